This is an optimization exercise on Yosys and OpenROAD, whose aim is small area, a short achievable clock period and few clock cycles per item, not a production implementation. At most, simulation tests tie the RTL to the original design; equivalence was not proved. The runs stand in the order in which they began. Some may have run side by side, so a run need not build on the results above it, and the first need not be the original design. Not every run is shown, and edits may drop behaviour that the tests do not exercise. Function not checked in runs 2 to 6 and 9 to 15: the RTL went through the layout flow alone. Power figures rest on the tool's default switching activity, not on a simulated workload.

===== config.mk =====
export PLATFORM = sky130hd
export DESIGN_NAME = ironfe_sdb
export DESIGN_NICKNAME = ironfe_sdb
export VERILOG_FILES = /design/flow/design.v
export SDC_FILE = /design/flow/constraint.sdc
export NUM_CORES = 4
export LEC_CHECK = 0
export CAP_MARGIN = 20
export CORE_MARGIN = 2
export CORE_UTILIZATION = 40
export SLEW_MARGIN = 20

===== constraint.sdc =====
create_clock -name core_clock -period 10.0 [get_ports {clk}]
set_input_delay 2.0000 -clock core_clock [delete_from_list [all_inputs] [get_ports {clk}]]
set_output_delay 2.0000 -clock core_clock [all_outputs]
set_load 0.01 [all_outputs]

===== design.v =====
module ironfe_sdb (
    input  wire         clk,
    input  wire         rst,           
    input  wire         cmd_valid,
    output wire         cmd_ready,
    input  wire [103:0] cmd_word,
    output wire         rsp_valid,
    output wire [47:0]  rsp_word,
    output wire         src_ready,
    input  wire         src_valid,
    input  wire         src_eos,
    input  wire [7:0]   src_data,
    output reg          src_close,
    output wire         dst_we,
    output wire [30:0]  dst_addr,
    output wire [7:0]   dst_data
);
    localparam [2:0] P_IDLE  = 3'd0,
                     P_DRAIN = 3'd1,
                     P_FETCH = 3'd2,
                     P_COUNT = 3'd3,
                     P_FILL  = 3'd4,
                     P_RESP  = 3'd5,
                     P_START = 3'd6;
    localparam [1:0] L_UNBOUND  = 2'd0,
                     L_BOUND    = 2'd1,
                     L_DISPOSED = 2'd2;
    localparam [2:0] OP_CON_RLE = 3'd0,
                     OP_CON_BH4 = 3'd1,
                     OP_READ    = 3'd2,
                     OP_DISPOSE = 3'd3;
    localparam [2:0] E_ARG     = 3'd1,
                     E_UNSUP   = 3'd2,
                     E_RUNLIT  = 3'd3,
                     E_RUNLEN  = 3'd4,
                     E_INVCHR  = 3'd5,
                     E_NOSTART = 3'd6,
                     E_NOEND   = 3'd7;
    localparam [7:0] RLE_MARKER = 8'h90;
    localparam [7:0] BH_MARK    = 8'h3A;
    localparam [7:0] BH_LF      = 8'h0A;
    localparam [7:0] BH_CR      = 8'h0D;
    function [6:0] t6;
        input [7:0] c;
        begin
            case (c)
                8'h21: t6 = {1'b1, 6'd0};   8'h22: t6 = {1'b1, 6'd1};
                8'h23: t6 = {1'b1, 6'd2};   8'h24: t6 = {1'b1, 6'd3};
                8'h25: t6 = {1'b1, 6'd4};   8'h26: t6 = {1'b1, 6'd5};
                8'h27: t6 = {1'b1, 6'd6};   8'h28: t6 = {1'b1, 6'd7};
                8'h29: t6 = {1'b1, 6'd8};   8'h2A: t6 = {1'b1, 6'd9};
                8'h2B: t6 = {1'b1, 6'd10};  8'h2C: t6 = {1'b1, 6'd11};
                8'h2D: t6 = {1'b1, 6'd12};  8'h30: t6 = {1'b1, 6'd13};
                8'h31: t6 = {1'b1, 6'd14};  8'h32: t6 = {1'b1, 6'd15};
                8'h33: t6 = {1'b1, 6'd16};  8'h34: t6 = {1'b1, 6'd17};
                8'h35: t6 = {1'b1, 6'd18};  8'h36: t6 = {1'b1, 6'd19};
                8'h38: t6 = {1'b1, 6'd20};  8'h39: t6 = {1'b1, 6'd21};
                8'h40: t6 = {1'b1, 6'd22};  8'h41: t6 = {1'b1, 6'd23};
                8'h42: t6 = {1'b1, 6'd24};  8'h43: t6 = {1'b1, 6'd25};
                8'h44: t6 = {1'b1, 6'd26};  8'h45: t6 = {1'b1, 6'd27};
                8'h46: t6 = {1'b1, 6'd28};  8'h47: t6 = {1'b1, 6'd29};
                8'h48: t6 = {1'b1, 6'd30};  8'h49: t6 = {1'b1, 6'd31};
                8'h4A: t6 = {1'b1, 6'd32};  8'h4B: t6 = {1'b1, 6'd33};
                8'h4C: t6 = {1'b1, 6'd34};  8'h4D: t6 = {1'b1, 6'd35};
                8'h4E: t6 = {1'b1, 6'd36};  8'h50: t6 = {1'b1, 6'd37};
                8'h51: t6 = {1'b1, 6'd38};  8'h52: t6 = {1'b1, 6'd39};
                8'h53: t6 = {1'b1, 6'd40};  8'h54: t6 = {1'b1, 6'd41};
                8'h55: t6 = {1'b1, 6'd42};  8'h56: t6 = {1'b1, 6'd43};
                8'h58: t6 = {1'b1, 6'd44};  8'h59: t6 = {1'b1, 6'd45};
                8'h5A: t6 = {1'b1, 6'd46};  8'h5B: t6 = {1'b1, 6'd47};
                8'h60: t6 = {1'b1, 6'd48};  8'h61: t6 = {1'b1, 6'd49};
                8'h62: t6 = {1'b1, 6'd50};  8'h63: t6 = {1'b1, 6'd51};
                8'h64: t6 = {1'b1, 6'd52};  8'h65: t6 = {1'b1, 6'd53};
                8'h66: t6 = {1'b1, 6'd54};  8'h68: t6 = {1'b1, 6'd55};
                8'h69: t6 = {1'b1, 6'd56};  8'h6A: t6 = {1'b1, 6'd57};
                8'h6B: t6 = {1'b1, 6'd58};  8'h6C: t6 = {1'b1, 6'd59};
                8'h6D: t6 = {1'b1, 6'd60};  8'h70: t6 = {1'b1, 6'd61};
                8'h71: t6 = {1'b1, 6'd62};  8'h72: t6 = {1'b1, 6'd63};
                default: t6 = 7'd0;
            endcase
        end
    endfunction
    reg [2:0]  phase;
    reg [1:0]  life;
    reg        kind;           
    reg        cfg_b;
    reg        cfg_l;
    reg [7:0]  last;
    reg        last_valid;
    reg [7:0]  bl_len;         
    reg [15:0] acc;
    reg [3:0]  held;
    reg        eos_seen;
    reg [31:0] off;
    reg [31:0] cnt;
    reg [31:0] n;
    reg [7:0]  rem;
    reg [2:0]  rsp_code;
    reg [1:0]  rsp_sub;
    reg [7:0]  rsp_info;
    reg        rsp_is_read;
    wire [2:0]  op       = cmd_word[2:0];
    wire        fb       = cmd_word[3];
    wire        fl       = cmd_word[4];
    wire [31:0] a_cap    = cmd_word[39:8];
    wire [31:0] a_offset = cmd_word[71:40];
    wire [31:0] a_count  = cmd_word[103:72];
    wire [31:0] room     = a_cap - a_offset;
    wire        bad_off  = a_offset[31];
    wire        bad_cnt  = a_count[31];
    wire        bad_room = $signed(a_count) > $signed(room);
    assign cmd_ready = (phase == P_IDLE);
    wire   cmd_fire  = cmd_valid && cmd_ready;
    assign src_ready = (phase == P_FETCH) || (phase == P_COUNT) || (phase == P_START);
    wire   src_fire  = src_valid && src_ready;
    wire [31:0] n_inc   = n + 32'd1;
    wire        full    = (n == cnt);
    wire        full_nx = (n_inc == cnt);    
    wire [6:0]  t6_out  = t6(src_data);
    wire        t6_ok   = t6_out[6];
    wire [5:0]  sextet  = t6_out[5:0];
    wire [15:0] acc_sh  = {acc[9:0], sextet};
    wire [3:0]  held_sh = held + 4'd6;
    wire [3:0]  held_rm = held_sh - 4'd8;
    wire [15:0] acc_out = acc_sh >> held_rm;
    wire [15:0] acc_msk = (16'd1 << held_rm) - 16'd1;
    wire is_eos  = src_fire && src_eos;
    wire is_byte = src_fire && !src_eos;
    reg       emit;
    reg [7:0] emit_val;
    always @(*) begin
        emit     = 1'b0;
        emit_val = last;
        case (phase)
            P_DRAIN: begin
                emit     = 1'b1;
                emit_val = last;
            end
            P_FETCH: begin
                if (!kind) begin
                    if (is_byte && src_data != RLE_MARKER) begin
                        emit     = 1'b1;
                        emit_val = src_data;
                    end
                end else begin
                    if (is_byte && src_data != BH_LF && src_data != BH_CR &&
                        src_data != BH_MARK && t6_ok && held_sh >= 4'd8) begin
                        emit     = 1'b1;
                        emit_val = acc_out[7:0];
                    end
                end
            end
            P_COUNT: begin
                if (is_byte && src_data == 8'h00) begin
                    emit     = 1'b1;
                    emit_val = RLE_MARKER;
                end
            end
            P_FILL: begin
                if (rem != 8'd0 && !full) begin
                    emit     = 1'b1;
                    emit_val = last;
                end
            end
            default: ;
        endcase
    end
    assign dst_we   = emit;
    assign dst_data = emit_val;
    assign dst_addr = off[30:0] + n[30:0];
    assign rsp_valid = (phase == P_RESP);
    assign rsp_word  = {(rsp_is_read && rsp_code == 3'd0) ? n : 32'd0,
                        rsp_info, 3'b000, rsp_sub, rsp_code};
    always @(posedge clk) begin
        if (rst) begin
            phase       <= P_IDLE;
            life        <= L_UNBOUND;
            kind        <= 1'b0;
            cfg_b       <= 1'b0;
            cfg_l       <= 1'b0;
            last        <= 8'd0;
            last_valid  <= 1'b0;
            bl_len      <= 8'd0;
            acc         <= 16'd0;
            held        <= 4'd0;
            eos_seen    <= 1'b0;
            off         <= 32'd0;
            cnt         <= 32'd0;
            n           <= 32'd0;
            rem         <= 8'd0;
            rsp_code    <= 3'd0;
            rsp_sub     <= 2'd0;
            rsp_info    <= 8'd0;
            rsp_is_read <= 1'b0;
            src_close   <= 1'b0;
        end else begin
            src_close <= 1'b0;
            if (emit)
                n <= n_inc;
            case (phase)
                P_IDLE: begin
                    if (cmd_fire) begin
                        rsp_code    <= 3'd0;
                        rsp_sub     <= 2'd0;
                        rsp_info    <= 8'd0;
                        rsp_is_read <= 1'b0;
                        case (op)
                            OP_CON_RLE, OP_CON_BH4: begin
                                kind       <= (op == OP_CON_BH4);
                                cfg_b      <= (op == OP_CON_RLE) ? fb : 1'b0;
                                cfg_l      <= fl;
                                last       <= 8'd0;
                                last_valid <= 1'b0;
                                bl_len     <= 8'd0;
                                acc        <= 16'd0;
                                held       <= 4'd0;
                                eos_seen   <= 1'b0;
                                if (op == OP_CON_RLE) begin
                                    life  <= L_BOUND;
                                    phase <= P_RESP;
                                end else begin
                                    life  <= L_UNBOUND;
                                    phase <= P_START;
                                end
                            end
                            OP_READ: begin
                                if (bad_off || bad_cnt || bad_room) begin
                                    rsp_code <= E_ARG;
                                    rsp_sub  <= bad_off ? 2'd1 : bad_cnt ? 2'd2 : 2'd3;
                                    phase    <= P_RESP;
                                end else begin
                                    off         <= a_offset;
                                    cnt         <= a_count;
                                    n           <= 32'd0;
                                    rsp_is_read <= 1'b1;
                                    if (a_count == 32'd0)
                                        phase <= P_RESP;
                                    else if (bl_len != 8'd0)
                                        phase <= P_DRAIN;
                                    else if (kind && eos_seen)
                                        phase <= P_RESP;
                                    else
                                        phase <= P_FETCH;
                                end
                            end
                            OP_DISPOSE: begin
                                if (life == L_BOUND) begin
                                    src_close <= !cfg_l;
                                    life      <= L_DISPOSED;
                                end
                                phase <= P_RESP;
                            end
                            default: begin
                                rsp_code <= E_UNSUP;
                                phase    <= P_RESP;
                            end
                        endcase
                    end
                end
                P_DRAIN: begin
                    bl_len <= bl_len - 8'd1;
                    if (full_nx)
                        phase <= P_RESP;
                    else if (bl_len == 8'd1)
                        phase <= P_FETCH;
                end
                P_FETCH: begin
                    if (src_fire) begin
                        if (!kind) begin
                            if (src_eos) begin
                                phase <= P_RESP;                  
                            end else if (src_data == RLE_MARKER) begin
                                phase <= P_COUNT;
                            end else begin
                                last       <= src_data;           
                                last_valid <= 1'b1;
                                if (full_nx)
                                    phase <= P_RESP;
                            end
                        end else begin
                            if (src_eos) begin
                                rsp_code <= E_NOEND;              
                                phase    <= P_RESP;
                            end else if (src_data == BH_LF || src_data == BH_CR) begin
                            end else if (src_data == BH_MARK) begin
                                eos_seen <= 1'b1;                 
                                acc      <= 16'd0;
                                held     <= 4'd0;
                                phase    <= P_RESP;
                            end else if (!t6_ok) begin
                                rsp_code <= E_INVCHR;             
                                rsp_info <= src_data;
                                phase    <= P_RESP;
                            end else begin
                                if (held_sh >= 4'd8) begin
                                    held <= held_rm;
                                    acc  <= acc_sh & acc_msk;
                                    if (full_nx)
                                        phase <= P_RESP;
                                end else begin
                                    held <= held_sh;
                                    acc  <= acc_sh;
                                end
                            end
                        end
                    end
                end
                P_COUNT: begin
                    if (src_fire) begin
                        if (src_eos) begin
                            rsp_code <= E_RUNLEN;                 
                            phase    <= P_RESP;
                        end else if (src_data == 8'h00) begin
                            if (cfg_b) begin                      
                                last       <= RLE_MARKER;
                                last_valid <= 1'b1;
                            end
                            phase <= full_nx ? P_RESP : P_FETCH;
                        end else if (!last_valid) begin
                            rsp_code <= E_RUNLIT;
                            phase    <= P_RESP;
                        end else begin
                            rem   <= src_data - 8'd1;             
                            phase <= P_FILL;
                        end
                    end
                end
                P_FILL: begin
                    if (rem == 8'd0) begin
                        phase <= full ? P_RESP : P_FETCH;
                    end else if (!full) begin
                        rem <= rem - 8'd1;
                    end else begin
                        bl_len <= rem;                            
                        rem    <= 8'd0;
                        phase  <= P_RESP;
                    end
                end
                P_START: begin
                    if (src_fire) begin
                        if (!src_eos && src_data == BH_MARK) begin
                            life <= L_BOUND;
                        end else begin
                            rsp_code <= E_NOSTART;
                            rsp_info <= src_eos ? 8'd0 : src_data;
                        end
                        phase <= P_RESP;
                    end
                end
                P_RESP: begin
                    phase <= P_IDLE;
                end
                default: phase <= P_IDLE;
            endcase
        end
    end
endmodule

===== run.sh =====
#!/bin/bash
# synth_recipe.tcl (not shown) runs the flow's synth.tcl, then flattens the netlist and writes it again
# the make line also repeats each setting of config.mk as NAME=value (left out here)
make -C /OpenROAD-flow-scripts/flow DESIGN_CONFIG=/design/flow/config.mk WORK_HOME=/design/flow/orfs CLKGATE_MAP_FILE= SYNTH_SCRIPT=/design/flow/synth_recipe.tcl finish

==> results of run 1 <==
==> worst max-delay path, delay by kind of cell <==
family / cells / cell delay (ns)
AO/OA/AOI/OAI: 8 / 2.45
buffers and inverters: 3 / 0.75
multiplexers: 1 / 0.13
adder cells (fa/ha/maj): 3 / 0.81
AND/OR/NAND/NOR: 9 / 2.85
==> per-layer routing <==
| metal | global-route usage (%) | share of wire, % | up-vias | routed length (µm) |
|---|---|---|---|---|
| met5 | 0 | 0 | - | 0 |
| met4 | 6.59 | 1.8 | 0 | 775 |
| met3 | 2.72 | 4.0 | 41 | 1730 |
| met2 | 42.3 | 50 | 325 | 21800 |
| met1 | 30.2 | 44 | 6562 | 19300 |
| li1 | - | - | 6842 | - |
==> flip-flops by register name (all words and copies together), names as in the netlist, 8 cells and up <==
| name | cells |
|---|---|
| cnt | 32 |
| n | 32 |
| off | 31 |
| acc | 8 |
| bl_len | 8 |
| last | 8 |
| rem | 8 |
| rsp_info | 8 |
==> kinds of logic after synthesis <==
logic type / count (synthesis) / share of synthesized area [%]
AND/OR/NAND/NOR: 700 / 25.1
AO/OA/AOI/OAI: 439 / 20.7
buffers and inverters: 195 / 5.72
flip-flops: 155 / 22.3
XOR/XNOR: 147 / 9.24
adder cells (fa/ha/maj): 117 / 10.6
multiplexers: 82 / 6.29
other: 2 / 0.0539
==> final cells by class <==
type | count | share of cell area, %
inverter | 90 | 2.01
multi-input combinational | 1489 | 59.8
tap | 455 | 3.39
sequential | 155 | 18.5
clock inverter | 13 | 1.26
clock buffer | 19 | 2.57
timing repair buffer | 212 | 12.5
==> through the flow <==
stage | util [%] | hold WS (ns) | worst slack [ns] | instances | power [mW]
2_1_floorplan | - | 0.398 | 3.14 | 1839 | 1.32
3_3_place_gp | 46.9 | 0.412 | 1.02 | 2401 | 1.59
3_5_place_dp | 46.9 | 0.422 | 0.846 | 2401 | 1.60
4_1_cts | 48.8 | 0.427 | 1.29 | 2433 | 2.34
5_1_grt | 48.8 | 0.460 | 0.973 | 2433 | 2.47
6_report | 48.8 | 0.427 | 1.27 | 2433 | 2.33
==> final timing paths <==
path,from,end,slack (ns),cells after the start
max,cmd_word[40],n[8],1.27,24
min,cfg_l,src_close,0.43,1
min reg2reg,cfg_l,src_close,0.43,1
max reg2reg,held[1],n[12],5.86,11
==> power groups by stage <==
stage	Clock [mW]	Combinational [mW]	Sequential (mW)
floorplan	0	0.623	0.696
global placement	0	0.865	0.726
detailed placement	0	0.875	0.726
CTS	0.748	0.878	0.712
global route	0.771	0.976	0.721
finish	0.736	0.879	0.714
==> placed cells by master, fill, tap and decap left out, drive strengths merged, types with 48 or more instances in the layout <==
master,count
ha,114
clkdlybuf4s50,201
nor2,236
xnor2,108
nor3,48
mux2i,74
inv,90
o21ai,85
a21oi,129
nand3,66
dfxtp,155
nand2,120
==> metrics.cfg, run 1 <==
[worst_setup_path]
path_cells = clkdlybuf4s50_1 > ha_1 > inv_1 > fa_1 > a211oi_1 > o21a_1 > nor3_1 > o21a_1 > o311ai_0 > nand2b_1 > a21o_1 > mux2i_1 > a2111oi_0 > ha_1 > nand3_1 > nor4_1 > and3_1 > o2bb2ai_1 > a31oi_1 > buf_4 > nor3_1 > and2_4 > or2_2 > nor2_1
cp.arrival_ns = 9.02
cp.required_ns = 10.29
worstPathMaxFanout = 33
worstSetupEndpointType = flip-flop
startpoint_type = input pin
cp_slowest_cell = o311ai_0
crit_type = input pin to flip-flop
slowest_delay_ns = 0.75

[global_routing]
antenna_found_initial = 0
grt_pass1_wl_um = 69600
overflow = 0
grt_max_degree = 79
grt_pass1_vias = 13234
grtUsageTotal_pct = 23.8

[clock_tree]
clk_path_buf_depth = 2
clkTransAtPathRegs_ns = 0.07
clockRootBuffer = clkbuf_16
post_cts_buffers = 0
cts_tree = done
post_cts_resized = 0
cts.sinks = 155
clock_latency_ns = 0.44
hold_buffers = 0
ctsHtreeMaxLevel = 4
numCtsBuffers = 17

[pwr]
p_comb_share_pct = 37.7
power.net_switching_mw = 0.867
p_int_mw = 1.46
pwr_density_cell_nw_per_um2 = 138
power_frac_seq_pct = 30.7
pwr-share-clk_pct = 31.6
ir_drop_mv = 0.125
leakagePower_nw = 6.37
swShare_pct = 37.2

[sta]
tightest_slew_ns = 0.979
fmax_ghz = 0.115
rsz0062_at_grt = no
period_needed_ns = 8.73
period_share_pct = 87.3
slew_violations = 0
tns_ns = 0
hold_viol = 0
finalSetupViolCount = 0
fin_skew_ns = 0.0164
relSlewSlack_pct = 34.5

[detailed_routing]
vias = 13770
via_per_inst = 5.66
dr.pass1.iters = 5
routed_wl_um = 43600
drt.antenna.violating_nets = 0
wl_per_cell_um = 17.9
drt_iter0_markers = 767
drc = 0

[die]
core_um2 = 34500
ios = 209
start_util_pct = 40.4
die_y_um = 191
dieArea_um2 = 36300
core.rowCount = 68
die_w_um = 191

[job]
maxCapViolCount = 0

[yosys]
ys_ff_latch = 155
syn-mean-instance-area_um2 = 7.59
synth_area_um2 = 13900
synth-edff-count = 0
synth_top_cell_area_share_pct = 22.3
ys_async_sr_fraction_pct = 0
yosys_warnings = 1
synth_area_leaders = dfxtp_1 (22%), ha_1 (10%), xnor2_1 (6.8%)
netlist-cell-type-count = 91
synth_common_cells = nor2_1 (233), dfxtp_1 (155), a21oi_1 (129)
syn_inst = 1837
ys_seq_area_share_pct = 22.3
yosys.area.top_type = dfxtp_1
synth.most_common_cell = nor2_1
synthFlopType = dfxtp_1

[finish]
multi_input_area_um2 = 10100
antennaDiodeCount = 0
drive_gt1_share_pct = 4.25
nNetsFinal = 2198
area_delta_synth_final_pct = 20.7
regArea_um2 = 3100
fillers = 3430
postLayoutCellArea_um2 = 16800

[hold_path]
hold_class = flip-flop to flip-flop

[placement]
io_buffers = 202
dpl.hpwl_um = 33400
placed_cell_area_um2 = 16200
gp_congestion = 0.894

[status]
run_status = finished clean

Testbench counts, summed over its fixed seeds: cycles 198,193, bytes 160,962.
==> inputs of run 2 (changes only) <==
==> design.v (replaced) <==
module ironfe_sdb (
    input  wire         clk,
    input  wire         rst,           
    input  wire         cmd_valid,
    output wire         cmd_ready,
    input  wire [103:0] cmd_word,
    output wire         rsp_valid,
    output wire [47:0]  rsp_word,
    output wire         src_ready,
    input  wire         src_valid,
    input  wire         src_eos,
    input  wire [7:0]   src_data,
    output wire         src_close,
    output wire         dst_we,
    output wire [30:0]  dst_addr,
    output wire [7:0]   dst_data
);
    localparam [2:0] E_ARG     = 3'd1,
                     E_UNSUP   = 3'd2,
                     E_RUNLIT  = 3'd3,
                     E_RUNLEN  = 3'd4,
                     E_INVCHR  = 3'd5,
                     E_NOSTART = 3'd6,
                     E_NOEND   = 3'd7;
    localparam [7:0] RLE_MARKER = 8'h90;
    localparam [7:0] BH_MARK    = 8'h3A;
    localparam [7:0] BH_LF      = 8'h0A;
    localparam [7:0] BH_CR      = 8'h0D;
    function [6:0] t6;
        input [7:0] c;
        begin
            case (c)
                8'h21: t6 = {1'b1, 6'd0};   8'h22: t6 = {1'b1, 6'd1};
                8'h23: t6 = {1'b1, 6'd2};   8'h24: t6 = {1'b1, 6'd3};
                8'h25: t6 = {1'b1, 6'd4};   8'h26: t6 = {1'b1, 6'd5};
                8'h27: t6 = {1'b1, 6'd6};   8'h28: t6 = {1'b1, 6'd7};
                8'h29: t6 = {1'b1, 6'd8};   8'h2A: t6 = {1'b1, 6'd9};
                8'h2B: t6 = {1'b1, 6'd10};  8'h2C: t6 = {1'b1, 6'd11};
                8'h2D: t6 = {1'b1, 6'd12};  8'h30: t6 = {1'b1, 6'd13};
                8'h31: t6 = {1'b1, 6'd14};  8'h32: t6 = {1'b1, 6'd15};
                8'h33: t6 = {1'b1, 6'd16};  8'h34: t6 = {1'b1, 6'd17};
                8'h35: t6 = {1'b1, 6'd18};  8'h36: t6 = {1'b1, 6'd19};
                8'h38: t6 = {1'b1, 6'd20};  8'h39: t6 = {1'b1, 6'd21};
                8'h40: t6 = {1'b1, 6'd22};  8'h41: t6 = {1'b1, 6'd23};
                8'h42: t6 = {1'b1, 6'd24};  8'h43: t6 = {1'b1, 6'd25};
                8'h44: t6 = {1'b1, 6'd26};  8'h45: t6 = {1'b1, 6'd27};
                8'h46: t6 = {1'b1, 6'd28};  8'h47: t6 = {1'b1, 6'd29};
                8'h48: t6 = {1'b1, 6'd30};  8'h49: t6 = {1'b1, 6'd31};
                8'h4A: t6 = {1'b1, 6'd32};  8'h4B: t6 = {1'b1, 6'd33};
                8'h4C: t6 = {1'b1, 6'd34};  8'h4D: t6 = {1'b1, 6'd35};
                8'h4E: t6 = {1'b1, 6'd36};  8'h50: t6 = {1'b1, 6'd37};
                8'h51: t6 = {1'b1, 6'd38};  8'h52: t6 = {1'b1, 6'd39};
                8'h53: t6 = {1'b1, 6'd40};  8'h54: t6 = {1'b1, 6'd41};
                8'h55: t6 = {1'b1, 6'd42};  8'h56: t6 = {1'b1, 6'd43};
                8'h58: t6 = {1'b1, 6'd44};  8'h59: t6 = {1'b1, 6'd45};
                8'h5A: t6 = {1'b1, 6'd46};  8'h5B: t6 = {1'b1, 6'd47};
                8'h60: t6 = {1'b1, 6'd48};  8'h61: t6 = {1'b1, 6'd49};
                8'h62: t6 = {1'b1, 6'd50};  8'h63: t6 = {1'b1, 6'd51};
                8'h64: t6 = {1'b1, 6'd52};  8'h65: t6 = {1'b1, 6'd53};
                8'h66: t6 = {1'b1, 6'd54};  8'h68: t6 = {1'b1, 6'd55};
                8'h69: t6 = {1'b1, 6'd56};  8'h6A: t6 = {1'b1, 6'd57};
                8'h6B: t6 = {1'b1, 6'd58};  8'h6C: t6 = {1'b1, 6'd59};
                8'h6D: t6 = {1'b1, 6'd60};  8'h70: t6 = {1'b1, 6'd61};
                8'h71: t6 = {1'b1, 6'd62};  8'h72: t6 = {1'b1, 6'd63};
                default: t6 = 7'd0;
            endcase
        end
    endfunction
    reg        idle_q;         
    reg        s_fetch;        
    reg        s_count;        
    reg        s_fill;         
    reg        s_start;        
    reg        s_err;          
    reg        rv_q;           
    reg [2:0]  code_q;
    reg [1:0]  sub_q;
    reg [7:0]  info_q;
    reg [30:0] n_q;            
    reg [30:0] a_q;            
    reg [30:0] r_q;            
    reg        we_q;
    reg [7:0]  dd_q;
    reg        sr_q;           
    reg        close_q;
    reg        kind_q;         
    reg        fb_q;
    reg        fl_q;
    reg        bound_q;
    reg        bhend_q;        
    reg [7:0]  last_q;         
    reg        lv_q;           
    reg [7:0]  k_q;            
    reg [1:0]  held_q;         
    assign cmd_ready = idle_q;
    assign rsp_valid = rv_q;
    assign rsp_word  = {1'b0, n_q, info_q, 3'b000, sub_q, code_q};
    assign src_ready = sr_q;
    assign src_close = close_q;
    assign dst_we    = we_q;
    assign dst_addr  = a_q;
    assign dst_data  = dd_q;
    wire [2:0]  op       = cmd_word[2:0];
    wire        fb       = cmd_word[3];
    wire        fl       = cmd_word[4];
    wire [31:0] a_cap    = cmd_word[39:8];
    wire [31:0] a_offset = cmd_word[71:40];
    wire [31:0] a_count  = cmd_word[103:72];
    wire [31:0] room     = a_cap - a_offset;
    wire        bad_off  = a_offset[31];
    wire        bad_cnt  = a_count[31];
    wire        bad_room = $signed(a_count) > $signed(room);
    wire        cnt_zero = (a_count == 32'd0);
    wire        t0       = idle_q && cmd_valid;
    wire        fire     = sr_q && src_valid;
    wire        byte_in  = fire && !src_eos;
    wire        d_mark   = (src_data == RLE_MARKER);
    wire        d_zero   = (src_data == 8'h00);
    wire        d_one    = (src_data == 8'h01);
    wire        d_two    = (src_data == 8'h02);
    wire        d_colon  = (src_data == BH_MARK);
    wire        d_nl     = (src_data == BH_LF) || (src_data == BH_CR);
    wire [6:0]  t6_out   = t6(src_data);
    wire        t6_ok    = t6_out[6];
    wire [5:0]  sx       = t6_out[5:0];
    reg  [7:0]  bh_byte;
    reg  [5:0]  bh_acc;
    always @(*) begin
        case (held_q)
            2'd0: begin bh_byte = {2'b00, sx};            bh_acc = sx;                 end
            2'd1: begin bh_byte = {last_q[1:0], sx};      bh_acc = 6'd0;               end
            2'd2: begin bh_byte = {last_q[3:0], sx[5:2]}; bh_acc = {4'd0, sx[1:0]};    end
            default: begin bh_byte = {last_q[5:0], sx[5:4]}; bh_acc = {2'd0, sx[3:0]}; end
        endcase
    end
    wire        bh_emit  = (held_q != 2'd0);
    wire        r_one    = (r_q == 31'd1);
    wire        k_one    = (k_q == 8'd1);
    reg        sched;         
    reg        done;          
    reg        to_fetch, to_count, to_fill, to_err;
    reg [7:0]  dd_n;
    reg [2:0]  ecode;
    reg [7:0]  einfo;
    always @(*) begin
        sched    = 1'b0;
        done     = 1'b0;
        to_fetch = 1'b0;
        to_count = 1'b0;
        to_fill  = 1'b0;
        to_err   = 1'b0;
        ecode    = 3'd0;
        einfo    = 8'd0;
        dd_n     = last_q;
        if (s_fill) begin
            sched = 1'b1;
            if (r_one)      done = 1'b1;
            else if (k_one) to_fetch = 1'b1;
            else            to_fill = 1'b1;
        end
        if (s_fetch) begin
            to_fetch = 1'b1;
            if (!kind_q) begin
                dd_n = src_data;
                if (fire) begin
                    if (src_eos) begin
                        to_fetch = 1'b0;
                        done     = 1'b1;
                    end else if (d_mark) begin
                        to_fetch = 1'b0;
                        to_count = 1'b1;
                    end else begin
                        sched = 1'b1;
                        if (r_one) begin
                            to_fetch = 1'b0;
                            done     = 1'b1;
                        end
                    end
                end
            end else begin
                dd_n = bh_byte;
                if (fire) begin
                    if (src_eos) begin
                        to_fetch = 1'b0;
                        to_err   = 1'b1;
                        ecode    = E_NOEND;
                    end else if (d_nl) begin
                    end else if (d_colon) begin
                        to_fetch = 1'b0;
                        done     = 1'b1;
                    end else if (!t6_ok) begin
                        to_fetch = 1'b0;
                        to_err   = 1'b1;
                        ecode    = E_INVCHR;
                        einfo    = src_data;
                    end else if (bh_emit) begin
                        sched = 1'b1;
                        if (r_one) begin
                            to_fetch = 1'b0;
                            done     = 1'b1;
                        end
                    end
                end
            end
        end
        if (s_count) begin
            to_count = 1'b1;
            dd_n = d_zero ? RLE_MARKER : last_q;
            if (fire) begin
                to_count = 1'b0;
                if (src_eos) begin
                    to_err = 1'b1;
                    ecode  = E_RUNLEN;
                end else if (d_zero) begin
                    sched = 1'b1;
                    if (r_one) done = 1'b1;
                    else       to_fetch = 1'b1;
                end else if (!lv_q) begin
                    to_err = 1'b1;
                    ecode  = E_RUNLIT;
                end else if (d_one) begin
                    to_fetch = 1'b1;
                end else begin
                    sched = 1'b1;
                    if (r_one)      done = 1'b1;
                    else if (d_two) to_fetch = 1'b1;
                    else            to_fill = 1'b1;
                end
            end
        end
    end
    always @(posedge clk) begin
        dd_q <= dd_n;
        if (idle_q)
            a_q <= a_offset[30:0];
        else if (we_q)
            a_q <= a_q + 31'd1;
        if (idle_q || s_err)
            n_q <= 31'd0;
        else if (sched)
            n_q <= n_q + 31'd1;
        if (idle_q)
            r_q <= a_count[30:0];
        else if (sched)
            r_q <= r_q - 31'd1;
        if (s_fill)
            k_q <= k_q - 8'd1;
        else if (s_count && byte_in && lv_q && !d_zero && !d_one)
            k_q <= src_data - 8'd2;
        if (s_fetch && byte_in && !kind_q && !d_mark) begin
            last_q <= src_data;
            lv_q   <= 1'b1;
        end
        if (s_count && byte_in && d_zero && fb_q) begin
            last_q <= RLE_MARKER;
            lv_q   <= 1'b1;
        end
        if (s_fetch && byte_in && kind_q && !d_nl) begin
            if (d_colon) begin
                last_q[5:0] <= 6'd0;
                held_q      <= 2'd0;
            end else if (t6_ok) begin
                last_q[5:0] <= bh_acc;
                held_q      <= held_q + 2'd3;    
            end
        end
        if (s_fetch && byte_in && kind_q && d_colon)
            bhend_q <= 1'b1;
        if (to_err) begin
            code_q <= ecode;
            info_q <= einfo;
        end
        if (rst) begin
            idle_q  <= 1'b1;
            s_fetch <= 1'b0;
            s_count <= 1'b0;
            s_fill  <= 1'b0;
            s_start <= 1'b0;
            s_err   <= 1'b0;
            rv_q    <= 1'b0;
            we_q    <= 1'b0;
            sr_q    <= 1'b0;
            close_q <= 1'b0;
            bound_q <= 1'b0;
        end else begin
            close_q <= 1'b0;
            rv_q    <= 1'b0;
            we_q    <= sched;
            s_err   <= to_err;
            if (t0) begin
                idle_q <= 1'b0;
                code_q <= 3'd0;
                sub_q  <= 2'd0;
                info_q <= 8'd0;
                case (op)
                    3'd0, 3'd1: begin
                        kind_q  <= op[0];
                        fb_q    <= fb && !op[0];
                        fl_q    <= fl;
                        lv_q    <= 1'b0;
                        k_q     <= 8'd0;
                        held_q  <= 2'd0;
                        last_q  <= 8'd0;
                        bhend_q <= 1'b0;
                        bound_q <= !op[0];
                        if (op[0]) begin
                            s_start <= 1'b1;
                            sr_q    <= 1'b1;
                        end else begin
                            idle_q <= 1'b1;
                            rv_q   <= 1'b1;
                        end
                    end
                    3'd2: begin
                        if (bad_off || bad_cnt || bad_room) begin
                            code_q <= E_ARG;
                            sub_q  <= bad_off ? 2'd1 : bad_cnt ? 2'd2 : 2'd3;
                            idle_q <= 1'b1;
                            rv_q   <= 1'b1;
                        end else if (cnt_zero || (kind_q && bhend_q)) begin
                            idle_q <= 1'b1;
                            rv_q   <= 1'b1;
                        end else if (k_q != 8'd0) begin
                            s_fill <= 1'b1;
                        end else begin
                            s_fetch <= 1'b1;
                            sr_q    <= 1'b1;
                        end
                    end
                    3'd3: begin
                        if (bound_q) begin
                            close_q <= !fl_q;
                            bound_q <= 1'b0;
                        end
                        idle_q <= 1'b1;
                        rv_q   <= 1'b1;
                    end
                    default: begin
                        code_q <= E_UNSUP;
                        idle_q <= 1'b1;
                        rv_q   <= 1'b1;
                    end
                endcase
            end else if (s_start) begin
                if (src_valid) begin
                    s_start <= 1'b0;
                    sr_q    <= 1'b0;
                    idle_q  <= 1'b1;
                    rv_q    <= 1'b1;
                    if (!src_eos && d_colon) begin
                        bound_q <= 1'b1;
                    end else begin
                        code_q <= E_NOSTART;
                        info_q <= src_eos ? 8'd0 : src_data;
                    end
                end
            end else if (!idle_q) begin
                s_fetch <= to_fetch;
                s_count <= to_count;
                s_fill  <= to_fill;
                sr_q    <= to_fetch || to_count;
                if (done || s_err) begin
                    idle_q <= 1'b1;
                    rv_q   <= 1'b1;
                end
            end
        end
    end
endmodule
==> run 2 against run 1 <==
Compared with the run above:
- still clean
- routed wire length decreased by 18%
- final cell count decreased by 18%
- critical path depth decreased by 4
- power decreased by 20%
- die area decreased by 17%
- fmax increased by 26%
- synthesized cell count decreased by 22%
- sequential cell count decreased by 7
- sequential power increased by 4.1%
- global-route usage decreased by 0.34 points
- non-clock buffer count decreased by 3
- critical endpoint is now sr_q
- highest routed layer is now met5
==> metrics.cfg, run 2 <==
[yosys]
synth_area_leaders = edfxtp_1 (17%), dfxtp_1 (14%), ha_1 (9.1%)
yosys_warnings = 1  ; unchanged
syn-mean-instance-area_um2 = 8.07  ; +6.5%
ys_seq_area_share_pct = 31.4  ; +9.1 points
synth.most_common_cell = nand2_1
synth_top_cell_area_share_pct = 17.4  ; -4.9 points
synth_area_um2 = 11600  ; -17%
synth_common_cells = nand2_1 (141), nor2_1 (128), o21ai_0 (123)
ys_ff_latch = 148  ; -4.5%
syn_inst = 1435  ; -22%
yosys.area.top_type = edfxtp_1
netlist-cell-type-count = 81  ; -11%
ys_async_sr_fraction_pct = 0  ; unchanged
synthFlopType = dfxtp_1
synth-edff-count = 67  ; +67

[sta]
rsz0062_at_grt = no
fmax_ghz = 0.144  ; +26%
period_share_pct = 69.6  ; -18 points
hold_viol = 0  ; unchanged
tns_ns = 0  ; unchanged
finalSetupViolCount = 0  ; unchanged
fin_skew_ns = 0.0192  ; +0.00278 ns
tightest_slew_ns = 0.865  ; -0.114 ns
period_needed_ns = 6.96  ; -1.77 ns
slew_violations = 0  ; unchanged
relSlewSlack_pct = 42.2  ; +7.6 points

[worst_setup_path]
cp-startpoint = cmd_word[54]
ff2ff_path_depth = 6  ; -5
crit_type = input pin to flip-flop
cp.required_ns = 10.35  ; +0.06 ns
crit_end = sr_q
worstSetupEndpointType = flip-flop
startpoint_type = input pin
worstReg2RegEnd = r_q[4]
regToRegStartpoint = kind_q
cp.arrival_ns = 7.31  ; -1.71 ns
reg2reg_slack_ns = 6.47  ; +0.61 ns
worstPathMaxFanout = 7  ; -79%

[die]
die_y_um = 174  ; -8.6%
die_w_um = 174  ; -8.6%
core_um2 = 28600  ; -17%
ios = 209  ; unchanged
dieArea_um2 = 30300  ; -17%
start_util_pct = 40.5  ; +0.041 points
core.rowCount = 62  ; -8.8%

[global_routing]
grt_max_degree = 76  ; -3.8%
overflow = 0  ; unchanged
antenna_found_initial = 3  ; +3
grt_pass1_wl_um = 57700  ; -17%
grt_pass1_vias = 10879  ; -18%
grtUsageTotal_pct = 23.5  ; -0.34 points

[pwr]
ir_drop_mv = 0.104  ; -17%
leakagePower_nw = 5.44  ; -15%
pwr_density_cell_nw_per_um2 = 130  ; -6.2%

[job]
maxCapViolCount = 0  ; unchanged

[finish]
mostFrequentLayoutCells = clkdlybuf4s50_1 (201), nand2_1 (141), nor2_1 (128)
reg.largest.list = a_q (31), n_q (31), r_q (31)
nNetsFinal = 1796  ; -18%
postLayoutCellArea_um2 = 14400  ; -14%
drive_gt1_share_pct = 4.29  ; +0.047 points
final_common_cell = clkdlybuf4s50_1
area_delta_synth_final_pct = 24.4
fillers = 2744  ; -20%

[placement]
gp_congestion = 0.901  ; +0.70%
io_buffers = 201  ; -0.50%
placed_cell_area_um2 = 13900  ; -14%
dpl.hpwl_um = 26400  ; -21%

[clock_tree]
numCtsBuffers = 17  ; unchanged
ctsHtreeMaxLevel = 4  ; unchanged
clk_path_buf_depth = 2  ; unchanged
post_cts_buffers = 0  ; unchanged
clock_latency_ns = 0.43  ; about the same
cts_tree = done
hold_buffers = 0  ; unchanged
clkTransAtPathRegs_ns = 0.06  ; about the same
cts.sinks = 148  ; -4.5%
clockRootBuffer = clkbuf_16
post_cts_resized = 0  ; unchanged

[detailed_routing]
drt.antenna.violating_nets = 0  ; unchanged
drt_iter0_markers = 852  ; +11%
routed_wl_um = 35700  ; -18%
vias = 11242  ; -18%
drc = 0  ; unchanged
dr.pass1.iters = 5  ; unchanged
via_per_inst = 5.64  ; -0.28%
wl_per_cell_um = 17.9  ; about the same

[hold_path]
hold_class = flip-flop to flip-flop

[status]
run_status = finished clean

-- run 2: cell families (layout without fill, tap and decap cells) --
family,after synthesis,count (layout),share of synthesized area [%]
buf+inv,156,325,5.33
mux,18,18,1.72
flops,148,148,31.4
compound gates,374,374,20.5
xor+xnor,117,117,8.84
fa+ha+maj,86,86,9.33
other cells,1,5,0.0324
simple gates,535,535,22.9
-- run 2: worst min path at each step --
stage / slack [ns] / depth (start not counted) / start / to
floorplan: 0.44 / 2 / bhend_q / bhend_q
global placement: 0.46 / 2 / bhend_q / bhend_q
detailed placement: 0.46 / 2 / bhend_q / bhend_q
CTS: 0.48 / 2 / bhend_q / bhend_q
global route: 0.52 / 2 / bound_q / close_q
finish: 0.47 / 2 / bhend_q / bhend_q
-- run 2: layout make-up --
class	count	area, µm²	area share [%]
clock buffer	19	433	3.00
sequential	148	3640	25.2
timing repair buffer	209	2070	14.4
inverter	84	315	2.19
clock inverter	13	114	0.790
tap	384	480	3.33
multi-input combinational	1134	7360	51.1
antenna	1	2.50	0.0174
-- run 2: through the flow --
step / cells / util [%] / setup slack, ns / power (mW) / hold WS [ns]
after floorplan: 1438 / - / 4.15 / 1.07 / 0.437
after global placement: 1959 / 48.4 / 2.80 / 1.25 / 0.456
after detailed placement: 1959 / 48.4 / 2.70 / 1.26 / 0.461
after CTS: 1991 / 50.3 / 3.13 / 1.89 / 0.477
after global routing: 1992 / 50.3 / 2.75 / 1.98 / 0.523
final: 1992 / 50.3 / 3.04 / 1.87 / 0.475
-- run 2: metal layers --
metal,part of all wire (%),vias to the layer above,GRT usage [%]
met5,0.034,-,0
met4,2.0,2,6.79
met3,6.8,47,5.56
met2,46,347,38.4
met1,45,5337,30.8
li1,-,5509,-
-- run 2: where the power goes --
part | switching, mW | internal, mW
clock | 0.298 | 0.326
combinational | 0.266 | 0.239
sequential | 0.0571 | 0.686
-- run 2: worst max-delay path: stages --
cell and delay (ns):
clkdlybuf4s50_1 0.49, inv_1 0.05, ha_1 0.38, and3_1 0.24, and4_1 0.24, o221a_2 0.27, a221oi_1 0.54, o41ai_1 0.20
nor4_1 0.29, nor2_1 0.13, o211a_1 0.26, ha_1 0.36, nand4_1 0.14, nor2_1 0.19, and3_1 0.28, o311a_1 0.29
nor4_1 0.07, a211o_1 0.35, a311oi_1 0.32, mux2i_1 0.21
==> inputs of run 3 (changes only) <==
--- a/design.v
+++ b/design.v
@@ -73,4 +73,6 @@
     reg        s_start;        
     reg        s_err;          
+    reg        s_eval;         
+    reg        cap31_q, bad_off_q, bad_cnt_q, zero_q;
     reg        rv_q;           
     reg [2:0]  code_q;
@@ -107,10 +109,14 @@
     wire [31:0] a_offset = cmd_word[71:40];
     wire [31:0] a_count  = cmd_word[103:72];
-    wire [31:0] room     = a_cap - a_offset;
-    wire        bad_off  = a_offset[31];
-    wire        bad_cnt  = a_count[31];
-    wire        bad_room = $signed(a_count) > $signed(room);
-    wire        cnt_zero = (a_count == 32'd0);
     wire        t0       = idle_q && cmd_valid;
+    wire [31:0] ck_a   = {1'b0, a_q};
+    wire [31:0] ck_r   = {1'b0, r_q};
+    wire [31:0] ck_c   = ~{cap31_q, n_q};
+    wire [31:0] ck_s   = ck_a ^ ck_r ^ ck_c;
+    wire [31:0] ck_k   = (ck_a & ck_r) | (ck_a & ck_c) | (ck_r & ck_c);
+    wire [32:0] ck_t   = {1'b0, ck_s} + {ck_k, 1'b0};
+    wire        bad_room = ck_t[32];
+    wire        arg_bad  = bad_off_q || bad_cnt_q || bad_room;
+    wire        go       = s_eval && !arg_bad && !zero_q && !(kind_q && bhend_q);
     wire        fire     = sr_q && src_valid;
     wire        byte_in  = fire && !src_eos;
@@ -153,4 +159,9 @@
         einfo    = 8'd0;
         dd_n     = last_q;
+        if (s_eval) begin
+            if (!go)                done = 1'b1;
+            else if (k_q != 8'd0)   to_fill = 1'b1;
+            else                    to_fetch = 1'b1;
+        end
         if (s_fill) begin
             sched = 1'b1;
@@ -230,18 +241,41 @@
         end
     end
+    wire [30:0] a_p, n_p, r_p;
+    assign a_p[0] = 1'b1;
+    assign n_p[0] = 1'b1;
+    assign r_p[0] = 1'b1;
+    genvar gi;
+    generate
+        for (gi = 1; gi < 31; gi = gi + 1) begin : g_cnt
+            assign a_p[gi] = &a_q[gi-1:0];
+            assign n_p[gi] = &n_q[gi-1:0];
+            assign r_p[gi] = ~|r_q[gi-1:0];
+        end
+    endgenerate
+    wire [30:0] a_t = {31{we_q}}  & a_p;
+    wire [30:0] n_t = {31{sched}} & n_p;
+    wire [30:0] r_t = {31{sched}} & r_p;
     always @(posedge clk) begin
         dd_q <= dd_n;
         if (idle_q)
             a_q <= a_offset[30:0];
-        else if (we_q)
-            a_q <= a_q + 31'd1;
-        if (idle_q || s_err)
+        else
+            a_q <= a_q ^ a_t;
+        if (idle_q)
+            n_q <= (op == 3'd2) ? a_cap[30:0] : 31'd0;
+        else if (s_eval || s_err)
             n_q <= 31'd0;
-        else if (sched)
-            n_q <= n_q + 31'd1;
+        else
+            n_q <= n_q ^ n_t;
         if (idle_q)
             r_q <= a_count[30:0];
-        else if (sched)
-            r_q <= r_q - 31'd1;
+        else
+            r_q <= r_q ^ r_t;
+        if (idle_q) begin
+            cap31_q   <= a_cap[31];
+            bad_off_q <= a_offset[31];
+            bad_cnt_q <= a_count[31];
+            zero_q    <= (a_count == 32'd0);
+        end
         if (s_fill)
             k_q <= k_q - 8'd1;
@@ -271,6 +305,11 @@
             info_q <= einfo;
         end
+        if (s_eval && arg_bad) begin
+            code_q <= E_ARG;
+            sub_q  <= bad_off_q ? 2'd1 : bad_cnt_q ? 2'd2 : 2'd3;
+        end
         if (rst) begin
             idle_q  <= 1'b1;
+            s_eval  <= 1'b0;
             s_fetch <= 1'b0;
             s_count <= 1'b0;
@@ -288,4 +327,5 @@
             we_q    <= sched;
             s_err   <= to_err;
+            s_eval  <= 1'b0;
             if (t0) begin
                 idle_q <= 1'b0;
@@ -313,18 +353,5 @@
                     end
                     3'd2: begin
-                        if (bad_off || bad_cnt || bad_room) begin
-                            code_q <= E_ARG;
-                            sub_q  <= bad_off ? 2'd1 : bad_cnt ? 2'd2 : 2'd3;
-                            idle_q <= 1'b1;
-                            rv_q   <= 1'b1;
-                        end else if (cnt_zero || (kind_q && bhend_q)) begin
-                            idle_q <= 1'b1;
-                            rv_q   <= 1'b1;
-                        end else if (k_q != 8'd0) begin
-                            s_fill <= 1'b1;
-                        end else begin
-                            s_fetch <= 1'b1;
-                            sr_q    <= 1'b1;
-                        end
+                        s_eval <= 1'b1;
                     end
                     3'd3: begin
==> flow/run.sh (new file) <==
#!/bin/bash
# Standard ORFS layout, with repair_timing asked for more setup slack than
# the design's clock needs and small port buffers.
set -o pipefail
bash standard.sh SETUP_SLACK_MARGIN=6 "BUFFER_PORTS_ARGS=-buffer_cell sky130_fd_sc_hd__buf_1" finish > standard_flow.log 2>&1
==> standard.sh (new file) <==
#!/bin/bash
# synth_recipe.tcl (not shown) runs the flow's synth.tcl, then flattens the netlist and writes it again
# the make line also repeats each setting of config.mk as NAME=value (left out here)
make -C /OpenROAD-flow-scripts/flow DESIGN_CONFIG=/design/flow/config.mk WORK_HOME=/design/flow/orfs CLKGATE_MAP_FILE= SYNTH_SCRIPT=/design/flow/synth_recipe.tcl "${@:-finish}"
removed: run.sh
==> run 3 against run 2 <==
Compared with the run above:
- non-clock buffer count up 55
- sequential share of layout area down 1.5 points
- synthesized cell count down 9.3%
- combinational power down 4%
- hold slack worse by 0.044 ns
- power up 0.91%
- clock skew down 0.0050 ns
- highest routed layer is now met4
- sequential power up 1%
- still clean on timing, DRC and antenna
- final cell count down 6.3%
- global-route usage about the same
- sequential cell count up 5
- die area down 8.9%
==> metrics.cfg, run 3 <==
[yosys]
yosys.area.top_type = dfxtp_1
synth.most_common_cell = nand2_1
ys_async_sr_fraction_pct = 0  ; unchanged
ys_ff_latch = 153  ; +3.4%
synthFlopType = dfxtp_1
synth_area_leaders = dfxtp_1 (28%), xnor2_1 (6.0%), ha_1 (5.9%)
synthMuxAreaShare_pct = 2.00  ; +0.28 points
synth_area_um2 = 10500  ; -9.1%
synth-simple-area-share_pct = 23.3  ; +0.40 points
synth_top_cell_area_share_pct = 27.8  ; +10 points
synth_comb_area_leader = simple AND/OR/NAND/NOR gates
ys_seq_area_share_pct = 29.8  ; -1.6 points
yosys_warnings = 1  ; unchanged
synth_xor_area_share_pct = 7.82  ; -1.0 points
syn-mean-instance-area_um2 = 8.09  ; +0.21%
syn_inst = 1301  ; -9.3%
synth_fa_ha_area_share_pct = 11.8  ; +2.5 points
synth_common_cells = nand2_1 (161), dfxtp_1 (146), o21ai_0 (120)
netlist-cell-type-count = 86  ; +6.2%
synth-edff-count = 7  ; -90%
synth_compound_area_share_pct = 18.4  ; -2.2 points

[detailed_routing]
via_per_inst = 5.46  ; -3.2%
drt.antenna.violating_nets = 0  ; unchanged
vias = 10195  ; -9.3%
dr.pass1.iters = 5  ; unchanged
wl_per_cell_um = 17.8  ; -0.61%
drc = 0  ; unchanged
routed_wl_um = 33200  ; -6.9%
drt_iter0_markers = 733  ; -14%

[pwr]
power_mw = 1.89  ; +0.91%
ir_drop_mv = 0.0835  ; -20%
pwr_density_cell_nw_per_um2 = 143  ; +10%
leakagePower_nw = 5.19  ; -4.7%

[sta]
fin_hold_ws_ns = 0.431  ; -0.0440 ns
fmax_ghz = 0.234  ; +63%
relSlewSlack_pct = 31.9  ; -10 points
period_share_pct = 42.7  ; -27 points
hold_viol = 0  ; unchanged
fin_skew_ns = 0.0141  ; -0.00504 ns
rsz0062_at_grt = yes
finalSetupViolCount = 0  ; unchanged
slew_violations = 0  ; unchanged
tns_ns = 0  ; unchanged
tightest_slew_ns = 1.02  ; +0.153 ns
period_needed_ns = 4.27  ; -2.68 ns

[placement]
gp_congestion = 0.906  ; +0.60%
placedCellCount = 1779  ; -9.2%
dpl.hpwl_um = 23700  ; -10%
io_buffers = 201  ; unchanged

[clock_tree]
clockRootBuffer = clkbuf_16
numCtsBuffers = 17  ; unchanged
cts.sinks = 153  ; +3.4%
clk_path_buf_depth = 2  ; unchanged
clkTransAtPathRegs_ns = 0.08  ; +0.02 ns
ctsHtreeMaxLevel = 4  ; unchanged
clock_latency_ns = 0.44  ; about the same
cts_tree = done

[hold_path]
hold_depth = 1  ; -1
hp-start = fl_q
hold_path_end = close_q
hold_class = flip-flop to flip-flop

[die]
core_um2 = 26000  ; -9.2%
ios = 209  ; unchanged
start_util_pct = 40.5  ; about the same
die_y_um = 166  ; -4.6%
dieArea_um2 = 27600  ; -8.9%
die_w_um = 166  ; -4.6%
core.rowCount = 59  ; -4.8%

[finish]
mostFrequentLayoutCells = buf_1 (195), nand2_1 (158), dfxtp_1 (145)
fillers = 2547  ; -7.2%
multi_input_area_um2 = 7230  ; -1.7%
nNetsFinal = 1714  ; -4.6%
area_delta_synth_final_pct = 25.6
final_common_cell = buf_1
final_cells = 1866  ; -6.3%
drive_gt1_share_pct = 14.0  ; +9.7 points
regArea_um2 = 3140  ; -14%
reg.largest.list = a_q (31), n_q (31), r_q (31)
final_util_pct = 50.9  ; +0.54 points

[worst_setup_path]
regToRegStartpoint = a_q[17]
worstPathMaxFanout = 6  ; -1
crit_top_cell = buf_4
cp_slowest_cell = a311o_1
startpoint_type = input pin
crit_type = input pin to flip-flop
path_cells = buf_1 > buf_6 > buf_12 > ha_4 > mux2_4 > a311o_1 > nor3b_2 > nand3_4 > buf_4 > a21oi_4 > buf_4 > and3_1 > xnor2_1 > o21ai_0
worstReg2RegEnd = idle_q
cp.required_ns = 10.30  ; -0.05 ns
worstSetupEndpointType = flip-flop
cp.arrival_ns = 4.57  ; -2.74 ns
ff2ff_path_depth = 12  ; +6
reg2reg_slack_ns = 6.38  ; -0.09 ns
slowest_delay_ns = 0.30  ; -0.24 ns

[global_routing]
grt_pass1_wl_um = 52200  ; -9.5%
antenna_found_initial = 1  ; -2
grtUsageTotal_pct = 23.5  ; about the same
overflow = 0  ; unchanged
grt_max_degree = 95  ; +25%
grt_pass1_vias = 9646  ; -11%

[status]
run_status = finished clean

[job]
maxCapViolCount = 0  ; unchanged

==> run 3: cell type report <==
class	count	share of cell area [%]
tap	335	3.17
clock buffer	19	3.51
inverter	107	3.18
sequential	153	23.7
clock inverter	13	0.899
multi-input combinational	974	54.7
timing repair buffer	264	10.8
antenna	1	0.0189
==> run 3: worst max-delay path: cells and delay by family <==
kind	cells	cell delay [ns]
simple gates	3	0.67
compound gates	3	0.59
xor+xnor	1	0.12
buf+inv	5	0.72
mux	1	0.28
fa+ha+maj	1	0.17
==> run 3: power breakdown <==
part	total [mW]	leakage, nW	switching [mW]	internal (mW)
sequential	0.751	1.28	0.0797	0.671
clock	0.652	0.283	0.302	0.351
combinational	0.486	3.63	0.277	0.209
total	1.89	5.19	0.659	1.23
==> run 3: worst max-delay path by stage <==
stage,startpoint,endpoint,cells after the start
after global placement,src_data[0],n_q[1],11
after detailed placement,src_data[0],r_q[1],11
after global routing,src_data[1],n_q[16],14
final,src_data[1],r_q[14],14
after CTS,src_data[1],n_q[26],13
after floorplan,src_data[0],r_q[16],13
==> run 3: per-layer routing <==
metal	vias to the layer above	track usage (%)	routed length (µm)
met4	0	7.53	813
li1	4954	-	-
met2	355	37.6	15300
met5	-	0	0
met3	48	3.72	2030
met1	4838	32.5	15100
==> run 3: timing repair <==
item | 4_1_cts | 5_1_grt
resized for setup | 65 | 76
cloned | 3 | 2
pin swaps | 28 | 31
hold buffers | 0 | 0
endpoints found under the setup margin | 93 | 77
setup buffers | 27 | 22
==> run 3: metrics by stage <==
| stage | area (µm²) | setup slack (ns) |
|---|---|---|
| 2_1_floorplan | 10700 | 5.57 |
| 3_3_place_gp | 11600 | 4.40 |
| 3_5_place_dp | 11600 | 4.29 |
| 4_1_cts | 12700 | 5.75 |
| 5_1_grt | 13200 | 5.64 |
| 6_report | 13200 | 5.73 |
==> run 3: cells by family (layout without fill, tap and decap cells) <==
kind of cell	Yosys count	after routing
muxes	19	19
and+or+nand+nor	470	472
AOI/OAI and AO/OA	303	303
DFF	153	153
buffers and inverters	179	403
xor gates and xnor gates	94	94
other	1	5
adders and majority gates	82	82
==> inputs of run 4 (changes only) <==
==> flow/run.sh (replaced) <==
#!/bin/bash
# Standard ORFS layout, with repair_timing asked for more setup slack than
# the design's clock needs and small port buffers.
set -o pipefail
bash standard.sh SETUP_SLACK_MARGIN=7 "BUFFER_PORTS_ARGS=-buffer_cell sky130_fd_sc_hd__buf_1" finish > standard_flow.log 2>&1
==> run 4 against run 3 <==
Compared with the run above:
- utilization grew 5.6 points
- power grew 4.8%
- critical path depth is the same
- clock power grew 3.4%
- sequential cell count is the same
- synthesized area is the same
- combinational power grew 15%
- clock skew grew 0.00096 ns
- highest routed layer unchanged
- still clean
- first-iteration DRC count grew 14%
- sequential share of layout area shrank 1.3 points
- register-to-register slack gained 0.36 ns
==> metrics.cfg, run 4 <==
[status]
run_status = finished clean

[die]
die_y_um = 166  ; unchanged
dieArea_um2 = 27600  ; unchanged
start_util_pct = 40.5  ; unchanged
core.rowCount = 59  ; unchanged
die_w_um = 166  ; unchanged
core_um2 = 26000  ; unchanged
ios = 209  ; unchanged

[finish]
drive_gt1_share_pct = 30.2  ; +16 points
mostFrequentLayoutCells = nand2_1 (151), buf_1 (134), inv_1 (100)
final_cells = 1924  ; +3.1%
area_delta_synth_final_pct = 39.4
nNetsFinal = 1772  ; +3.4%
reg.largest.list = a_q (31), n_q (31), r_q (31)
final_util_pct = 56.5  ; +5.6 points
final_common_cell = nand2_1

[sta]
tns_ns = 0  ; unchanged
hold_viol = 0  ; unchanged
period_needed_ns = 4.08  ; -0.191 ns
period_share_pct = 40.8  ; -1.9 points
tightest_slew_ns = 0.863  ; -0.155 ns
slew_violations = 0  ; unchanged
fin_skew_ns = 0.0151  ; +0.000965 ns
rsz0062_at_grt = yes
finalSetupViolCount = 0  ; unchanged
fin_hold_ws_ns = 0.404  ; -0.0273 ns
fmax_ghz = 0.245  ; +4.7%
relSlewSlack_pct = 42.4  ; +11 points

[worst_setup_path]
slowest_delay_ns = 0.29  ; about the same
crit_type = input pin to flip-flop
regToRegStartpoint = r_q[13]
startpoint_type = input pin
worstReg2RegEnd = idle_q
worstSetupEndpointType = flip-flop
worstPathMaxFanout = 8  ; +2
crit_top_cell = buf_6
cp.required_ns = 10.31  ; about the same
ff2ff_path_depth = 12  ; unchanged
cp_slowest_cell = a311o_1
path_cells = buf_6 > buf_8 > ha_4 > mux2_4 > a311o_1 > nor3b_2 > nand3_4 > buf_12 > a2111oi_4 > buf_6 > buf_4 > buf_6 > xnor2_1 > o21ai_1
cp.arrival_ns = 4.39  ; -0.18 ns
reg2reg_slack_ns = 6.74  ; +0.36 ns

[clock_tree]
clock_latency_ns = 0.44  ; about the same
cts.sinks = 153  ; unchanged
numCtsBuffers = 17  ; unchanged
clk_path_buf_depth = 2  ; unchanged
hold_buffers = 0  ; unchanged
cts_tree = done
clockRootBuffer = clkbuf_16
ctsHtreeMaxLevel = 4  ; unchanged
clkTransAtPathRegs_ns = 0.07  ; about the same

[yosys]
syn-mean-instance-area_um2 = 8.09  ; unchanged
ys_seq_area_share_pct = 29.8  ; unchanged
synth.most_common_cell = nand2_1
ys_async_sr_fraction_pct = 0  ; unchanged
ys_ff_latch = 153  ; unchanged
synthFlopType = dfxtp_1
synth_area_leaders = dfxtp_1 (28%), xnor2_1 (6.0%), ha_1 (5.9%)
syn_inst = 1301  ; unchanged
yosys.area.top_type = dfxtp_1
synth_common_cells = nand2_1 (161), dfxtp_1 (146), o21ai_0 (120)
synth_top_cell_area_share_pct = 27.8  ; unchanged
synth-edff-count = 7  ; unchanged
yosys_warnings = 1  ; unchanged
synth_area_um2 = 10500  ; unchanged
netlist-cell-type-count = 86  ; unchanged

[global_routing]
antenna_found_initial = 1  ; unchanged
grt_pass1_wl_um = 53500  ; +2.6%
grt_max_degree = 118  ; +24%
overflow = 0  ; unchanged
grtUsageTotal_pct = 23.9  ; +0.44 points
grt_pass1_vias = 10123  ; +4.9%

[placement]
placedCellCount = 1780  ; +0.056%
io_buffers = 201  ; unchanged
gp_congestion = 0.863  ; -4.8%
dpl.hpwl_um = 22900  ; -3.3%

[detailed_routing]
routed_wl_um = 34200  ; +2.8%
dr.pass1.iters = 5  ; unchanged
drc = 0  ; unchanged
vias = 10495  ; +2.9%
via_per_inst = 5.45  ; -0.16%
drt_iter0_markers = 832  ; +14%
drt.antenna.violating_nets = 0  ; unchanged
wl_per_cell_um = 17.8  ; -0.27%

[hold_path]
hold_path_end = close_q
hp-start = fl_q
hold_depth = 1  ; unchanged
hold_class = flip-flop to flip-flop

[job]
maxCapViolCount = 0  ; unchanged

[pwr]
pwr_density_cell_nw_per_um2 = 135  ; -5.6%
leakagePower_nw = 5.94  ; +14%
ir_drop_mv = 0.100  ; +20%
power_mw = 1.98  ; +4.8%

==> run 4: cell counts after synthesis <==
No cell type changed its count.
==> run 4: worst max path at each step <==
stage	from	endpoint	slack (ns)	cells after the start
6_report	src_data[1]	n_q[23]	5.92	14
3_3_place_gp	src_data[0]	r_q[1]	4.50	12
3_5_place_dp	src_data[0]	r_q[1]	4.42	12
2_1_floorplan	src_data[0]	r_q[16]	5.57	13
4_1_cts	src_data[1]	r_q[28]	5.84	13
5_1_grt	src_data[1]	r_q[29]	5.81	13
==> run 4: per-layer routing <==
| metal | vias to the layer above | part of all wire (%) | wire (µm) | GRT usage (%) |
|---|---|---|---|---|
| li1 | 5085 | - | - | - |
| met1 | 4978 | 43 | 14800 | 31.4 |
| met2 | 368 | 48 | 16500 | 39.9 |
| met3 | 64 | 5.8 | 1980 | 3.88 |
| met4 | 0 | 2.7 | 912 | 8.51 |
| met5 | - | 0 | 0 | 0 |
==> run 4: critical path, delay by kind of cell <==
kind,cells,cell delay (ns)
AO/OA/AOI/OAI,3,0.65
XOR/XNOR,1,0.10
adder cells (fa/ha/maj),1,0.17
buffers and inverters,6,0.80
multiplexers,1,0.28
AND/OR/NAND/NOR,2,0.39
==> run 4: repair_timing <==
| action | 4_1_cts | 5_1_grt |
|---|---|---|
| pin swaps | 71 | 82 |
| endpoints found under the setup margin | 181 | 168 |
| resized for setup | 245 | 206 |
| gates cloned | 5 | 1 |
| setup buffers | 66 | 39 |
==> run 4: final cells by class <==
cell class	count	area, µm²
diodes	1	2.50
clock buffers	17	425
clock inverters	15	178
fillers	2382	11300
inverters	107	440
multi-input cells	975	7790
flip-flops and latches	153	3300
well taps	335	419
repair buffers	321	2130
==> run 4: power by group <==
part	leakage (nW)	total, mW	internal (mW)	switching, mW
registers	1.30	0.746	0.671	0.0744
logic	4.34	0.560	0.251	0.308
clock network	0.299	0.674	0.360	0.314
==> run 4: metrics by stage <==
step / worst slack, ns / cell area (µm²)
after floorplan: 5.57 / 10900
after global placement: 4.50 / 11800
after detailed placement: 4.42 / 11800
after CTS: 5.84 / 13700
after global routing: 5.81 / 14700
final: 5.92 / 14700
==> run 4: cells by family (layout without fill, tap and decap cells) <==
family                     Yosys count  count (layout)  share of synthesized area, %
buffers and inverters              179             460                          6.93
xor gates and xnor gates            94              94                          7.82
other                                1               5                        0.0356
and+or+nand+nor                    470             472                          23.3
AOI/OAI and AO/OA                  303             304                          18.4
muxes                               19              19                          2.00
adders and majority gates           82              82                          11.8
DFF                                153             153                          29.8
==> inputs of run 5 (changes only) <==
--- a/design.v
+++ b/design.v
@@ -68,11 +68,10 @@
     endfunction
     reg        idle_q;         
+    reg        s_eval;         
     reg        s_fetch;        
     reg        s_count;        
     reg        s_fill;         
     reg        s_start;        
-    reg        s_err;          
-    reg        s_eval;         
-    reg        cap31_q, bad_off_q, bad_cnt_q, zero_q;
+    reg        s_wait;         
     reg        rv_q;           
     reg [2:0]  code_q;
@@ -80,4 +79,8 @@
     reg [7:0]  info_q;
     reg [30:0] n_q;            
+    reg        cap31_q;
+    reg        bad_off_q;
+    reg        bad_cnt_q;
+    reg        zero_q;
     reg [30:0] a_q;            
     reg [30:0] r_q;            
@@ -86,4 +89,7 @@
     reg        sr_q;           
     reg        close_q;
+    reg [7:0]  b_q;            
+    reg        bv_q;           
+    reg        be_q;           
     reg        kind_q;         
     reg        fb_q;
@@ -110,22 +116,22 @@
     wire [31:0] a_count  = cmd_word[103:72];
     wire        t0       = idle_q && cmd_valid;
-    wire [31:0] ck_a   = {1'b0, a_q};
-    wire [31:0] ck_r   = {1'b0, r_q};
-    wire [31:0] ck_c   = ~{cap31_q, n_q};
-    wire [31:0] ck_s   = ck_a ^ ck_r ^ ck_c;
-    wire [31:0] ck_k   = (ck_a & ck_r) | (ck_a & ck_c) | (ck_r & ck_c);
-    wire [32:0] ck_t   = {1'b0, ck_s} + {ck_k, 1'b0};
+    wire [31:0] ck_a     = {1'b0, a_q};
+    wire [31:0] ck_r     = {1'b0, r_q};
+    wire [31:0] ck_c     = ~{cap31_q, n_q};
+    wire [31:0] ck_s     = ck_a ^ ck_r ^ ck_c;
+    wire [31:0] ck_k     = (ck_a & ck_r) | (ck_a & ck_c) | (ck_r & ck_c);
+    wire [32:0] ck_t     = {1'b0, ck_s} + {ck_k, 1'b0};
     wire        bad_room = ck_t[32];
     wire        arg_bad  = bad_off_q || bad_cnt_q || bad_room;
-    wire        go       = s_eval && !arg_bad && !zero_q && !(kind_q && bhend_q);
+    wire        go       = !arg_bad && !zero_q && !(kind_q && bhend_q);
     wire        fire     = sr_q && src_valid;
-    wire        byte_in  = fire && !src_eos;
-    wire        d_mark   = (src_data == RLE_MARKER);
-    wire        d_zero   = (src_data == 8'h00);
-    wire        d_one    = (src_data == 8'h01);
-    wire        d_two    = (src_data == 8'h02);
-    wire        d_colon  = (src_data == BH_MARK);
-    wire        d_nl     = (src_data == BH_LF) || (src_data == BH_CR);
-    wire [6:0]  t6_out   = t6(src_data);
+    wire        has      = bv_q || be_q;
+    wire        d_mark   = (b_q == RLE_MARKER);
+    wire        d_zero   = (b_q == 8'h00);
+    wire        d_one    = (b_q == 8'h01);
+    wire        d_two    = (b_q == 8'h02);
+    wire        d_colon  = (b_q == BH_MARK);
+    wire        d_nl     = (b_q == BH_LF) || (b_q == BH_CR);
+    wire [6:0]  t6_out   = t6(b_q);
     wire        t6_ok    = t6_out[6];
     wire [5:0]  sx       = t6_out[5:0];
@@ -141,6 +147,12 @@
     end
     wire        bh_emit  = (held_q != 2'd0);
-    wire        r_one    = (r_q == 31'd1);
-    wire        k_one    = (k_q == 8'd1);
+    wire        r_eq1    = (r_q == 31'd1);
+    wire        r_eq2    = (r_q == 31'd2);
+    wire        r_one    = we_q ? r_eq2 : r_eq1;
+    wire        r_ge2    = (r_q[30:1] != 30'd0);
+    wire        r_ge3    = r_ge2 && !r_eq2;
+    wire        r_ge4    = (r_q[30:2] != 29'd0);
+    wire        k_last   = (k_q == 8'd3);
+    wire        k_owed   = (k_q >= 8'd3);
     reg        sched;         
     reg        done;          
@@ -148,5 +160,4 @@
     reg [7:0]  dd_n;
     reg [2:0]  ecode;
-    reg [7:0]  einfo;
     always @(*) begin
         sched    = 1'b0;
@@ -157,26 +168,25 @@
         to_err   = 1'b0;
         ecode    = 3'd0;
-        einfo    = 8'd0;
         dd_n     = last_q;
         if (s_eval) begin
-            if (!go)                done = 1'b1;
-            else if (k_q != 8'd0)   to_fill = 1'b1;
-            else                    to_fetch = 1'b1;
+            if (!go)          done = 1'b1;
+            else if (k_owed)  to_fill = 1'b1;
+            else              to_fetch = 1'b1;
         end
         if (s_fill) begin
             sched = 1'b1;
-            if (r_one)      done = 1'b1;
-            else if (k_one) to_fetch = 1'b1;
-            else            to_fill = 1'b1;
+            if (r_one)       done = 1'b1;
+            else if (k_last) to_fetch = 1'b1;
+            else             to_fill = 1'b1;
         end
         if (s_fetch) begin
             to_fetch = 1'b1;
             if (!kind_q) begin
-                dd_n = src_data;
-                if (fire) begin
-                    if (src_eos) begin
-                        to_fetch = 1'b0;
-                        done     = 1'b1;
-                    end else if (d_mark) begin
+                dd_n = b_q;
+                if (be_q) begin
+                    to_fetch = 1'b0;
+                    done     = 1'b1;
+                end else if (bv_q) begin
+                    if (d_mark) begin
                         to_fetch = 1'b0;
                         to_count = 1'b1;
@@ -191,10 +201,10 @@
             end else begin
                 dd_n = bh_byte;
-                if (fire) begin
-                    if (src_eos) begin
-                        to_fetch = 1'b0;
-                        to_err   = 1'b1;
-                        ecode    = E_NOEND;
-                    end else if (d_nl) begin
+                if (be_q) begin
+                    to_fetch = 1'b0;
+                    to_err   = 1'b1;
+                    ecode    = E_NOEND;
+                end else if (bv_q) begin
+                    if (d_nl) begin
                     end else if (d_colon) begin
                         to_fetch = 1'b0;
@@ -204,5 +214,4 @@
                         to_err   = 1'b1;
                         ecode    = E_INVCHR;
-                        einfo    = src_data;
                     end else if (bh_emit) begin
                         sched = 1'b1;
@@ -218,10 +227,11 @@
             to_count = 1'b1;
             dd_n = d_zero ? RLE_MARKER : last_q;
-            if (fire) begin
+            if (be_q) begin
                 to_count = 1'b0;
-                if (src_eos) begin
-                    to_err = 1'b1;
-                    ecode  = E_RUNLEN;
-                end else if (d_zero) begin
+                to_err   = 1'b1;
+                ecode    = E_RUNLEN;
+            end else if (bv_q) begin
+                to_count = 1'b0;
+                if (d_zero) begin
                     sched = 1'b1;
                     if (r_one) done = 1'b1;
@@ -241,4 +251,28 @@
         end
     end
+    wire        take     = (s_fetch || s_count || s_start) && has;
+    wire        full_nx  = fire || (has && !take);
+    wire        rn_ge2   = (we_q && sched) ? r_ge4 : (we_q || sched) ? r_ge3 : r_ge2;
+    wire        k_last_nx = (s_fill && k_q == 8'd4) ||
+                            (s_count && bv_q && lv_q && b_q == 8'd3);
+    wire [6:0]  in_t6    = t6(src_data);
+    wire        in_term  = (src_data == BH_MARK) ||
+                           !(in_t6[6] || src_data == BH_LF || src_data == BH_CR);
+    wire        in_short = (src_data[7:2] == 6'd0) && !(src_data[1] && src_data[0]) &&
+                           (lv_q || src_data == 8'h00);
+    reg         sr_n;
+    always @(*) begin
+        sr_n = 1'b0;
+        if (to_fetch) begin
+            if (!kind_q)
+                sr_n = full_nx ? rn_ge2 : 1'b1;
+            else
+                sr_n = fire ? (rn_ge2 && !in_term) : 1'b1;
+        end else if (to_count) begin
+            sr_n = fire ? (rn_ge2 && in_short) : 1'b1;
+        end else if (to_fill) begin
+            sr_n = !full_nx && k_last_nx && rn_ge2;
+        end
+    end
     wire [30:0] a_p, n_p, r_p;
     assign a_p[0] = 1'b1;
@@ -253,42 +287,37 @@
         end
     endgenerate
-    wire [30:0] a_t = {31{we_q}}  & a_p;
-    wire [30:0] n_t = {31{sched}} & n_p;
-    wire [30:0] r_t = {31{sched}} & r_p;
     always @(posedge clk) begin
         dd_q <= dd_n;
-        if (idle_q)
-            a_q <= a_offset[30:0];
-        else
-            a_q <= a_q ^ a_t;
-        if (idle_q)
-            n_q <= (op == 3'd2) ? a_cap[30:0] : 31'd0;
-        else if (s_eval || s_err)
-            n_q <= 31'd0;
-        else
-            n_q <= n_q ^ n_t;
-        if (idle_q)
-            r_q <= a_count[30:0];
-        else
-            r_q <= r_q ^ r_t;
+        if (fire)
+            b_q <= src_data;
         if (idle_q) begin
+            a_q       <= a_offset[30:0];
+            r_q       <= a_count[30:0];
+            n_q       <= (op == 3'd2) ? a_cap[30:0] : 31'd0;
             cap31_q   <= a_cap[31];
             bad_off_q <= a_offset[31];
             bad_cnt_q <= a_count[31];
             zero_q    <= (a_count == 32'd0);
+        end else begin
+            a_q <= a_q ^ ({31{we_q}} & a_p);
+            r_q <= r_q ^ ({31{we_q}} & r_p);
+            if (s_eval || to_err)
+                n_q <= 31'd0;
+            else
+                n_q <= n_q ^ ({31{we_q}} & n_p);
         end
         if (s_fill)
             k_q <= k_q - 8'd1;
-        else if (s_count && byte_in && lv_q && !d_zero && !d_one)
-            k_q <= src_data - 8'd2;
-        if (s_fetch && byte_in && !kind_q && !d_mark) begin
-            last_q <= src_data;
+        else if (s_count && bv_q && lv_q)
+            k_q <= b_q;
+        if (s_fetch && bv_q && !kind_q && !d_mark) begin
+            last_q <= b_q;
             lv_q   <= 1'b1;
         end
-        if (s_count && byte_in && d_zero && fb_q) begin
+        if (s_count && bv_q && d_zero && fb_q) begin
             last_q <= RLE_MARKER;
             lv_q   <= 1'b1;
         end
-        if (s_fetch && byte_in && kind_q && !d_nl) begin
+        if (s_fetch && bv_q && kind_q && !d_nl) begin
             if (d_colon) begin
                 last_q[5:0] <= 6'd0;
@@ -299,9 +328,9 @@
             end
         end
-        if (s_fetch && byte_in && kind_q && d_colon)
+        if (s_fetch && bv_q && kind_q && d_colon)
             bhend_q <= 1'b1;
         if (to_err) begin
             code_q <= ecode;
-            info_q <= einfo;
+            info_q <= (ecode == E_INVCHR) ? b_q : 8'd0;
         end
         if (s_eval && arg_bad) begin
@@ -316,8 +345,10 @@
             s_fill  <= 1'b0;
             s_start <= 1'b0;
-            s_err   <= 1'b0;
+            s_wait  <= 1'b0;
             rv_q    <= 1'b0;
             we_q    <= 1'b0;
             sr_q    <= 1'b0;
+            bv_q    <= 1'b0;
+            be_q    <= 1'b0;
             close_q <= 1'b0;
             bound_q <= 1'b0;
@@ -326,6 +357,8 @@
             rv_q    <= 1'b0;
             we_q    <= sched;
-            s_err   <= to_err;
+            s_wait  <= done && sched;
             s_eval  <= 1'b0;
+            bv_q    <= fire ? !src_eos : (bv_q && !take && !idle_q);
+            be_q    <= fire ?  src_eos : (be_q && !take && !idle_q);
             if (t0) begin
                 idle_q <= 1'b0;
@@ -370,14 +403,14 @@
                 endcase
             end else if (s_start) begin
-                if (src_valid) begin
+                sr_q <= sr_q && !fire;
+                if (has) begin
                     s_start <= 1'b0;
-                    sr_q    <= 1'b0;
                     idle_q  <= 1'b1;
                     rv_q    <= 1'b1;
-                    if (!src_eos && d_colon) begin
+                    if (bv_q && d_colon) begin
                         bound_q <= 1'b1;
                     end else begin
                         code_q <= E_NOSTART;
-                        info_q <= src_eos ? 8'd0 : src_data;
+                        info_q <= be_q ? 8'd0 : b_q;
                     end
                 end
@@ -386,6 +419,6 @@
                 s_count <= to_count;
                 s_fill  <= to_fill;
-                sr_q    <= to_fetch || to_count;
-                if (done || s_err) begin
+                sr_q    <= sr_n;
+                if ((done && !sched) || to_err || s_wait) begin
                     idle_q <= 1'b1;
                     rv_q   <= 1'b1;
==> flow/run.sh (replaced) <==
#!/bin/bash
# Standard ORFS layout, with repair_timing asked for more setup slack than
# the design's clock needs and small port buffers.
set -o pipefail
bash standard.sh SETUP_SLACK_MARGIN=6 "BUFFER_PORTS_ARGS=-buffer_cell sky130_fd_sc_hd__buf_1" finish > standard_flow.log 2>&1
==> run 5 against run 4 <==
Compared with the run above:
- clock power decreased by 3.7%
- register-to-register slack got worse by 0.43 ns
- worst setup slack improved by 0.31 ns
- largest power group unchanged
==> metrics.cfg, run 5 <==
[worst_setup_path]
slowest_delay_ns = 0.39  ; +0.10 ns
worstPathMaxFanout = 11  ; +3
crit_type = input pin to flip-flop
crit_top_cell = nand2_1
worstSetupEndpointType = flip-flop
path_cells = buf_1 > nand2_2 > clkinv_4 > nand2_1 > nand2_1 > ha_1 > nor2_1 > o21ai_0 > nand2_1 > nand3_1 > nand3_1 > o21ai_0
cp.arrival_ns = 4.09  ; -0.30 ns
cp.required_ns = 10.31  ; about the same
critPathBufInv = 2  ; -4
critPathTopFamily = simple AND/OR/NAND/NOR gates
startpoint_type = input pin
cp_slowest_cell = ha_1

[detailed_routing]
dr.pass1.iters = 5  ; unchanged
wl_per_cell_um = 16.7  ; -6.0%
vias = 10184  ; -3.0%
via_per_inst = 5.28  ; -3.1%
routed_wl_um = 32200  ; -5.8%
drt.antenna.violating_nets = 0  ; unchanged
drt_iter0_markers = 703  ; -16%
drc = 0  ; unchanged

[yosys]
synthFlopType = dfxtp_1
netlist-cell-type-count = 85  ; -1.2%
synth.most_common_cell = nand2_1
ys_ff_latch = 170  ; +11%
yosys.area.top_type = dfxtp_1
synth_area_um2 = 11100  ; +5.6%
yosys_warnings = 1  ; unchanged
synth_area_leaders = dfxtp_1 (28%), nand2_1 (6.6%), o21ai_0 (6.3%)
synth-edff-count = 15  ; +8
synth_common_cells = nand2_1 (194), dfxtp_1 (155), o21ai_0 (140)
ys_async_sr_fraction_pct = 0  ; unchanged
synth_top_cell_area_share_pct = 27.9  ; +0.16 points
ys_seq_area_share_pct = 32.0  ; +2.2 points
syn_inst = 1378  ; +5.9%
syn-mean-instance-area_um2 = 8.06  ; -0.35%

[sta]
finalSetupViolCount = 0  ; unchanged
period_needed_ns = 3.77  ; -0.311 ns
slew_violations = 0  ; unchanged
relSlewSlack_pct = 32.8  ; -9.6 points
fin_skew_ns = 0.0146  ; -0.000512 ns
fmax_ghz = 0.265  ; +8.2%
period_share_pct = 37.7  ; -3.1 points
tns_ns = 0  ; unchanged
tightest_slew_ns = 1.01  ; +0.145 ns
rsz0062_at_grt = no
hold_viol = 0  ; unchanged

[finish]
mostFrequentLayoutCells = buf_1 (201), nand2_1 (193), dfxtp_1 (154)
fillers = 2810  ; +18%
reg.largest.list = a_q (31), n_q (31), r_q (31)
nNetsFinal = 1730  ; -2.4%
final_common_cell = buf_1
drive_gt1_share_pct = 6.01  ; -24 points
area_delta_synth_final_pct = 14.4

[global_routing]
antenna_found_initial = 1  ; unchanged
grtUsageTotal_pct = 22.2  ; -1.7 points
overflow = 0  ; unchanged
grt_pass1_vias = 9770  ; -3.5%
grt_pass1_wl_um = 51300  ; -4.1%
grt_max_degree = 113  ; -4.2%

[clock_tree]
clockRootBuffer = clkbuf_16
clock_latency_ns = 0.44  ; about the same
numCtsBuffers = 17  ; unchanged
clkTransAtPathRegs_ns = 0.07  ; about the same
cts.sinks = 170  ; +11%
clk_path_buf_depth = 2  ; unchanged
hold_buffers = 0  ; unchanged
ctsHtreeMaxLevel = 4  ; unchanged
cts_tree = done

[pwr]
power_mw = 1.98  ; -0.11%
pwr-share-clk_pct = 32.8  ; -1.3 points
power_frac_seq_pct = 43.3  ; +5.6 points
power.net_switching_mw = 0.672  ; -3.6%
swShare_pct = 34.0  ; -1.2 points
p_comb_share_pct = 23.9  ; -4.4 points
leakagePower_nw = 4.79  ; -19%
ir_drop_mv = 0.0976  ; -2.4%
pwr_density_cell_nw_per_um2 = 156  ; +15%
p_int_mw = 1.31  ; +1.8%

[die]
die_y_um = 171  ; +2.7%
start_util_pct = 40.3  ; -0.18 points
core_um2 = 27600  ; +6.0%
ios = 209  ; unchanged
core.rowCount = 61  ; +3.4%
die_w_um = 171  ; +2.7%
dieArea_um2 = 29100  ; +5.4%

[job]
maxCapViolCount = 0  ; unchanged

[status]
run_status = finished clean

[hold_path]
hold_class = flip-flop to flip-flop

[placement]
dpl.hpwl_um = 24200  ; +5.7%
io_buffers = 201  ; unchanged
gp_congestion = 0.875  ; +1.5%

-- run 5: cell count changes in the layout (fill, tap and decap cells not counted), moves of 27 or more --
cell      previous run  this run
buf_2               27         0
dfxtp_4             36         1
o21ai_0             66       140
dfxtp_1             86       154
a21oi_1             40        75
buf_1              134       201
o21ai_1             66         9
clkbuf_2            32         0
nand2_1            151       193
buf_4               75         6
buf_6               36         0
-- run 5: stage by stage --
| step | setup WS, ns | utilization, % | cells | hold slack [ns] | area (µm²) |
|---|---|---|---|---|---|
| after floorplan | 6.03 | - | 1381 | 0.390 | 11100 |
| after global placement | 4.90 | 44.0 | 1893 | 0.414 | 12100 |
| after detailed placement | 4.87 | 44.0 | 1893 | 0.415 | 12100 |
| after CTS | 6.05 | 46.0 | 1925 | 0.445 | 12700 |
| after global routing | 6.06 | 46.1 | 1927 | 0.458 | 12700 |
| final | 6.23 | 46.1 | 1927 | 0.443 | 12700 |
-- run 5: layer usage --
metal	GRT usage (%)	share of wire, %	vias up
met5	0	0	-
met4	7.62	2.6	0
met3	2.96	5.2	49
met2	37.3	46	295
met1	29.4	46	4747
li1	-	-	5093
-- run 5: path summary, 6_finish.rpt --
path | from | endpoint | slack [ns] | cells past startpoint
min reg2reg | fl_q | close_q | 0.44 | 1
max reg2reg | a_q[29] | sr_q | 6.31 | 11
max | src_valid | flip-flop | 6.23 | 12
min | fl_q | close_q | 0.44 | 1
-- run 5: cell families (layout without fill, tap and decap cells) --
| kind of cell | count (synthesis) | count (layout) | synth area share (%) |
|---|---|---|---|
| flip-flops | 170 | 170 | 32.0 |
| XOR/XNOR | 90 | 90 | 7.09 |
| other | 1 | 5 | 0.0337 |
| AND/OR/NAND/NOR | 508 | 508 | 23.6 |
| multiplexers | 28 | 28 | 2.62 |
| buffers and inverters | 175 | 342 | 6.25 |
| adder cells (fa/ha/maj) | 82 | 82 | 11.2 |
| AO/OA/AOI/OAI | 324 | 324 | 17.3 |
-- run 5: repair_timing --
item | CTS | global route
gates resized for setup | 4 | 4
setup buffers | 0 | 0
endpoints found under the hold margin | 0 | 0
cloned | 0 | 1
endpoints found under the setup margin | 7 | 8
-- run 5: power by group through the flow --
stage / logic, mW / clock network [mW] / registers [mW]
global placement: 0.455 / 0 / 0.869
floorplan: 0.331 / 0 / 0.858
detailed placement: 0.469 / 0 / 0.869
finish: 0.472 / 0.649 / 0.856
global route: 0.541 / 0.684 / 0.867
CTS: 0.474 / 0.662 / 0.854
-- run 5: cell type report --
cell class / instances / area [µm²] / area share, %
Tap cell: 378 / 473 / 3.72
Timing Repair inverter: 1 / 5.00 / 0.0394
Inverter: 102 / 389 / 3.06
Clock inverter: 13 / 106 / 0.837
Multi-Input combinational cell: 1036 / 6920 / 54.5
Clock buffer: 19 / 454 / 3.57
Timing Repair Buffer: 207 / 800 / 6.29
Sequential cell: 170 / 3560 / 28.0
Antenna cell: 1 / 2.50 / 0.0197
==> inputs of run 6 (changes only) <==
==> flow/run.sh (replaced) <==
#!/bin/bash
# Standard ORFS layout, with repair_timing asked for more setup slack than
# the design's clock needs and small port buffers.
set -o pipefail
bash standard.sh SETUP_SLACK_MARGIN=7 "BUFFER_PORTS_ARGS=-buffer_cell sky130_fd_sc_hd__buf_1" finish > standard_flow.log 2>&1
==> run 6 against run 5 <==
Compared with the run above:
- first-iteration DRC count is 6.4% lower
- utilization is 6.5 points higher
- sequential cell count stayed put
- non-clock buffer count is 98 higher
- cell area is 14% higher
- clock power is 1% higher
- largest cell class unchanged
- fmax is 18% higher
- sequential power is 0.5% lower
- die area stayed put
- highest routed layer unchanged
- still clean on timing, DRC and antenna
- clock-buffer cell count is 1 lower
==> metrics.cfg, run 6 <==
[status]
run_status = finished clean

[yosys]
synth-edff-count = 15  ; unchanged
yosys.area.top_type = dfxtp_1
synth.most_common_cell = nand2_1
synth_common_cells = nand2_1 (194), dfxtp_1 (155), o21ai_0 (140)
synth_area_um2 = 11100  ; unchanged
ys_ff_latch = 170  ; unchanged
syn-mean-instance-area_um2 = 8.06  ; unchanged
ys_async_sr_fraction_pct = 0  ; unchanged
netlist-cell-type-count = 85  ; unchanged
syn_inst = 1378  ; unchanged
synth_area_leaders = dfxtp_1 (28%), nand2_1 (6.6%), o21ai_0 (6.3%)
synthFlopType = dfxtp_1
synth_top_cell_area_share_pct = 27.9  ; unchanged
ys_seq_area_share_pct = 32.0  ; unchanged
yosys_warnings = 1  ; unchanged

[sta]
period_needed_ns = 3.19  ; -0.579 ns
period_share_pct = 31.9  ; -5.8 points
relSlewSlack_pct = 35.6  ; +2.8 points
fin_skew_ns = 0.0107  ; -0.00387 ns
slew_violations = 0  ; unchanged
tightest_slew_ns = 0.966  ; -0.0419 ns
fin_hold_ws_ns = 0.423  ; -0.0199 ns
fmax_ghz = 0.313  ; +18%
finalSetupViolCount = 0  ; unchanged
tns_ns = 0  ; unchanged
hold_viol = 0  ; unchanged
rsz0062_at_grt = yes

[detailed_routing]
top_layer_used = met4
drc = 0  ; unchanged
via_per_inst = 5.37  ; +1.5%
drt.antenna.violating_nets = 0  ; unchanged
met2_length_um = 17000  ; +14%
dr.pass1.iters = 5  ; unchanged
routed_wl_um = 34600  ; +7.5%
wl_per_cell_um = 17.1  ; +2.3%
drt_iter0_markers = 658  ; -6.4%
route.met3.wl_um = 1780  ; +6.9%
wl_met1_um = 15100  ; +2.6%
vias = 10873  ; +6.8%

[hold_path]
hp-start = fl_q
hold_class = flip-flop to flip-flop
hold_path_end = close_q
hold_depth = 1  ; unchanged

[finish]
drive_gt1_share_pct = 25.1  ; +19 points
nNetsFinal = 1829  ; +5.7%
final_common_cell = nand2_1
reg.largest.list = a_q (31), n_q (31), r_q (31)
mostFrequentLayoutCells = nand2_1 (187), buf_1 (134), o21ai_0 (128)
area_delta_synth_final_pct = 30.4

[clock_tree]
clock_latency_ns = 0.44  ; about the same
hold_buffers = 0  ; unchanged
clk_path_buf_depth = 2  ; unchanged
clkTransAtPathRegs_ns = 0.07  ; about the same
ctsHtreeMaxLevel = 4  ; unchanged
cts.sinks = 170  ; unchanged
cts_tree = done
clockRootBuffer = clkbuf_16
numCtsBuffers = 17  ; unchanged

[pwr]
pwr_density_cell_nw_per_um2 = 145  ; -6.5%
ir_drop_mv = 0.112  ; +15%
leakagePower_nw = 5.69  ; +19%

[worst_setup_path]
regToRegStartpoint = a_q[30]
reg2reg_slack_ns = 6.90  ; +0.59 ns
crit_top_cell = o21ai_1
worstPathMaxFanout = 8  ; -3
cp-startpoint = src_valid
slowest_delay_ns = 0.31  ; -0.08 ns
ff2ff_path_depth = 12  ; +1
worstSetupEndpointType = flip-flop
cp.arrival_ns = 3.56  ; -0.53 ns
path_cells = buf_8 > nand2_8 > clkinv_16 > mux2i_4 > buf_4 > ha_4 > nand2_1 > a21oi_1 > a31oi_1 > o21ai_1 > nand3_1 > o21ai_1
startpoint_type = input pin
worstReg2RegEnd = rv_q
crit_type = input pin to flip-flop
cp.required_ns = 10.37  ; +0.06 ns
cp_slowest_cell = mux2i_4

[placement]
gp_congestion = 0.849  ; -3.0%
io_buffers = 201  ; unchanged
dpl.hpwl_um = 24600  ; +1.7%

[global_routing]
grt_pass1_vias = 10111  ; +3.5%
grt_pass1_wl_um = 53600  ; +4.5%
antenna_found_initial = 1  ; unchanged
grt_max_degree = 108  ; -4.4%
overflow = 0  ; unchanged
grtUsageTotal_pct = 23.3  ; +1.1 points

[die]
die_w_um = 171  ; unchanged
core.rowCount = 61  ; unchanged
die_y_um = 171  ; unchanged
start_util_pct = 40.3  ; unchanged
dieArea_um2 = 29100  ; unchanged
core_um2 = 27600  ; unchanged
ios = 209  ; unchanged

[job]
maxCapViolCount = 0  ; unchanged

## run 6: how the worst max path moves through the flow
stage / endpoint / slack (ns) / depth (start not counted)
final: flip-flop / 6.81 / 12
after global routing: flip-flop / 6.74 / 12
after CTS: flip-flop / 6.83 / 12
after detailed placement: flip-flop / 5.89 / 9
after global placement: flip-flop / 5.87 / 9
after floorplan: flip-flop / 6.52 / 11
## run 6: report_power, final
part | total, mW | internal, mW | switching, mW
sequential | 0.852 | 0.764 | 0.0870
combinational | 0.597 | 0.275 | 0.322
clock | 0.658 | 0.355 | 0.303
total | 2.11 | 1.39 | 0.712
## run 6: cell families (layout without fill, tap and decap cells)
family | after synthesis | after routing | synth area share, %
xor+xnor | 90 | 90 | 7.09
buf+inv | 175 | 441 | 6.25
mux | 28 | 28 | 2.62
flops | 170 | 170 | 32.0
simple gates | 508 | 508 | 23.6
other cells | 1 | 5 | 0.0337
compound gates | 324 | 324 | 17.3
fa+ha+maj | 82 | 82 | 11.2
## run 6: area by class of cell
type / instances / area (µm²)
repair buffers: 305 / 1830
well taps: 378 / 473
clock inverters: 14 / 136
repair inverters: 2 / 25.0
clock buffers: 18 / 439
flip-flops and latches: 170 / 3730
diodes: 1 / 2.50
multi-input cells: 1036 / 7430
inverters: 102 / 424
fillers: 2600 / 13100
## run 6: repair_timing
action	in CTS	in global routing
endpoints found under the setup margin	123	85
setup buffers	57	39
resized for setup	212	95
hold endpoints to repair	0	0
cloned	2	0
pin swaps	37	30
## run 6: metal layers
layer | global-route usage (%) | up-vias
met5 | 0 | -
met4 | 8.06 | 0
met3 | 3.10 | 39
met2 | 39.6 | 327
met1 | 30.3 | 5216
li1 | - | 5291
## run 6: stage by stage
step,power (mW),cells,worst slack (ns),util [%],instance area (µm²)
after floorplan,1.20,1381,6.52,-,11300
after global placement,1.33,1894,5.87,44.5,12300
after detailed placement,1.35,1895,5.89,44.6,12300
after CTS,2.07,1986,6.83,50.4,13900
after global routing,2.23,2026,6.74,52.6,14500
final,2.11,2026,6.81,52.6,14500
## run 6: worst max-delay path: cells and delay by family
family / cells / cell delay, ns
buf+inv: 3 / 0.33
simple gates: 3 / 0.26
fa+ha+maj: 1 / 0.15
compound gates: 4 / 0.50
mux: 1 / 0.31
==> inputs of run 7 (changes only) <==
--- a/design.v
+++ b/design.v
@@ -27,46 +27,41 @@
     localparam [7:0] BH_LF      = 8'h0A;
     localparam [7:0] BH_CR      = 8'h0D;
-    function [6:0] t6;
+    function t6_ok;
         input [7:0] c;
+        reg   [3:0] l;
         begin
-            case (c)
-                8'h21: t6 = {1'b1, 6'd0};   8'h22: t6 = {1'b1, 6'd1};
-                8'h23: t6 = {1'b1, 6'd2};   8'h24: t6 = {1'b1, 6'd3};
-                8'h25: t6 = {1'b1, 6'd4};   8'h26: t6 = {1'b1, 6'd5};
-                8'h27: t6 = {1'b1, 6'd6};   8'h28: t6 = {1'b1, 6'd7};
-                8'h29: t6 = {1'b1, 6'd8};   8'h2A: t6 = {1'b1, 6'd9};
-                8'h2B: t6 = {1'b1, 6'd10};  8'h2C: t6 = {1'b1, 6'd11};
-                8'h2D: t6 = {1'b1, 6'd12};  8'h30: t6 = {1'b1, 6'd13};
-                8'h31: t6 = {1'b1, 6'd14};  8'h32: t6 = {1'b1, 6'd15};
-                8'h33: t6 = {1'b1, 6'd16};  8'h34: t6 = {1'b1, 6'd17};
-                8'h35: t6 = {1'b1, 6'd18};  8'h36: t6 = {1'b1, 6'd19};
-                8'h38: t6 = {1'b1, 6'd20};  8'h39: t6 = {1'b1, 6'd21};
-                8'h40: t6 = {1'b1, 6'd22};  8'h41: t6 = {1'b1, 6'd23};
-                8'h42: t6 = {1'b1, 6'd24};  8'h43: t6 = {1'b1, 6'd25};
-                8'h44: t6 = {1'b1, 6'd26};  8'h45: t6 = {1'b1, 6'd27};
-                8'h46: t6 = {1'b1, 6'd28};  8'h47: t6 = {1'b1, 6'd29};
-                8'h48: t6 = {1'b1, 6'd30};  8'h49: t6 = {1'b1, 6'd31};
-                8'h4A: t6 = {1'b1, 6'd32};  8'h4B: t6 = {1'b1, 6'd33};
-                8'h4C: t6 = {1'b1, 6'd34};  8'h4D: t6 = {1'b1, 6'd35};
-                8'h4E: t6 = {1'b1, 6'd36};  8'h50: t6 = {1'b1, 6'd37};
-                8'h51: t6 = {1'b1, 6'd38};  8'h52: t6 = {1'b1, 6'd39};
-                8'h53: t6 = {1'b1, 6'd40};  8'h54: t6 = {1'b1, 6'd41};
-                8'h55: t6 = {1'b1, 6'd42};  8'h56: t6 = {1'b1, 6'd43};
-                8'h58: t6 = {1'b1, 6'd44};  8'h59: t6 = {1'b1, 6'd45};
-                8'h5A: t6 = {1'b1, 6'd46};  8'h5B: t6 = {1'b1, 6'd47};
-                8'h60: t6 = {1'b1, 6'd48};  8'h61: t6 = {1'b1, 6'd49};
-                8'h62: t6 = {1'b1, 6'd50};  8'h63: t6 = {1'b1, 6'd51};
-                8'h64: t6 = {1'b1, 6'd52};  8'h65: t6 = {1'b1, 6'd53};
-                8'h66: t6 = {1'b1, 6'd54};  8'h68: t6 = {1'b1, 6'd55};
-                8'h69: t6 = {1'b1, 6'd56};  8'h6A: t6 = {1'b1, 6'd57};
-                8'h6B: t6 = {1'b1, 6'd58};  8'h6C: t6 = {1'b1, 6'd59};
-                8'h6D: t6 = {1'b1, 6'd60};  8'h70: t6 = {1'b1, 6'd61};
-                8'h71: t6 = {1'b1, 6'd62};  8'h72: t6 = {1'b1, 6'd63};
-                default: t6 = 7'd0;
+            l = c[3:0];
+            case (c[7:4])
+                4'h2:    t6_ok = (l != 4'd0) && (l <= 4'd13);
+                4'h3:    t6_ok = (l <= 4'd6) || (l == 4'd8) || (l == 4'd9);
+                4'h4:    t6_ok = (l != 4'd15);
+                4'h5:    t6_ok = (l <= 4'd6) || (l >= 4'd8 && l <= 4'd11);
+                4'h6:    t6_ok = (l <= 4'd6) || (l >= 4'd8 && l <= 4'd13);
+                4'h7:    t6_ok = (l <= 4'd2);
+                default: t6_ok = 1'b0;
             endcase
         end
     endfunction
+    function [5:0] t6_sx;
+        input [7:0] c;
+        reg   [5:0] base;
+        reg         adj;
+        begin
+            base = 6'd0; adj = 1'b0;
+            case (c[6:4])
+                3'h2:    base = 6'd63;
+                3'h3:    begin base = 6'd13; adj = 1'b1; end
+                3'h4:    base = 6'd22;
+                3'h5:    begin base = 6'd37; adj = 1'b1; end
+                3'h6:    begin base = 6'd48; adj = 1'b1; end
+                default: base = 6'd61;
+            endcase
+            t6_sx = base + {2'b00, c[3:0]} - {5'd0, adj & c[3]};
+        end
+    endfunction
     reg        idle_q;         
+    reg        s_chk;          
     reg        s_eval;         
+    reg        bad_q;
     reg        s_fetch;        
     reg        s_count;        
@@ -123,5 +118,5 @@
     wire [32:0] ck_t     = {1'b0, ck_s} + {ck_k, 1'b0};
     wire        bad_room = ck_t[32];
-    wire        arg_bad  = bad_off_q || bad_cnt_q || bad_room;
+    wire        arg_bad  = bad_off_q || bad_cnt_q || bad_q;
     wire        go       = !arg_bad && !zero_q && !(kind_q && bhend_q);
     wire        fire     = sr_q && src_valid;
@@ -133,7 +128,6 @@
     wire        d_colon  = (b_q == BH_MARK);
     wire        d_nl     = (b_q == BH_LF) || (b_q == BH_CR);
-    wire [6:0]  t6_out   = t6(b_q);
-    wire        t6_ok    = t6_out[6];
-    wire [5:0]  sx       = t6_out[5:0];
+    wire        d_ok     = t6_ok(b_q);
+    wire [5:0]  sx       = t6_sx(b_q);
     reg  [7:0]  bh_byte;
     reg  [5:0]  bh_acc;
@@ -210,5 +204,5 @@
                         to_fetch = 1'b0;
                         done     = 1'b1;
-                    end else if (!t6_ok) begin
+                    end else if (!d_ok) begin
                         to_fetch = 1'b0;
                         to_err   = 1'b1;
@@ -256,7 +250,6 @@
     wire        k_last_nx = (s_fill && k_q == 8'd4) ||
                             (s_count && bv_q && lv_q && b_q == 8'd3);
-    wire [6:0]  in_t6    = t6(src_data);
     wire        in_term  = (src_data == BH_MARK) ||
-                           !(in_t6[6] || src_data == BH_LF || src_data == BH_CR);
+                           !(t6_ok(src_data) || src_data == BH_LF || src_data == BH_CR);
     wire        in_short = (src_data[7:2] == 6'd0) && !(src_data[1] && src_data[0]) &&
                            (lv_q || src_data == 8'h00);
@@ -302,5 +295,5 @@
             a_q <= a_q ^ ({31{we_q}} & a_p);
             r_q <= r_q ^ ({31{we_q}} & r_p);
-            if (s_eval || to_err)
+            if (s_chk || to_err)
                 n_q <= 31'd0;
             else
@@ -323,5 +316,5 @@
                 last_q[5:0] <= 6'd0;
                 held_q      <= 2'd0;
-            end else if (t6_ok) begin
+            end else if (d_ok) begin
                 last_q[5:0] <= bh_acc;
                 held_q      <= held_q + 2'd3;    
@@ -334,4 +327,6 @@
             info_q <= (ecode == E_INVCHR) ? b_q : 8'd0;
         end
+        if (s_chk)
+            bad_q <= bad_room;
         if (s_eval && arg_bad) begin
             code_q <= E_ARG;
@@ -340,4 +335,5 @@
         if (rst) begin
             idle_q  <= 1'b1;
+            s_chk   <= 1'b0;
             s_eval  <= 1'b0;
             s_fetch <= 1'b0;
@@ -358,5 +354,6 @@
             we_q    <= sched;
             s_wait  <= done && sched;
-            s_eval  <= 1'b0;
+            s_chk   <= 1'b0;
+            s_eval  <= s_chk;
             bv_q    <= fire ? !src_eos : (bv_q && !take && !idle_q);
             be_q    <= fire ?  src_eos : (be_q && !take && !idle_q);
@@ -386,5 +383,5 @@
                     end
                     3'd2: begin
-                        s_eval <= 1'b1;
+                        s_chk <= 1'b1;
                     end
                     3'd3: begin
==> flow/run.sh (replaced) <==
#!/bin/bash
# Standard ORFS layout, with repair_timing asked for more setup slack than
# the design's clock needs and small port buffers.
set -o pipefail
bash standard.sh SETUP_SLACK_MARGIN=6 "BUFFER_PORTS_ARGS=-buffer_cell sky130_fd_sc_hd__buf_1" finish > standard_flow.log 2>&1
==> run 7 against run 6 <==
Compared with the run above:
- synthesized cell count shrank 7.0%
- die area shrank 6.3%
- synthesized area shrank 6.4%
- routed wire length shrank 19%
- final cell count shrank 11%
- largest cell class unchanged
- critical path depth shrank 5
- clock power shrank 3%
- sequential power shrank 5.6%
- cell area shrank 17%
- clock skew is essentially flat
- power shrank 12%
- first-iteration DRC count shrank 0.46%
==> metrics.cfg, run 7 <==
[sta]
period_needed_ns = 3.54  ; +0.342 ns
fin_ws_ns = 6.46  ; -0.342 ns
tightest_slew_ns = 0.862  ; -0.104 ns
slew_violations = 0  ; unchanged
hold_viol = 0  ; unchanged
period_share_pct = 35.4  ; +3.4 points
tns_ns = 0  ; unchanged
finalSetupViolCount = 0  ; unchanged
fmax_ghz = 0.283  ; -9.7%
fin_skew_ns = 0.0103  ; -0.000397 ns
relSlewSlack_pct = 42.6  ; +7.0 points
rsz0062_at_grt = no

[yosys]
ys_ff_latch = 165  ; -2.9%
ys_async_sr_fraction_pct = 0  ; unchanged
ys_seq_area_share_pct = 33.3  ; +1.3 points
synth-edff-count = 16  ; +1
synth_common_cells = inv_1 (162), nand2_1 (155), dfxtp_1 (149)
netlist-cell-type-count = 80  ; -5.9%
synthFlopType = dfxtp_1
syn-mean-instance-area_um2 = 8.11  ; +0.59%
synth_top_cell_area_share_pct = 28.7  ; +0.76 points
syn_inst = 1282  ; -7.0%
yosys.area.top_type = dfxtp_1
synth.most_common_cell = inv_1
synth_area_um2 = 10400  ; -6.4%
yosys_warnings = 1  ; unchanged
synth_area_leaders = dfxtp_1 (29%), ha_1 (6.1%), xnor2_1 (6.1%)

[die]
ios = 209  ; unchanged
core_um2 = 25800  ; -6.5%
dieArea_um2 = 27300  ; -6.3%
die_y_um = 165  ; -3.2%
die_w_um = 165  ; -3.2%
core.rowCount = 59  ; -3.3%
start_util_pct = 40.4  ; about the same

[finish]
drive_gt1_share_pct = 3.83  ; -21 points
area_delta_synth_final_pct = 15.0
nNetsFinal = 1653  ; -9.6%
reg.largest.list = a_q (31), n_q (31), r_q (31)
mostFrequentLayoutCells = buf_1 (201), inv_1 (162), nand2_1 (155)
final_common_cell = buf_1
postLayoutCellArea_um2 = 12000  ; -17%
final_cells = 1800  ; -11%

[worst_setup_path]
crit_end = n_q[3]
crit_type = flip-flop to flip-flop
critPathBufInv = 0  ; -3
startpoint_type = flip-flop
worstPathMaxFanout = 31  ; +23
cp_slowest_cell = or3_2
cp_num_cells = 7  ; -5
critPathTopFamily = simple AND/OR/NAND/NOR gates
path_cells = or4_4 > a211oi_2 > nor2_1 > a31oi_2 > nand3_1 > or3_2 > o21ai_0
reg2reg_slack_ns = 6.46  ; -0.44 ns
cp.required_ns = 10.35  ; -0.02 ns
cp-startpoint = b_q[4]
regToRegStartpoint = b_q[4]
cp.arrival_ns = 3.88  ; +0.32 ns
ff2ff_path_depth = 7  ; -5
slowest_delay_ns = 0.78  ; +0.47 ns
worstReg2RegEnd = n_q[3]
worstSetupEndpointType = flip-flop

[global_routing]
grtUsageTotal_pct = 21.1  ; -2.2 points
grt_pass1_wl_um = 45300  ; -15%
grt_max_degree = 99  ; -8.3%
overflow = 0  ; unchanged
grt_pass1_vias = 8964  ; -11%
antenna_found_initial = 4  ; +3

[status]
run_status = finished clean

[clock_tree]
post_cts_buffers = 0  ; -100%
cts_tree = done
cts.sinks = 165  ; -2.9%
clockRootBuffer = clkbuf_16
clkTransAtPathRegs_ns = 0.06  ; about the same
hold_buffers = 0  ; unchanged
post_cts_resized = 0  ; -100%
numCtsBuffers = 17  ; unchanged
clock_latency_ns = 0.42  ; -0.02 ns
clk_path_buf_depth = 2  ; unchanged
ctsHtreeMaxLevel = 4  ; unchanged

[placement]
placed_cell_area_um2 = 11400  ; -7.3%
dpl.hpwl_um = 21900  ; -11%
gp_congestion = 0.893  ; +5.2%
pre_cts_ws_ns = 6.21  ; +0.319 ns
placedCellCount = 1770  ; -6.6%
io_buffers = 201  ; unchanged

[hold_path]
hold_class = flip-flop to flip-flop
hold_depth = 1  ; unchanged

[job]
maxCapViolCount = 0  ; unchanged

[detailed_routing]
via_per_inst = 5.19  ; -3.2%
wl_per_cell_um = 15.7  ; -8.3%
vias = 9348  ; -14%
drt_iter0_markers = 655  ; -0.46%
drc = 0  ; unchanged
routed_wl_um = 28200  ; -19%
drt.antenna.violating_nets = 0  ; unchanged
dr.pass1.iters = 6  ; +1

[pwr]
leakagePower_nw = 4.88  ; -14%
ir_drop_mv = 0.0912  ; -19%
pwr_density_cell_nw_per_um2 = 155  ; +6.3%

run 7: cell types whose count changed in the layout (fill, tap and decap cells not counted), moves of 21 or more:
cell	before	now
buf_1	134	201
buf_2	34	0
buf_4	80	4
buf_6	33	0
dfxtp_1	81	148
dfxtp_2	40	0
dfxtp_4	34	1
inv_1	84	162
nand2_1	187	155
o21ai_0	128	107
run 7: layer usage:
| layer | vias to the layer above | wire, µm | share of wire (%) | GRT usage, % |
|---|---|---|---|---|
| li1 | 4699 | - | - | - |
| met1 | 4351 | 12300 | 44 | 26.1 |
| met2 | 251 | 13900 | 49 | 36.6 |
| met3 | 43 | 1520 | 5.4 | 4.37 |
| met4 | 4 | 535 | 1.9 | 6.88 |
| met5 | - | 26 | 0.092 | 0 |
run 7: how the worst min path moves through the flow:
stage,slack [ns],to,from
2_1_floorplan,0.39,close_q,fl_q
3_3_place_gp,0.42,close_q,fl_q
3_5_place_dp,0.39,close_q,fl_q
4_1_cts,0.42,close_q,fl_q
5_1_grt,0.44,close_q,fl_q
6_report,0.43,close_q,fl_q
run 7: final cells by class:
class	instances	area [µm²]
fill	2567	13800
timing repair buffer	205	785
clock inverter	7	72.6
tap	335	419
sequential	165	3470
clock buffer	22	487
inverter	163	612
multi-input combinational	902	6110
antenna	1	2.50
run 7: report_power, final:
part	switching [mW]	internal, mW	total [mW]	leakage (nW)
clock	0.271	0.369	0.640	0.265
combinational	0.226	0.179	0.405	3.23
sequential	0.0771	0.727	0.804	1.38
run 7: logic make-up (layout without fill, tap and decap cells):
| logic type | count (synthesis) | after routing | synth area share, % |
|---|---|---|---|
| xor+xnor | 95 | 95 | 8.00 |
| buf+inv | 218 | 397 | 8.12 |
| other cells | 1 | 5 | 0.0361 |
| compound gates | 282 | 282 | 16.9 |
| fa+ha+maj | 83 | 83 | 12.2 |
| simple gates | 425 | 425 | 20.1 |
| flops | 165 | 165 | 33.3 |
| mux | 13 | 13 | 1.28 |
run 7: worst register-to-register path, delay by kind of cell, from the launching register on:
kind	cells	cell delay, ns
and+or+nand+nor	4	1.86
AOI/OAI and AO/OA	3	0.96
DFF	1	0.63
run 7: through the flow:
stage	util (%)	power (mW)	hold slack (ns)
after floorplan	-	1.10	0.390
after global placement	44.2	1.22	0.422
after detailed placement	44.2	1.23	0.395
after CTS	46.4	1.87	0.422
after global routing	46.4	1.97	0.440
final	46.4	1.85	0.426
Testbench counts for the RTL of run 7, summed over its fixed seeds: cycles 190,245, bytes 160,962.
==> inputs of run 8 (changes only) <==
==> flow/run.sh (replaced) <==
#!/bin/bash
# Standard ORFS layout, with repair_timing asked for more setup slack than
# the design's clock needs and small port buffers.
set -o pipefail
bash standard.sh SETUP_SLACK_MARGIN=7 "BUFFER_PORTS_ARGS=-buffer_cell sky130_fd_sc_hd__buf_1" finish > standard_flow.log 2>&1
==> run 8 against run 7 <==
Compared with the run above:
- still clean
- clock power grew 2%
- power grew 2.5%
- critical path depth is the same
- sequential power shrank 1%
- via count grew 3.1%
- routed wire length grew 7.6%
- critical path type is now input pin to flip-flop
- highest routed layer unchanged
==> metrics.cfg, run 8 <==
[status]
run_status = finished clean

[yosys]
synth_area_um2 = 10400  ; unchanged
synth_compound_area_share_pct = 16.9  ; unchanged
synth_top_cell_area_share_pct = 28.7  ; unchanged
yosys.area.top_type = dfxtp_1
ys_ff_latch = 165  ; unchanged
ys_async_sr_fraction_pct = 0  ; unchanged
syn-mean-instance-area_um2 = 8.11  ; unchanged
synth_comb_area_leader = simple AND/OR/NAND/NOR gates
synth_common_cells = inv_1 (162), nand2_1 (155), dfxtp_1 (149)
synth_xor_area_share_pct = 8.00  ; unchanged
synthFlopType = dfxtp_1
yosys_warnings = 1  ; unchanged
ys_seq_area_share_pct = 33.3  ; unchanged
synth_fa_ha_area_share_pct = 12.2  ; unchanged
netlist-cell-type-count = 80  ; unchanged
synth-simple-area-share_pct = 20.1  ; unchanged
synthMuxAreaShare_pct = 1.28  ; unchanged
synth.most_common_cell = inv_1
syn_inst = 1282  ; unchanged
synth-edff-count = 16  ; unchanged
synth_area_leaders = dfxtp_1 (29%), ha_1 (6.1%), xnor2_1 (6.1%)

[clock_tree]
clkTransAtPathRegs_ns = 0.07  ; about the same
ctsHtreeMaxLevel = 4  ; unchanged
clockRootBuffer = clkbuf_16
clock_latency_ns = 0.44  ; +0.02 ns
hold_buffers = 0  ; unchanged
cts.sinks = 165  ; unchanged
numCtsBuffers = 17  ; unchanged
clk_path_buf_depth = 2  ; unchanged
cts_tree = done

[pwr]
leakagePower_nw = 5.42  ; +11%
power_mw = 1.90  ; +2.5%
ir_drop_mv = 0.0993  ; +8.9%
pwr_density_cell_nw_per_um2 = 148  ; -4.0%

[global_routing]
grt_pass1_vias = 9330  ; +4.1%
grtUsageTotal_pct = 22.5  ; +1.4 points
antenna_found_initial = 4  ; unchanged
grt_max_degree = 111  ; +12%
overflow = 0  ; unchanged
met1_usage_pct = 27.5  ; +1.4 points
gr-usage-met2_pct = 39.3  ; +2.7 points
grt.busiest_layer = met2
grt_pass1_wl_um = 47900  ; +5.6%
gr-usage-met3_pct = 4.72  ; +0.35 points

[worst_setup_path]
cp.arrival_ns = 3.32  ; -0.56 ns
cp.required_ns = 10.34  ; about the same
startpoint_type = input pin
reg2reg_slack_ns = 7.06  ; +0.60 ns
regToRegStartpoint = b_q[5]
ff2ff_path_depth = 16  ; +9
worstPathMaxFanout = 7  ; -77%
crit_type = input pin to flip-flop
worstSetupEndpointType = flip-flop
worstReg2RegEnd = dd_q[2]

[finish]
drive_gt1_share_pct = 17.0  ; +13 points
area_delta_synth_final_pct = 22.8
mostFrequentLayoutCells = inv_1 (162), nand2_1 (155), buf_1 (141)
nNetsFinal = 1698  ; +2.7%
reg.largest.list = a_q (31), n_q (31), r_q (31)
final_common_cell = inv_1

[detailed_routing]
routed_wl_um = 30400  ; +7.6%
drc = 0  ; unchanged
drt_iter0_markers = 624  ; -4.7%
via_per_inst = 5.22  ; +0.47%
dr.pass1.iters = 5  ; -1
drt.antenna.violating_nets = 0  ; unchanged
wl_per_cell_um = 16.4  ; +4.8%
vias = 9642  ; +3.1%

[sta]
period_share_pct = 29.8  ; -5.5 points
period_needed_ns = 2.98  ; -0.552 ns
tightest_slew_ns = 0.995  ; +0.133 ns
rsz0062_at_grt = yes
tns_ns = 0  ; unchanged
fmax_ghz = 0.335  ; +18%
relSlewSlack_pct = 33.7  ; -8.9 points
fin_hold_ws_ns = 0.416  ; -0.0101 ns
slew_violations = 0  ; unchanged
fin_skew_ns = 0.0147  ; +0.00435 ns
finalSetupViolCount = 0  ; unchanged
hold_viol = 0  ; unchanged

[die]
start_util_pct = 40.4  ; unchanged
core_um2 = 25800  ; unchanged
die_y_um = 165  ; unchanged
dieArea_um2 = 27300  ; unchanged
core.rowCount = 59  ; unchanged
ios = 209  ; unchanged
die_w_um = 165  ; unchanged

[job]
maxCapViolCount = 0  ; unchanged

[hold_path]
hold_class = flip-flop to flip-flop
hold_depth = 1  ; unchanged
hp-start = fl_q
hold_path_end = close_q

[placement]
dpl.hpwl_um = 22100  ; +1.0%
gp_congestion = 0.849  ; -4.9%
io_buffers = 201  ; unchanged

run 8: cell counts after synthesis:
Identical to the previous run, type by type.
run 8: kinds of logic after synthesis:
| group | after synthesis |
|---|---|
| and+or+nand+nor | 425 |
| AOI/OAI and AO/OA | 282 |
| buffers and inverters | 218 |
| DFF | 165 |
| xor gates and xnor gates | 95 |
| adders and majority gates | 83 |
| muxes | 13 |
| other | 1 |
run 8: final cells by class:
type	instances	area (µm²)
Antenna cell	1	2.50
Clock buffer	19	464
Clock inverter	13	110
Fill cell	2540	13000
Inverter	163	614
Multi-Input combinational cell	904	6350
Sequential cell	165	3620
Tap cell	335	419
Timing Repair Buffer	248	1190
run 8: worst max-delay path: stages:
cell	delay [ns]
buf_4	0.14
o21ai_2	0.14
a211oi_2	0.08
or4b_4	0.49
a41oi_2	0.22
nor3_2	0.06
o31ai_1	0.19
run 8: stage by stage:
| step | worst slack, ns | util, % | instances | cell area (µm²) |
|---|---|---|---|---|
| global placement | 6.30 | 44.4 | 1771 | 11400 |
| detailed placement | 6.29 | 44.4 | 1771 | 11400 |
| CTS | 6.99 | 48.4 | 1831 | 12500 |
| floorplan | 6.72 | - | 1285 | 10500 |
| global route | 6.90 | 49.6 | 1847 | 12800 |
| finish | 7.02 | 49.6 | 1848 | 12800 |
run 8: power by group:
| group | switching (mW) | leakage, nW | internal [mW] | total (mW) |
|---|---|---|---|---|
| clock | 0.305 | 0.279 | 0.347 | 0.652 |
| sequential | 0.0714 | 1.41 | 0.723 | 0.795 |
| combinational | 0.249 | 3.73 | 0.200 | 0.449 |
run 8: how the worst max path moves through the flow:
stage                start        end  slack [ns]  cells after the start
6_report       src_data[3]       sr_q        7.02                      7
5_1_grt             b_q[5]    dd_q[3]        6.90                     15
4_1_cts            r_q[13]       sr_q        6.99                      8
3_5_place_dp     cmd_valid  last_q[4]        6.29                      6
3_3_place_gp        b_q[5]     n_q[0]        6.30                      7
2_1_floorplan  src_data[1]       sr_q        6.72                      7
run 8: metal layers:
layer  wire [µm]  vias up  share of wire [%]
li1            -     4809                  -
met1       13100     4504                 43
met2       14900      268                 49
met3        1580       55                5.2
met4         782        6                2.6
met5          31        -               0.10
run 8: timing repair:
action | CTS | global route
hold endpoints to repair | 0 | 0
gates cloned | 2 | 0
gates resized for setup | 121 | 81
setup endpoints to repair | 130 | 99
setup buffers | 26 | 16
pin swaps | 12 | 18
==> inputs of run 9 (changes only) <==
--- a/design.v
+++ b/design.v
@@ -68,5 +68,4 @@
     reg        s_fill;         
     reg        s_start;        
-    reg        s_wait;         
     reg        rv_q;           
     reg [2:0]  code_q;
@@ -141,10 +140,8 @@
     end
     wire        bh_emit  = (held_q != 2'd0);
-    wire        r_eq1    = (r_q == 31'd1);
+    wire        r_one    = (r_q == 31'd1);
     wire        r_eq2    = (r_q == 31'd2);
-    wire        r_one    = we_q ? r_eq2 : r_eq1;
     wire        r_ge2    = (r_q[30:1] != 30'd0);
     wire        r_ge3    = r_ge2 && !r_eq2;
-    wire        r_ge4    = (r_q[30:2] != 29'd0);
     wire        k_last   = (k_q == 8'd3);
     wire        k_owed   = (k_q >= 8'd3);
@@ -245,7 +242,6 @@
         end
     end
-    wire        take     = (s_fetch || s_count || s_start) && has;
-    wire        full_nx  = fire || (has && !take);
-    wire        rn_ge2   = (we_q && sched) ? r_ge4 : (we_q || sched) ? r_ge3 : r_ge2;
+    wire        full_nx  = fire;
+    wire        rn_ge2   = sched ? r_ge3 : r_ge2;
     wire        k_last_nx = (s_fill && k_q == 8'd4) ||
                             (s_count && bv_q && lv_q && b_q == 8'd3);
@@ -282,6 +278,5 @@
     always @(posedge clk) begin
         dd_q <= dd_n;
-        if (fire)
-            b_q <= src_data;
+        b_q <= src_data;
         if (idle_q) begin
             a_q       <= a_offset[30:0];
@@ -294,9 +289,9 @@
         end else begin
             a_q <= a_q ^ ({31{we_q}} & a_p);
-            r_q <= r_q ^ ({31{we_q}} & r_p);
+            r_q <= r_q ^ ({31{sched}} & r_p);
             if (s_chk || to_err)
                 n_q <= 31'd0;
             else
-                n_q <= n_q ^ ({31{we_q}} & n_p);
+                n_q <= n_q ^ ({31{sched}} & n_p);
         end
         if (s_fill)
@@ -341,5 +336,4 @@
             s_fill  <= 1'b0;
             s_start <= 1'b0;
-            s_wait  <= 1'b0;
             rv_q    <= 1'b0;
             we_q    <= 1'b0;
@@ -353,9 +347,8 @@
             rv_q    <= 1'b0;
             we_q    <= sched;
-            s_wait  <= done && sched;
             s_chk   <= 1'b0;
             s_eval  <= s_chk;
-            bv_q    <= fire ? !src_eos : (bv_q && !take && !idle_q);
-            be_q    <= fire ?  src_eos : (be_q && !take && !idle_q);
+            bv_q    <= fire && !src_eos;
+            be_q    <= fire &&  src_eos;
             if (t0) begin
                 idle_q <= 1'b0;
@@ -417,5 +410,5 @@
                 s_fill  <= to_fill;
                 sr_q    <= sr_n;
-                if ((done && !sched) || to_err || s_wait) begin
+                if (done || to_err) begin
                     idle_q <= 1'b1;
                     rv_q   <= 1'b1;
==> run 9 against run 8 <==
Compared with the run above:
- hold slack got worse by 0.0043 ns
- final cell count is 1.1% higher
- register-to-register slack better by 0.03 ns
- largest cell class unchanged
- power rose by 3.8%
- first-iteration DRC count decreased by 3.4%
- critical endpoint is now rsp_word[4]
- still clean
==> metrics.cfg, run 9 <==
[sta]
rsz0062_at_grt = yes
fin_skew_ns = 0.0153  ; +0.000666 ns
hold_viol = 0  ; unchanged
fin_ws_ns = 7.02  ; +0.00968 ns
slew_violations = 0  ; unchanged
tns_ns = 0  ; unchanged
period_share_pct = 29.8  ; -0.097 points
relSlewSlack_pct = 33.8  ; +0.14 points
fin_hold_ws_ns = 0.412  ; -0.00426 ns
finalSetupViolCount = 0  ; unchanged
period_needed_ns = 2.98  ; -0.00968 ns
tightest_slew_ns = 0.993  ; -0.00211 ns
fmax_ghz = 0.336  ; +0.33%

[pwr]
ir_drop_mv = 0.0857  ; -14%
power_frac_seq_pct = 40.5  ; -1.4 points
p_int_mw = 1.28  ; +0.71%
swShare_pct = 34.9  ; +2.0 points
pwr-share-clk_pct = 33.8  ; -0.6 points
pwr_density_cell_nw_per_um2 = 152  ; +2.6%
p_comb_share_pct = 25.7  ; +2.0 points
leakagePower_nw = 5.35  ; -1.4%
power.net_switching_mw = 0.687  ; +10%

[worst_setup_path]
worstSetupEndpointType = output port
cp.required_ns = 8.00  ; -2.34 ns
path_cells = buf_2
startpoint_type = flip-flop
cp.arrival_ns = 0.98  ; -2.34 ns
cp_slowest_cell = dfxtp_1
reg2reg_slack_ns = 7.09  ; +0.03 ns
crit_type = flip-flop to output port
critPathTopFamily = flip-flops
worstPathMaxFanout = 2  ; -5
critPathBufInv = 1  ; unchanged
slowest_delay_ns = 0.38  ; -0.11 ns

[clock_tree]
clockRootBuffer = clkbuf_16
clkTransAtPathRegs_ns = 0.07  ; about the same
cts_tree = done
cts.sinks = 164  ; -0.61%
clock_latency_ns = 0.45  ; about the same
ctsHtreeMaxLevel = 4  ; unchanged
numCtsBuffers = 17  ; unchanged
hold_buffers = 0  ; unchanged
clk_path_buf_depth = 2  ; unchanged

[yosys]
synth_common_cells = inv_1 (160), dfxtp_1 (156), nand2_1 (140)
netlist-cell-type-count = 78  ; -2.5%
synth_area_leaders = dfxtp_1 (30%), xnor2_1 (6.5%), fa_1 (5.9%)
ys_async_sr_fraction_pct = 0  ; unchanged
synth-edff-count = 8  ; -8
synth_area_um2 = 10500  ; +0.82%
yosys.area.top_type = dfxtp_1
syn-mean-instance-area_um2 = 8.06  ; -0.58%
synth_top_cell_area_share_pct = 29.8  ; +1.1 points
yosys_warnings = 1  ; unchanged
syn_inst = 1300  ; +1.4%
ys_seq_area_share_pct = 32.1  ; -1.2 points
synthFlopType = dfxtp_1
ys_ff_latch = 164  ; -0.61%
synth.most_common_cell = inv_1

[detailed_routing]
via_per_inst = 5.29  ; +1.5%
vias = 9894  ; +2.6%
drt_iter0_markers = 603  ; -3.4%
drc = 0  ; unchanged
drt.antenna.violating_nets = 0  ; unchanged
dr.pass1.iters = 5  ; unchanged
routed_wl_um = 31700  ; +4.5%
wl_per_cell_um = 17.0  ; +3.3%

[finish]
mostFrequentLayoutCells = inv_1 (159), nand2_1 (139), buf_1 (138)
fillers = 2546  ; +0.24%
area_delta_synth_final_pct = 23.1
final_cells = 1869  ; +1.1%
final_util_pct = 49.8  ; +0.25 points
final_common_cell = inv_1
nNetsFinal = 1715  ; +1.0%
drive_gt1_share_pct = 18.2  ; +1.2 points
reg.largest.list = a_q (31), n_q (31), r_q (31)

[placement]
gp_congestion = 0.871  ; +2.6%
dpl.hpwl_um = 22800  ; +3.1%
io_buffers = 201  ; unchanged
pre_cts_ws_ns = 6.38  ; +0.0891 ns
placedCellCount = 1787  ; +0.90%

[job]
maxCapViolCount = 0  ; unchanged

[status]
run_status = finished clean

[die]
dieArea_um2 = 27500  ; +0.80%
start_util_pct = 40.5  ; +0.098 points
die_y_um = 166  ; +0.40%
ios = 209  ; unchanged
die_w_um = 166  ; +0.40%
core_um2 = 25900  ; +0.57%
core.rowCount = 59  ; unchanged

[hold_path]
hold_class = flip-flop to flip-flop

[global_routing]
grt_max_degree = 113  ; +1.8%
grt_pass1_vias = 9204  ; -1.4%
antenna_found_initial = 3  ; -1
overflow = 0  ; unchanged
grt_pass1_wl_um = 49100  ; +2.5%
grtUsageTotal_pct = 22.1  ; -0.33 points

[run 9: cell types whose count changed after synthesis, moves of 7 or more]
cell,change
nor3_1,+30
nand2_1,-15
a21oi_1,+12
buf_2,+9
clkbuf_1,-8
edfxtp_1,-8
nand3_1,+8
nor4_1,-8
dfxtp_1,+7
[run 9: worst paths after layout]
path / start / to / depth (start not counted)
worst max-delay path: sub_q[1] / rsp_word[4] / 1
worst max register to register: b_q[5] / dd_q[2] / 14
worst min-delay path: fl_q / close_q / 1
worst min register to register: fl_q / close_q / 1
[run 9: metrics by stage]
step                total power, mW  cell area [µm²]
floorplan                      1.14            10600
global placement               1.27            11600
detailed placement             1.28            11600
CTS                            1.96            12500
global route                   2.08            12900
finish                         1.97            12900
[run 9: cell families after synthesis]
| kind of cell | synth area share [%] |
|---|---|
| and+or+nand+nor | 21.3 |
| xor gates and xnor gates | 7.94 |
| buffers and inverters | 8.37 |
| DFF | 32.1 |
| muxes | 1.47 |
| AOI/OAI and AO/OA | 17.0 |
| adders and majority gates | 11.9 |
| other | 0.0358 |
[run 9: cell type report]
type                       count  area, µm²  area share [%]
sequential                   164       3530            27.4
clock buffer                  18        439            3.40
tap                          335        419            3.25
inverter                     162        618            4.79
timing repair buffer         254       1250            9.67
multi-input combinational    919       6500            50.4
antenna                        3       7.51          0.0582
clock inverter                14        139            1.08
[run 9: power by group through the flow]
stage / logic [mW] / registers [mW] / clock network [mW]
finish: 0.505 / 0.796 / 0.665
global route: 0.573 / 0.806 / 0.703
CTS: 0.481 / 0.800 / 0.678
detailed placement: 0.461 / 0.821 / 0
global placement: 0.452 / 0.820 / 0
floorplan: 0.344 / 0.798 / 0
[run 9: routing by layer]
layer  global-route usage, %  vias up  share of wire [%]
li1                        -     4889                  -
met1                    28.1     4659                 43
met2                    38.3      307                 48
met3                    4.36       39                6.4
met4                    6.09        0                2.0
met5                       0        -                  0
[run 9: what timing repair did]
item | in CTS | in global routing
gates resized for setup | 134 | 64
gates cloned | 0 | 1
pin swaps | 4 | 11
setup endpoints to repair | 116 | 103
setup buffers | 13 | 33
==> inputs of run 10 (changes only) <==
--- a/design.v
+++ b/design.v
@@ -61,7 +61,5 @@
     endfunction
     reg        idle_q;         
-    reg        s_chk;          
     reg        s_eval;         
-    reg        bad_q;
     reg        s_fetch;        
     reg        s_count;        
@@ -74,7 +72,4 @@
     reg [30:0] n_q;            
     reg        cap31_q;
-    reg        bad_off_q;
-    reg        bad_cnt_q;
-    reg        zero_q;
     reg [30:0] a_q;            
     reg [30:0] r_q;            
@@ -117,6 +112,7 @@
     wire [32:0] ck_t     = {1'b0, ck_s} + {ck_k, 1'b0};
     wire        bad_room = ck_t[32];
-    wire        arg_bad  = bad_off_q || bad_cnt_q || bad_q;
-    wire        go       = !arg_bad && !zero_q && !(kind_q && bhend_q);
+    wire        arg_bad  = (sub_q != 2'd0) || bad_room;
+    wire        cnt_zero = (r_q == 31'd0);
+    wire        go       = !arg_bad && !cnt_zero && !(kind_q && bhend_q);
     wire        fire     = sr_q && src_valid;
     wire        has      = bv_q || be_q;
@@ -284,11 +280,8 @@
             n_q       <= (op == 3'd2) ? a_cap[30:0] : 31'd0;
             cap31_q   <= a_cap[31];
-            bad_off_q <= a_offset[31];
-            bad_cnt_q <= a_count[31];
-            zero_q    <= (a_count == 32'd0);
         end else begin
             a_q <= a_q ^ ({31{we_q}} & a_p);
             r_q <= r_q ^ ({31{sched}} & r_p);
-            if (s_chk || to_err)
+            if (s_eval || to_err)
                 n_q <= 31'd0;
             else
@@ -322,13 +315,11 @@
             info_q <= (ecode == E_INVCHR) ? b_q : 8'd0;
         end
-        if (s_chk)
-            bad_q <= bad_room;
         if (s_eval && arg_bad) begin
             code_q <= E_ARG;
-            sub_q  <= bad_off_q ? 2'd1 : bad_cnt_q ? 2'd2 : 2'd3;
+            if (sub_q == 2'd0)
+                sub_q <= 2'd3;
         end
         if (rst) begin
             idle_q  <= 1'b1;
-            s_chk   <= 1'b0;
             s_eval  <= 1'b0;
             s_fetch <= 1'b0;
@@ -347,6 +338,5 @@
             rv_q    <= 1'b0;
             we_q    <= sched;
-            s_chk   <= 1'b0;
-            s_eval  <= s_chk;
+            s_eval  <= 1'b0;
             bv_q    <= fire && !src_eos;
             be_q    <= fire &&  src_eos;
@@ -376,5 +366,6 @@
                     end
                     3'd2: begin
-                        s_chk <= 1'b1;
+                        s_eval <= 1'b1;
+                        sub_q  <= a_offset[31] ? 2'd1 : a_count[31] ? 2'd2 : 2'd0;
                     end
                     3'd3: begin
==> run 10 against run 9 <==
Compared with the run above:
- still clean on timing, DRC and antenna
- register-to-register slack got worse by 0.15 ns
- synthesized area fell by 2.7%
- via count fell by 3.5%
- clock power rose by 1%
- final cell count fell by 2.0%
- first-iteration DRC count fell by 1.7%
- hold slack got worse by 0.0022 ns
==> metrics.cfg, run 10 <==
[status]
run_status = finished clean

[detailed_routing]
top_layer_used = met5
met2_length_um = 13900  ; -9.1%
route.met3.wl_um = 1820  ; -11%
routed_wl_um = 30000  ; -5.4%
wl_per_cell_um = 16.4  ; -3.5%
via_per_inst = 5.21  ; -1.5%
wl_met1_um = 14000  ; +1.8%
drc = 0  ; unchanged
drt.antenna.violating_nets = 0  ; unchanged
vias = 9549  ; -3.5%
dr.pass1.iters = 7  ; +2
drt_iter0_markers = 593  ; -1.7%

[pwr]
ir_drop_mv = 0.0917  ; +6.9%
leakagePower_nw = 5.17  ; -3.3%
pwr_density_cell_nw_per_um2 = 159  ; +4.6%

[yosys]
yosys.area.top_type = dfxtp_1
syn-mean-instance-area_um2 = 8.11  ; +0.54%
netlist-cell-type-count = 82  ; +5.1%
ys_ff_latch = 159  ; -3.0%
synth_area_um2 = 10200  ; -2.7%
synth_common_cells = dfxtp_1 (155), nand2_1 (147), inv_1 (114)
synth_area_leaders = dfxtp_1 (30%), fa_1 (6.1%), ha_1 (6.0%)
synth_top_cell_area_share_pct = 30.4  ; +0.63 points
synthFlopType = dfxtp_1
ys_async_sr_fraction_pct = 0  ; unchanged
ys_seq_area_share_pct = 31.6  ; -0.48 points
synth-edff-count = 4  ; -4
synth.most_common_cell = dfxtp_1
yosys_warnings = 1  ; unchanged
syn_inst = 1258  ; -3.2%

[sta]
tns_ns = 0  ; unchanged
rsz0062_at_grt = yes
hold_viol = 0  ; unchanged
fmax_ghz = 0.320  ; -4.9%
period_share_pct = 31.3  ; +1.5 points
finalSetupViolCount = 0  ; unchanged
fin_skew_ns = 0.0134  ; -0.00192 ns
tightest_slew_ns = 0.879  ; -0.114 ns
fin_hold_ws_ns = 0.409  ; -0.00222 ns
period_needed_ns = 3.13  ; +0.155 ns
slew_violations = 0  ; unchanged
relSlewSlack_pct = 41.4  ; +7.6 points

[finish]
fillers = 2480  ; -2.6%
nNetsFinal = 1685  ; -1.7%
final_common_cell = nand2_1
reg.largest.list = a_q (31), n_q (31), r_q (31)
multi_input_area_um2 = 6790  ; +4.4%
mostFrequentLayoutCells = nand2_1 (143), buf_1 (137), inv_1 (103), o21ai_0 (103), nor2_1 (99)
postLayoutCellArea_um2 = 13100  ; +1.8%
final_util_pct = 52.3  ; +2.5 points
regArea_um2 = 3410  ; -3.5%
drive_gt1_share_pct = 23.8  ; +5.6 points
area_delta_synth_final_pct = 28.8

[job]
maxCapViolCount = 0  ; unchanged

[placement]
gp_congestion = 0.863  ; -0.86%
io_buffers = 201  ; unchanged
dpl.hpwl_um = 21100  ; -7.2%
placed_cell_area_um2 = 11200  ; -3.2%

[worst_setup_path]
cp.arrival_ns = 3.47  ; +2.49 ns
worstPathMaxFanout = 4  ; +2
worstSetupEndpointType = flip-flop
startpoint_type = input pin
cp.required_ns = 10.34  ; +2.34 ns
crit_type = input pin to flip-flop

[die]
start_util_pct = 40.6  ; +0.16 points
ios = 209  ; unchanged
dieArea_um2 = 26800  ; -2.6%
die_y_um = 164  ; -1.3%
core_um2 = 25100  ; -3.1%
die_w_um = 164  ; -1.3%
core.rowCount = 58  ; -1.7%

[global_routing]
grtUsageTotal_pct = 21.9  ; -0.25 points
grt_pass1_wl_um = 46500  ; -5.2%
overflow = 0  ; unchanged
grt_pass1_vias = 9048  ; -1.7%
antenna_found_initial = 3  ; unchanged
grt_max_degree = 99  ; -12%

[clock_tree]
clkTransAtPathRegs_ns = 0.06  ; about the same
cts.sinks = 159  ; -3.0%
clockRootBuffer = clkbuf_16
clock_latency_ns = 0.44  ; about the same
ctsHtreeMaxLevel = 4  ; unchanged
numCtsBuffers = 17  ; unchanged
clk_path_buf_depth = 2  ; unchanged
cts_tree = done

[hold_path]
hold_class = flip-flop to flip-flop

==> run 10: changes by cell type in the layout (fill, tap and decap cells not counted), sizes merged, moves of 8 or more <==
cell / delta
a21oi: -24
a22o: -10
buf: +11
inv: -54
nand3: -10
nand4: -8
nor2: +19
nor3: -10
nor4: -11
xnor2: -9
==> run 10: stage by stage <==
stage	setup WS [ns]	cells	total power [mW]
2_1_floorplan	6.79	1261	1.18
3_3_place_gp	6.08	1733	1.32
3_5_place_dp	6.06	1733	1.33
4_1_cts	6.95	1804	2.08
5_1_grt	6.78	1830	2.23
6_report	6.87	1832	2.10
==> run 10: cells by family (layout without fill, tap and decap cells) <==
group	count (synthesis)	in the layout	share of synthesized area (%)
buffers and inverters	177	415	6.86
AO/OA/AOI/OAI	284	284	17.5
AND/OR/NAND/NOR	447	448	22.2
flip-flops	159	159	31.6
other	1	6	0.0368
XOR/XNOR	93	93	7.99
adder cells (fa/ha/maj)	80	80	12.1
multiplexers	17	17	1.73
==> run 10: layout make-up <==
class,instances,share of cell area [%]
clock inverter,11,1.01
clock buffer,20,3.55
multi-input combinational,926,51.6
antenna,2,0.0381
sequential,159,26.0
timing repair buffer,269,11.3
tap,330,3.14
inverter,115,3.31
==> run 10: path summary, 6_finish.rpt <==
kind	slack (ns)	cells past startpoint	endpoint	start
min reg2reg	0.41	1	close_q	fl_q
max	6.87	9	sr_q	src_data[6]
max reg2reg	6.94	11	sr_q	n_q[29]
min	0.41	1	close_q	fl_q
==> run 10: what timing repair did <==
action / 4_1_cts / 5_1_grt
setup buffers: 39 / 25
setup endpoints to repair: 154 / 100
gates cloned: 1 / 1
pin swaps: 37 / 37
hold buffers: 0 / 0
gates resized for setup: 186 / 103
==> run 10: per-layer routing <==
metal  global-route usage [%]  up-vias
li1                         -     4797
met1                     29.6     4471
met2                     35.4      253
met3                     4.80       26
met4                     5.38        2
met5                        0        -
==> run 10: critical path: stages <==
cell and delay (ns):
buf_1 0.14, nor4b_4 0.31, nor2b_1 0.19, o22ai_1 0.10
a21oi_1 0.19, nor3_2 0.08, o21ai_0 0.10, a31oi_2 0.13
o31ai_2 0.22
==> run 10: power by group <==
part	switching, mW	internal [mW]
Sequential	0.0983	0.713
Combinational	0.325	0.287
Clock	0.283	0.389
==> inputs of run 11 (changes only) <==
--- a/design.v
+++ b/design.v
@@ -157,7 +157,14 @@
         dd_n     = last_q;
         if (s_eval) begin
-            if (!go)          done = 1'b1;
-            else if (k_owed)  to_fill = 1'b1;
-            else              to_fetch = 1'b1;
+            if (!go) begin
+                done = 1'b1;
+            end else if (k_owed) begin
+                sched = 1'b1;
+                if (r_one)       done = 1'b1;
+                else if (k_last) to_fetch = 1'b1;
+                else             to_fill = 1'b1;
+            end else begin
+                to_fetch = 1'b1;
+            end
         end
         if (s_fill) begin
@@ -282,11 +289,13 @@
         end else begin
             a_q <= a_q ^ ({31{we_q}} & a_p);
-            r_q <= r_q ^ ({31{sched}} & r_p);
-            if (s_eval || to_err)
+            r_q <= r_q ^ ({31{sched || (s_eval && k_owed)}} & r_p);
+            if (s_eval)
+                n_q <= {30'd0, sched};
+            else if (to_err)
                 n_q <= 31'd0;
             else
                 n_q <= n_q ^ ({31{sched}} & n_p);
         end
-        if (s_fill)
+        if (s_fill || (s_eval && sched))
             k_q <= k_q - 8'd1;
         else if (s_count && bv_q && lv_q)
==> run 11 against run 10 <==
Compared with the run above:
- still clean on timing, DRC and antenna
- synthesized cell count increased by 1.0%
- cell area increased by 0.11%
- fmax decreased by 11%
- clock-buffer cell count decreased by 2
- combinational power decreased by 25%
- clock power increased by 3%
- worst setup slack got worse by 0.37 ns
- die area increased by 0.88%
- first-iteration DRC count increased by 33%
- global-route usage increased by 1.4 points
- utilization decreased by 0.24 points
- synthesized area increased by 0.90%
- largest power group unchanged
==> metrics.cfg, run 11 <==
[status]
run_status = finished clean

[detailed_routing]
vias = 9936  ; +4.1%
drt.antenna.violating_nets = 0  ; unchanged
dr.pass1.iters = 5  ; -2
via_per_inst = 5.42  ; +3.9%
drt_iter0_markers = 790  ; +33%
drc = 0  ; unchanged
wl_per_cell_um = 17.5  ; +6.8%
routed_wl_um = 32100  ; +6.9%

[pwr]
power_frac_seq_pct = 39.7  ; +1.0 points
p_comb_share_pct = 24.2  ; -5.0 points
pwr-share-clk_pct = 36.2  ; +4.1 points
power.net_switching_mw = 0.632  ; -11%
leakagePower_nw = 5.18  ; +0.27%
p_int_mw = 1.28  ; -8.1%
ir_drop_mv = 0.0868  ; -5.3%
pwr_density_cell_nw_per_um2 = 145  ; -9.1%
swShare_pct = 33.1  ; -0.61 points

[global_routing]
grtUsageTotal_pct = 23.3  ; +1.4 points
grt_max_degree = 71  ; -28%
grt_pass1_vias = 9203  ; +1.7%
grt_pass1_wl_um = 49600  ; +6.5%
antenna_found_initial = 0  ; -3
overflow = 0  ; unchanged

[worst_setup_path]
cp.required_ns = 10.32  ; -0.02 ns
path_cells = clkinv_4 > fa_1 > ha_1 > nor2b_4 > a311o_1 > o211ai_1 > a31oi_4 > o41a_4 > buf_12 > or4_4 > xor2_1 > o21ai_1
startpoint_type = flip-flop
cp_slowest_cell = or4_4
worstPathMaxFanout = 3  ; -1
worstSetupEndpointType = flip-flop
cp.arrival_ns = 3.82  ; +0.35 ns
ff2ff_path_depth = 12  ; +1
crit_type = flip-flop to flip-flop
slowest_delay_ns = 0.51  ; +0.20 ns

[job]
maxCapViolCount = 0  ; unchanged

[die]
ios = 209  ; unchanged
die_y_um = 164  ; +0.44%
start_util_pct = 40.8  ; +0.13 points
dieArea_um2 = 27000  ; +0.88%
core.rowCount = 58  ; unchanged
core_um2 = 25300  ; +0.58%
die_w_um = 164  ; +0.44%

[yosys]
ys_ff_latch = 159  ; unchanged
yosys.area.top_type = dfxtp_1
syn_inst = 1271  ; +1.0%
synth_area_um2 = 10300  ; +0.90%
synthFlopType = dfxtp_1
netlist-cell-type-count = 81  ; -1.2%
synth_common_cells = dfxtp_1 (155), nand2_1 (155), o21ai_0 (121)
synth-edff-count = 4  ; unchanged
ys_async_sr_fraction_pct = 0  ; unchanged
yosys_warnings = 1  ; unchanged
ys_seq_area_share_pct = 31.3  ; -0.28 points
synth_area_leaders = dfxtp_1 (30%), fa_1 (6.0%), ha_1 (6.0%)
synth_top_cell_area_share_pct = 30.2  ; -0.27 points
syn-mean-instance-area_um2 = 8.10  ; -0.14%

[hold_path]
hold_depth = 1  ; unchanged
hold_class = flip-flop to flip-flop

[clock_tree]
ctsHtreeMaxLevel = 4  ; unchanged
hold_buffers = 0  ; unchanged
clock_latency_ns = 0.44  ; about the same
cts.sinks = 159  ; unchanged
numCtsBuffers = 17  ; unchanged
clockRootBuffer = clkbuf_16
clkTransAtPathRegs_ns = 0.07  ; about the same
cts_tree = done
clk_path_buf_depth = 2  ; unchanged

[sta]
slew_violations = 0  ; unchanged
fin_skew_ns = 0.0113  ; -0.00209 ns
period_share_pct = 35.0  ; +3.7 points
hold_viol = 0  ; unchanged
tns_ns = 0  ; unchanged
relSlewSlack_pct = 37.9  ; -3.5 points
rsz0062_at_grt = yes
tightest_slew_ns = 0.928  ; +0.0489 ns
finalSetupViolCount = 0  ; unchanged
fmax_ghz = 0.285  ; -11%
period_needed_ns = 3.50  ; +0.375 ns
fin_ws_ns = 6.50  ; -0.375 ns

[placement]
dpl.hpwl_um = 22600  ; +7.2%
io_buffers = 201  ; unchanged
gp_congestion = 0.872  ; +1.1%
pre_cts_ws_ns = 5.84  ; -0.216 ns

[finish]
area_delta_synth_final_pct = 27.8
final_common_cell = nand2_1
nNetsFinal = 1687  ; +0.12%
drive_gt1_share_pct = 21.5  ; -2.3 points
reg.largest.list = a_q (31), n_q (31), r_q (31)
mostFrequentLayoutCells = nand2_1 (153), buf_1 (146), inv_1 (103)

-- run 11: cell count changes in the layout (fill, tap and decap cells not counted), sizes merged, moves of 8 or more --
cell	delta
a211oi	-12
a21oi	+10
a22o	+8
a22oi	-8
clkbuf	-13
nand3	+18
nand4	+10
nor2	-39
nor4	+14
-- run 11: power by group through the flow --
stage	sequential [mW]	combinational (mW)	clock, mW
global route	0.764	0.520	0.730
finish	0.756	0.461	0.690
detailed placement	0.777	0.381	0
global placement	0.775	0.374	0
floorplan	0.756	0.278	0
CTS	0.756	0.425	0.701
-- run 11: path summary, 6_finish.rpt --
check | slack (ns) | to | start
setup / recovery | 6.50 | n_q[27] | n_q[2]
hold / removal | 0.43 | close_q | fl_q
setup reg to reg | 6.50 | n_q[27] | n_q[2]
hold reg to reg | 0.43 | close_q | fl_q
-- run 11: logic make-up after synthesis --
family / synth area share [%]
other cells: 0.0364
fa+ha+maj: 12.0
simple gates: 22.5
mux: 2.27
buf+inv: 6.95
flops: 31.3
compound gates: 17.5
xor+xnor: 7.40
-- run 11: worst max-delay path, delay by kind of cell (launching register included) --
kind / cells / cell delay [ns]
AND/OR/NAND/NOR: 2 / 0.64
flip-flops: 1 / 0.37
XOR/XNOR: 1 / 0.16
buffers and inverters: 2 / 0.22
AO/OA/AOI/OAI: 5 / 1.27
adder cells (fa/ha/maj): 2 / 0.73
-- run 11: layer usage --
metal / track usage [%] / vias to the layer above / part of all wire (%)
met1: 32.1 / 4703 / 46
li1: - / 4898 / -
met3: 3.52 / 28 / 5.8
met5: 0 / - / 0
met2: 38.2 / 307 / 47
met4: 5.57 / 0 / 1.2
-- run 11: layout make-up --
class	count	area [µm²]
clock buffers	18	439
inverters	110	443
clock inverters	14	170
flip-flops and latches	159	3390
repair buffers	262	1430
repair inverters	2	22.5
multi-input cells	938	6850
fillers	2447	12100
well taps	330	413
diodes	1	2.50
-- run 11: through the flow --
stage          power, mW  instances  area [µm²]  hold slack, ns  util (%)
6_report            1.91       1834       13200           0.427      52.1
5_1_grt             2.01       1833       13200           0.442      52.1
4_1_cts             1.88       1797       12600           0.424      49.7
3_5_place_dp        1.16       1741       11300           0.410      44.7
3_3_place_gp        1.15       1741       11300           0.404      44.7
2_1_floorplan       1.03       1274       10400           0.389         -
-- run 11: what timing repair did --
item	4_1_cts	5_1_grt
gates cloned	2	1
pin swaps	14	27
setup endpoints to repair	148	115
setup buffers	22	35
resized for setup	182	96
==> inputs of run 12 (changes only) <==
--- a/design.v
+++ b/design.v
@@ -61,5 +61,7 @@
     endfunction
     reg        idle_q;         
+    reg        s_chk;          
     reg        s_eval;         
+    reg        bad_q;
     reg        s_fetch;        
     reg        s_count;        
@@ -72,4 +74,7 @@
     reg [30:0] n_q;            
     reg        cap31_q;
+    reg        bad_off_q;
+    reg        bad_cnt_q;
+    reg        zero_q;
     reg [30:0] a_q;            
     reg [30:0] r_q;            
@@ -112,7 +117,6 @@
     wire [32:0] ck_t     = {1'b0, ck_s} + {ck_k, 1'b0};
     wire        bad_room = ck_t[32];
-    wire        arg_bad  = (sub_q != 2'd0) || bad_room;
-    wire        cnt_zero = (r_q == 31'd0);
-    wire        go       = !arg_bad && !cnt_zero && !(kind_q && bhend_q);
+    wire        arg_bad  = bad_off_q || bad_cnt_q || bad_q;
+    wire        go       = !arg_bad && !zero_q && !(kind_q && bhend_q);
     wire        fire     = sr_q && src_valid;
     wire        has      = bv_q || be_q;
@@ -287,11 +291,14 @@
             n_q       <= (op == 3'd2) ? a_cap[30:0] : 31'd0;
             cap31_q   <= a_cap[31];
+            bad_off_q <= a_offset[31];
+            bad_cnt_q <= a_count[31];
+            zero_q    <= (a_count == 32'd0);
         end else begin
             a_q <= a_q ^ ({31{we_q}} & a_p);
-            r_q <= r_q ^ ({31{sched || (s_eval && k_owed)}} & r_p);
-            if (s_eval)
-                n_q <= {30'd0, sched};
-            else if (to_err)
+            r_q <= r_q ^ ({31{sched}} & r_p);
+            if (s_chk || to_err)
                 n_q <= 31'd0;
+            else if (s_eval)
+                n_q <= {30'd0, sched};
             else
                 n_q <= n_q ^ ({31{sched}} & n_p);
@@ -324,11 +331,13 @@
             info_q <= (ecode == E_INVCHR) ? b_q : 8'd0;
         end
+        if (s_chk)
+            bad_q <= bad_room;
         if (s_eval && arg_bad) begin
             code_q <= E_ARG;
-            if (sub_q == 2'd0)
-                sub_q <= 2'd3;
+            sub_q  <= bad_off_q ? 2'd1 : bad_cnt_q ? 2'd2 : 2'd3;
         end
         if (rst) begin
             idle_q  <= 1'b1;
+            s_chk   <= 1'b0;
             s_eval  <= 1'b0;
             s_fetch <= 1'b0;
@@ -347,5 +356,6 @@
             rv_q    <= 1'b0;
             we_q    <= sched;
-            s_eval  <= 1'b0;
+            s_chk   <= 1'b0;
+            s_eval  <= s_chk;
             bv_q    <= fire && !src_eos;
             be_q    <= fire &&  src_eos;
@@ -375,6 +385,5 @@
                     end
                     3'd2: begin
-                        s_eval <= 1'b1;
-                        sub_q  <= a_offset[31] ? 2'd1 : a_count[31] ? 2'd2 : 2'd0;
+                        s_chk <= 1'b1;
                     end
                     3'd3: begin
==> run 12 against run 11 <==
Compared with the run above:
- routed wire length rose by 1.9%
- non-clock buffer count fell by 24
- critical path type is now input pin to flip-flop
- clock-buffer cell count rose by 5
- cell area fell by 1.6%
- synthesized area rose by 3.6%
- largest cell class unchanged
- largest power group unchanged
- combinational power fell by 11%
- global-route usage fell by 0.58 points
- worst setup slack improved by 0.37 ns
- sequential share of layout area rose by 1.5 points
- critical path depth fell by 3
- still clean on timing, DRC and antenna
==> metrics.cfg, run 12 <==
[yosys]
synth_area_leaders = dfxtp_1 (29%), xnor2_1 (6.6%), fa_1 (5.8%)
yosys_warnings = 1  ; unchanged
synth_common_cells = dfxtp_1 (156), nand2_1 (153), inv_1 (150)
ys_seq_area_share_pct = 31.5  ; +0.22 points
syn_inst = 1312  ; +3.2%
synth_xor_area_share_pct = 7.23  ; -0.18 points
synthMuxAreaShare_pct = 1.63  ; -0.64 points
synth_compound_area_share_pct = 17.9  ; +0.37 points
synth-edff-count = 8  ; +4
syn-mean-instance-area_um2 = 8.13  ; +0.40%
synth.most_common_cell = dfxtp_1
ys_async_sr_fraction_pct = 0  ; unchanged
synth_comb_area_leader = simple AND/OR/NAND/NOR gates
synth_fa_ha_area_share_pct = 11.8  ; -0.23 points
ys_ff_latch = 164  ; +3.1%
synth_top_cell_area_share_pct = 29.3  ; -0.87 points
synthFlopType = dfxtp_1
synth-simple-area-share_pct = 21.6  ; -0.89 points
yosys.area.top_type = dfxtp_1
netlist-cell-type-count = 90  ; +11%
synth_area_um2 = 10700  ; +3.6%

[finish]
final_cells = 1858  ; +1.3%
final_util_pct = 49.5  ; -2.5 points
mostFrequentLayoutCells = nand2_1 (153), inv_1 (148), buf_1 (146)
reg.largest.list = a_q (31), n_q (31), r_q (31)
final_common_cell = nand2_1
nNetsFinal = 1707  ; +1.2%
postLayoutCellArea_um2 = 12900  ; -1.6%
area_delta_synth_final_pct = 21.4
drive_gt1_share_pct = 17.9  ; -3.6 points

[detailed_routing]
drt.antenna.violating_nets = 0  ; unchanged
drc = 0  ; unchanged
wl_per_cell_um = 17.6  ; +0.61%
drt_iter0_markers = 658  ; -17%
routed_wl_um = 32700  ; +1.9%
dr.pass1.iters = 16  ; +11
via_per_inst = 5.37  ; -0.80%
vias = 9985  ; +0.49%

[placement]
placed_cell_area_um2 = 11600  ; +2.8%
gp_congestion = 0.863  ; -1.1%
io_buffers = 201  ; unchanged
placedCellCount = 1793  ; +3.0%
dpl.hpwl_um = 23600  ; +4.2%

[global_routing]
overflow = 0  ; unchanged
grt_pass1_vias = 9426  ; +2.4%
antenna_found_initial = 1  ; +1
grtUsageTotal_pct = 22.7  ; -0.58 points
grt_max_degree = 82  ; +15%
grt_pass1_wl_um = 50600  ; +2.1%

[sta]
rsz0062_at_grt = yes
hold_viol = 0  ; unchanged
period_share_pct = 31.3  ; -3.7 points
fmax_ghz = 0.319  ; +12%
relSlewSlack_pct = 30.6  ; -7.3 points
finalSetupViolCount = 0  ; unchanged
slew_violations = 0  ; unchanged
fin_skew_ns = 0.0222  ; +0.0109 ns
tightest_slew_ns = 1.03  ; +0.105 ns
period_needed_ns = 3.13  ; -0.373 ns
tns_ns = 0  ; unchanged

[status]
run_status = finished clean

[job]
maxCapViolCount = 0  ; unchanged

[worst_setup_path]
cp.arrival_ns = 3.46  ; -0.36 ns
startpoint_type = input pin
cp.required_ns = 10.32  ; about the same
worstPathMaxFanout = 6  ; +3
crit_type = input pin to flip-flop
worstSetupEndpointType = flip-flop

[pwr]
pwr_density_cell_nw_per_um2 = 141  ; -2.7%
ir_drop_mv = 0.0869  ; about the same
power_mw = 1.83  ; -4.3%
leakagePower_nw = 5.28  ; +1.8%

[die]
die_y_um = 167  ; +1.8%
start_util_pct = 40.8  ; +0.062 points
core.rowCount = 59  ; +1.7%
die_w_um = 167  ; +1.8%
dieArea_um2 = 28000  ; +3.5%
core_um2 = 26100  ; +3.5%
ios = 209  ; unchanged

[clock_tree]
cts.sinks = 164  ; +3.1%
clkTransAtPathRegs_ns = 0.06  ; about the same
ctsHtreeMaxLevel = 4  ; unchanged
numCtsBuffers = 17  ; unchanged
clockRootBuffer = clkbuf_16
hold_buffers = 0  ; unchanged
clk_path_buf_depth = 2  ; unchanged
clock_latency_ns = 0.44  ; about the same
cts_tree = done

[hold_path]
hold_class = flip-flop to flip-flop

==> run 12: through the flow <==
stage	hold WS, ns	worst slack [ns]
floorplan	0.390	6.78
global placement	0.401	6.11
detailed placement	0.412	6.15
CTS	0.433	6.76
global route	0.454	6.77
finish	0.428	6.87
==> run 12: where the power goes <==
part           total [mW]  switching, mW  leakage (nW)  internal, mW
clock               0.660          0.291         0.283         0.369
combinational       0.408          0.232          3.60         0.176
sequential          0.758         0.0562          1.40         0.701
==> run 12: worst paths after layout <==
check | from | end | slack [ns] | depth (start not counted)
min | fl_q | close_q | 0.43 | 1
max reg2reg | b_q[5] | sr_q | 7.02 | 8
max | src_data[4] | sr_q | 6.87 | 9
min reg2reg | fl_q | close_q | 0.43 | 1
==> run 12: critical path, cell delays in order <==
cell       delay, ns
buf_4           0.14
a22o_1          0.17
nand2_1         0.07
o21ai_2         0.07
a2111oi_4       0.29
nor2_1          0.10
mux2i_2         0.23
o41ai_2         0.13
a221oi_1        0.25
==> run 12: repair_timing <==
| action | in CTS | in global routing |
|---|---|---|
| pin swaps | 9 | 15 |
| setup endpoints to repair | 129 | 132 |
| cloned | 0 | 1 |
| endpoints found under the hold margin | 0 | 0 |
| setup buffers | 20 | 12 |
| resized for setup | 119 | 92 |
==> run 12: metal layers <==
metal	global-route usage (%)	up-vias	part of all wire, %	routed length (µm)
met5	0	-	0	0
met4	5.63	0	1.7	540
met3	4.09	40	6.2	2030
met2	37.0	321	46	15100
met1	31.2	4723	46	15100
li1	-	4901	-	-
==> run 12: cell type report <==
type / instances / area, µm²
Clock inverter: 8 / 61.3
Timing Repair Buffer: 238 / 1160
Tap cell: 335 / 419
Multi-Input combinational cell: 938 / 6680
Clock buffer: 23 / 520
Fill cell: 2596 / 13200
Antenna cell: 1 / 2.50
Inverter: 151 / 567
Sequential cell: 164 / 3540
==> run 12: cells by family (layout without fill, tap and decap cells) <==
logic type                 count (synthesis)  in the layout
xor gates and xnor gates                  88             88
DFF                                      164            164
buffers and inverters                    214            420
muxes                                     17             17
other                                      1              5
and+or+nand+nor                          462            463
adders and majority gates                 82             82
AOI/OAI and AO/OA                        284            284
==> inputs of run 13 (changes only) <==
==> flow/run.sh (replaced) <==
#!/bin/bash
# Standard ORFS layout, with repair_timing asked for more setup slack than
# the design's clock needs and small port buffers.
set -o pipefail
bash standard.sh SETUP_SLACK_MARGIN=7 "BUFFER_PORTS_ARGS=-buffer_cell sky130_fd_sc_hd__buf_1" CTS_BUF_LIST=sky130_fd_sc_hd__clkbuf_8 finish > standard_flow.log 2>&1
==> run 13 against run 12 <==
Compared with the run above:
- still clean on timing, DRC and antenna
- utilization grew 1.6 points
- critical path depth is the same
- combinational power grew 11%
- global-route usage grew 0.37 points
- critical endpoint unchanged
- highest routed layer unchanged
==> metrics.cfg, run 13 <==
[status]
run_status = finished clean

[clock_tree]
clockRootBuffer = clkbuf_8
cts.sinks = 164  ; unchanged
hold_buffers = 0  ; unchanged
numCtsBuffers = 17  ; unchanged
cts_tree = done
clock_latency_ns = 0.47  ; +0.03 ns
ctsHtreeMaxLevel = 4  ; unchanged
clk_path_buf_depth = 2  ; unchanged
clkTransAtPathRegs_ns = 0.09  ; +0.03 ns

[detailed_routing]
route.met3.wl_um = 2120  ; +4.8%
drc = 0  ; unchanged
dr.pass1.iters = 18  ; +2
wl_met1_um = 15600  ; +3.6%
via_per_inst = 5.42  ; +0.76%
wl_per_cell_um = 17.7  ; +0.45%
drt_iter0_markers = 662  ; +0.61%
drt.antenna.violating_nets = 0  ; unchanged
vias = 10370  ; +3.9%
top_layer_used = met4
met2_length_um = 15500  ; +3.1%
routed_wl_um = 33900  ; +3.5%

[pwr]
p_comb_share_pct = 26.5  ; +4.1 points
power_frac_seq_pct = 43.7  ; +2.2 points
ir_drop_mv = 0.0676  ; -22%
p_int_mw = 1.14  ; -8.6%
power.net_switching_mw = 0.568  ; -2.0%
pwr_density_cell_nw_per_um2 = 128  ; -9.4%
power_mw = 1.71  ; -6.5%
pwr-share-clk_pct = 29.9  ; -6.2 points
swShare_pct = 33.2  ; +1.5 points
leakagePower_nw = 5.63  ; +6.7%

[yosys]
syn_inst = 1312  ; unchanged
yosys_warnings = 1  ; unchanged
netlist-cell-type-count = 90  ; unchanged
synth_top_cell_area_share_pct = 29.3  ; unchanged
synth_common_cells = dfxtp_1 (156), nand2_1 (153), inv_1 (150)
syn-mean-instance-area_um2 = 8.13  ; unchanged
synth.most_common_cell = dfxtp_1
synth_area_leaders = dfxtp_1 (29%), xnor2_1 (6.6%), fa_1 (5.8%)
synth_area_um2 = 10700  ; unchanged
ys_seq_area_share_pct = 31.5  ; unchanged
synth-edff-count = 8  ; unchanged
synthFlopType = dfxtp_1
ys_ff_latch = 164  ; unchanged
yosys.area.top_type = dfxtp_1
ys_async_sr_fraction_pct = 0  ; unchanged

[sta]
tns_ns = 0  ; unchanged
fmax_ghz = 0.317  ; -0.66%
period_share_pct = 31.5  ; +0.21 points
finalSetupViolCount = 0  ; unchanged
period_needed_ns = 3.15  ; +0.0207 ns
hold_viol = 0  ; unchanged
tightest_slew_ns = 0.960  ; -0.0731 ns
fin_hold_ws_ns = 0.431  ; +0.00316 ns
fin_skew_ns = 0.0225  ; +0.000283 ns
relSlewSlack_pct = 35.5  ; +4.9 points
slew_violations = 0  ; unchanged
fin_ws_ns = 6.85  ; -0.0207 ns
rsz0062_at_grt = yes

[worst_setup_path]
path_cells = buf_2 > a22o_1 > nand2_1 > o21ai_2 > a2111oi_4 > nor2_1 > mux2i_1 > o41ai_2 > a221oi_1
cp.required_ns = 10.35  ; +0.03 ns
cp_slowest_cell = a2111oi_4
worstPathMaxFanout = 6  ; unchanged
worstSetupEndpointType = flip-flop
critPathTopFamily = compound AO/OA/AOI/OAI gates
crit_type = input pin to flip-flop
startpoint_type = input pin
critPathBufInv = 1  ; unchanged
slowest_delay_ns = 0.29  ; about the same
cp.arrival_ns = 3.51  ; +0.05 ns

[die]
start_util_pct = 40.8  ; unchanged
dieArea_um2 = 28000  ; unchanged
core_um2 = 26100  ; unchanged
die_y_um = 167  ; unchanged
ios = 209  ; unchanged
die_w_um = 167  ; unchanged
core.rowCount = 59  ; unchanged

[finish]
mostFrequentLayoutCells = nand2_1 (153), inv_1 (150), buf_1 (117)
reg.largest.list = a_q (31), n_q (31), r_q (31)
final_util_pct = 51.1  ; +1.6 points
area_delta_synth_final_pct = 25.2
final_cells = 1915  ; +3.1%
fillers = 2561  ; -1.3%
postLayoutCellArea_um2 = 13400  ; +3.2%
drive_gt1_share_pct = 23.4  ; +5.6 points
nNetsFinal = 1764  ; +3.3%
final_common_cell = nand2_1

[global_routing]
grt_pass1_vias = 9611  ; +2.0%
grt_pass1_wl_um = 51400  ; +1.5%
overflow = 0  ; unchanged
antenna_found_initial = 1  ; unchanged
grtUsageTotal_pct = 23.0  ; +0.37 points
grt_max_degree = 82  ; unchanged

[placement]
placedCellCount = 1793  ; unchanged
io_buffers = 201  ; unchanged
pre_cts_ws_ns = 6.15  ; unchanged
dpl.hpwl_um = 23600  ; unchanged
placed_cell_area_um2 = 11600  ; unchanged
gp_congestion = 0.863  ; unchanged

[job]
maxCapViolCount = 0  ; unchanged

[hold_path]
hold_class = flip-flop to flip-flop

run 13: cell counts after synthesis:
No cell type changed its count.
run 13: power groups by stage:
| stage | registers, mW | logic (mW) | clock network [mW] |
|---|---|---|---|
| floorplan | 0.764 | 0.266 | 0 |
| global placement | 0.781 | 0.359 | 0 |
| detailed placement | 0.781 | 0.366 | 0 |
| CTS | 0.746 | 0.414 | 0.520 |
| global route | 0.751 | 0.512 | 0.546 |
| finish | 0.745 | 0.452 | 0.510 |
run 13: area by class of cell:
class	instances	area [µm²]	area share, %
Multi-Input combinational cell	939	6720	50.3
Sequential cell	164	3590	26.9
Timing Repair Buffer	294	1650	12.4
Inverter	151	567	4.24
Tap cell	335	419	3.14
Clock buffer	20	275	2.06
Clock inverter	11	125	0.937
Antenna cell	1	2.50	0.0187
run 13: worst paths after layout:
kind	end	startpoint	slack [ns]	depth (start not counted)
max	sr_q	src_data[4]	6.85	9
min	close_q	fl_q	0.43	1
max reg2reg	sr_q	b_q[5]	6.97	8
min reg2reg	close_q	fl_q	0.43	1
run 13: timing repair:
item,CTS,global route
cloned,0,2
gates resized for setup,206,66
setup buffers,51,37
setup endpoints to repair,144,117
pin swaps,5,14
run 13: logic make-up after synthesis:
kind of cell | count (synthesis) | synth area share, %
DFF | 164 | 31.5
xor gates and xnor gates | 88 | 7.23
and+or+nand+nor | 462 | 21.6
other | 1 | 0.0352
muxes | 17 | 1.63
buffers and inverters | 214 | 8.32
AOI/OAI and AO/OA | 284 | 17.9
adders and majority gates | 82 | 11.8
run 13: metal layers:
| metal | global-route usage (%) | vias up |
|---|---|---|
| li1 | - | 5025 |
| met1 | 31.5 | 4969 |
| met2 | 37.4 | 336 |
| met3 | 4.35 | 40 |
| met4 | 6.28 | 0 |
| met5 | 0 | - |
==> inputs of run 14 (changes only) <==
--- a/design.v
+++ b/design.v
@@ -63,5 +63,4 @@
     reg        s_chk;          
     reg        s_eval;         
-    reg        bad_q;
     reg        s_fetch;        
     reg        s_count;        
@@ -74,7 +73,4 @@
     reg [30:0] n_q;            
     reg        cap31_q;
-    reg        bad_off_q;
-    reg        bad_cnt_q;
-    reg        zero_q;
     reg [30:0] a_q;            
     reg [30:0] r_q;            
@@ -117,6 +113,5 @@
     wire [32:0] ck_t     = {1'b0, ck_s} + {ck_k, 1'b0};
     wire        bad_room = ck_t[32];
-    wire        arg_bad  = bad_off_q || bad_cnt_q || bad_q;
-    wire        go       = !arg_bad && !zero_q && !(kind_q && bhend_q);
+    wire        go       = (code_q == 3'd0) && (r_q != 31'd0) && !(kind_q && bhend_q);
     wire        fire     = sr_q && src_valid;
     wire        has      = bv_q || be_q;
@@ -291,7 +286,4 @@
             n_q       <= (op == 3'd2) ? a_cap[30:0] : 31'd0;
             cap31_q   <= a_cap[31];
-            bad_off_q <= a_offset[31];
-            bad_cnt_q <= a_count[31];
-            zero_q    <= (a_count == 32'd0);
         end else begin
             a_q <= a_q ^ ({31{we_q}} & a_p);
@@ -331,9 +323,8 @@
             info_q <= (ecode == E_INVCHR) ? b_q : 8'd0;
         end
-        if (s_chk)
-            bad_q <= bad_room;
-        if (s_eval && arg_bad) begin
+        if (s_chk && (sub_q != 2'd0 || bad_room)) begin
             code_q <= E_ARG;
-            sub_q  <= bad_off_q ? 2'd1 : bad_cnt_q ? 2'd2 : 2'd3;
+            if (sub_q == 2'd0)
+                sub_q <= 2'd3;
         end
         if (rst) begin
@@ -386,4 +377,5 @@
                     3'd2: begin
                         s_chk <= 1'b1;
+                        sub_q <= a_offset[31] ? 2'd1 : a_count[31] ? 2'd2 : 2'd0;
                     end
                     3'd3: begin
==> flow/run.sh (replaced) <==
#!/bin/bash
# Standard ORFS layout, with repair_timing asked for more setup slack than
# the design's clock needs and small port buffers.
set -o pipefail
bash standard.sh SETUP_SLACK_MARGIN=7 "BUFFER_PORTS_ARGS=-buffer_cell sky130_fd_sc_hd__buf_1" finish > standard_flow.log 2>&1
==> run 14 against run 13 <==
Compared with the run above:
- non-clock buffer count decreased by 19
- clock-buffer cell count fell by 3
- die area fell by 2.7%
- worst setup slack gained 0.0080 ns
- largest power group unchanged
==> metrics.cfg, run 14 <==
[status]
run_status = finished clean

[detailed_routing]
drt_iter0_markers = 852  ; +29%
dr.pass1.iters = 5  ; -13
via_per_inst = 5.43  ; +0.29%
wl_per_cell_um = 17.9  ; +1.1%
routed_wl_um = 34000  ; +0.29%
vias = 10313  ; -0.55%
drt.antenna.violating_nets = 0  ; unchanged
drc = 0  ; unchanged

[placement]
placed_cell_area_um2 = 11400  ; -2.1%
gp_congestion = 0.888  ; +3.0%
io_buffers = 201  ; unchanged
placedCellCount = 1792  ; -0.056%
dpl.hpwl_um = 23200  ; -1.7%
pre_cts_ws_ns = 6.00  ; -0.155 ns

[worst_setup_path]
cp.arrival_ns = 3.43  ; -0.08 ns
worstPathMaxFanout = 7  ; +1
crit_type = flip-flop to flip-flop
slowest_delay_ns = 0.52  ; +0.23 ns
cp_slowest_cell = or4_4
path_cells = or4_4 > or4_4 > or4_4 > a41oi_4 > buf_6 > buf_6 > a21o_4 > or2_4 > xnor2_1 > o21ai_0
crit_top_cell = or4_4
startpoint_type = flip-flop
regToRegStartpoint = r_q[30]
cp.required_ns = 10.28  ; -0.07 ns
cp-startpoint = r_q[30]
worstSetupEndpointType = flip-flop

[yosys]
syn_inst = 1313  ; +0.076%
synthFlopType = dfxtp_1
synth-simple-area-share_pct = 22.2  ; +0.59 points
netlist-cell-type-count = 74  ; -18%
ys_ff_latch = 160  ; -2.4%
synth-edff-count = 4  ; -4
synth_area_um2 = 10400  ; -2.7%
synth_comb_area_leader = simple AND/OR/NAND/NOR gates
synth_top_cell_area_share_pct = 30.1  ; +0.82 points
yosys_warnings = 1  ; unchanged
synthMuxAreaShare_pct = 1.57  ; -0.063 points
synth.most_common_cell = nand2_1
synth_area_leaders = dfxtp_1 (30%), fa_1 (6.0%), ha_1 (5.9%)
synth_common_cells = nand2_1 (159), dfxtp_1 (156), inv_1 (155)
ys_async_sr_fraction_pct = 0  ; unchanged
synth_compound_area_share_pct = 17.6  ; -0.26 points
synth_xor_area_share_pct = 7.18  ; -0.051 points
synth_fa_ha_area_share_pct = 11.9  ; +0.14 points
syn-mean-instance-area_um2 = 7.90  ; -2.8%
ys_seq_area_share_pct = 31.3  ; -0.28 points
yosys.area.top_type = dfxtp_1

[global_routing]
antenna_found_initial = 0  ; -1
overflow = 0  ; unchanged
grt_max_degree = 70  ; -15%
grt_pass1_vias = 9573  ; -0.40%
grt_pass1_wl_um = 50600  ; -1.5%
grtUsageTotal_pct = 23.8  ; +0.78 points

[sta]
period_needed_ns = 3.14  ; -0.00805 ns
period_share_pct = 31.4  ; -0.081 points
rsz0062_at_grt = yes
fin_skew_ns = 0.0149  ; -0.00762 ns
relSlewSlack_pct = 34.2  ; -1.3 points
finalSetupViolCount = 0  ; unchanged
hold_viol = 0  ; unchanged
fin_ws_ns = 6.86  ; +0.00805 ns
tightest_slew_ns = 0.983  ; +0.0230 ns
slew_violations = 0  ; unchanged
fmax_ghz = 0.318  ; +0.26%
tns_ns = 0  ; unchanged
fin_hold_ws_ns = 0.490  ; +0.0588 ns

[finish]
final_cells = 1899  ; -0.84%
antennaDiodeCount = 0  ; -1
final_common_cell = inv_1
final_util_pct = 53.9  ; +2.8 points
reg.largest.list = a_q (31), n_q (31), r_q (31)
area_delta_synth_final_pct = 31.5
drive_gt1_share_pct = 22.9  ; -0.55 points
postLayoutCellArea_um2 = 13600  ; +2.2%
mostFrequentLayoutCells = inv_1 (154), nand2_1 (152), buf_1 (141)
nNetsFinal = 1753  ; -0.62%

[clock_tree]
clk_path_buf_depth = 2  ; unchanged
ctsHtreeMaxLevel = 4  ; unchanged
cts_tree = done
clock_latency_ns = 0.44  ; -0.03 ns
numCtsBuffers = 17  ; unchanged
clockRootBuffer = clkbuf_16
clkTransAtPathRegs_ns = 0.07  ; -0.02 ns
cts.sinks = 160  ; -2.4%

[die]
die_w_um = 165  ; -1.3%
start_util_pct = 41.0  ; +0.15 points
ios = 209  ; unchanged
core.rowCount = 58  ; -1.7%
die_y_um = 165  ; -1.3%
dieArea_um2 = 27200  ; -2.7%
core_um2 = 25300  ; -3.1%

[pwr]
pwr-share-clk_pct = 34.9  ; +5.0 points
p_int_mw = 1.25  ; +9.3%
ir_drop_mv = 0.0880  ; +30%
leakagePower_nw = 5.70  ; +1.3%
power.net_switching_mw = 0.638  ; +12%
swShare_pct = 33.9  ; +0.63 points
p_comb_share_pct = 24.9  ; -1.6 points
pwr_density_cell_nw_per_um2 = 138  ; +8.0%
power_mw = 1.88  ; +10%
power_frac_seq_pct = 40.2  ; -3.5 points

[job]
maxCapViolCount = 0  ; unchanged

[hold_path]
hp-start = k_q[3]
hold_class = flip-flop to flip-flop

==> run 14: changes by cell type after synthesis, sizes merged, moves of 8 or more <==
| cell | before | now |
|---|---|---|
| buf | 25 | 13 |
| o31a | 3 | 11 |
| nor4 | 29 | 18 |
| nor2 | 84 | 71 |
| o211ai | 6 | 15 |
| xnor2 | 80 | 58 |
| clkbuf | 38 | 47 |
| xor2 | 8 | 27 |
==> run 14: cell type report <==
| class | instances | area (µm²) |
|---|---|---|
| clock buffer | 17 | 425 |
| clock inverter | 15 | 149 |
| fill | 2398 | 11700 |
| inverter | 156 | 588 |
| multi-input combinational | 946 | 7100 |
| sequential | 160 | 3420 |
| tap | 330 | 413 |
| timing repair buffer | 275 | 1560 |
==> run 14: final timing paths <==
path | endpoint | cells after the start | slack [ns]
worst min-delay path | k_q[3] | 2 | 0.49
worst max-delay path | r_q[6] | 10 | 6.86
worst max register to register | r_q[6] | 10 | 6.86
worst min register to register | k_q[3] | 2 | 0.49
==> run 14: timing repair <==
item	4_1_cts	5_1_grt
hold buffers	0	0
setup endpoints to repair	164	135
pin swaps	65	62
gates resized for setup	238	126
gates cloned	5	1
setup buffers	43	25
==> run 14: power groups by stage <==
stage / sequential (mW) / combinational, mW / clock [mW]
after detailed placement: 0.774 / 0.389 / 0
final: 0.758 / 0.469 / 0.657
after CTS: 0.758 / 0.441 / 0.663
after global placement: 0.773 / 0.382 / 0
after global routing: 0.767 / 0.527 / 0.692
after floorplan: 0.759 / 0.278 / 0
==> run 14: worst max-delay path: cells and delay by family (launching register included) <==
family | cells | cell delay [ns]
buf+inv | 2 | 0.28
xor+xnor | 1 | 0.10
flops | 1 | 0.32
compound gates | 3 | 0.59
simple gates | 4 | 1.70
==> run 14: kinds of logic after synthesis <==
group                    Yosys count
flip-flops                       160
XOR/XNOR                          85
AO/OA/AOI/OAI                    294
other                              1
adder cells (fa/ha/maj)           80
AND/OR/NAND/NOR                  461
buffers and inverters            216
multiplexers                      16
==> run 14: routing by layer <==
| layer | GRT usage (%) | wire length [µm] | share of wire [%] |
|---|---|---|---|
| met5 | 0 | 0 | 0 |
| met3 | 2.90 | 1550 | 4.6 |
| met2 | 41.3 | 17000 | 50 |
| met4 | 8.14 | 794 | 2.3 |
| met1 | 30.6 | 14600 | 43 |
==> inputs of run 15 (changes only) <==
--- a/design.v
+++ b/design.v
@@ -252,18 +252,10 @@
     wire        in_short = (src_data[7:2] == 6'd0) && !(src_data[1] && src_data[0]) &&
                            (lv_q || src_data == 8'h00);
-    reg         sr_n;
-    always @(*) begin
-        sr_n = 1'b0;
-        if (to_fetch) begin
-            if (!kind_q)
-                sr_n = full_nx ? rn_ge2 : 1'b1;
-            else
-                sr_n = fire ? (rn_ge2 && !in_term) : 1'b1;
-        end else if (to_count) begin
-            sr_n = fire ? (rn_ge2 && in_short) : 1'b1;
-        end else if (to_fill) begin
-            sr_n = !full_nx && k_last_nx && rn_ge2;
-        end
-    end
+    wire        sr_keep  = to_fetch || to_count || (to_fill && k_last_nx && rn_ge2);
+    wire        sr_any   = rn_ge2 && to_fetch && !kind_q;
+    wire        sr_bh    = rn_ge2 && to_fetch && kind_q;
+    wire        sr_short = rn_ge2 && to_count;
+    wire        sr_n     = fire ? (sr_any || (sr_bh && !in_term) || (sr_short && in_short))
+                                : sr_keep;
     wire [30:0] a_p, n_p, r_p;
     assign a_p[0] = 1'b1;
==> run 15 against run 14 <==
Compared with the run above:
- sequential power fell by 1%
- highest routed layer unchanged
- hold slack worse by 0.064 ns
- cell area shrank 6.0%
- register-to-register slack better by 0.14 ns
- die area shrank 0.55%
==> metrics.cfg, run 15 <==
[worst_setup_path]
cp.required_ns = 10.35  ; +0.07 ns
cp.arrival_ns = 3.35  ; -0.08 ns
crit_top_cell = buf_4
cp_slowest_cell = or4_1
crit_type = flip-flop to flip-flop
worstPathMaxFanout = 7  ; unchanged
path_cells = buf_4 > buf_4 > or3_1 > or4_1 > o41ai_2 > o2111a_1 > a31oi_1 > o32a_1 > o21ai_1
slowest_delay_ns = 0.59  ; +0.07 ns
critPathBufInv = 2  ; unchanged
critPathTopFamily = compound AO/OA/AOI/OAI gates
worstSetupEndpointType = flip-flop
startpoint_type = flip-flop

[sta]
fin_ws_ns = 7.00  ; +0.144 ns
period_needed_ns = 3.00  ; -0.144 ns
fin_skew_ns = 0.0147  ; -0.000126 ns
hold_viol = 0  ; unchanged
tns_ns = 0  ; unchanged
slew_violations = 0  ; unchanged
tightest_slew_ns = 0.779  ; -0.204 ns
period_share_pct = 30.0  ; -1.4 points
rsz0062_at_grt = yes
relSlewSlack_pct = 47.6  ; +13 points
fmax_ghz = 0.333  ; +4.8%
finalSetupViolCount = 0  ; unchanged

[die]
core_um2 = 25300  ; -0.29%
start_util_pct = 40.8  ; -0.12 points
die_y_um = 165  ; -0.28%
die_w_um = 165  ; -0.28%
dieArea_um2 = 27100  ; -0.55%
core.rowCount = 58  ; unchanged
ios = 209  ; unchanged

[yosys]
synth-edff-count = 4  ; unchanged
synth.most_common_cell = nand2_1
yosys.area.top_type = dfxtp_1
yosys_warnings = 1  ; unchanged
synthFlopType = dfxtp_1
syn-mean-instance-area_um2 = 7.86  ; -0.49%
synth_common_cells = nand2_1 (166), dfxtp_1 (156), inv_1 (153)
ys_ff_latch = 160  ; unchanged
synth_area_um2 = 10300  ; -0.57%
synth_area_leaders = dfxtp_1 (30%), xnor2_1 (6.8%), o21ai_0 (6.1%)
netlist-cell-type-count = 78  ; +5.4%
ys_seq_area_share_pct = 31.4  ; +0.18 points
syn_inst = 1312  ; -0.076%
ys_async_sr_fraction_pct = 0  ; unchanged
synth_top_cell_area_share_pct = 30.3  ; +0.17 points

[global_routing]
antenna_found_initial = 0  ; unchanged
overflow = 0  ; unchanged
grtUsageTotal_pct = 22.4  ; -1.5 points
grt_max_degree = 56  ; -20%
grt_pass1_vias = 9234  ; -3.5%
grt_pass1_wl_um = 47600  ; -6.0%

[clock_tree]
cts.sinks = 160  ; unchanged
clock_latency_ns = 0.44  ; about the same
cts_tree = done
clockRootBuffer = clkbuf_16
numCtsBuffers = 17  ; unchanged
hold_buffers = 0  ; unchanged
clkTransAtPathRegs_ns = 0.06  ; about the same
clk_path_buf_depth = 2  ; unchanged
ctsHtreeMaxLevel = 4  ; unchanged

[hold_path]
hold_class = flip-flop to flip-flop

[placement]
pre_cts_ws_ns = 6.06  ; +0.0612 ns
io_buffers = 201  ; unchanged
dpl.hpwl_um = 22300  ; -4.0%
gp_congestion = 0.894  ; +0.63%
placedCellCount = 1790  ; -0.11%

[detailed_routing]
drt_iter0_markers = 635  ; -25%
vias = 9916  ; -3.8%
met2_length_um = 15100  ; -11%
drt.antenna.violating_nets = 0  ; unchanged
drc = 0  ; unchanged
top_layer_used = met4
via_per_inst = 5.31  ; -2.3%
routed_wl_um = 31100  ; -8.3%
wl_met1_um = 13800  ; -5.5%
route.met3.wl_um = 1510  ; -2.4%
wl_per_cell_um = 16.7  ; -6.9%
dr.pass1.iters = 6  ; +1

[job]
maxCapViolCount = 0  ; unchanged

[status]
run_status = finished clean

[finish]
final_cells = 1869  ; -1.6%
final_common_cell = nand2_1
reg.largest.list = a_q (31), n_q (31), r_q (31)
nNetsFinal = 1723  ; -1.7%
antennaDiodeCount = 0  ; unchanged
mostFrequentLayoutCells = nand2_1 (164), inv_1 (151), buf_1 (144)
drive_gt1_share_pct = 17.8  ; -5.1 points
area_delta_synth_final_pct = 24.4

[pwr]
ir_drop_mv = 0.0842  ; -4.3%
leakagePower_nw = 5.15  ; -9.8%
pwr_density_cell_nw_per_um2 = 144  ; +4.4%

-- run 15: stage by stage --
stage | power (mW) | hold WS (ns) | cell area (µm²) | util [%]
2_1_floorplan | 1.03 | 0.391 | 10400 | -
6_report | 1.85 | 0.426 | 12800 | 50.8
3_3_place_gp | 1.14 | 0.431 | 11300 | 44.8
3_5_place_dp | 1.15 | 0.417 | 11300 | 44.8
5_1_grt | 1.96 | 0.436 | 12800 | 50.8
4_1_cts | 1.84 | 0.429 | 12300 | 48.8
-- run 15: power by group --
part | switching, mW | internal (mW) | total, mW
clock network | 0.286 | 0.385 | 0.671
registers | 0.0620 | 0.688 | 0.750
logic | 0.247 | 0.183 | 0.430
-- run 15: logic make-up (layout without fill, tap and decap cells) --
kind of cell,after synthesis,in the layout,synth area share [%]
muxes,14,14,1.41
xor gates and xnor gates,83,83,7.05
buffers and inverters,216,439,8.32
adders and majority gates,82,82,12.2
and+or+nand+nor,455,455,21.4
DFF,160,160,31.4
AOI/OAI and AO/OA,301,302,18.2
other,1,4,0.0364
-- run 15: final timing paths --
path	from	end	slack (ns)	cells past startpoint
max	b_q[5]	sr_q	7.00	9
min	fl_q	close_q	0.43	1
max reg2reg	b_q[5]	sr_q	7.00	9
min reg2reg	fl_q	close_q	0.43	1
-- run 15: cell type report --
cell class,instances,area [µm²]
fill,2468,12400
clock buffer,21,462
sequential,160,3410
multi-input combinational,940,6570
tap,330,413
clock inverter,11,129
timing repair buffer,253,1260
inverter,154,586
-- run 15: routing by layer --
| layer | vias to the layer above | track usage, % |
|---|---|---|
| li1 | 4919 | - |
| met1 | 4705 | 29.0 |
| met2 | 247 | 38.1 |
| met3 | 45 | 3.26 |
| met4 | 0 | 7.67 |
| met5 | - | 0 |
-- run 15: what timing repair did --
item / 4_1_cts / 5_1_grt
pin swaps: 9 / 15
cloned: 1 / 0
gates resized for setup: 119 / 104
endpoints found under the hold margin: 0 / 0
setup endpoints to repair: 163 / 135
setup buffers: 20 / 26

separate check: timing with driven ports:
The flow's constraints put no driver on any port. The routed layouts listed below were extracted and timed again, unchanged, in two steps.
Step 1: set_driving_cell puts a clkbuf_16 on clk and a buf_2 on each other input, an assumption about the parent block.
Step 2 moves the port delays by t, midway between the first and last clock arrival at a register: inputs arrive t later, outputs are due t later. That takes back most of the time a late clock gives input paths.
a / b / c = ideal / step 1 / step 2; a / b = the first two.
run | t (ns) | setup WS [ns] | hold WS [ns]
run 1 | 0.486 | 1.268 / 1.301 / 0.815 | 0.427 / 0.427 / 0.427
run 2 | 0.476 | 3.043 / 3.068 / 2.592 | 0.475 / 0.475 / 0.475
run 3 | 0.477 | 5.725 / 5.753 / 5.276 | 0.431 / 0.431 / 0.431
run 4 | 0.482 | 5.916 / 5.926 / 5.444 | 0.404 / 0.404 / 0.404
run 5 | 0.484 | 6.226 / 6.254 / 5.770 | 0.443 / 0.443 / 0.443
run 6 | 0.486 | 6.805 / 6.804 / 6.318 | 0.423 / 0.423 / 0.423
run 7 | 0.465 | 6.463 / 6.463 / 6.133 | 0.426 / 0.426 / 0.426
run 8 | 0.476 | 7.015 / 6.988 / 6.550 | 0.416 / 0.416 / 0.416
run 9 | 0.485 | 7.025 / 6.977 / 6.612 | 0.412 / 0.412 / 0.412
run 10 | 0.482 | 6.870 / 6.902 / 6.420 | 0.409 / 0.409 / 0.409
run 11 | 0.481 | 6.496 / 6.496 / 6.313 | 0.427 / 0.427 / 0.427
run 12 | 0.476 | 6.869 / 6.876 / 6.400 | 0.428 / 0.428 / 0.428
run 13 | 0.502 | 6.848 / 6.855 / 6.354 | 0.431 / 0.431 / 0.431
run 14 | 0.476 | 6.856 / 6.856 / 6.540 | 0.490 / 0.490 / 0.490
run 15 | 0.478 | 7.000 / 6.976 / 6.547 | 0.426 / 0.426 / 0.426
After both steps every run listed still meets setup and hold. The setup slack of run 13, which loses most, moves by +0.007 ns with the drivers and by -0.494 ns with both steps.
